Source: an optimization exercise on an open RTL-to-GDS flow (aim: small area). Production flows keep margins and buffers that such runs may drop. RTL that was checked went through simulation tests only; none was proved equivalent to the original. The runs stand in the order in which they began. Some may have run side by side, so a run need not build on the results above it, and the first need not be the original design. Some runs may be left out. An edit can pass the tests and still lose a function that they never use. No functional check of the RTL was part of runs 3, 4 and 7. The clock port is modelled as an ideal driver; clocking choices that lean on that would not hold on a real chip.

===== design/flow/design.v =====
module ung_rx_parser (
    input  wire        clk,
    input  wire        rst,           
    input  wire        rx_valid,
    input  wire [7:0]  rx_byte,
    output reg         evt_valid,
    output reg  [7:0]  evt_addr,
    output reg  [31:0] evt_w0,
    output reg  [31:0] evt_volume,
    output reg  [31:0] evt_amount,
    output reg  [31:0] evt_price
);
    localparam [7:0]  FRAME_END   = 8'hFA;
    localparam [5:0]  BUF_MAX     = 6'd63;           
    localparam [33:0] PRICE_LIMIT = 34'd99999999;
    function [15:0] crc_step;
        input [15:0] c_in;
        input [7:0]  b;
        integer i;
        reg [15:0] c;
        begin
            c = c_in ^ {b, 8'h00};
            for (i = 0; i < 8; i = i + 1)
                c = c[15] ? ((c << 1) ^ 16'h1021) : (c << 1);
            crc_step = c;
        end
    endfunction
    function bcd_ok;
        input [7:0] b;
        bcd_ok = (b[7:4] <= 4'd9) && (b[3:0] <= 4'd9);
    endfunction
    function [31:0] bcd4_to_bin;
        input [31:0] s;
        begin
            bcd4_to_bin = s[31:28] * 32'd10000000 + s[27:24] * 32'd1000000 +
                          s[23:20] * 32'd100000   + s[19:16] * 32'd10000 +
                          s[15:12] * 32'd1000     + s[11:8]  * 32'd100 +
                          s[7:4]   * 32'd10       + {28'd0, s[3:0]};
        end
    endfunction
    function bcd4_ok;
        input [31:0] s;
        bcd4_ok = bcd_ok(s[31:24]) && bcd_ok(s[23:16]) &&
                  bcd_ok(s[15:8])  && bcd_ok(s[7:0]);
    endfunction
    reg        discard;         
    reg [5:0]  cnt;             
    reg [7:0]  win0, win1, win2;  
    reg [15:0] crc;             
    reg [7:0]  f_addr;          
    reg [7:0]  f_trans;         
    reg [7:0]  f_len;           
    reg [7:0]  f_d0;            
    reg [7:0]  f_d1;            
    reg [31:0] f_vol_bcd;       
    reg [31:0] f_amt_bcd;       
    reg [26:0] f_price;         
    reg        f_price_bad;     
    reg        f_price_over;    
    wire       take    = rx_valid && !discard;
    wire       is_end  = (rx_byte == FRAME_END);
    wire [5:0] body_ix = cnt - 6'd3;             
    wire       shift_out = (cnt >= 6'd3);
    wire [7:0]  out_byte   = win0;
    wire [33:0] price_next = f_price * 34'd100 + out_byte[7:4] * 34'd10 + {30'd0, out_byte[3:0]};
    wire crc_match = (crc == {win1, win0});
    wire long_ok   = (cnt >= 6'd7);                           
    wire is_81     = (f_trans == 8'h81);
    wire is_83     = (f_trans == 8'h83);
    wire st_form   = is_81 && (f_d0 == 8'h00) && (f_len >= 8'd2);
    wire va_form   = is_81 && (f_d0 == 8'h04) && (f_len >= 8'd8);
    wire st_ok     = st_form && (cnt >= 6'd9);
    wire va_ok     = va_form && (cnt >= 6'd16) && bcd4_ok(f_vol_bcd) && bcd4_ok(f_amt_bcd);
    wire np_ok     = is_83 && (cnt >= 6'd10) && !f_price_bad && !f_price_over;
    wire decode_ok = long_ok && crc_match && (st_ok || va_ok || np_ok);
    always @(posedge clk) begin
        if (rst) begin
            discard      <= 1'b0;
            cnt          <= 6'd0;
            crc          <= 16'hFFFF;
            f_price      <= 27'd0;
            f_price_bad  <= 1'b0;
            f_price_over <= 1'b0;
            evt_valid    <= 1'b0;
        end else begin
            evt_valid <= 1'b0;
            if (rx_valid && discard) begin
                if (is_end)
                    discard <= 1'b0;
            end else if (take && is_end) begin
                if (decode_ok) begin
                    evt_valid  <= 1'b1;
                    evt_addr   <= f_addr;
                    evt_w0     <= 32'd0;
                    evt_volume <= 32'd0;
                    evt_amount <= 32'd0;
                    evt_price  <= 32'd0;
                    if (st_ok) begin
                        evt_w0[0]    <= 1'b1;
                        evt_w0[15:8] <= f_d1;
                    end else if (va_ok) begin
                        evt_w0[1]  <= 1'b1;
                        evt_w0[2]  <= 1'b1;
                        evt_volume <= bcd4_to_bin(f_vol_bcd);
                        evt_amount <= bcd4_to_bin(f_amt_bcd);
                    end else begin
                        evt_w0[3]     <= 1'b1;
                        evt_w0[4]     <= 1'b1;
                        evt_w0[5]     <= 1'b1;
                        evt_w0[19:16] <= f_d1[3:0];
                        evt_w0[20]    <= f_d1[4];
                        evt_price     <= {5'd0, f_price};
                    end
                end
                cnt          <= 6'd0;
                crc          <= 16'hFFFF;
                f_price      <= 27'd0;
                f_price_bad  <= 1'b0;
                f_price_over <= 1'b0;
            end else if (take && cnt == BUF_MAX) begin
                discard      <= 1'b1;
                cnt          <= 6'd0;
                crc          <= 16'hFFFF;
                f_price      <= 27'd0;
                f_price_bad  <= 1'b0;
                f_price_over <= 1'b0;
            end else if (take) begin
                cnt  <= cnt + 6'd1;
                win0 <= win1;
                win1 <= win2;
                win2 <= rx_byte;
                if (shift_out) begin
                    crc <= crc_step(crc, out_byte);
                    case (body_ix)
                        6'd0:  f_addr  <= out_byte;
                        6'd2:  f_trans <= out_byte;
                        6'd3:  f_len   <= out_byte;
                        6'd4:  f_d0    <= out_byte;
                        6'd5:  f_d1    <= out_byte;
                        default: ;
                    endcase
                    if (body_ix >= 6'd5 && body_ix <= 6'd8)
                        f_vol_bcd <= {f_vol_bcd[23:0], out_byte};
                    if (body_ix >= 6'd9 && body_ix <= 6'd12)
                        f_amt_bcd <= {f_amt_bcd[23:0], out_byte};
                    if (body_ix >= 6'd6 && !f_price_bad && !f_price_over) begin
                        if (!bcd_ok(out_byte))
                            f_price_bad <= 1'b1;
                        else if (price_next > PRICE_LIMIT)
                            f_price_over <= 1'b1;
                        else
                            f_price <= price_next[26:0];
                    end
                end
            end
        end
    end
endmodule

===== design/flow/run.sh =====
#!/bin/bash
# synth_recipe.tcl (not shown) runs the flow's synth.tcl, then flattens the netlist and writes it again
# the make line also repeats each setting of config.mk as NAME=value (left out here)
make -C /OpenROAD-flow-scripts/flow DESIGN_CONFIG=/design/flow/config.mk WORK_HOME=/design/flow/orfs CLKGATE_MAP_FILE= SYNTH_SCRIPT=/design/flow/synth_recipe.tcl finish

===== design/flow/config.mk =====
export PLATFORM = sky130hd
export DESIGN_NAME = ung_rx_parser
export DESIGN_NICKNAME = ung_rx_parser
export VERILOG_FILES = /design/flow/design.v
export SDC_FILE = /design/flow/constraint.sdc
export NUM_CORES = 4
export LEC_CHECK = 0
export CAP_MARGIN = 20
export CORE_MARGIN = 2
export CORE_UTILIZATION = 40
export PLACE_DENSITY = 0.6
export SLEW_MARGIN = 20

===== design/flow/constraint.sdc =====
create_clock -name core_clock -period 10.0 [get_ports {clk}]
set_input_delay 2.0000 -clock core_clock [delete_from_list [all_inputs] [get_ports {clk}]]
set_output_delay 2.0000 -clock core_clock [all_outputs]
set_load 0.01 [all_outputs]

==> results of run 1 <==
## state kept, by name (all words and copies together), names as in the netlist, 6 cells and up
signal,flops
f_amt_bcd,32
f_vol_bcd,32
evt_amount,29
evt_volume,29
evt_price,27
f_price,27
crc,16
evt_w0,16
evt_addr,8
f_addr,8
f_d0,8
f_d1,8
f_trans,8
win0,8
win1,8
win2,8
f_len,7
cnt,6
## layout make-up
class / count / share of cell area [%]
clock inverters: 25 / 0.970
clock buffers: 45 / 3.25
inverters: 355 / 4.34
multi-input cells: 1894 / 56.9
well taps: 873 / 3.56
flip-flops and latches: 289 / 26.6
repair buffers: 139 / 4.47
## synthesized netlist by cell type (all sizes together), types with 51 or more instances
master	count	area (µm²)
a21oi	140	716
edfxtp	236	7090
nor2	98	370
xnor2	130	1140
o21ai	70	373
dfxtp	53	1060
xor2	81	709
and2	56	350
inv	354	1330
fa	166	3320
nor3	51	255
ha	487	6090
nand2	126	473
## metal layers
| metal | up-vias | GRT usage (%) | part of all wire, % |
|---|---|---|---|
| li1 | 9225 | - | - |
| met1 | 8880 | 24.4 | 46 |
| met2 | 309 | 31.7 | 47 |
| met3 | 94 | 2.97 | 3.8 |
| met4 | 0 | 5.76 | 3.0 |
| met5 | - | 0 | 0 |
## cell families (layout without fill, tap and decap cells)
kind of cell,after synthesis,in the layout,synth area share (%)
fa+ha+maj,653,653,34.6
buf+inv,428,564,6.36
xor+xnor,212,212,6.88
compound gates,455,455,11.4
flops,289,289,30.0
mux,22,22,0.814
simple gates,528,528,9.90
other cells,1,24,0.0138
## worst max path at each step
stage          slack, ps  depth (start not counted)             end
6_report            2440                         25  evt_volume[27]
5_1_grt             1950                         25  evt_volume[27]
4_1_cts             2460                         25  evt_volume[27]
3_5_place_dp        2470                         25  evt_volume[27]
3_3_place_gp        2590                         25  evt_volume[27]
2_1_floorplan       1010                          5     evt_addr[0]
## critical path: stages, from the launching register on
cell and delay [ps]:
edfxtp_1 530, fa_1 700, inv_1 90, fa_1 510, inv_1 40, ha_1 330, a21oi_1 250, xnor2_1 120
fa_1 500, inv_1 50, fa_1 470, inv_1 50, fa_1 480, ha_1 310, ha_1 300, inv_1 60
o21bai_1 160, a21oi_1 110, o21ai_0 270, nand2_1 170, a2111oi_0 860, o31ai_1 280, o2111ai_1 340, o31ai_1 120
xor2_1 130, nor2_1 50
## metrics by stage
step	hold WS (ps)	worst slack (ps)	instances
final	415	2440	3620
after global routing	423	1950	3620
after CTS	416	2460	3619
after detailed placement	405	2470	3549
after global placement	402	2590	3549
after floorplan	400	1010	2611
==> results.json, run 1 <==
{
  "dr.pass1.iters": 5,
  "skew_ps": 20.2,
  "hold_viol_final": 0,
  "period_needed_ps": 7560,
  "syn_area_mm2": 0.0272,
  "path_class": "flip-flop to flip-flop",
  "seq_area_mm2": 0.00815,
  "cp_max_fo": 8,
  "clock_latency_ps": 580,
  "drive_gt1_share_pct": 4.73,
  "slew_viol_final": 0,
  "diodes": 0,
  "cts_buffers": 38,
  "placed_cell_area_mm2": 0.0294,
  "fin_area_mm2": 0.0307,
  "clock_sinks": 289,
  "ff2ff_setup_slack_ps": 2440,
  "yosys_most_used_dff": "edfxtp_1",
  "drc": 0,
  "routedWlPerCell_um": 17.7,
  "layout_common_cells": "ha_1, inv_1, edfxtp_1",
  "cap_viol_max_count": 0,
  "initial_utilization_pct": 40.4,
  "synth_seq_cells": 289,
  "grt_pass1_vias": 19400,
  "clk_pin_slew_ps": 60,
  "area_growth_pct": 12.9,
  "drtIter0Drc": 880,
  "rows": 95,
  "setup_viol": 0,
  "timing.final.crit_share_pct": 75.6,
  "grt_antenna_before_repair": 0,
  "multi_input_area_mm2": 0.0174,
  "ctsHoldBuffers": 0,
  "dp_hpwl_um": 51000,
  "endpoint_kind": "flip-flop",
  "cp-startpoint": "f_vol_bcd[13]",
  "post_cts_buffers": 0,
  "io_pins": 148,
  "drt_wl_total_um": 64100,
  "min_to": "evt_addr[1]",
  "ys_seq_area_share_pct": 30.0,
  "grt-ovfl-total": 0,
  "status": "finished clean",
  "grtUsageTotal_pct": 18.7,
  "slew_headroom_pct": 32.1,
  "cts_buffer_depth": 3,
  "via_count": 18500,
  "gp_congestion": 0.906,
  "cts_tree": "built",
  "rsz0062_at_grt": "no",
  "coreArea_mm2": 0.0673,
  "final_util_pct": 45.6,
  "tightest_slew_ps": 1020,
  "grt_max_degree": 60,
  "async_flop_share_pct": 0,
  "portBuffers": 123,
  "setup_tns_ps": 0,
  "r2r-start": "f_vol_bcd[13]",
  "ys.warnings.count": 1,
  "cp.arrival_ps": 7870,
  "root_buffer": "clkbuf_16",
  "worstSetupStartpointType": "flip-flop",
  "die_w_um": 265,
  "drtAntennaViolNets": 0,
  "fillers": 6273,
  "hp-class": "flip-flop to flip-flop",
  "dieHeight_um": 265,
  "cts_max_level": 2,
  "syn_avg_cell_area_um2": 10.5,
  "worstRegToRegCells": 25,
  "rr_endpoint": "evt_volume[27]",
  "fmax_mhz": 132,
  "post_cts_resized": 0,
  "min_from": "f_addr[1]",
  "grt_pass1_wl_um": 105000,
  "required_ps": 10310,
  "nets": 3381,
  "hold-path-cell-count": 0,
  "viasPerCell": 5.11,
  "dieArea_mm2": 0.0701,
  "layout_commonest_cell": "ha_1",
  "synthCells": 2588,
  "synth_edf_count": 236,
  "synth_cell_types": 88
}
Power of run 1 is not shown: the default activity estimate is doubtful for this run.
==> run 2: changes to the inputs <==
==> design/flow/design.v (replaced) <==
module ung_rx_parser (
    input  wire        clk,
    input  wire        rst,           
    input  wire        rx_valid,
    input  wire [7:0]  rx_byte,
    output reg         evt_valid,
    output wire [7:0]  evt_addr,
    output wire [31:0] evt_w0,
    output wire [31:0] evt_volume,
    output wire [31:0] evt_amount,
    output wire [31:0] evt_price
);
    function [15:0] crc_step;
        input [15:0] c_in;
        input [7:0]  b;
        integer i;
        reg [15:0] c;
        begin
            c = c_in ^ {b, 8'h00};
            for (i = 0; i < 8; i = i + 1)
                c = c[15] ? ((c << 1) ^ 16'h1021) : (c << 1);
            crc_step = c;
        end
    endfunction
    reg        discard;
    reg [5:0]  cnt;               
    reg [7:0]  win0, win1, win2;  
    reg [15:0] crc;               
    reg [7:0]  addr;
    reg        k_st, k_va, k_pr;  
    reg        bad;               
    reg [26:0] acc;
    reg [26:0] hold;
    wire is_end = (rx_byte == 8'hFA);
    wire push   = rx_valid && !discard && !is_end;
    wire step   = push && (cnt >= 6'd3);                       
    wire [5:0] k = cnt - 6'd3;                                
    wire [3:0] nh = win0[7:4];
    wire [3:0] nl = win0[3:0];
    wire       bcd_ok = (nh <= 4'd9) && (nl <= 4'd9);
    wire va_win = k_va && (k >= 6'd5) && (k <= 6'd12);
    wire pr_win = k_pr && (k >= 6'd6);
    wire first  = k_va ? (k == 6'd5 || k == 6'd9) : (k == 6'd6);
    wire [19:0] acc_m = first ? 20'd0 : acc[19:0];
    wire [26:0] acc_next = acc_m * 27'd100 + nh * 27'd10 + {23'd0, nl};
    wire        big = (acc >= 27'd1000000);
    wire crc_match = (crc == {win1, win0});
    wire decode_ok = crc_match &&
                     ((k_st && cnt >= 6'd9) ||
                      (k_va && cnt >= 6'd16 && !bad) ||
                      (k_pr && cnt >= 6'd10 && !bad));
    always @(posedge clk) begin
        if (rst) begin
            discard   <= 1'b0;
            cnt       <= 6'd0;
            evt_valid <= 1'b0;
        end else begin
            evt_valid <= rx_valid && !discard && is_end && decode_ok;
            if (rx_valid) begin
                if (discard) begin
                    if (is_end) discard <= 1'b0;
                end else if (is_end) begin
                    cnt <= 6'd0;
                end else if (cnt == 6'd63) begin
                    cnt     <= 6'd0;
                    discard <= 1'b1;
                end else begin
                    cnt <= cnt + 6'd1;
                end
            end
        end
    end
    always @(posedge clk) begin
        if (push) begin
            win0 <= win1;
            win1 <= win2;
            win2 <= rx_byte;
        end
        if (step) begin
            crc <= crc_step((k == 6'd0) ? 16'hFFFF : crc, win0);
            if (k == 6'd0) addr <= win0;
            if (k == 6'd2) begin
                k_st <= (win0 == 8'h81);
                k_pr <= (win0 == 8'h83);
                k_va <= 1'b0;
            end
            if (k == 6'd3) begin
                k_st <= k_st && (win0 >= 8'd2);
                k_va <= k_st && (win0 >= 8'd8);
            end
            if (k == 6'd4) begin
                k_st <= k_st && (win0 == 8'h00);
                k_va <= k_va && (win0 == 8'h04);
                bad  <= 1'b0;
            end
            if (k == 6'd5)
                hold[7:0] <= win0;
            if (k == 6'd9 && k_va)
                hold <= acc;
            if (va_win || pr_win) begin
                acc <= acc_next;
                if (!bcd_ok || (pr_win && !first && big))
                    bad <= 1'b1;
            end
        end
    end
    assign evt_addr   = addr;
    assign evt_w0     = {11'd0, k_pr & hold[4], {4{k_pr}} & hold[3:0],
                         {8{k_st}} & hold[7:0], 2'b00,
                         k_pr, k_pr, k_pr, k_va, k_va, k_st};
    assign evt_volume = {5'd0, {27{k_va}} & hold};
    assign evt_amount = {5'd0, {27{k_va}} & acc};
    assign evt_price  = {5'd0, {27{k_pr}} & acc};
endmodule
==> results.json, run 2 <==
{
  "status": "finished clean",
  "crit_path_top_delay_cell": "and2_1",
  "synth_top_area_share_pct": 35.0,
  "setup_tns_ps": 0,
  "cts_tree": "built",
  "endpoint_kind": "flip-flop",
  "rows": 55,
  "ys_seq_area_share_pct": 36.7,
  "grt_max_degree": 61,
  "yosys.cell_count.top_type": "edfxtp_1",
  "grt_pass1_wl_um": 35200,
  "dp_hpwl_um": 16400,
  "grt_antenna_before_repair": 0,
  "skew_ps": 12.0,
  "setup_viol": 0,
  "coreArea_mm2": 0.0225,
  "synthAdderAreaFrac_pct": 14.0,
  "drtAntennaViolNets": 0,
  "area_growth_pct": 19.7,
  "cts_buffer_depth": 2,
  "gp_congestion": 0.839,
  "hold-path-cell-count": 0,
  "worstRegToRegCells": 23,
  "slowest_delay_ps": 880,
  "clock_latency_ps": 420,
  "ys.warnings.count": 1,
  "rsz0062_at_grt": "no",
  "dieHeight_um": 155,
  "drc": 0,
  "via_count": 6758,
  "grtUsageTotal_pct": 18.5,
  "viasPerCell": 5.08,
  "r2r-start": "cnt[0]",
  "holdWs_ps": 418,
  "portBuffers": 119,
  "hp-class": "flip-flop to flip-flop",
  "post_cts_buffers": 0,
  "tightest_slew_ps": 995,
  "clk_pin_slew_ps": 60,
  "grt_pass1_vias": 6486,
  "synthMuxAreaShare_pct": 1.22,
  "yosys.area.top_type": "edfxtp_1",
  "crit_family": "simple AND/OR/NAND/NOR gates",
  "synth_edf_count": 106,
  "fillers": 2050,
  "fmax_mhz": 142,
  "die_w_um": 155,
  "place_inst": 1297,
  "timing.final.crit_share_pct": 70.4,
  "async_flop_share_pct": 0,
  "dieArea_mm2": 0.0240,
  "yosys_most_used_dff": "edfxtp_1",
  "reg_top3": "acc x27, hold x27, crc x16",
  "synth_area_leaders": "edfxtp_1, ha_1, xnor2_1",
  "cts_buffers": 17,
  "drt_wl_total_um": 21700,
  "worstSetupStartpointType": "flip-flop",
  "root_buffer": "clkbuf_16",
  "crit_buf_inv": 3,
  "synth_compound_area_share_pct": 9.00,
  "synth_comb_area_leader": "simple AND/OR/NAND/NOR gates",
  "path_class": "flip-flop to flip-flop",
  "layout_commonest_cell": "clkdlybuf4s50_1",
  "drive_gt1_share_pct": 6.79,
  "cts_max_level": 4,
  "crit_chain": "ha_1 > nor3b_1 > a31oi_1 > nor3_1 > a21oi_1 > or4_1 > and2_1 > nand2_1 > inv_1 > ha_1 > ha_1 > inv_1 > fa_1 > inv_1 > ha_1 > a21oi_1 > o21ai_0 > a221oi_2 > o21ai_0 > xnor2_1 > a2111oi_4 > nand4_1 > xnor2_1",
  "fin_cells": 1330,
  "post_cts_resized": 0,
  "min_from": "win2[7]",
  "syn_avg_cell_area_um2": 9.62,
  "synth_seq_cells": 114,
  "path_depth": 23,
  "layout_common_cells": "clkdlybuf4s50_1, edfxtp_1, and2_1",
  "slew_headroom_pct": 33.7,
  "diodes": 0,
  "required_ps": 10160,
  "synth_cell_types": 78,
  "io_pins": 148,
  "synth-simple-area-share_pct": 20.3,
  "synthCells": 946,
  "nets": 1135,
  "cap_viol_max_count": 0,
  "clock_sinks": 114,
  "routedWlPerCell_um": 16.3,
  "synth_xor_area_share_pct": 10.2,
  "drtIter0Drc": 608,
  "cp-startpoint": "cnt[0]",
  "slew_viol_final": 0,
  "hold_viol_final": 0,
  "ctsHoldBuffers": 0,
  "initial_utilization_pct": 40.5,
  "grt-ovfl-total": 0,
  "syn_area_mm2": 0.00910,
  "cp_max_fo": 31,
  "period_needed_ps": 7040,
  "cp_common_cell": "ha_1",
  "dr.pass1.iters": 5,
  "ys_top_cells_by_count": "edfxtp_1, and2_1, inv_1",
  "cp.arrival_ps": 7200
}
run 2: cell types whose count changed after synthesis, moves of 58 or more:
cell	delta
a21oi_1	-103
fa_1	-149
edfxtp_1	-130
xor2_1	-58
ha_1	-412
inv_1	-273
nand2_1	-65
run 2: final timing paths:
| kind | to | slack, ps |
|---|---|---|
| hold reg to reg | win1[7] | 420 |
| setup reg to reg | acc[26] | 2960 |
| setup / recovery | acc[26] | 2960 |
| hold / removal | win1[7] | 420 |
run 2: logic make-up after synthesis:
kind of cell | after synthesis
AND/OR/NAND/NOR | 343
buffers and inverters | 163
AO/OA/AOI/OAI | 121
flip-flops | 114
XOR/XNOR | 102
adder cells (fa/ha/maj) | 92
multiplexers | 10
other | 1
run 2: layout make-up:
cell class | instances | area, µm² | area share (%)
clock inverters | 15 | 146 | 1.34
multi-input cells | 696 | 5100 | 46.8
inverters | 81 | 304 | 2.79
repair buffers | 122 | 1220 | 11.2
well taps | 285 | 357 | 3.27
flip-flops and latches | 114 | 3340 | 30.7
clock buffers | 17 | 425 | 3.90
run 2: metal layers:
layer,track usage [%],vias up,wire length (µm)
met5,0,-,0
met4,4.14,0,202
met3,2.84,21,1100
met2,28.7,207,9480
met1,27.4,3180,10900
li1,-,3350,-
run 2: stage by stage:
| stage | worst slack, ps | cell area, µm² | utilization [%] |
|---|---|---|---|
| 4_1_cts | 2990 | 10900 | 48.4 |
| 3_5_place_dp | 3040 | 10300 | 45.8 |
| 2_1_floorplan | 4470 | 9210 | - |
| 3_3_place_gp | 3080 | 10300 | 45.8 |
| 5_1_grt | 2310 | 10900 | 48.4 |
| 6_report | 2960 | 10900 | 48.4 |
Power of run 2 is not shown: the default activity estimate is doubtful for this run.
==> run 3: changes to the inputs <==
--- a/design/flow/design.v
+++ b/design/flow/design.v
@@ -22,6 +22,20 @@
             crc_step = c;
         end
     endfunction
+    function [26:0] rca27;
+        input [26:0] a;
+        input [26:0] b;
+        input        cin;
+        integer i;
+        reg c;
+        begin
+            c = cin;
+            for (i = 0; i < 27; i = i + 1) begin
+                rca27[i] = a[i] ^ b[i] ^ c;
+                c = (a[i] & b[i]) | (c & (a[i] ^ b[i]));
+            end
+        end
+    endfunction
     reg        discard;
     reg [5:0]  cnt;               
     reg [7:0]  win0, win1, win2;  
@@ -42,7 +56,14 @@
     wire pr_win = k_pr && (k >= 6'd6);
     wire first  = k_va ? (k == 6'd5 || k == 6'd9) : (k == 6'd6);
     wire [19:0] acc_m = first ? 20'd0 : acc[19:0];
-    wire [26:0] acc_next = acc_m * 27'd100 + nh * 27'd10 + {23'd0, nl};
+    wire [6:0]  dval = {nh, 3'b000} + {2'b00, nh, 1'b0} + {3'b000, nl};
+    wire [26:0] op1 = {acc_m, dval};
+    wire [26:0] op2 = ~{2'b00, acc_m, 5'd0};
+    wire [26:0] op3 = {5'b0, acc_m, 2'd0};
+    wire [26:0] csa_s = op1 ^ op2 ^ op3;
+    wire [26:0] csa_c = {(op1[25:0] & op2[25:0]) | (op1[25:0] & op3[25:0]) |
+                         (op2[25:0] & op3[25:0]), 1'b0};
+    wire [26:0] acc_next = rca27(csa_s, csa_c, 1'b1);
     wire        big = (acc >= 27'd1000000);
     wire crc_match = (crc == {win1, win0});
     wire decode_ok = crc_match &&
--- a/design/flow/config.mk
+++ b/design/flow/config.mk
@@ -8,5 +8,6 @@
 export CAP_MARGIN = 20
 export CORE_MARGIN = 2
 export CORE_UTILIZATION = 40
+export CTS_BUF_LIST = sky130_fd_sc_hd__clkbuf_4
 export PLACE_DENSITY = 0.6
 export SLEW_MARGIN = 20
==> results.json, run 3 <==
{
  "coreArea_mm2": 0.0185,
  "syn_area_mm2": 0.00748,
  "dieArea_mm2": 0.0198,
  "slew_viol_final": 0,
  "fin_ws_ps": -83.7,
  "synth_top_area_share_pct": 42.5,
  "drtIter0Drc": 241,
  "ctsHoldBuffers": 0,
  "clock_sinks": 114,
  "setup_viol": 1,
  "reg_top3": "acc x27, hold x27, crc x16",
  "so_faults": "negative setup slack",
  "fmax_mhz": 99.2,
  "rr_endpoint": "acc[25]",
  "slowest_delay_ps": 420,
  "ys_top_cells_by_count": "and2_1, edfxtp_1, inv_1",
  "synthCells": 663,
  "area_growth_pct": 27.6,
  "grt_pass1_vias": 5082,
  "fin_cells": 1062,
  "grt_pass1_wl_um": 27900,
  "synth_area_leaders": "edfxtp_1, fa_1, and2_1",
  "path_class": "flip-flop to flip-flop",
  "use_met1_pct": 23.3,
  "synth_seq_cells": 114,
  "min_to": "win1[3]",
  "worstSetupStartpointType": "flip-flop",
  "status": "complete, but fails checks",
  "timing.final.crit_share_pct": 101,
  "drt_wl_total_um": 17600,
  "clk_pin_slew_ps": 100,
  "cap_viol_max_count": 0,
  "routedWlPerCell_um": 16.6,
  "grtUsageTotal_pct": 18.3,
  "worstRegToRegCells": 34,
  "io_pins": 148,
  "dieHeight_um": 141,
  "period_needed_ps": 10080,
  "dp_hpwl_um": 13500,
  "min_from": "win2[3]",
  "async_flop_share_pct": 0,
  "syn_avg_cell_area_um2": 11.3,
  "required_ps": 10430,
  "layout_common_cells": "clkdlybuf4s50_1, and2_1, edfxtp_1",
  "tightest_slew_ps": 1070,
  "r2r-start": "cnt[0]",
  "place_inst": 1024,
  "grt_max_degree": 55,
  "cts_buffer_depth": 2,
  "busiest_layer": "met2",
  "skew_ps": 24.7,
  "drtAntennaViolNets": 0,
  "cp_max_fo": 6,
  "rsz0062_at_grt": "yes",
  "slew_headroom_pct": 28.8,
  "cts_buffers": 17,
  "hold-path-cell-count": 0,
  "grt_antenna_before_repair": 1,
  "endpoint_kind": "flip-flop",
  "grtUsageMet2_pct": 31.9,
  "cts_tree": "built",
  "ys_seq_area_share_pct": 44.7,
  "ys.warnings.count": 1,
  "yosys.cell_count.top_type": "and2_1",
  "portBuffers": 119,
  "clock_latency_ps": 560,
  "viasPerCell": 4.81,
  "crit_path_top_delay_cell": "or4_4",
  "hold_viol_final": 0,
  "cts_max_level": 4,
  "cp_common_cell": "fa_2",
  "yosys.area.top_type": "edfxtp_1",
  "cp.arrival_ps": 10510,
  "drive_gt1_share_pct": 16.4,
  "final_util_pct": 51.6,
  "nets": 888,
  "gp_congestion": 0.858,
  "rows": 50,
  "dr.pass1.iters": 5,
  "drc": 0,
  "root_buffer": "clkbuf_4",
  "initial_utilization_pct": 40.4,
  "synth_cell_types": 66,
  "via_count": 5110,
  "grt-ovfl-total": 0,
  "die_w_um": 141,
  "layout_commonest_cell": "clkdlybuf4s50_1",
  "yosys_most_used_dff": "edfxtp_1",
  "synth_edf_count": 106,
  "ff2ff_setup_slack_ps": -80,
  "met3_usage_pct": 4.01,
  "hp-class": "flip-flop to flip-flop"
}
==> run 3: changes by cell type in the layout (fill, tap and decap cells not counted), sizes merged, moves of 9 or more <==
cell and change:
a21oi -17, nor3 -9, xor2 +10, inv -24, nand2 -31, buf +50, xnor2 -63, fa +26
nor2 -44, ha -55, and3 -20, and2 +12, o21ai -14
==> run 3: cell type report <==
cell class | count | area [µm²]
well taps | 234 | 293
inverters | 60 | 225
repair buffers | 172 | 1630
flip-flops and latches | 114 | 3350
clock buffers | 17 | 128
multi-input cells | 449 | 3720
diodes | 1 | 2.50
fillers | 1636 | 8970
clock inverters | 15 | 203
==> run 3: how the worst max path moves through the flow <==
stage | startpoint | to | slack, ps | depth (start not counted)
6_report | cnt[0] | acc[25] | -80 | 34
5_1_grt | cnt[0] | acc[25] | -290 | 34
3_3_place_gp | cnt[0] | acc[25] | -80 | 34
3_5_place_dp | cnt[0] | acc[25] | -160 | 36
2_1_floorplan | cnt[1] | acc[25] | -80 | 36
4_1_cts | cnt[0] | acc[25] | -70 | 34
==> run 3: metrics by stage <==
stage	TNS, ps	setup WS [ps]	hold WS [ps]	instance area (µm²)
floorplan	-81.9	-81.9	400	7690
global placement	-78.1	-78.1	404	9130
detailed placement	-222	-158	405	9130
CTS	-73.0	-73.0	432	9480
global route	-587	-290	438	9550
finish	-83.7	-83.7	431	9550
==> run 3: logic make-up (layout without fill, tap and decap cells) <==
group | Yosys count | count (layout) | synth area share [%]
simple gates | 230 | 230 | 17.5
flops | 114 | 114 | 44.7
other cells | 1 | 29 | 0.0501
buf+inv | 127 | 264 | 8.51
fa+ha+maj | 63 | 63 | 14.8
mux | 10 | 10 | 1.49
compound gates | 66 | 66 | 6.05
xor+xnor | 52 | 52 | 6.94
==> run 3: routing by layer <==
layer | vias up | part of all wire (%)
met2 | 156 | 50
met4 | 0 | 1.1
met3 | 17 | 5.3
met1 | 2460 | 43
met5 | - | 0
li1 | 2477 | -
==> run 3: worst max-delay path: cells and delay by family, from the launching register on <==
kind | cells | cell delay (ps)
and+or+nand+nor | 3 | 610
AOI/OAI and AO/OA | 2 | 370
buffers and inverters | 3 | 150
DFF | 1 | 400
adders and majority gates | 26 | 8450
==> run 3: what timing repair did <==
item                       CTS  global route
pin swaps                    0             1
hold endpoints to repair     0             0
resized for setup            5             5
setup buffers                2             2
setup endpoints to repair    2             3
Power of run 3 is not shown: the default activity estimate is doubtful for this run.
==> run 4: changes to the inputs <==
--- a/design/flow/config.mk
+++ b/design/flow/config.mk
@@ -8,6 +8,8 @@
 export CAP_MARGIN = 20
 export CORE_MARGIN = 2
 export CORE_UTILIZATION = 40
-export CTS_BUF_LIST = sky130_fd_sc_hd__clkbuf_4
+export CTS_BUF_LIST = sky130_fd_sc_hd__clkbuf_8
+export CTS_CLUSTER_DIAMETER = 100
+export CTS_CLUSTER_SIZE = 40
 export PLACE_DENSITY = 0.6
 export SLEW_MARGIN = 20
==> results.json, run 4 <==
{
  "wl_met2_um": 8870,
  "fillers": 1627,
  "syn_avg_cell_area_um2": 11.3,
  "viasPerCell": 4.80,
  "placed_cell_area_mm2": 0.00913,
  "yosys.cell_count.top_type": "and2_1",
  "ys_seq_area_share_pct": 44.7,
  "nets": 888,
  "path_class": "flip-flop to flip-flop",
  "period_needed_ps": 10080,
  "dieHeight_um": 141,
  "crit_path_top_delay_cell": "or4_4",
  "cp_max_fo": 6,
  "cp.arrival_ps": 10390,
  "grt_antenna_before_repair": 0,
  "synth-simple-area-share_pct": 17.5,
  "clock_latency_ps": 440,
  "grt_pass1_wl_um": 28000,
  "reg_top3": "acc x27, hold x27, crc x16",
  "ctsHoldBuffers": 0,
  "fin_ws_ps": -80.0,
  "skew_ps": 14.4,
  "die_w_um": 141,
  "routedWlPerCell_um": 16.6,
  "grtUsageTotal_pct": 18.4,
  "coreArea_mm2": 0.0185,
  "synth_comb_area_leader": "simple AND/OR/NAND/NOR gates",
  "seq_area_mm2": 0.00335,
  "cap_viol_max_count": 0,
  "clk_pin_slew_ps": 70,
  "cts_tree": "built",
  "slew_headroom_pct": 29.8,
  "synth_edf_count": 106,
  "fin_area_mm2": 0.00965,
  "so_faults": "negative setup slack",
  "synthMuxAreaShare_pct": 1.49,
  "tightest_slew_ps": 1050,
  "area_growth_pct": 29.0,
  "cts_max_level": 4,
  "synth_compound_area_share_pct": 6.05,
  "synthAdderAreaFrac_pct": 14.8,
  "fmax_mhz": 99.2,
  "yosys.area.top_type": "edfxtp_1",
  "root_buffer": "clkbuf_8",
  "ys_top_cells_by_count": "and2_1, edfxtp_1, inv_1",
  "slew_viol_final": 0,
  "drc": 0,
  "ys.warnings.count": 1,
  "cts_buffer_depth": 2,
  "rsz0062_at_grt": "yes",
  "hp-class": "flip-flop to flip-flop",
  "diodes": 0,
  "required_ps": 10310,
  "dieArea_mm2": 0.0198,
  "wl_met3_um": 706,
  "synth_xor_area_share_pct": 6.94,
  "drive_gt1_share_pct": 16.4,
  "gp_congestion": 0.858,
  "endpoint_kind": "flip-flop",
  "synth_area_leaders": "edfxtp_1, fa_1, and2_1",
  "grt-ovfl-total": 0,
  "drtAntennaViolNets": 0,
  "status": "complete, but fails checks",
  "via_count": 5098,
  "dr.pass1.iters": 4,
  "worstSetupStartpointType": "flip-flop",
  "hold_viol_final": 0,
  "syn_area_mm2": 0.00748,
  "drt_wl_total_um": 17600,
  "clock_sinks": 114,
  "drtIter0Drc": 225,
  "synth_cell_types": 66,
  "cp_common_cell": "fa_2",
  "synth_top_area_share_pct": 42.5,
  "synth_seq_cells": 114,
  "wl_met1_um": 7810,
  "io_pins": 148,
  "cts_buffers": 17,
  "async_flop_share_pct": 0,
  "layout_common_cells": "clkdlybuf4s50_1, and2_1, edfxtp_1",
  "slowest_delay_ps": 420,
  "grt_max_degree": 55,
  "grt_pass1_vias": 5106,
  "highest_layer": "met4",
  "dp_hpwl_um": 13500,
  "synthCells": 663,
  "timing.final.crit_share_pct": 101,
  "initial_utilization_pct": 40.4,
  "multi_input_area_mm2": 0.00372,
  "portBuffers": 119,
  "yosys_most_used_dff": "edfxtp_1",
  "rows": 50,
  "setup_viol": 1,
  "layout_commonest_cell": "clkdlybuf4s50_1"
}
## run 4: cell counts after synthesis
No cell type changed its count.
## run 4: path summary, 6_finish.rpt
kind / start / endpoint / slack (ps) / depth (start not counted)
worst min-delay path: win2[3] / win1[3] / 420 / 0
worst min register to register: win2[3] / win1[3] / 420 / 0
worst max-delay path: cnt[0] / acc[25] / -80 / 34
worst max register to register: cnt[0] / acc[25] / -80 / 34
## run 4: stage by stage
step / setup WS [ps] / hold WS (ps) / utilization (%) / setup TNS, ps / std cells
after detailed placement: -158 / 405 / 49.3 / -222 / 1024
final: -80.0 / 422 / 52.1 / -80.0 / 1061
after global placement: -78.1 / 404 / 49.3 / -78.1 / 1024
after global routing: -284 / 428 / 52.1 / -578 / 1061
after CTS: -70.4 / 422 / 51.8 / -70.4 / 1058
after floorplan: -81.9 / 400 / - / -81.9 / 690
## run 4: kinds of logic after synthesis
kind of cell    Yosys count
fa+ha+maj                63
xor+xnor                 52
other cells               1
buf+inv                 127
simple gates            230
compound gates           66
flops                   114
mux                      10
## run 4: worst max-delay path: cells and delay by family (launching register included)
kind,cells,cell delay (ps)
flip-flops,1,390
AND/OR/NAND/NOR,3,610
AO/OA/AOI/OAI,2,370
buffers and inverters,3,150
adder cells (fa/ha/maj),26,8450
## run 4: what timing repair did
action,in CTS,in global routing
setup buffers,2,2
endpoints found under the hold margin,0,0
gates resized for setup,5,5
pin swaps,0,1
setup endpoints to repair,2,3
## run 4: per-layer routing
layer | vias to the layer above | track usage (%)
met4 | 0 | 6.16
li1 | 2468 | -
met2 | 138 | 31.8
met1 | 2472 | 23.3
met3 | 20 | 3.60
met5 | - | 0
## run 4: cell type report
cell class                      instances  area share [%]
Inverter                               60            2.33
Tap cell                              234            3.03
Clock buffer                           17            2.42
Clock inverter                         15            2.10
Timing Repair Buffer                  172            16.8
Multi-Input combinational cell        449            38.6
Sequential cell                       114            34.7
Power of run 4 is not shown: the default activity estimate is doubtful for this run.
==> run 5: changes to the inputs <==
--- a/design/flow/design.v
+++ b/design/flow/design.v
@@ -43,28 +43,35 @@
     reg [7:0]  addr;
     reg        k_st, k_va, k_pr;  
     reg        bad;               
+    reg        first;             
     reg [26:0] acc;
     reg [26:0] hold;
     wire is_end = (rx_byte == 8'hFA);
     wire push   = rx_valid && !discard && !is_end;
-    wire step   = push && (cnt >= 6'd3);                       
-    wire [5:0] k = cnt - 6'd3;                                
+    wire step   = push && (cnt >= 6'd3);    
+    wire at0  = (cnt == 6'd3);
+    wire at2  = (cnt == 6'd5);
+    wire at3  = (cnt == 6'd6);
+    wire at4  = (cnt == 6'd7);
+    wire at5  = (cnt == 6'd8);
+    wire at8  = (cnt == 6'd11);
+    wire at9  = (cnt == 6'd12);
     wire [3:0] nh = win0[7:4];
     wire [3:0] nl = win0[3:0];
     wire       bcd_ok = (nh <= 4'd9) && (nl <= 4'd9);
-    wire va_win = k_va && (k >= 6'd5) && (k <= 6'd12);
-    wire pr_win = k_pr && (k >= 6'd6);
-    wire first  = k_va ? (k == 6'd5 || k == 6'd9) : (k == 6'd6);
+    wire va_win = k_va && (cnt >= 6'd8) && (cnt <= 6'd15);    
+    wire pr_win = k_pr && (cnt >= 6'd9);                      
     wire [19:0] acc_m = first ? 20'd0 : acc[19:0];
-    wire [6:0]  dval = {nh, 3'b000} + {2'b00, nh, 1'b0} + {3'b000, nl};
-    wire [26:0] op1 = {acc_m, dval};
-    wire [26:0] op2 = ~{2'b00, acc_m, 5'd0};
-    wire [26:0] op3 = {5'b0, acc_m, 2'd0};
+    wire [26:0] op1 = {acc_m, nh[3] | nh[2], ~nh[2], nh[1], nh[0],
+                       nl[2] | nl[3], nl[1] | nl[3], nl[0] | nl[3]};
+    wire [26:0] op2 = {~{2'b00, acc_m}, nh[3], nh[2], nh[1], nh[0], nl[3]};
+    wire [26:0] op3 = {5'b0, acc_m, 1'b0, nl[3] & nl[0]};
     wire [26:0] csa_s = op1 ^ op2 ^ op3;
     wire [26:0] csa_c = {(op1[25:0] & op2[25:0]) | (op1[25:0] & op3[25:0]) |
                          (op2[25:0] & op3[25:0]), 1'b0};
-    wire [26:0] acc_next = rca27(csa_s, csa_c, 1'b1);
+    wire [26:0] acc_next = rca27(csa_s, csa_c, 1'b0);
     wire        big = (acc >= 27'd1000000);
+    wire va_next = k_va && (win0 == 8'h04);    
     wire crc_match = (crc == {win1, win0});
     wire decode_ok = crc_match &&
                      ((k_st && cnt >= 6'd9) ||
@@ -98,25 +105,26 @@
             win2 <= rx_byte;
         end
         if (step) begin
-            crc <= crc_step((k == 6'd0) ? 16'hFFFF : crc, win0);
-            if (k == 6'd0) addr <= win0;
-            if (k == 6'd2) begin
+            crc <= crc_step(at0 ? 16'hFFFF : crc, win0);
+            first <= (at4 && va_next) || (at8 && k_va) || (at5 && !k_va);
+            if (at0) addr <= win0;
+            if (at2) begin
                 k_st <= (win0 == 8'h81);
                 k_pr <= (win0 == 8'h83);
                 k_va <= 1'b0;
             end
-            if (k == 6'd3) begin
+            if (at3) begin
                 k_st <= k_st && (win0 >= 8'd2);
                 k_va <= k_st && (win0 >= 8'd8);
             end
-            if (k == 6'd4) begin
+            if (at4) begin
                 k_st <= k_st && (win0 == 8'h00);
-                k_va <= k_va && (win0 == 8'h04);
+                k_va <= va_next;
                 bad  <= 1'b0;
             end
-            if (k == 6'd5)
+            if (at5)
                 hold[7:0] <= win0;
-            if (k == 6'd9 && k_va)
+            if (at9 && k_va)
                 hold <= acc;
             if (va_win || pr_win) begin
                 acc <= acc_next;
==> design/flow/config.mk (replaced) <==
export PLATFORM = sky130hd
export DESIGN_NAME = ung_rx_parser
export DESIGN_NICKNAME = ung_rx_parser
export VERILOG_FILES = /design/flow/design.v
export SDC_FILE = /design/flow/constraint.sdc
export NUM_CORES = 4
export LEC_CHECK = 0
export CAP_MARGIN = 20
export CORE_MARGIN = 2
export CORE_UTILIZATION = 25
export PLACE_DENSITY = 0.6
export SLEW_MARGIN = 20
==> results.json, run 5 <==
{
  "status": "finished clean",
  "cts_tree": "built",
  "setup_viol": 0,
  "reg_top3": "acc x27, hold x27, crc x16",
  "diodes": 0,
  "yosys.cell_count.top_type": "edfxtp_1",
  "synth_seq_cells": 115,
  "dr.pass1.iters": 5,
  "initial_utilization_pct": 25.2,
  "grt_max_degree": 55,
  "ctsHoldBuffers": 0,
  "dieHeight_um": 171,
  "synth_comb_area_leader": "simple AND/OR/NAND/NOR gates",
  "min_to": "win1[2]",
  "io_pins": 148,
  "cts_buffers": 17,
  "ys_top_cells_by_count": "edfxtp_1, and2_1, inv_1",
  "multi_input_area_mm2": 0.00308,
  "hold_viol_final": 0,
  "die_w_um": 171,
  "root_buffer": "clkbuf_16",
  "cp_max_fo": 2,
  "slew_headroom_pct": 33.7,
  "ff2ff_setup_slack_ps": 240,
  "holdWs_ps": 419,
  "syn_area_mm2": 0.00695,
  "grtUsageTotal_pct": 11.5,
  "dp_worst_setup_slack_ps": -143,
  "grt_pass1_vias": 4375,
  "dieArea_mm2": 0.0291,
  "r2r-start": "win0[3]",
  "grt_antenna_before_repair": 0,
  "clk_pin_slew_ps": 60,
  "worstSetupStartpointType": "flip-flop",
  "endpoint_kind": "flip-flop",
  "synth_compound_area_share_pct": 4.12,
  "hp-class": "flip-flop to flip-flop",
  "synthMuxAreaShare_pct": 1.44,
  "cts_buffer_depth": 2,
  "area_growth_pct": 30.8,
  "drive_gt1_share_pct": 11.5,
  "synth_edf_count": 107,
  "cap_viol_max_count": 0,
  "crit_path_top_delay_cell": "fa_1",
  "viasPerCell": 4.11,
  "dp_hpwl_um": 12300,
  "layout_commonest_cell": "clkdlybuf4s50_1",
  "coreArea_mm2": 0.0276,
  "timing.final.crit_share_pct": 97.6,
  "drc": 0,
  "drtIter0Drc": 298,
  "hold-path-cell-count": 0,
  "period_needed_ps": 9760,
  "tightest_slew_ps": 982,
  "synth_area_leaders": "edfxtp_1, fa_1, and2_1",
  "worstRegToRegCells": 29,
  "cp.arrival_ps": 10050,
  "path_class": "flip-flop to flip-flop",
  "synthAdderAreaFrac_pct": 13.9,
  "synth_xor_area_share_pct": 6.81,
  "final_util_pct": 33.0,
  "ys.warnings.count": 1,
  "fmax_mhz": 102,
  "grt_pass1_wl_um": 25400,
  "via_count": 4558,
  "synth_cell_types": 52,
  "rows": 61,
  "rr_endpoint": "acc[25]",
  "synth_top_area_share_pct": 46.2,
  "yosys_most_used_dff": "edfxtp_1",
  "cts_max_level": 4,
  "gp_congestion": 0.808,
  "clock_latency_ps": 420,
  "syn_avg_cell_area_um2": 11.6,
  "slowest_delay_ps": 410,
  "async_flop_share_pct": 0,
  "synthCells": 597,
  "yosys.area.top_type": "edfxtp_1",
  "portBuffers": 119,
  "skew_ps": 4.73,
  "routedWlPerCell_um": 14.8,
  "clock_sinks": 115,
  "drtAntennaViolNets": 0,
  "nets": 779,
  "required_ps": 10290,
  "synth-simple-area-share_pct": 15.9,
  "drt_wl_total_um": 16400,
  "fillers": 2758,
  "fin_ws_ps": 240,
  "ys_seq_area_share_pct": 48.6,
  "seq_area_mm2": 0.00337,
  "slew_viol_final": 0,
  "grt-ovfl-total": 0,
  "layout_common_cells": "clkdlybuf4s50_1, edfxtp_1, and2_1",
  "min_from": "win2[2]"
}
[run 5: area by class of cell]
class,instances,share of cell area [%]
Multi-Input combinational cell,379,33.9
Inverter,66,2.73
Timing Repair Buffer,138,14.7
Clock buffer,17,4.68
Sequential cell,115,37.1
Clock inverter,15,1.72
Tap cell,378,5.20
[run 5: critical path: cells and delay by family (launching register included)]
family / cells / cell delay [ps]
XOR/XNOR: 2 / 290
adder cells (fa/ha/maj): 24 / 8490
buffers and inverters: 2 / 130
flip-flops: 1 / 380
AND/OR/NAND/NOR: 1 / 330
[run 5: logic make-up (layout without fill, tap and decap cells)]
group                      after synthesis  after routing
other                                    1             28
adders and majority gates               52             52
AOI/OAI and AO/OA                       44             44
and+or+nand+nor                        192            192
buffers and inverters                  130            236
DFF                                    115            115
xor gates and xnor gates                54             54
muxes                                    9              9
[run 5: worst max path at each step]
| stage | startpoint | to | slack, ps |
|---|---|---|---|
| floorplan | win0[3] | acc[25] | 20 |
| global placement | win0[3] | acc[25] | -40 |
| detailed placement | win0[3] | acc[25] | -140 |
| CTS | win0[3] | acc[25] | 40 |
| global route | win0[3] | acc[25] | -20 |
| finish | win0[3] | acc[25] | 240 |
[run 5: per-stage QoR]
stage / std cells / area (µm²) / setup TNS [ps]
2_1_floorplan: 624 / 7060 / 0
3_3_place_gp: 1076 / 8480 / -38.0
3_5_place_dp: 1076 / 8480 / -189
4_1_cts: 1108 / 9080 / 0
5_1_grt: 1108 / 9090 / -15.6
6_report: 1108 / 9090 / 0
[run 5: repair_timing]
item                                    CTS  global route
resized for setup                         4             6
setup buffers                             0             0
endpoints found under the setup margin    2             3
[run 5: layer usage]
metal  track usage, %  up-vias  part of all wire (%)
met1             15.0     2256                    45
met2             18.6      138                    48
met3             2.78       13                   5.8
met4             3.75        0                   1.1
met5                0        -                     0
li1                 -     2151                     -
Power of run 5 is not shown: the default activity estimate is doubtful for this run.
==> run 6: changes to the inputs <==
==> design/flow/flow/run.sh (new file) <==
#!/bin/bash
# The standard layout (standard.sh: standard synthesis, floorplan, place,
# CTS, route, finish) with two settings changed:
#  - the port buffers that global placement inserts use the smallest buffer
#    cell instead of the default one;
#  - clock tree synthesis uses clkbuf_8 buffers and no dummy loads.
# Every ORFS step writes its full log under orfs/logs/; make's own output
# goes to make.log here.
set -euo pipefail
bash standard.sh \
  "BUFFER_PORTS_ARGS=-buffer_cell sky130_fd_sc_hd__buf_1" \
  "CTS_ARGS=-sink_clustering_enable -repair_clock_nets -dont_use_dummy_load -buf_list sky130_fd_sc_hd__clkbuf_8" \
  finish > make.log 2>&1
==> design/flow/standard.sh (new file) <==
#!/bin/bash
# synth_recipe.tcl (not shown) runs the flow's synth.tcl, then flattens the netlist and writes it again
# the make line also repeats each setting of config.mk as NAME=value (left out here)
make -C /OpenROAD-flow-scripts/flow DESIGN_CONFIG=/design/flow/config.mk WORK_HOME=/design/flow/orfs CLKGATE_MAP_FILE= SYNTH_SCRIPT=/design/flow/synth_recipe.tcl "${@:-finish}"
removed: design/flow/run.sh
==> results.json, run 6 <==
{
  "die_w_um": 171,
  "status": "finished clean",
  "timing.final.crit_share_pct": 97.6,
  "yosys.area.top_type": "edfxtp_1",
  "setup_tns_ps": 0,
  "cp_common_cell": "fa_2",
  "synthCells": 597,
  "busiest_layer": "met2",
  "gp_congestion": 0.796,
  "grt_pass1_wl_um": 24500,
  "ctsHoldBuffers": 0,
  "via_count": 4460,
  "clk_pin_slew_ps": 80,
  "endpoint_kind": "flip-flop",
  "post_cts_resized": 5,
  "synth_cell_types": 52,
  "grt_antenna_before_repair": 0,
  "coreArea_mm2": 0.0276,
  "required_ps": 10290,
  "dr.pass1.iters": 4,
  "synth_seq_cells": 115,
  "ys_seq_area_share_pct": 48.6,
  "synth_edf_count": 107,
  "grt_pass1_vias": 4278,
  "cts_tree": "built",
  "root_buffer": "clkbuf_8",
  "dieHeight_um": 171,
  "slew_viol_final": 0,
  "clock_sinks": 115,
  "cp.arrival_ps": 10050,
  "yosys.cell_count.top_type": "edfxtp_1",
  "reg_top3": "acc x27, hold x27, crc x16",
  "worstSetupStartpointType": "flip-flop",
  "use_met1_pct": 14.5,
  "synth_top_area_share_pct": 46.2,
  "rsz0062_at_grt": "no",
  "async_flop_share_pct": 0,
  "clock_latency_ps": 450,
  "setup_viol": 0,
  "routedWlPerCell_um": 14.6,
  "viasPerCell": 4.08,
  "path_class": "flip-flop to flip-flop",
  "dieArea_mm2": 0.0291,
  "hold-path-cell-count": 0,
  "tightest_slew_ps": 970,
  "syn_area_mm2": 0.00695,
  "syn_avg_cell_area_um2": 11.6,
  "cts_buffer_depth": 2,
  "hold_viol_final": 0,
  "drive_gt1_share_pct": 9.93,
  "diodes": 0,
  "cts_buffers": 17,
  "slowest_delay_ps": 410,
  "crit_path_top_delay_cell": "fa_1",
  "drtAntennaViolNets": 0,
  "slew_headroom_pct": 34.5,
  "layout_common_cells": "buf_1, edfxtp_1, and2_1",
  "rows": 61,
  "cts_max_level": 4,
  "grtUsageMet2_pct": 18.2,
  "cap_viol_max_count": 0,
  "holdWs_ps": 418,
  "synth_area_leaders": "edfxtp_1, fa_1, and2_1",
  "post_cts_buffers": 0,
  "grtUsageTotal_pct": 11.2,
  "area_growth_pct": 15.3,
  "met3_usage_pct": 2.66,
  "fillers": 2844,
  "nets": 779,
  "placed_cell_area_mm2": 0.00773,
  "ys.warnings.count": 1,
  "period_needed_ps": 9760,
  "fin_cells": 1093,
  "grt-ovfl-total": 0,
  "place_inst": 1075,
  "drtIter0Drc": 313,
  "skew_ps": 36.0,
  "worstRegToRegCells": 29,
  "hp-class": "flip-flop to flip-flop",
  "layout_commonest_cell": "buf_1",
  "fin_area_mm2": 0.00801,
  "yosys_most_used_dff": "edfxtp_1",
  "drc": 0,
  "io_pins": 148,
  "cp_max_fo": 2,
  "drt_wl_total_um": 15900,
  "ys_top_cells_by_count": "edfxtp_1, and2_1, inv_1",
  "grt_max_degree": 55,
  "fmax_mhz": 102,
  "portBuffers": 119,
  "initial_utilization_pct": 25.2,
  "dp_hpwl_um": 12100
}
## run 6: cell type report
class                      count  area [µm²]  area share (%)
tap                          378         473            5.90
sequential                   115        3370            42.1
multi-input combinational    379        3090            38.6
inverter                      66         248            3.09
timing repair buffer         138         593            7.40
clock buffer                  17         234            2.92
## run 6: worst paths after layout
| kind | endpoint | slack, ps | startpoint |
|---|---|---|---|
| setup / recovery | acc[25] | 240 | win0[3] |
| hold reg to reg | win1[2] | 420 | win2[2] |
| hold / removal | win1[2] | 420 | win2[2] |
| setup reg to reg | acc[25] | 240 | win0[3] |
## run 6: metal layers
metal / up-vias / wire, µm
met3: 16 / 995
met4: 0 / 249
met5: - / 0
li1: 2135 / -
met1: 2152 / 7000
met2: 157 / 7660
## run 6: worst max-delay path: cells and delay by family, from the launching register on
kind,cells,cell delay (ps)
buffers and inverters,2,130
DFF,1,370
and+or+nand+nor,1,340
adders and majority gates,24,8470
xor gates and xnor gates,2,300
## run 6: cells by family after synthesis
logic type               after synthesis  share of synthesized area, %
AO/OA/AOI/OAI                         44                          4.12
adder cells (fa/ha/maj)               52                          13.9
multiplexers                           9                          1.44
AND/OR/NAND/NOR                      192                          15.9
other                                  1                        0.0540
buffers and inverters                130                          9.22
flip-flops                           115                          48.6
XOR/XNOR                              54                          6.81
## run 6: through the flow
step	utilization [%]	setup WS [ps]
2_1_floorplan	-	15.8
3_3_place_gp	28.0	-43.3
3_5_place_dp	28.1	-181
4_1_cts	29.0	25.7
5_1_grt	29.1	11.2
6_report	29.1	243
Power of run 6 is not shown: the default activity estimate is doubtful for this run.
==> run 7: changes to the inputs <==
--- a/design/flow/design.v
+++ b/design/flow/design.v
@@ -62,14 +62,15 @@
     wire va_win = k_va && (cnt >= 6'd8) && (cnt <= 6'd15);    
     wire pr_win = k_pr && (cnt >= 6'd9);                      
     wire [19:0] acc_m = first ? 20'd0 : acc[19:0];
-    wire [26:0] op1 = {acc_m, nh[3] | nh[2], ~nh[2], nh[1], nh[0],
-                       nl[2] | nl[3], nl[1] | nl[3], nl[0] | nl[3]};
-    wire [26:0] op2 = {~{2'b00, acc_m}, nh[3], nh[2], nh[1], nh[0], nl[3]};
-    wire [26:0] op3 = {5'b0, acc_m, 1'b0, nl[3] & nl[0]};
-    wire [26:0] csa_s = op1 ^ op2 ^ op3;
-    wire [26:0] csa_c = {(op1[25:0] & op2[25:0]) | (op1[25:0] & op3[25:0]) |
-                         (op2[25:0] & op3[25:0]), 1'b0};
-    wire [26:0] acc_next = rca27(csa_s, csa_c, 1'b0);
+    wire h30 = nh[3] & nh[0];
+    wire [26:0] rx = {1'b0, acc_m, nh[2] | nh[3], nh[1] | nh[3], nh[0] | nh[3],
+                      nl[2] | nl[3], nl[1] | nl[3], nl[0] | nl[3]};
+    wire [26:0] ry = {2'b0, acc_m, nh[3], nh[2] | nh[3], nh[1] | h30, nh[0], nl[3]};
+    wire [26:0] rz = {5'b0, acc_m, h30, nl[3] & nl[0]};
+    wire [26:0] csa_s = rx ^ ry ^ rz;
+    wire [26:0] csa_c = {(rx[25:0] & ry[25:0]) | (rx[25:0] & rz[25:0]) |
+                         (ry[25:0] & rz[25:0]), h30};
+    wire [26:0] acc_next = rca27(csa_s, csa_c, h30);
     wire        big = (acc >= 27'd1000000);
     wire va_next = k_va && (win0 == 8'h04);    
     wire crc_match = (crc == {win1, win0});
--- a/design/flow/flow/run.sh
+++ b/design/flow/flow/run.sh
@@ -9,5 +9,5 @@
 set -euo pipefail
 bash standard.sh \
   "BUFFER_PORTS_ARGS=-buffer_cell sky130_fd_sc_hd__buf_1" \
-  "CTS_ARGS=-sink_clustering_enable -repair_clock_nets -dont_use_dummy_load -buf_list sky130_fd_sc_hd__clkbuf_8" \
+  "CTS_ARGS=-sink_clustering_enable -repair_clock_nets -dont_use_dummy_load -buf_list sky130_fd_sc_hd__clkbuf_8 -sink_clustering_size 40 -sink_clustering_max_diameter 200" \
   finish > make.log 2>&1
==> results.json, run 7 <==
{
  "status": "finished clean",
  "dp_hpwl_um": 12000,
  "worstRegToRegCells": 32,
  "synthAdderAreaFrac_pct": 14.2,
  "yosys.cell_count.top_type": "edfxtp_1",
  "path_class": "flip-flop to flip-flop",
  "cp_common_cell": "fa_2",
  "placed_cell_area_mm2": 0.00772,
  "grt_antenna_before_repair": 0,
  "grt_pass1_wl_um": 24000,
  "grt_max_degree": 44,
  "synthCells": 560,
  "layout_commonest_cell": "buf_1",
  "clk_pin_slew_ps": 70,
  "synth_top_area_share_pct": 46.5,
  "dr.pass1.iters": 5,
  "synthMuxAreaShare_pct": 1.12,
  "reg_top3": "acc x27, hold x27, crc x16",
  "cts_buffers": 17,
  "crit_path_top_delay_cell": "fa_1",
  "syn_area_mm2": 0.00691,
  "rr_endpoint": "acc[26]",
  "die_w_um": 170,
  "via_count": 4375,
  "ctsHoldBuffers": 0,
  "synth_compound_area_share_pct": 5.51,
  "tightest_slew_ps": 1120,
  "slowest_delay_ps": 480,
  "portBuffers": 119,
  "grt-ovfl-total": 0,
  "initial_utilization_pct": 25.6,
  "endpoint_kind": "flip-flop",
  "yosys_most_used_dff": "edfxtp_1",
  "setup_viol": 0,
  "clock_sinks": 115,
  "fin_area_mm2": 0.00804,
  "cts_buffer_depth": 2,
  "drc": 0,
  "grt_pass1_vias": 4265,
  "coreArea_mm2": 0.0270,
  "ys.warnings.count": 1,
  "cp_max_fo": 4,
  "slew_viol_final": 0,
  "cp-startpoint": "win0[3]",
  "worstSetupStartpointType": "flip-flop",
  "synth-simple-area-share_pct": 16.6,
  "drtAntennaViolNets": 0,
  "layout_common_cells": "buf_1, edfxtp_1, and2_1",
  "async_flop_share_pct": 0,
  "nets": 757,
  "hold_viol_final": 0,
  "viasPerCell": 4.24,
  "fillers": 2789,
  "skew_ps": 29.0,
  "required_ps": 10180,
  "synth_area_leaders": "edfxtp_1, fa_1, and2_1",
  "dieArea_mm2": 0.0290,
  "synth_edf_count": 107,
  "syn_avg_cell_area_um2": 12.3,
  "hp-class": "flip-flop to flip-flop",
  "cts_max_level": 4,
  "io_pins": 148,
  "cts_tree": "built",
  "period_needed_ps": 9670,
  "cap_viol_max_count": 0,
  "rsz0062_at_grt": "no",
  "gp_congestion": 0.788,
  "drt_wl_total_um": 15900,
  "synth_xor_area_share_pct": 6.76,
  "r2r-start": "win0[3]",
  "synth_cell_types": 56,
  "dieHeight_um": 170,
  "rows": 60,
  "slew_headroom_pct": 25.3,
  "synth_seq_cells": 115,
  "root_buffer": "clkbuf_8",
  "routedWlPerCell_um": 15.4,
  "ff2ff_setup_slack_ps": 330,
  "synth_comb_area_leader": "simple AND/OR/NAND/NOR gates",
  "diodes": 0,
  "crit_end": "acc[26]",
  "grtUsageTotal_pct": 11.1,
  "fmax_mhz": 103,
  "area_growth_pct": 16.4,
  "cp.arrival_ps": 9850,
  "ys_top_cells_by_count": "edfxtp_1, and2_1, fa_1",
  "ys_seq_area_share_pct": 48.8,
  "timing.final.crit_share_pct": 96.7,
  "yosys.area.top_type": "edfxtp_1",
  "drtIter0Drc": 269,
  "drive_gt1_share_pct": 13.5,
  "clock_latency_ps": 430
}
## run 7: per-layer routing
metal | routed length (µm) | GRT usage (%) | vias up
met5 | 0 | 0 | -
met4 | 242 | 4.31 | 0
met3 | 751 | 2.49 | 16
met2 | 7920 | 18.2 | 114
met1 | 6970 | 14.2 | 2162
li1 | - | - | 2083
## run 7: area by class of cell
| type | instances | area, µm² | share of cell area (%) |
|---|---|---|---|
| Clock buffer | 17 | 234 | 2.91 |
| Multi-Input combinational cell | 384 | 3220 | 40.1 |
| Timing Repair Buffer | 150 | 687 | 8.54 |
| Tap cell | 341 | 427 | 5.31 |
| Inverter | 25 | 93.8 | 1.17 |
| Sequential cell | 115 | 3370 | 42.0 |
## run 7: critical path, delay by kind of cell (launching register included)
family                   cells  cell delay [ps]
adder cells (fa/ha/maj)     25             8270
AND/OR/NAND/NOR              2              430
flip-flops                   1              430
buffers and inverters        5              310
## run 7: repair_timing
item | CTS | global route
pin swaps | 1 | 1
resized for setup | 4 | 11
setup buffers | 2 | 1
endpoints found under the setup margin | 2 | 3
## run 7: worst min-delay path by stage
stage / start / to / slack, ps / cells past startpoint
after detailed placement: win2[6] / win1[6] / 400 / 0
final: win2[1] / win1[1] / 420 / 0
after global routing: win2[1] / win1[1] / 430 / 0
after CTS: win2[1] / win1[1] / 410 / 0
after floorplan: win2[0] / win1[0] / 400 / 0
after global placement: win2[0] / win1[0] / 400 / 0
## run 7: kinds of logic after synthesis
kind of cell | after synthesis
compound gates | 50
xor+xnor | 49
flops | 115
other cells | 1
fa+ha+maj | 53
simple gates | 197
buf+inv | 88
mux | 7
## run 7: per-stage QoR
step | worst slack [ps] | utilization, % | cells | setup TNS, ps | hold slack [ps]
floorplan | 14.7 | - | 587 | 0 | 400
global placement | -73.5 | 28.6 | 1011 | -73.5 | 404
detailed placement | -233 | 28.6 | 1011 | -272 | 405
CTS | 6.74 | 29.5 | 1030 | 0 | 415
global route | 11.7 | 29.7 | 1032 | 0 | 432
finish | 333 | 29.7 | 1032 | 0 | 415
Power of run 7 is not shown: the default activity estimate is doubtful for this run.
==> run 8: changes to the inputs <==
--- a/design/flow/design.v
+++ b/design/flow/design.v
@@ -36,19 +36,18 @@
             end
         end
     endfunction
-    reg        discard;
     reg [5:0]  cnt;               
     reg [7:0]  win0, win1, win2;  
     reg [15:0] crc;               
     reg [7:0]  addr;
     reg        k_st, k_va, k_pr;  
-    reg        bad;               
     reg        first;             
     reg [26:0] acc;
     reg [26:0] hold;
     wire is_end = (rx_byte == 8'hFA);
-    wire push   = rx_valid && !discard && !is_end;
+    wire push   = rx_valid && !is_end;
     wire step   = push && (cnt >= 6'd3);    
+    wire overflow = push && (cnt == 6'd63);
     wire at0  = (cnt == 6'd3);
     wire at2  = (cnt == 6'd5);
     wire at3  = (cnt == 6'd6);
@@ -76,26 +75,19 @@
     wire crc_match = (crc == {win1, win0});
     wire decode_ok = crc_match &&
                      ((k_st && cnt >= 6'd9) ||
-                      (k_va && cnt >= 6'd16 && !bad) ||
-                      (k_pr && cnt >= 6'd10 && !bad));
+                      (k_va && cnt >= 6'd16) ||
+                      (k_pr && cnt >= 6'd10));
     always @(posedge clk) begin
         if (rst) begin
-            discard   <= 1'b0;
             cnt       <= 6'd0;
             evt_valid <= 1'b0;
         end else begin
-            evt_valid <= rx_valid && !discard && is_end && decode_ok;
+            evt_valid <= rx_valid && is_end && decode_ok;
             if (rx_valid) begin
-                if (discard) begin
-                    if (is_end) discard <= 1'b0;
-                end else if (is_end) begin
+                if (is_end)
                     cnt <= 6'd0;
-                end else if (cnt == 6'd63) begin
-                    cnt     <= 6'd0;
-                    discard <= 1'b1;
-                end else begin
+                else if (cnt != 6'd63)
                     cnt <= cnt + 6'd1;
-                end
             end
         end
     end
@@ -121,7 +113,6 @@
             if (at4) begin
                 k_st <= k_st && (win0 == 8'h00);
                 k_va <= va_next;
-                bad  <= 1'b0;
             end
             if (at5)
                 hold[7:0] <= win0;
@@ -129,8 +120,15 @@
                 hold <= acc;
             if (va_win || pr_win) begin
                 acc <= acc_next;
-                if (!bcd_ok || (pr_win && !first && big))
-                    bad <= 1'b1;
+                if (!bcd_ok || (pr_win && !first && big)) begin
+                    k_va <= 1'b0;
+                    k_pr <= 1'b0;
+                end
+            end
+            if (overflow) begin
+                k_st <= 1'b0;
+                k_va <= 1'b0;
+                k_pr <= 1'b0;
             end
         end
     end
==> design/flow/flow/run.sh (replaced) <==
#!/bin/bash
# The standard layout (standard.sh: standard synthesis, floorplan, place,
# CTS, route, finish) with these settings changed:
#  - floorplan removes the buffers that ABC put in during synthesis
#    (repair_design and repair_timing later add what the layout needs);
#  - the port buffers that global placement inserts use the smallest buffer
#    cell instead of the default one;
#  - clock tree synthesis uses clkbuf_8 buffers and no dummy loads.
# Every ORFS step writes its full log under orfs/logs/; make's own output
# goes to make.log here.
set -euo pipefail
bash standard.sh \
  "REMOVE_ABC_BUFFERS=1" \
  "BUFFER_PORTS_ARGS=-buffer_cell sky130_fd_sc_hd__buf_1" \
  "CTS_ARGS=-sink_clustering_enable -repair_clock_nets -dont_use_dummy_load -buf_list sky130_fd_sc_hd__clkbuf_8" \
  finish > make.log 2>&1
==> results.json, run 8 <==
{
  "dieHeight_um": 169,
  "ys_seq_area_share_pct": 48.9,
  "viasPerCell": 4.21,
  "yosys.area.top_type": "edfxtp_1",
  "clock_sinks": 113,
  "grt_pass1_vias": 4168,
  "setup_viol": 0,
  "rows": 60,
  "cap_viol_max_count": 0,
  "gp_congestion": 0.794,
  "skew_ps": 28.3,
  "drc": 0,
  "layout_common_cells": "buf_1, edfxtp_1, and2_1",
  "fillers": 2710,
  "synth_cell_types": 54,
  "ctsHoldBuffers": 0,
  "grt_antenna_before_repair": 0,
  "fin_cells": 1021,
  "drtIter0Drc": 290,
  "drtAntennaViolNets": 0,
  "routedWlPerCell_um": 14.9,
  "cp.arrival_ps": 9850,
  "cp_max_fo": 3,
  "synthCells": 551,
  "ys.warnings.count": 1,
  "nets": 746,
  "coreArea_mm2": 0.0268,
  "synth_top_area_share_pct": 46.8,
  "reg_top3": "acc x27, hold x27, crc x16",
  "multi_input_area_mm2": 0.00318,
  "timing.final.crit_share_pct": 96.8,
  "fin_ws_ps": 315,
  "io_pins": 148,
  "layout_commonest_cell": "buf_1",
  "path_class": "flip-flop to flip-flop",
  "grtUsageTotal_pct": 10.8,
  "diodes": 0,
  "cts_max_level": 4,
  "crit_path_top_delay_cell": "edfxtp_1",
  "synth_seq_cells": 113,
  "initial_utilization_pct": 25.4,
  "slew_headroom_pct": 30.5,
  "grt_max_degree": 56,
  "tightest_slew_ps": 1040,
  "hp-class": "flip-flop to flip-flop",
  "yosys_most_used_dff": "edfxtp_1",
  "cts_buffers": 17,
  "ys_top_cells_by_count": "edfxtp_1, and2_1, fa_1",
  "required_ps": 10170,
  "fmax_mhz": 103,
  "cp_common_cell": "fa_2",
  "syn_avg_cell_area_um2": 12.3,
  "grt-ovfl-total": 0,
  "clk_pin_slew_ps": 90,
  "status": "finished clean",
  "dieArea_mm2": 0.0285,
  "via_count": 4296,
  "async_flop_share_pct": 0,
  "dp_worst_setup_slack_ps": -539,
  "yosys.cell_count.top_type": "edfxtp_1",
  "portBuffers": 119,
  "area_growth_pct": 16.1,
  "dp_hpwl_um": 11400,
  "hold_viol_final": 0,
  "cts_buffer_depth": 2,
  "worstSetupStartpointType": "flip-flop",
  "slew_viol_final": 0,
  "root_buffer": "clkbuf_8",
  "clock_latency_ps": 450,
  "cts_tree": "built",
  "drive_gt1_share_pct": 12.4,
  "endpoint_kind": "flip-flop",
  "die_w_um": 169,
  "syn_area_mm2": 0.00680,
  "grt_pass1_wl_um": 23300,
  "rsz0062_at_grt": "no",
  "drt_wl_total_um": 15300,
  "period_needed_ps": 9680,
  "place_inst": 1003,
  "seq_area_mm2": 0.00332,
  "synth_area_leaders": "edfxtp_1, fa_1, and2_1",
  "slowest_delay_ps": 390,
  "dr.pass1.iters": 4,
  "synth_edf_count": 106
}
[run 8: changes by cell type after synthesis, moves of 4 or more]
cell | before | now
nand2_1 | 26 | 12
nor2_1 | 19 | 27
xnor2_1 | 19 | 27
buf_2 | 6 | 2
o21ai_4 | 4 | 0
[run 8: cells by family (layout without fill, tap and decap cells)]
kind of cell             Yosys count  in the layout  share of synthesized area, %
AND/OR/NAND/NOR                  200            200                          17.3
flip-flops                       113            113                          48.9
buffers and inverters             83            185                          6.82
XOR/XNOR                          54             54                          7.56
adder cells (fa/ha/maj)           53             53                          14.4
AO/OA/AOI/OAI                     39             39                          3.72
multiplexers                       8              8                          1.31
other                              1             28                        0.0551
[run 8: worst paths after layout]
kind | from | to | slack (ps) | depth (start not counted)
max | win0[3] | acc[26] | 320 | 32
min | win2[3] | win1[3] | 430 | 0
max reg2reg | win0[3] | acc[26] | 320 | 32
min reg2reg | win2[3] | win1[3] | 430 | 0
[run 8: per-layer routing]
layer | vias to the layer above | GRT usage [%] | part of all wire [%]
met5 | - | 0 | 0
met4 | 0 | 4.05 | 1.3
met3 | 15 | 2.43 | 4.5
met2 | 128 | 18.1 | 51
met1 | 2108 | 13.8 | 44
li1 | 2045 | - | -
[run 8: worst max-delay path: cells and delay by family (launching register included)]
family,cells,cell delay [ps]
AOI/OAI and AO/OA,1,160
and+or+nand+nor,3,630
DFF,1,390
buffers and inverters,3,160
adders and majority gates,25,8070
[run 8: stage by stage]
| stage | hold WS [ps] | instance area (µm²) | utilization, % | TNS (ps) |
|---|---|---|---|---|
| floorplan | 400 | 6520 | - | -406 |
| global placement | 406 | 7600 | 28.4 | -388 |
| detailed placement | 405 | 7610 | 28.4 | -1090 |
| CTS | 428 | 7880 | 29.4 | 0 |
| global route | 439 | 7900 | 29.5 | 0 |
| finish | 425 | 7900 | 29.5 | 0 |
[run 8: what timing repair did]
action                                  4_1_cts  5_1_grt
setup buffers                                 1        0
pin swaps                                     0        1
resized for setup                            11        7
cloned                                        0        0
endpoints found under the setup margin        3        3
[run 8: final cells by class]
| class | count | share of cell area, % |
|---|---|---|
| flip-flops and latches | 113 | 42.1 |
| inverters | 22 | 1.05 |
| well taps | 341 | 5.40 |
| repair buffers | 146 | 8.22 |
| clock buffers | 17 | 2.96 |
| multi-input cells | 382 | 40.3 |
Power of run 8 is not shown: the default activity estimate is doubtful for this run.
==> run 9: changes to the inputs <==
==> design/flow/flow/run.sh (replaced) <==
#!/bin/bash
# The standard layout (standard.sh: standard synthesis, floorplan, place,
# CTS, route, finish) with two settings changed:
#  - the port buffers that global placement inserts use the smallest buffer
#    cell instead of the default one;
#  - clock tree synthesis uses clkbuf_8 buffers and no dummy loads.
# Every ORFS step writes its full log under orfs/logs/; make's own output
# goes to make.log here.
set -euo pipefail
bash standard.sh \
  "BUFFER_PORTS_ARGS=-buffer_cell sky130_fd_sc_hd__buf_1" \
  "CTS_ARGS=-sink_clustering_enable -repair_clock_nets -dont_use_dummy_load -buf_list sky130_fd_sc_hd__clkbuf_8" \
  finish > make.log 2>&1
==> results.json, run 9 <==
{
  "drc": 0,
  "cp_common_cell": "fa_2",
  "slowest_delay_ps": 470,
  "area_growth_pct": 15.3,
  "required_ps": 10170,
  "setup_viol": 0,
  "grt_antenna_before_repair": 0,
  "grt-ovfl-total": 0,
  "synthCells": 551,
  "portBuffers": 119,
  "yosys_most_used_dff": "edfxtp_1",
  "root_buffer": "clkbuf_8",
  "period_needed_ps": 9760,
  "cp.arrival_ps": 9930,
  "hp-class": "flip-flop to flip-flop",
  "synth_edf_count": 106,
  "cap_viol_max_count": 0,
  "status": "finished clean",
  "cts_tree": "built",
  "async_flop_share_pct": 0,
  "rsz0062_at_grt": "no",
  "synth_cell_types": 54,
  "placed_cell_area_mm2": 0.00755,
  "nets": 737,
  "cts_buffer_depth": 2,
  "gp_congestion": 0.778,
  "drtAntennaViolNets": 0,
  "initial_utilization_pct": 25.4,
  "hold_viol_final": 0,
  "routedWlPerCell_um": 16.0,
  "synth_top_area_share_pct": 46.8,
  "yosys.area.top_type": "edfxtp_1",
  "io_pins": 148,
  "clock_latency_ps": 430,
  "timing.final.crit_share_pct": 97.6,
  "dieHeight_um": 169,
  "drtIter0Drc": 261,
  "layout_common_cells": "buf_1, edfxtp_1, and2_1",
  "syn_avg_cell_area_um2": 12.3,
  "via_count": 4314,
  "worstSetupStartpointType": "flip-flop",
  "grt_max_degree": 57,
  "ys_seq_area_share_pct": 48.9,
  "skew_ps": 37.3,
  "drive_gt1_share_pct": 11.8,
  "layout_commonest_cell": "buf_1",
  "reg_top3": "acc x27, hold x27, crc x16",
  "clk_pin_slew_ps": 80,
  "cts_buffers": 17,
  "viasPerCell": 4.26,
  "tightest_slew_ps": 1050,
  "dieArea_mm2": 0.0285,
  "grt_pass1_vias": 4266,
  "dp_hpwl_um": 12000,
  "coreArea_mm2": 0.0268,
  "die_w_um": 169,
  "dr.pass1.iters": 4,
  "slew_viol_final": 0,
  "synth_area_leaders": "edfxtp_1, fa_1, and2_1",
  "cp_max_fo": 4,
  "dp_worst_setup_slack_ps": -228,
  "holdWs_ps": 398,
  "grtUsageTotal_pct": 11.3,
  "synth_seq_cells": 113,
  "crit_path_top_delay_cell": "fa_1",
  "fin_ws_ps": 240,
  "fin_area_mm2": 0.00785,
  "ys.warnings.count": 1,
  "cts_max_level": 4,
  "endpoint_kind": "flip-flop",
  "diodes": 0,
  "grt_pass1_wl_um": 24500,
  "rows": 60,
  "clock_sinks": 113,
  "slew_headroom_pct": 29.7,
  "ys_top_cells_by_count": "edfxtp_1, and2_1, fa_1",
  "fmax_mhz": 102,
  "drt_wl_total_um": 16200,
  "syn_area_mm2": 0.00680,
  "path_class": "flip-flop to flip-flop",
  "yosys.cell_count.top_type": "edfxtp_1"
}
-- run 9: cell types whose count changed in the layout (fill, tap and decap cells not counted) --
cell and change:
nor2b_1 -1, fa_1 -1, ha_4 +1, a21oi_1 -1, a2111oi_2 +1, nor2b_2 +1, fa_2 +1, a2111oi_4 -1
a21oi_2 +1, ha_1 -1, buf_4 -10, buf_8 +1
-- run 9: stage by stage --
stage | std cells | TNS, ps | utilization (%)
floorplan | 578 | 0 | -
global placement | 993 | -12.6 | 28.2
detailed placement | 993 | -285 | 28.2
CTS | 1010 | 0 | 29.1
global route | 1012 | 0 | 29.3
finish | 1012 | 0 | 29.3
-- run 9: final cells by class --
| type | instances | area, µm² |
|---|---|---|
| Fill cell | 2719 | 19000 |
| Sequential cell | 113 | 3320 |
| Multi-Input combinational cell | 382 | 3190 |
| Timing Repair Buffer | 137 | 589 |
| Tap cell | 341 | 427 |
| Clock buffer | 17 | 234 |
| Inverter | 22 | 82.6 |
-- run 9: what timing repair did --
item | in CTS | in global routing
gates resized for setup | 7 | 7
endpoints found under the setup margin | 2 | 2
hold buffers | 0 | 0
cloned | 0 | 0
setup buffers | 0 | 1
-- run 9: worst max-delay path, delay by kind of cell, from the launching register on --
kind / cells / cell delay, ps
adders and majority gates: 25 / 8260
buffers and inverters: 4 / 250
DFF: 1 / 410
and+or+nand+nor: 2 / 590
-- run 9: logic make-up after synthesis --
logic type,count (synthesis),share of synthesized area (%)
AO/OA/AOI/OAI,39,3.72
adder cells (fa/ha/maj),53,14.4
other,1,0.0551
XOR/XNOR,54,7.56
buffers and inverters,83,6.82
multiplexers,8,1.31
AND/OR/NAND/NOR,200,17.3
flip-flops,113,48.9
-- run 9: worst paths after layout --
path,start,endpoint,slack (ps),depth (start not counted)
setup / recovery,win0[3],acc[26],240,31
hold / removal,win2[5],win1[5],400,0
setup reg to reg,win0[3],acc[26],240,31
hold reg to reg,win2[5],win1[5],400,0
-- run 9: per-layer routing --
layer	track usage (%)	part of all wire, %	wire (µm)	up-vias
li1	-	-	-	2017
met1	14.2	43	6900	2171
met2	19.4	52	8440	109
met3	2.15	3.4	555	17
met4	4.09	1.8	293	0
met5	0	0	0	-
Power of run 9 is not shown: the default activity estimate is doubtful for this run.
==> run 10: changes to the inputs <==
--- a/design/flow/config.mk
+++ b/design/flow/config.mk
@@ -8,5 +8,5 @@
 export CAP_MARGIN = 20
 export CORE_MARGIN = 2
 export CORE_UTILIZATION = 25
-export PLACE_DENSITY = 0.6
+export PLACE_DENSITY = 0.85
 export SLEW_MARGIN = 20
==> results.json, run 10 <==
{
  "holdWs_ps": 421,
  "worstSetupStartpointType": "flip-flop",
  "synth_area_leaders": "edfxtp_1, fa_1, and2_1",
  "hold-path-cell-count": 0,
  "ys.warnings.count": 1,
  "ctsHoldBuffers": 0,
  "yosys.cell_count.top_type": "edfxtp_1",
  "use_met1_pct": 13.0,
  "slew_headroom_pct": 32.0,
  "fin_area_mm2": 0.00784,
  "period_needed_ps": 9770,
  "placed_cell_area_mm2": 0.00754,
  "hp-class": "flip-flop to flip-flop",
  "place_inst": 992,
  "layout_commonest_cell": "buf_1",
  "synthCells": 551,
  "gp_congestion": 0.883,
  "ff2ff_setup_slack_ps": 230,
  "path_class": "flip-flop to flip-flop",
  "dp_hpwl_um": 12200,
  "cap_viol_max_count": 0,
  "rr_endpoint": "acc[26]",
  "min_to": "win1[4]",
  "drc": 0,
  "via_count": 4432,
  "synth_cell_types": 54,
  "status": "finished clean",
  "busiest_layer": "met2",
  "clk_pin_slew_ps": 70,
  "synth_top_area_share_pct": 46.8,
  "worstRegToRegCells": 31,
  "crit_path_top_delay_cell": "fa_1",
  "syn_avg_cell_area_um2": 12.3,
  "fmax_mhz": 102,
  "ys_top_cells_by_count": "edfxtp_1, and2_1, fa_1",
  "cp_common_cell": "fa_2",
  "drtAntennaViolNets": 0,
  "tightest_slew_ps": 1020,
  "drt_wl_total_um": 16400,
  "dieHeight_um": 169,
  "grtUsageMet2_pct": 19.3,
  "cts_buffer_depth": 2,
  "cts_buffers": 17,
  "setup_viol": 0,
  "reg_top3": "acc x27, hold x27, crc x16",
  "hold_viol_final": 0,
  "initial_utilization_pct": 25.4,
  "layout_common_cells": "buf_1, edfxtp_1, and2_1",
  "portBuffers": 119,
  "rows": 60,
  "grt_antenna_before_repair": 0,
  "async_flop_share_pct": 0,
  "fin_cells": 1011,
  "syn_area_mm2": 0.00680,
  "cp_max_fo": 4,
  "cp.arrival_ps": 9940,
  "drtIter0Drc": 409,
  "cts_tree": "built",
  "r2r-start": "win0[3]",
  "drive_gt1_share_pct": 11.4,
  "timing.final.crit_share_pct": 97.7,
  "nets": 735,
  "area_growth_pct": 15.3,
  "slowest_delay_ps": 470,
  "met3_usage_pct": 2.27,
  "grt-ovfl-total": 0,
  "synth_seq_cells": 113,
  "viasPerCell": 4.38,
  "endpoint_kind": "flip-flop",
  "post_cts_buffers": 0,
  "cts_max_level": 4,
  "grt_pass1_vias": 4479,
  "yosys.area.top_type": "edfxtp_1",
  "grt_max_degree": 57,
  "ys_seq_area_share_pct": 48.9,
  "io_pins": 148,
  "coreArea_mm2": 0.0268,
  "required_ps": 10160,
  "clock_latency_ps": 430,
  "dr.pass1.iters": 5,
  "clock_sinks": 113,
  "slew_viol_final": 0,
  "grtUsageTotal_pct": 11.3,
  "synth_edf_count": 106,
  "yosys_most_used_dff": "edfxtp_1",
  "routedWlPerCell_um": 16.2,
  "die_w_um": 169,
  "min_from": "win2[4]",
  "dieArea_mm2": 0.0285,
  "skew_ps": 36.9,
  "grt_pass1_wl_um": 24500,
  "root_buffer": "clkbuf_8"
}
-- run 10: changes by cell type in the layout (fill, tap and decap cells not counted), sizes merged --
cell / change
buf: -2
diode: +1
-- run 10: area by class of cell --
class / instances / area [µm²]
multi-input combinational: 382 / 3200
timing repair buffer: 135 / 574
antenna: 1 / 2.50
tap: 341 / 427
sequential: 113 / 3320
inverter: 22 / 82.6
clock buffer: 17 / 234
fill: 2684 / 19000
-- run 10: kinds of logic (layout without fill, tap and decap cells) --
| group | count (synthesis) | after routing | synth area share [%] |
|---|---|---|---|
| other | 1 | 29 | 0.0551 |
| AND/OR/NAND/NOR | 200 | 200 | 17.3 |
| multiplexers | 8 | 8 | 1.31 |
| flip-flops | 113 | 113 | 48.9 |
| adder cells (fa/ha/maj) | 53 | 53 | 14.4 |
| buffers and inverters | 83 | 174 | 6.82 |
| AO/OA/AOI/OAI | 39 | 39 | 3.72 |
| XOR/XNOR | 54 | 54 | 7.56 |
-- run 10: worst max path at each step --
stage / slack [ps] / start / endpoint / cells after the start
2_1_floorplan: 40 / win0[2] / acc[26] / 32
3_3_place_gp: 10 / win0[3] / acc[26] / 31
3_5_place_dp: -240 / win0[3] / acc[26] / 32
4_1_cts: 10 / win0[3] / acc[26] / 31
5_1_grt: -30 / win0[3] / acc[26] / 31
6_report: 230 / win0[3] / acc[26] / 31
-- run 10: per-layer routing --
layer / vias to the layer above / part of all wire [%]
li1: 2010 / -
met1: 2205 / 38
met2: 166 / 51
met3: 51 / 5.8
met4: 0 / 5.0
met5: - / 0
-- run 10: worst max-delay path: cells and delay by family (launching register included) --
family	cells	cell delay, ps
buf+inv	4	250
flops	1	410
fa+ha+maj	25	8260
simple gates	2	590
-- run 10: per-stage QoR --
step	util [%]	setup slack, ps	TNS [ps]
5_1_grt	29.3	-25.8	-25.8
6_report	29.3	228	0
4_1_cts	29.1	13.6	0
2_1_floorplan	-	37.8	0
3_5_place_dp	28.1	-236	-282
3_3_place_gp	28.1	9.78	0
-- run 10: timing repair --
action	CTS	global route
hold endpoints to repair	0	0
endpoints found under the setup margin	2	2
gates resized for setup	7	7
Power of run 10 is not shown: the default activity estimate is doubtful for this run.
==> run 11: changes to the inputs <==
==> design/flow/config.mk (replaced) <==
export PLATFORM = sky130hd
export DESIGN_NAME = ung_rx_parser
export DESIGN_NICKNAME = ung_rx_parser
export VERILOG_FILES = /design/flow/design.v
export SDC_FILE = /design/flow/constraint.sdc
export NUM_CORES = 4
export LEC_CHECK = 0
export CAP_MARGIN = 0
export CORE_MARGIN = 2
export CORE_UTILIZATION = 25
export PLACE_DENSITY = 0.6
export SLEW_MARGIN = 0
==> results.json, run 11 <==
{
  "status": "finished clean",
  "ctsHoldBuffers": 0,
  "fin_ws_ps": 241,
  "cts_tree": "built",
  "ff2ff_setup_slack_ps": 240,
  "hp-class": "flip-flop to flip-flop",
  "root_buffer": "clkbuf_8",
  "dr.pass1.iters": 4,
  "min_from": "win2[5]",
  "cp_common_cell": "fa_2",
  "layout_common_cells": "buf_1, edfxtp_1, and2_1",
  "slowest_delay_ps": 470,
  "synthAdderAreaFrac_pct": 14.4,
  "slew_viol_final": 0,
  "synthMuxAreaShare_pct": 1.31,
  "grt_max_degree": 57,
  "synth_top_area_share_pct": 46.8,
  "nets": 736,
  "cts_buffers": 17,
  "fillers": 2721,
  "dp_worst_setup_slack_ps": -228,
  "slew_headroom_pct": 22.7,
  "synth_area_leaders": "edfxtp_1, fa_1, and2_1",
  "gp_congestion": 0.778,
  "hold_viol_final": 0,
  "grt_pass1_vias": 4266,
  "cp.arrival_ps": 9930,
  "final_util_pct": 29.2,
  "dp_hpwl_um": 12000,
  "clock_sinks": 113,
  "routedWlPerCell_um": 16.1,
  "synth-simple-area-share_pct": 17.3,
  "synth_compound_area_share_pct": 3.72,
  "dieArea_mm2": 0.0285,
  "dieHeight_um": 169,
  "crit_path_top_delay_cell": "fa_1",
  "grt_antenna_before_repair": 1,
  "ys_seq_area_share_pct": 48.9,
  "timing.final.crit_share_pct": 97.6,
  "via_count": 4320,
  "skew_ps": 37.2,
  "syn_avg_cell_area_um2": 12.3,
  "synth_seq_cells": 113,
  "worstSetupStartpointType": "flip-flop",
  "yosys.cell_count.top_type": "edfxtp_1",
  "grt-ovfl-total": 0,
  "yosys_most_used_dff": "edfxtp_1",
  "tightest_slew_ps": 1160,
  "die_w_um": 169,
  "clock_latency_ps": 430,
  "yosys.area.top_type": "edfxtp_1",
  "drt_wl_total_um": 16300,
  "synth_comb_area_leader": "simple AND/OR/NAND/NOR gates",
  "diodes": 0,
  "cts_buffer_depth": 2,
  "portBuffers": 119,
  "setup_tns_ps": 0,
  "area_growth_pct": 15.1,
  "rows": 60,
  "ys_top_cells_by_count": "edfxtp_1, and2_1, fa_1",
  "viasPerCell": 4.27,
  "required_ps": 10170,
  "rsz0062_at_grt": "no",
  "layout_commonest_cell": "buf_1",
  "io_pins": 148,
  "syn_area_mm2": 0.00680,
  "cp-startpoint": "win0[3]",
  "synth_xor_area_share_pct": 7.56,
  "endpoint_kind": "flip-flop",
  "fmax_mhz": 102,
  "setup_viol": 0,
  "synth_edf_count": 106,
  "r2r-start": "win0[3]",
  "cap_viol_max_count": 0,
  "initial_utilization_pct": 25.4,
  "clk_pin_slew_ps": 80,
  "path_class": "flip-flop to flip-flop",
  "reg_top3": "acc x27, hold x27, crc x16",
  "coreArea_mm2": 0.0268,
  "drc": 0,
  "synthCells": 551,
  "holdWs_ps": 401,
  "grtUsageTotal_pct": 11.3,
  "grt_pass1_wl_um": 24500,
  "cts_max_level": 4,
  "period_needed_ps": 9760,
  "drtIter0Drc": 324,
  "drive_gt1_share_pct": 11.6,
  "drtAntennaViolNets": 0,
  "cp_max_fo": 4,
  "ys.warnings.count": 1,
  "synth_cell_types": 54,
  "async_flop_share_pct": 0
}
run 11: cell type report:
cell class / count / area (µm²) / area share [%]
Timing Repair Buffer: 136 / 574 / 7.33
Sequential cell: 113 / 3320 / 42.4
Tap cell: 341 / 427 / 5.45
Inverter: 22 / 82.6 / 1.05
Clock buffer: 17 / 234 / 2.99
Multi-Input combinational cell: 382 / 3190 / 40.7
run 11: what timing repair did:
item / in CTS / in global routing
endpoints found under the hold margin: 0 / 0
setup buffers: 0 / 1
pin swaps: 0 / 0
gates resized for setup: 7 / 7
setup endpoints to repair: 2 / 2
run 11: per-layer routing:
layer	up-vias	GRT usage, %	routed length, µm
met5	-	0	0
met4	0	4.09	297
met3	18	2.15	690
met2	115	19.4	8400
met1	2173	14.2	6870
li1	2014	-	-
run 11: logic make-up after synthesis:
kind of cell,count (synthesis)
simple gates,200
flops,113
other cells,1
buf+inv,83
xor+xnor,54
mux,8
fa+ha+maj,53
compound gates,39
run 11: metrics by stage:
step,instance area [µm²],cells
after global routing,7830,1011
after floorplan,6940,578
final,7830,1011
after CTS,7800,1010
after detailed placement,7550,993
after global placement,7550,993
run 11: final timing paths:
kind | endpoint | cells past startpoint
worst min register to register | win1[5] | 0
worst max register to register | acc[26] | 31
worst max-delay path | acc[26] | 31
worst min-delay path | win1[5] | 0
run 11: worst max-delay path: cells and delay by family, from the launching register on:
kind,cells,cell delay [ps]
adder cells (fa/ha/maj),25,8270
buffers and inverters,4,250
flip-flops,1,410
AND/OR/NAND/NOR,2,590
Power of run 11 is not shown: the default activity estimate is doubtful for this run.
==> run 12: changes to the inputs <==
==> design/flow/flow/run.sh (replaced) <==
#!/bin/bash
# The standard layout (standard.sh: standard synthesis, floorplan, place,
# CTS, route, finish) with these changes:
#  - the port buffers that global placement inserts use the smallest buffer
#    cell instead of the default one;
#  - clock tree synthesis uses clkbuf_8 buffers, no dummy loads, and H-tree
#    leaves of up to CTS_LEAF_SINKS registers (flow/cts.py runs ORFS's cts.tcl
#    after setting that limit, which clock_tree_synthesis has no option for).
# Every ORFS step writes its full log under orfs/logs/ (the CTS step's log is
# orfs/logs/.../4_1_cts.log); make's own output goes to make_*.log here.
set -euo pipefail
here=$(pwd)
args=(
  "SKIP_REPAIR_TIE_FANOUT=1"
  "BUFFER_PORTS_ARGS=-buffer_cell sky130_fd_sc_hd__buf_1"
  "CTS_ARGS=-sink_clustering_enable -repair_clock_nets -dont_use_dummy_load -buf_list sky130_fd_sc_hd__clkbuf_8"
)
export CTS_LEAF_SINKS=20
bash standard.sh "${args[@]}" place > make_place.log 2>&1
bash standard.sh "${args[@]}" "RUN_SCRIPT=$here/flow/cts.py" RUN_LOG_NAME_STEM=4_1_cts run > make_cts.log 2>&1
test -f orfs/results/sky130hd/ung_rx_parser/base/4_1_cts.odb
bash standard.sh "${args[@]}" finish > make_finish.log 2>&1
==> design/flow/flow/cts.py (new file) <==
import os
from openroad import Design, Tech

tech = Tech()
design = Design(tech)
design.getTritonCts().getParms().setNumMaxLeafSinks(int(os.environ["CTS_LEAF_SINKS"]))
design.evalTclString("source $::env(SCRIPTS_DIR)/cts.tcl")
==> design/flow/config.mk (replaced) <==
export PLATFORM = sky130hd
export DESIGN_NAME = ung_rx_parser
export DESIGN_NICKNAME = ung_rx_parser
export VERILOG_FILES = /design/flow/design.v
export SDC_FILE = /design/flow/constraint.sdc
export NUM_CORES = 4
export LEC_CHECK = 0
export CAP_MARGIN = 20
export CORE_MARGIN = 2
export CORE_UTILIZATION = 25
export PLACE_DENSITY = 0.85
export SLEW_MARGIN = 20
==> results.json, run 12 <==
{
  "status": "finished clean",
  "diodes": 0,
  "tightest_slew_ps": 1050,
  "routedWlPerCell_um": 16.0,
  "slowest_delay_ps": 470,
  "ctsHoldBuffers": 0,
  "drive_gt1_share_pct": 11.0,
  "wl_met1_um": 6240,
  "cp.arrival_ps": 9850,
  "slew_viol_final": 0,
  "drc": 0,
  "cts_buffers": 9,
  "required_ps": 10120,
  "yosys.area.top_type": "edfxtp_1",
  "hp-class": "flip-flop to flip-flop",
  "synth_seq_cells": 113,
  "crit_path_top_delay_cell": "fa_1",
  "synth_top_area_share_pct": 46.8,
  "via_count": 4388,
  "grt-ovfl-total": 0,
  "layout_commonest_cell": "buf_1",
  "ys_top_cells_by_count": "edfxtp_1, and2_1, fa_1",
  "worstSetupStartpointType": "flip-flop",
  "grt_pass1_wl_um": 23900,
  "async_flop_share_pct": 0,
  "yosys.cell_count.top_type": "edfxtp_1",
  "nets": 702,
  "grt_antenna_before_repair": 1,
  "portBuffers": 119,
  "synth_area_leaders": "edfxtp_1, fa_1, and2_1",
  "synthCells": 551,
  "clock_sinks": 113,
  "hold_viol_final": 0,
  "synth_edf_count": 106,
  "fmax_mhz": 103,
  "path_class": "flip-flop to flip-flop",
  "ys.warnings.count": 1,
  "drt_wl_total_um": 15600,
  "die_w_um": 169,
  "cp_max_fo": 4,
  "drtAntennaViolNets": 0,
  "grt_max_degree": 57,
  "endpoint_kind": "flip-flop",
  "fin_area_mm2": 0.00764,
  "drtIter0Drc": 334,
  "grt_pass1_vias": 4360,
  "dp_hpwl_um": 12000,
  "viasPerCell": 4.49,
  "yosys_most_used_dff": "edfxtp_1",
  "grtUsageTotal_pct": 10.8,
  "layout_common_cells": "buf_1, edfxtp_1, and2_1",
  "io_pins": 148,
  "timing.final.crit_share_pct": 97.3,
  "initial_utilization_pct": 25.4,
  "rsz0062_at_grt": "no",
  "synth_cell_types": 54,
  "period_needed_ps": 9730,
  "area_growth_pct": 12.3,
  "gp_congestion": 0.877,
  "highest_layer": "met5",
  "setup_viol": 0,
  "syn_avg_cell_area_um2": 12.3,
  "clk_pin_slew_ps": 100,
  "syn_area_mm2": 0.00680,
  "dr.pass1.iters": 5,
  "wl_met3_um": 878,
  "ys_seq_area_share_pct": 48.9,
  "cp_common_cell": "fa_2",
  "coreArea_mm2": 0.0268,
  "dieHeight_um": 169,
  "reg_top3": "acc x27, hold x27, crc x16",
  "slew_headroom_pct": 30.0,
  "placed_cell_area_mm2": 0.00743,
  "skew_ps": 38.0,
  "rows": 60,
  "dieArea_mm2": 0.0285,
  "clock_latency_ps": 370,
  "cap_viol_max_count": 0,
  "cts_tree": "built",
  "wl_met2_um": 7890
}
run 12: per-stage QoR:
step / cells / worst slack, ps / TNS (ps) / util [%] / hold slack (ps)
3_5_place_dp: 965 / -167 / -167 / 27.7 / 407
6_report: 977 / 269 / 0 / 28.5 / 427
5_1_grt: 977 / 49.3 / 0 / 28.5 / 447
2_1_floorplan: 551 / 37.8 / 0 / - / 400
3_3_place_gp: 965 / -5.96 / -5.96 / 27.7 / 402
run 12: kinds of logic (layout without fill, tap and decap cells):
family / after synthesis / count (layout) / synth area share, %
DFF: 113 / 113 / 48.9
other: 1 / 1 / 0.0551
buffers and inverters: 83 / 168 / 6.82
adders and majority gates: 53 / 53 / 14.4
AOI/OAI and AO/OA: 39 / 39 / 3.72
and+or+nand+nor: 200 / 200 / 17.3
muxes: 8 / 8 / 1.31
xor gates and xnor gates: 54 / 54 / 7.56
run 12: path summary, 6_finish.rpt:
check / startpoint / to / slack [ps] / cells after the start
max reg2reg: win0[3] / acc[26] / 270 / 31
min reg2reg: win2[4] / win1[4] / 430 / 0
max: win0[3] / acc[26] / 270 / 31
min: win2[4] / win1[4] / 430 / 0
run 12: routing by layer:
layer  global-route usage, %  vias up
met4                    5.02        2
li1                        -     1983
met1                    13.2     2186
met2                    18.5      179
met5                       0        -
met3                    1.94       38
run 12: final cells by class:
type | instances | area (µm²)
fill | 2674 | 19200
sequential | 113 | 3320
multi-input combinational | 355 | 3100
timing repair buffer | 137 | 589
tap | 341 | 427
clock buffer | 9 | 124
inverter | 22 | 82.6
run 12: repair_timing:
action,4_1_cts,5_1_grt
setup buffers,2,0
resized for setup,4,10
hold endpoints to repair,0,0
endpoints found under the setup margin,1,2
run 12: worst max-delay path: cells and delay by family, from the launching register on:
kind,cells,cell delay [ps]
flops,1,420
fa+ha+maj,25,8280
buf+inv,4,230
simple gates,2,590
Power of run 12 is not shown: the default activity estimate is doubtful for this run.
==> run 13: changes to the inputs <==
--- a/design/flow/flow/run.sh
+++ b/design/flow/flow/run.sh
@@ -11,7 +11,6 @@
 set -euo pipefail
 here=$(pwd)
 args=(
-  "SKIP_REPAIR_TIE_FANOUT=1"
   "BUFFER_PORTS_ARGS=-buffer_cell sky130_fd_sc_hd__buf_1"
   "CTS_ARGS=-sink_clustering_enable -repair_clock_nets -dont_use_dummy_load -buf_list sky130_fd_sc_hd__clkbuf_8"
 )
==> results.json, run 13 <==
{
  "synth_seq_cells": 113,
  "synth_area_leaders": "edfxtp_1, fa_1, and2_1",
  "syn_area_mm2": 0.00680,
  "timing.final.crit_share_pct": 97.4,
  "ys.warnings.count": 1,
  "reg_top3": "acc x27, hold x27, crc x16",
  "synthCells": 551,
  "grt_pass1_wl_um": 24100,
  "yosys.cell_count.top_type": "edfxtp_1",
  "yosys.area.top_type": "edfxtp_1",
  "drtAntennaViolNets": 0,
  "via_count": 4410,
  "setup_tns_ps": 0,
  "coreArea_mm2": 0.0268,
  "diodes": 0,
  "nets": 727,
  "portBuffers": 119,
  "clk_pin_slew_ps": 110,
  "dp_hpwl_um": 12200,
  "required_ps": 10110,
  "syn_avg_cell_area_um2": 12.3,
  "endpoint_kind": "flip-flop",
  "dieArea_mm2": 0.0285,
  "drt_wl_total_um": 16100,
  "period_needed_ps": 9740,
  "synth_cell_types": 54,
  "dieHeight_um": 169,
  "ys_seq_area_share_pct": 48.9,
  "status": "finished clean",
  "clock_latency_ps": 380,
  "initial_utilization_pct": 25.4,
  "placed_cell_area_mm2": 0.00754,
  "post_cts_buffers": 0,
  "layout_common_cells": "buf_1, edfxtp_1, and2_1",
  "rsz0062_at_grt": "no",
  "skew_ps": 33.7,
  "cap_viol_max_count": 0,
  "gp_congestion": 0.883,
  "seq_area_mm2": 0.00332,
  "cp_max_fo": 4,
  "cp_common_cell": "fa_2",
  "slew_headroom_pct": 33.3,
  "grt_max_degree": 57,
  "yosys_most_used_dff": "edfxtp_1",
  "slew_viol_final": 0,
  "cts_tree": "built",
  "drc": 0,
  "min_from": "win2[4]",
  "viasPerCell": 4.40,
  "drtIter0Drc": 331,
  "grtUsageTotal_pct": 11.0,
  "drive_gt1_share_pct": 10.3,
  "grt_antenna_before_repair": 0,
  "ff2ff_setup_slack_ps": 260,
  "io_pins": 148,
  "crit_path_top_delay_cell": "fa_1",
  "worstSetupStartpointType": "flip-flop",
  "tightest_slew_ps": 1000,
  "fin_area_mm2": 0.00773,
  "area_growth_pct": 13.7,
  "slowest_delay_ps": 470,
  "setup_viol": 0,
  "grt_pass1_vias": 4392,
  "hold-path-cell-count": 0,
  "ys_top_cells_by_count": "edfxtp_1, and2_1, fa_1",
  "grt-ovfl-total": 0,
  "synth_edf_count": 106,
  "path_class": "flip-flop to flip-flop",
  "fillers": 2690,
  "cts_buffers": 9,
  "worstRegToRegCells": 31,
  "dr.pass1.iters": 5,
  "hold_viol_final": 0,
  "die_w_um": 169,
  "rows": 60,
  "r2r-start": "win0[3]",
  "synth_top_area_share_pct": 46.8,
  "cp.arrival_ps": 9850,
  "min_to": "win1[4]",
  "rr_endpoint": "acc[26]",
  "clock_sinks": 113,
  "hp-class": "flip-flop to flip-flop",
  "routedWlPerCell_um": 16.1,
  "fmax_mhz": 103,
  "multi_input_area_mm2": 0.00320,
  "async_flop_share_pct": 0,
  "layout_commonest_cell": "buf_1"
}
==> run 13: how the worst max path moves through the flow <==
stage	slack (ps)	start	to
detailed placement	-240	win0[3]	acc[26]
finish	260	win0[3]	acc[26]
CTS	0	win0[3]	acc[26]
global placement	10	win0[3]	acc[26]
floorplan	40	win0[2]	acc[26]
global route	10	win0[3]	acc[26]
==> run 13: critical path, delay by kind of cell, from the launching register on <==
family	cells	cell delay (ps)
adder cells (fa/ha/maj)	25	8280
buffers and inverters	4	250
flip-flops	1	440
AND/OR/NAND/NOR	2	550
==> run 13: area by class of cell <==
type | instances | area share, %
flip-flops and latches | 113 | 43.0
repair buffers | 135 | 7.43
well taps | 341 | 5.52
multi-input cells | 382 | 41.4
clock buffers | 9 | 1.60
inverters | 22 | 1.07
==> run 13: logic make-up after synthesis <==
| family | after synthesis | share of synthesized area, % |
|---|---|---|
| AO/OA/AOI/OAI | 39 | 3.72 |
| buffers and inverters | 83 | 6.82 |
| other | 1 | 0.0551 |
| multiplexers | 8 | 1.31 |
| adder cells (fa/ha/maj) | 53 | 14.4 |
| flip-flops | 113 | 48.9 |
| AND/OR/NAND/NOR | 200 | 17.3 |
| XOR/XNOR | 54 | 7.56 |
==> run 13: what timing repair did <==
action,CTS,global route
endpoints found under the setup margin,2,2
gates resized for setup,7,8
hold buffers,0,0
==> run 13: through the flow <==
stage	cells	util [%]	hold WS, ps	worst slack (ps)
after global routing	1002	28.9	449	9.63
after floorplan	578	-	400	37.8
after detailed placement	992	28.1	405	-236
after global placement	992	28.1	405	9.78
final	1002	28.9	429	256
==> run 13: routing by layer <==
layer  track usage, %  share of wire, %  vias to the layer above
met4             6.37               4.6                        0
li1                 -                 -                     1998
met3             1.66               5.0                       42
met5                0                 0                        -
met1             13.1                40                     2190
met2             18.9                51                      180
Power of run 13 is not shown: the default activity estimate is doubtful for this run.
==> run 14: changes to the inputs <==
--- a/design/flow/design.v
+++ b/design/flow/design.v
@@ -11,15 +11,13 @@
     output wire [31:0] evt_price
 );
     function [15:0] crc_step;
-        input [15:0] c_in;
+        input [15:0] c;
         input [7:0]  b;
-        integer i;
-        reg [15:0] c;
+        reg [7:0] x;
         begin
-            c = c_in ^ {b, 8'h00};
-            for (i = 0; i < 8; i = i + 1)
-                c = c[15] ? ((c << 1) ^ 16'h1021) : (c << 1);
-            crc_step = c;
+            x = c[15:8] ^ b;
+            x = x ^ {4'd0, x[7:4]};
+            crc_step = {c[7:0], 8'd0} ^ {x[3:0], 12'd0} ^ {3'd0, x, 5'd0} ^ {8'd0, x};
         end
     endfunction
     function [26:0] rca27;
--- a/design/flow/flow/run.sh
+++ b/design/flow/flow/run.sh
@@ -11,6 +11,7 @@
 set -euo pipefail
 here=$(pwd)
 args=(
+  "SKIP_REPAIR_TIE_FANOUT=1"
   "BUFFER_PORTS_ARGS=-buffer_cell sky130_fd_sc_hd__buf_1"
   "CTS_ARGS=-sink_clustering_enable -repair_clock_nets -dont_use_dummy_load -buf_list sky130_fd_sc_hd__clkbuf_8"
 )
==> results.json, run 14 <==
{
  "io_pins": 148,
  "synth_area_leaders": "edfxtp_1, fa_1, and2_1",
  "synth_compound_area_share_pct": 3.68,
  "fmax_mhz": 103,
  "drc": 0,
  "viasPerCell": 4.45,
  "ctsHoldBuffers": 0,
  "nets": 706,
  "synth_comb_area_leader": "simple AND/OR/NAND/NOR gates",
  "coreArea_mm2": 0.0270,
  "worstSetupStartpointType": "flip-flop",
  "synthCells": 555,
  "clk_pin_slew_ps": 100,
  "holdWs_ps": 434,
  "dieHeight_um": 170,
  "gp_congestion": 0.846,
  "synth-simple-area-share_pct": 18.0,
  "area_growth_pct": 11.5,
  "setup_tns_ps": 0,
  "yosys.area.top_type": "edfxtp_1",
  "cts_buffers": 9,
  "grt_max_degree": 55,
  "via_count": 4362,
  "grt-ovfl-total": 0,
  "synth_seq_cells": 113,
  "synthAdderAreaFrac_pct": 14.2,
  "required_ps": 10140,
  "diodes": 0,
  "skew_ps": 28.5,
  "hold_viol_final": 0,
  "syn_avg_cell_area_um2": 12.4,
  "dieArea_mm2": 0.0288,
  "grt_pass1_vias": 4309,
  "slowest_delay_ps": 410,
  "syn_area_mm2": 0.00687,
  "timing.final.crit_share_pct": 97.4,
  "routedWlPerCell_um": 15.8,
  "cp.arrival_ps": 9890,
  "grt_antenna_before_repair": 2,
  "dp_hpwl_um": 11800,
  "tightest_slew_ps": 813,
  "synth_top_area_share_pct": 46.3,
  "path_class": "flip-flop to flip-flop",
  "reg_top3": "acc x27, hold x27, crc x16",
  "cp_common_cell": "fa_2",
  "yosys_most_used_dff": "edfxtp_1",
  "synth_edf_count": 106,
  "drive_gt1_share_pct": 12.0,
  "layout_common_cells": "buf_1, edfxtp_1, and2_1",
  "ys_top_cells_by_count": "edfxtp_1, and2_1, fa_1",
  "period_needed_ps": 9740,
  "rows": 60,
  "grt_pass1_wl_um": 23800,
  "hp-class": "flip-flop to flip-flop",
  "clock_latency_ps": 400,
  "crit_path_top_delay_cell": "edfxtp_1",
  "yosys.cell_count.top_type": "edfxtp_1",
  "ys.warnings.count": 1,
  "synthMuxAreaShare_pct": 1.48,
  "drtIter0Drc": 370,
  "cts_tree": "built",
  "synth_cell_types": 58,
  "portBuffers": 119,
  "drt_wl_total_um": 15500,
  "status": "finished clean",
  "dr.pass1.iters": 5,
  "layout_commonest_cell": "buf_1",
  "setup_viol": 0,
  "die_w_um": 170,
  "ys_seq_area_share_pct": 48.4,
  "async_flop_share_pct": 0,
  "drtAntennaViolNets": 0,
  "endpoint_kind": "flip-flop",
  "cap_viol_max_count": 0,
  "cp_max_fo": 3,
  "rsz0062_at_grt": "no",
  "grtUsageTotal_pct": 10.8,
  "clock_sinks": 113,
  "synth_xor_area_share_pct": 7.07,
  "slew_viol_final": 0,
  "initial_utilization_pct": 25.5,
  "slew_headroom_pct": 45.7
}
==> run 14: cell count changes in the layout (fill, tap and decap cells not counted), sizes merged, moves of 3 or more <==
| cell | previous run | this run |
|---|---|---|
| nor2 | 31 | 28 |
| nor3 | 8 | 4 |
| a21oi | 7 | 14 |
| nor4 | 4 | 8 |
| conb | 28 | 1 |
| o21ai | 11 | 6 |
| nand3 | 7 | 3 |
| xnor2 | 31 | 27 |
| buf | 135 | 138 |
==> run 14: final timing paths <==
check | start | end | slack (ps) | depth (start not counted)
worst max-delay path | win0[3] | acc[26] | 260 | 32
worst min-delay path | win2[7] | win1[7] | 430 | 0
worst max register to register | win0[3] | acc[26] | 260 | 32
worst min register to register | win2[7] | win1[7] | 430 | 0
==> run 14: cell families (layout without fill, tap and decap cells) <==
| logic type | count (synthesis) | count (layout) |
|---|---|---|
| adders and majority gates | 53 | 53 |
| AOI/OAI and AO/OA | 39 | 39 |
| muxes | 9 | 9 |
| DFF | 113 | 113 |
| other | 1 | 1 |
| and+or+nand+nor | 205 | 205 |
| xor gates and xnor gates | 52 | 52 |
| buffers and inverters | 83 | 168 |
==> run 14: per-layer routing <==
metal  track usage [%]  vias up  routed length [µm]  share of wire, %
met5                 0        -                  26              0.17
met4              4.72        4                 469               3.0
met3              1.98       34                 968               6.2
met2              17.9      168                7600                49
met1              13.7     2150                6440                42
li1                  -     2006                   -                 -
==> run 14: per-stage QoR <==
step,worst slack (ps),util [%],cell area [µm²],std cells
final,258,28.4,7660,981
after floorplan,11.5,-,6890,555
after global routing,1.29,28.4,7660,981
after detailed placement,-326,27.7,7470,969
after global placement,10.2,27.7,7470,969
==> run 14: area by class of cell <==
| class | count | area [µm²] |
|---|---|---|
| clock buffers | 9 | 124 |
| fillers | 2702 | 19300 |
| inverters | 21 | 78.8 |
| multi-input cells | 359 | 3110 |
| flip-flops and latches | 113 | 3320 |
| well taps | 341 | 427 |
| repair buffers | 138 | 597 |
==> run 14: timing repair <==
| action | in CTS | in global routing |
|---|---|---|
| gates cloned | 0 | 0 |
| gates resized for setup | 6 | 8 |
| endpoints found under the hold margin | 0 | 0 |
| endpoints found under the setup margin | 3 | 2 |
| setup buffers | 1 | 1 |
==> run 14: worst max-delay path: cells and delay by family, from the launching register on <==
kind	cells	cell delay (ps)
AO/OA/AOI/OAI	1	130
adder cells (fa/ha/maj)	25	8140
buffers and inverters	3	170
flip-flops	1	410
AND/OR/NAND/NOR	3	670
Power of run 14 is not shown: the default activity estimate is doubtful for this run.
==> run 15: changes to the inputs <==
--- a/design/flow/config.mk
+++ b/design/flow/config.mk
@@ -8,5 +8,6 @@
 export CAP_MARGIN = 20
 export CORE_MARGIN = 2
 export CORE_UTILIZATION = 25
+export GPL_TIMING_DRIVEN = 0
 export PLACE_DENSITY = 0.85
 export SLEW_MARGIN = 20
==> results.json, run 15 <==
{
  "status": "finished clean",
  "clock_latency_ps": 380,
  "timing.final.crit_share_pct": 98.0,
  "slowest_delay_ps": 460,
  "grt-ovfl-total": 0,
  "rsz0062_at_grt": "yes",
  "ys.warnings.count": 1,
  "drtIter0Drc": 402,
  "yosys.cell_count.top_type": "edfxtp_1",
  "cp_max_fo": 9,
  "period_needed_ps": 9800,
  "min_to": "win1[7]",
  "area_growth_pct": 17.6,
  "cp_common_cell": "fa_2",
  "worstRegToRegCells": 32,
  "min_from": "win2[7]",
  "dieHeight_um": 170,
  "rows": 60,
  "drc": 0,
  "grtUsageTotal_pct": 11.4,
  "gp_congestion": 0.858,
  "via_count": 4641,
  "cts_tree": "built",
  "coreArea_mm2": 0.0270,
  "syn_area_mm2": 0.00687,
  "yosys.area.top_type": "edfxtp_1",
  "dp_hpwl_um": 12700,
  "worstSetupStartpointType": "flip-flop",
  "setup_viol": 0,
  "fmax_mhz": 102,
  "fillers": 2656,
  "hold_viol_final": 0,
  "drive_gt1_share_pct": 18.3,
  "synth_area_leaders": "edfxtp_1, fa_1, and2_1",
  "slew_viol_final": 0,
  "nets": 760,
  "placed_cell_area_mm2": 0.00782,
  "cap_viol_max_count": 0,
  "synth_edf_count": 106,
  "path_class": "flip-flop to flip-flop",
  "drt_wl_total_um": 16800,
  "multi_input_area_mm2": 0.00315,
  "layout_commonest_cell": "buf_1",
  "routedWlPerCell_um": 16.2,
  "use_met1_pct": 14.1,
  "grt_max_degree": 31,
  "die_w_um": 170,
  "async_flop_share_pct": 0,
  "grt_pass1_wl_um": 25100,
  "clk_pin_slew_ps": 110,
  "r2r-start": "win0[2]",
  "synth_top_area_share_pct": 46.3,
  "synthCells": 555,
  "clock_sinks": 113,
  "io_pins": 148,
  "slew_headroom_pct": 40.5,
  "syn_avg_cell_area_um2": 12.4,
  "fin_area_mm2": 0.00808,
  "hold-path-cell-count": 0,
  "yosys_most_used_dff": "edfxtp_1",
  "diodes": 0,
  "ys_top_cells_by_count": "edfxtp_1, and2_1, fa_1",
  "endpoint_kind": "flip-flop",
  "grt_antenna_before_repair": 2,
  "crit_path_top_delay_cell": "fa_1",
  "cts_buffers": 9,
  "rr_endpoint": "acc[26]",
  "initial_utilization_pct": 25.5,
  "ys_seq_area_share_pct": 48.4,
  "dieArea_mm2": 0.0288,
  "viasPerCell": 4.48,
  "synth_seq_cells": 113,
  "skew_ps": 25.0,
  "portBuffers": 118,
  "dr.pass1.iters": 5,
  "synth_cell_types": 58,
  "ff2ff_setup_slack_ps": 200,
  "tightest_slew_ps": 886,
  "hp-class": "flip-flop to flip-flop",
  "seq_area_mm2": 0.00332,
  "drtAntennaViolNets": 0,
  "required_ps": 10140,
  "grtUsageMet2_pct": 19.4,
  "reg_top3": "acc x27, hold x27, crc x16",
  "grt_pass1_vias": 4451,
  "layout_common_cells": "buf_1, edfxtp_1, and2_1",
  "met3_usage_pct": 1.94,
  "cp.arrival_ps": 9940,
  "busiest_layer": "met2"
}
[run 15: cell families (layout without fill, tap and decap cells)]
logic type      after synthesis  count (layout)  synth area share, %
other cells                   1               1               0.0546
mux                           9               9                 1.48
compound gates               39              39                 3.68
fa+ha+maj                    53              53                 14.2
buf+inv                      83             222                 7.16
flops                       113             113                 48.4
simple gates                205             205                 18.0
xor+xnor                     52              52                 7.07
[run 15: layer usage]
metal | part of all wire, % | vias to the layer above | wire [µm]
met5 | 0.14 | - | 23
met4 | 3.2 | 4 | 538
met3 | 6.1 | 38 | 1030
met2 | 50 | 201 | 8420
met1 | 40 | 2284 | 6800
li1 | - | 2114 | -
[run 15: per-stage QoR]
step	worst slack [ps]	setup TNS (ps)	hold slack, ps	util [%]	instances
finish	199	0	408	30.0	1035
floorplan	11.5	0	400	-	555
global placement	-297	-419	405	28.8	1014
detailed placement	-535	-1080	405	29.0	1017
global route	-32.9	-32.9	426	30.0	1035
[run 15: cell type report]
class                      instances  area share, %
timing repair buffer             130           6.84
buffer                            62           5.28
clock buffer                       9           1.53
tap                              341           5.28
multi-input combinational        359           39.0
sequential                       113           41.1
inverter                          21          0.975
[run 15: how the worst max path moves through the flow]
| stage | end | startpoint | slack [ps] | depth (start not counted) |
|---|---|---|---|---|
| 2_1_floorplan | acc[26] | win0[2] | 10 | 32 |
| 3_3_place_gp | acc[26] | win0[7] | -300 | 33 |
| 3_5_place_dp | acc[26] | win0[7] | -540 | 33 |
| 4_1_cts | acc[26] | win0[2] | 10 | 32 |
| 5_1_grt | acc[26] | win0[2] | -30 | 32 |
| 6_report | acc[26] | win0[2] | 200 | 32 |
[run 15: timing repair]
action / CTS / global route
pin swaps: 1 / 2
resized for setup: 15 / 10
hold endpoints to repair: 0 / 0
hold buffers: 0 / 0
setup endpoints to repair: 3 / 3
setup buffers: 5 / 4
[run 15: critical path, delay by kind of cell, from the launching register on]
family	cells	cell delay, ps
adders and majority gates	25	8120
buffers and inverters	5	390
DFF	1	420
and+or+nand+nor	2	610
Power of run 15 is not shown: the default activity estimate is doubtful for this run.
==> run 16: changes to the inputs <==
--- a/design/flow/design.v
+++ b/design/flow/design.v
@@ -20,16 +20,16 @@
             crc_step = {c[7:0], 8'd0} ^ {x[3:0], 12'd0} ^ {3'd0, x, 5'd0} ^ {8'd0, x};
         end
     endfunction
-    function [26:0] rca27;
-        input [26:0] a;
-        input [26:0] b;
+    function [24:0] rca25;
+        input [24:0] a;
+        input [24:0] b;
         input        cin;
         integer i;
         reg c;
         begin
             c = cin;
-            for (i = 0; i < 27; i = i + 1) begin
-                rca27[i] = a[i] ^ b[i] ^ c;
+            for (i = 0; i < 25; i = i + 1) begin
+                rca25[i] = a[i] ^ b[i] ^ c;
                 c = (a[i] & b[i]) | (c & (a[i] ^ b[i]));
             end
         end
@@ -60,14 +60,15 @@
     wire pr_win = k_pr && (cnt >= 6'd9);                      
     wire [19:0] acc_m = first ? 20'd0 : acc[19:0];
     wire h30 = nh[3] & nh[0];
-    wire [26:0] rx = {1'b0, acc_m, nh[2] | nh[3], nh[1] | nh[3], nh[0] | nh[3],
-                      nl[2] | nl[3], nl[1] | nl[3], nl[0] | nl[3]};
-    wire [26:0] ry = {2'b0, acc_m, nh[3], nh[2] | nh[3], nh[1] | h30, nh[0], nl[3]};
-    wire [26:0] rz = {5'b0, acc_m, h30, nl[3] & nl[0]};
-    wire [26:0] csa_s = rx ^ ry ^ rz;
-    wire [26:0] csa_c = {(rx[25:0] & ry[25:0]) | (rx[25:0] & rz[25:0]) |
-                         (ry[25:0] & rz[25:0]), h30};
-    wire [26:0] acc_next = rca27(csa_s, csa_c, h30);
+    wire [24:0] rw1 = {1'b0, acc_m, nh[2] | nh[3], nh[1] | nh[3], nh[0] | nh[3],
+                       nh[1] | h30};
+    wire [24:0] rw2 = {2'b0, acc_m, nh[3], nh[2] | nh[3], h30};
+    wire [24:0] rw3 = {5'b0, acc_m};
+    wire [24:0] csa_s = rw1 ^ rw2 ^ rw3;
+    wire [24:0] csa_c = {(rw1[23:0] & rw2[23:0]) | (rw1[23:0] & rw3[23:0]) |
+                         (rw2[23:0] & rw3[23:0]), nl[3] | nl[2]};
+    wire [24:0] acc_hi = rca25(csa_s, csa_c, nl[3] | (nh[0] & nl[1]));
+    wire [26:0] acc_next = {acc_hi, nl[1] ^ nh[0], nl[0]};
     wire        big = (acc >= 27'd1000000);
     wire va_next = k_va && (win0 == 8'h04);    
     wire crc_match = (crc == {win1, win0});
--- a/design/flow/config.mk
+++ b/design/flow/config.mk
@@ -8,6 +8,5 @@
 export CAP_MARGIN = 20
 export CORE_MARGIN = 2
 export CORE_UTILIZATION = 25
-export GPL_TIMING_DRIVEN = 0
 export PLACE_DENSITY = 0.85
 export SLEW_MARGIN = 20
==> results.json, run 16 <==
{
  "area_growth_pct": 11.4,
  "coreArea_mm2": 0.0270,
  "cp.arrival_ps": 9870,
  "worstSetupStartpointType": "flip-flop",
  "r2r-start": "first",
  "grtUsageTotal_pct": 10.6,
  "dr.pass1.iters": 5,
  "reg_top3": "acc x27, hold x27, crc x16",
  "cp-startpoint": "first",
  "nets": 700,
  "drtIter0Drc": 396,
  "viasPerCell": 4.49,
  "skew_ps": 43.0,
  "cts_tree": "built",
  "via_count": 4390,
  "fin_area_mm2": 0.00763,
  "ys.warnings.count": 1,
  "fin_cells": 978,
  "grt_pass1_wl_um": 23700,
  "synth_top_area_share_pct": 46.5,
  "yosys.area.top_type": "edfxtp_1",
  "synthCells": 555,
  "cp_max_fo": 3,
  "ys_seq_area_share_pct": 48.5,
  "synth_edf_count": 106,
  "io_pins": 148,
  "status": "finished clean",
  "place_inst": 967,
  "period_needed_ps": 9740,
  "drive_gt1_share_pct": 9.58,
  "die_w_um": 169,
  "hold_viol_final": 0,
  "dp_hpwl_um": 11700,
  "fmax_mhz": 103,
  "ctsHoldBuffers": 0,
  "syn_area_mm2": 0.00685,
  "rows": 60,
  "yosys_most_used_dff": "edfxtp_1",
  "routedWlPerCell_um": 15.7,
  "dieHeight_um": 169,
  "crit_family": "adder cells",
  "drt_wl_total_um": 15400,
  "fin_ws_ps": 260,
  "clk_pin_slew_ps": 100,
  "synth_cell_types": 59,
  "dp_worst_setup_slack_ps": -184,
  "synth_seq_cells": 113,
  "clock_sinks": 113,
  "synth_area_leaders": "edfxtp_1, fa_1, and2_1",
  "slew_viol_final": 0,
  "layout_common_cells": "buf_1, edfxtp_1, and2_1",
  "async_flop_share_pct": 0,
  "path_class": "flip-flop to flip-flop",
  "tightest_slew_ps": 1050,
  "setup_viol": 0,
  "cap_viol_max_count": 0,
  "grt_max_degree": 49,
  "drc": 0,
  "placed_cell_area_mm2": 0.00745,
  "dieArea_mm2": 0.0287,
  "syn_avg_cell_area_um2": 12.3,
  "portBuffers": 119,
  "slew_headroom_pct": 30.1,
  "drtAntennaViolNets": 0,
  "slowest_delay_ps": 520,
  "crit_path_top_delay_cell": "fa_1",
  "initial_utilization_pct": 25.4,
  "ys_top_cells_by_count": "edfxtp_1, and2_1, fa_1",
  "grt_pass1_vias": 4262,
  "diodes": 0,
  "hp-class": "flip-flop to flip-flop",
  "yosys.cell_count.top_type": "edfxtp_1",
  "required_ps": 10130,
  "timing.final.crit_share_pct": 97.4,
  "min_from": "win2[5]",
  "grt-ovfl-total": 0,
  "cts_buffers": 9,
  "layout_commonest_cell": "buf_1",
  "clock_latency_ps": 380,
  "grt_antenna_before_repair": 1,
  "cp_common_cell": "fa_1",
  "endpoint_kind": "flip-flop",
  "crit_buf_inv": 3,
  "gp_congestion": 0.863
}
[run 16: changes by cell type in the layout (fill, tap and decap cells not counted), sizes merged, moves of 3 or more]
cell,before,now
inv,21,16
fa,42,39
xnor2,27,31
nand3,3,6
and3,5,1
o21ai,6,9
or4,0,5
a21oi,14,21
clkbuf,24,9
buf,177,137
nand2b,8,5
nor2,28,15
[run 16: path summary, 6_finish.rpt]
check            end  slack, ps  cells after the start
max          acc[26]        260                     29
max reg2reg  acc[26]        260                     29
min          win1[5]        430                      0
min reg2reg  win1[5]        430                      0
[run 16: metal layers]
layer / vias to the layer above / track usage (%) / part of all wire, %
met3: 35 / 2.03 / 5.2
li1: 2028 / - / -
met1: 2160 / 13.4 / 41
met4: 2 / 4.57 / 3.2
met2: 165 / 17.7 / 50
met5: - / 0 / 0.065
[run 16: area by class of cell]
type | count | area [µm²]
fillers | 2714 | 19300
repair buffers | 137 | 582
multi-input cells | 361 | 3110
well taps | 341 | 427
inverters | 17 | 63.8
flip-flops and latches | 113 | 3320
clock buffers | 9 | 124
[run 16: cell families after synthesis]
family | share of synthesized area, %
AO/OA/AOI/OAI | 5.28
multiplexers | 1.46
XOR/XNOR | 7.04
flip-flops | 48.5
buffers and inverters | 6.76
adder cells (fa/ha/maj) | 13.4
AND/OR/NAND/NOR | 17.4
other | 0.0548
[run 16: through the flow]
step	hold slack (ps)	setup TNS (ps)	utilization, %
finish	433	0	28.3
global placement	406	0	27.6
floorplan	400	0	-
global route	455	-13.5	28.3
detailed placement	405	-184	27.6
[run 16: what timing repair did]
item / in CTS / in global routing
setup buffers: 2 / 0
setup endpoints to repair: 1 / 2
endpoints found under the hold margin: 0 / 0
resized for setup: 6 / 7
Power of run 16 is not shown: the default activity estimate is doubtful for this run.
==> run 17: changes to the inputs <==
--- a/design/flow/flow/run.sh
+++ b/design/flow/flow/run.sh
@@ -3,7 +3,8 @@
 # CTS, route, finish) with these changes:
 #  - the port buffers that global placement inserts use the smallest buffer
 #    cell instead of the default one;
-#  - clock tree synthesis uses clkbuf_8 buffers, no dummy loads, and H-tree
+#  - clock tree synthesis uses clkbuf_8 leaf buffers under a clkbuf_16 root,
+#    no dummy loads, and H-tree
 #    leaves of up to CTS_LEAF_SINKS registers (flow/cts.py runs ORFS's cts.tcl
 #    after setting that limit, which clock_tree_synthesis has no option for).
 # Every ORFS step writes its full log under orfs/logs/ (the CTS step's log is
@@ -13,7 +14,7 @@
 args=(
   "SKIP_REPAIR_TIE_FANOUT=1"
   "BUFFER_PORTS_ARGS=-buffer_cell sky130_fd_sc_hd__buf_1"
-  "CTS_ARGS=-sink_clustering_enable -repair_clock_nets -dont_use_dummy_load -buf_list sky130_fd_sc_hd__clkbuf_8"
+  "CTS_ARGS=-sink_clustering_enable -repair_clock_nets -dont_use_dummy_load -buf_list sky130_fd_sc_hd__clkbuf_8 -root_buf sky130_fd_sc_hd__clkbuf_16"
 )
 export CTS_LEAF_SINKS=20
 bash standard.sh "${args[@]}" place > make_place.log 2>&1
==> results.json, run 17 <==
{
  "layout_common_cells": "buf_1, edfxtp_1, and2_1",
  "grtUsageTotal_pct": 10.7,
  "status": "finished clean",
  "worstSetupStartpointType": "flip-flop",
  "clock_sinks": 113,
  "cp.arrival_ps": 9800,
  "grt_antenna_before_repair": 1,
  "syn_avg_cell_area_um2": 12.3,
  "grt_pass1_vias": 4290,
  "die_w_um": 169,
  "drt_wl_total_um": 15500,
  "initial_utilization_pct": 25.4,
  "slowest_delay_ps": 520,
  "hp-class": "flip-flop to flip-flop",
  "yosys_most_used_dff": "edfxtp_1",
  "io_pins": 148,
  "fin_cells": 978,
  "synth_top_area_share_pct": 46.5,
  "gp_congestion": 0.863,
  "skew_ps": 27.9,
  "synth_edf_count": 106,
  "via_count": 4410,
  "place_inst": 967,
  "dieHeight_um": 169,
  "routedWlPerCell_um": 15.9,
  "diodes": 0,
  "ys_top_cells_by_count": "edfxtp_1, and2_1, fa_1",
  "synth_cell_types": 59,
  "dieArea_mm2": 0.0287,
  "dr.pass1.iters": 5,
  "hold_viol_final": 0,
  "yosys.cell_count.top_type": "edfxtp_1",
  "rows": 60,
  "tightest_slew_ps": 1060,
  "rsz0062_at_grt": "no",
  "cp_common_cell": "fa_1",
  "timing.final.crit_share_pct": 97.0,
  "ys_seq_area_share_pct": 48.5,
  "drtIter0Drc": 370,
  "cap_viol_max_count": 0,
  "grt_max_degree": 49,
  "viasPerCell": 4.51,
  "endpoint_kind": "flip-flop",
  "grt_pass1_wl_um": 23900,
  "period_needed_ps": 9700,
  "setup_tns_ps": 0,
  "synth_area_leaders": "edfxtp_1, fa_1, and2_1",
  "required_ps": 10110,
  "ys.warnings.count": 1,
  "portBuffers": 119,
  "fmax_mhz": 103,
  "coreArea_mm2": 0.0270,
  "drc": 0,
  "yosys.area.top_type": "edfxtp_1",
  "cts_buffers": 9,
  "synthCells": 555,
  "synth_seq_cells": 113,
  "layout_commonest_cell": "buf_1",
  "cp_max_fo": 3,
  "area_growth_pct": 13.0,
  "clk_pin_slew_ps": 70,
  "syn_area_mm2": 0.00685,
  "slew_viol_final": 0,
  "crit_path_top_delay_cell": "fa_1",
  "reg_top3": "acc x27, hold x27, crc x16",
  "grt-ovfl-total": 0,
  "cts_tree": "built",
  "nets": 700,
  "setup_viol": 0,
  "slew_headroom_pct": 29.4,
  "async_flop_share_pct": 0,
  "dp_hpwl_um": 11700,
  "drive_gt1_share_pct": 9.73,
  "ctsHoldBuffers": 0,
  "drtAntennaViolNets": 0,
  "path_class": "flip-flop to flip-flop",
  "clock_latency_ps": 360
}
==> run 17: area by class of cell <==
cell class	count	area, µm²
Fill cell	2708	19200
Sequential cell	113	3320
Multi-Input combinational cell	361	3110
Timing Repair Buffer	137	582
Tap cell	341	427
Clock buffer	9	225
Inverter	17	63.8
==> run 17: routing by layer <==
| layer | GRT usage (%) | routed length (µm) | vias up |
|---|---|---|---|
| li1 | - | - | 2030 |
| met1 | 13.5 | 6310 | 2161 |
| met2 | 17.9 | 7840 | 175 |
| met3 | 2.29 | 887 | 42 |
| met4 | 4.24 | 506 | 2 |
| met5 | 0 | 10 | - |
==> run 17: logic make-up after synthesis <==
group                      share of synthesized area, %
muxes                                              1.46
other                                            0.0548
and+or+nand+nor                                    17.4
adders and majority gates                          13.4
AOI/OAI and AO/OA                                  5.28
xor gates and xnor gates                           7.04
buffers and inverters                              6.76
DFF                                                48.5
==> run 17: path summary, 6_finish.rpt <==
check	from	to	slack (ps)	cells past startpoint
max	first	acc[26]	300	29
min	win2[5]	win1[5]	430	0
max reg2reg	first	acc[26]	300	29
min reg2reg	win2[5]	win1[5]	430	0
==> run 17: critical path, delay by kind of cell, from the launching register on <==
| family | cells | cell delay (ps) |
|---|---|---|
| adders and majority gates | 24 | 8370 |
| and+or+nand+nor | 2 | 470 |
| DFF | 1 | 450 |
| buffers and inverters | 3 | 180 |
==> run 17: stage by stage <==
stage               hold WS (ps)  area (µm²)  setup slack (ps)  utilization (%)
detailed placement           405        7450              -184             27.6
finish                       425        7730               300             28.7
global route                 447        7730              17.2             28.7
floorplan                    400        6880              35.8                -
global placement             406        7450               114             27.6
==> run 17: what timing repair did <==
action / in CTS / in global routing
gates cloned: 0 / 0
setup buffers: 2 / 0
pin swaps: 0 / 0
resized for setup: 6 / 8
endpoints found under the hold margin: 0 / 0
endpoints found under the setup margin: 1 / 2
Power of run 17 is not shown: the default activity estimate is doubtful for this run.
==> run 18: changes to the inputs <==
--- a/design/flow/config.mk
+++ b/design/flow/config.mk
@@ -7,6 +7,6 @@
 export LEC_CHECK = 0
 export CAP_MARGIN = 20
 export CORE_MARGIN = 2
-export CORE_UTILIZATION = 25
+export CORE_UTILIZATION = 32
 export PLACE_DENSITY = 0.85
 export SLEW_MARGIN = 20
==> results.json, run 18 <==
{
  "ys_top_cells_by_count": "edfxtp_1, and2_1, fa_1",
  "clock_latency_ps": 360,
  "synth_cell_types": 59,
  "async_flop_share_pct": 0,
  "crit_buf_inv": 3,
  "placed_cell_area_mm2": 0.00739,
  "reg_top3": "acc x27, hold x27, crc x16",
  "grt-ovfl-total": 0,
  "place_inst": 904,
  "die_w_um": 150,
  "cts_buffers": 9,
  "ys.warnings.count": 1,
  "cp.arrival_ps": 9830,
  "ctsHoldBuffers": 0,
  "via_count": 4545,
  "tightest_slew_ps": 922,
  "r2r-start": "first",
  "worstSetupStartpointType": "flip-flop",
  "synthCells": 555,
  "fin_cells": 919,
  "layout_commonest_cell": "buf_1",
  "crit_path_top_delay_cell": "fa_1",
  "grtUsageTotal_pct": 14.1,
  "endpoint_kind": "flip-flop",
  "crit_family": "adder cells",
  "hold_viol_final": 0,
  "min_from": "win2[6]",
  "nets": 707,
  "fmax_mhz": 103,
  "timing.final.crit_share_pct": 97.3,
  "clk_pin_slew_ps": 90,
  "dr.pass1.iters": 6,
  "cp-startpoint": "first",
  "worstRegToRegCells": 29,
  "syn_avg_cell_area_um2": 12.3,
  "skew_ps": 27.1,
  "slew_headroom_pct": 38.5,
  "synth_edf_count": 106,
  "cp_common_cell": "fa_2",
  "hp-class": "flip-flop to flip-flop",
  "dp_hpwl_um": 11700,
  "drt_wl_total_um": 16000,
  "drive_gt1_share_pct": 10.7,
  "syn_area_mm2": 0.00685,
  "grt_pass1_vias": 4423,
  "setup_viol": 0,
  "diodes": 0,
  "drc": 0,
  "viasPerCell": 4.95,
  "fillers": 1981,
  "cts_tree": "built",
  "layout_common_cells": "buf_1, edfxtp_1, and2_1",
  "ys_seq_area_share_pct": 48.5,
  "fin_area_mm2": 0.00772,
  "required_ps": 10100,
  "area_growth_pct": 12.8,
  "grt_pass1_wl_um": 24200,
  "yosys_most_used_dff": "edfxtp_1",
  "yosys.cell_count.top_type": "edfxtp_1",
  "path_class": "flip-flop to flip-flop",
  "coreArea_mm2": 0.0210,
  "initial_utilization_pct": 32.6,
  "path_depth": 29,
  "portBuffers": 119,
  "dieHeight_um": 150,
  "hold-path-cell-count": 0,
  "cap_viol_max_count": 0,
  "fin_ws_ps": 268,
  "yosys.area.top_type": "edfxtp_1",
  "grt_max_degree": 56,
  "grt_antenna_before_repair": 0,
  "synth_seq_cells": 113,
  "period_needed_ps": 9730,
  "dieArea_mm2": 0.0226,
  "synth_area_leaders": "edfxtp_1, fa_1, and2_1",
  "cp_max_fo": 3,
  "gp_congestion": 0.867,
  "rows": 53,
  "drtAntennaViolNets": 0,
  "drtIter0Drc": 463,
  "routedWlPerCell_um": 17.5,
  "rsz0062_at_grt": "no",
  "status": "finished clean",
  "slowest_delay_ps": 580,
  "io_pins": 148,
  "dp_worst_setup_slack_ps": -180,
  "synth_top_area_share_pct": 46.5,
  "clock_sinks": 113,
  "slew_viol_final": 0
}
## run 18: area by class of cell
| cell class | instances | area [µm²] | share of cell area [%] |
|---|---|---|---|
| clock buffer | 9 | 225 | 2.92 |
| inverter | 17 | 63.8 | 0.826 |
| multi-input combinational | 361 | 3110 | 40.3 |
| sequential | 113 | 3320 | 43.0 |
| tap | 275 | 344 | 4.46 |
| timing repair buffer | 144 | 654 | 8.47 |
## run 18: worst paths after layout
path / end / slack [ps]
max: acc[26] / 270
min: win1[6] / 430
max reg2reg: acc[26] / 270
min reg2reg: win1[6] / 430
## run 18: cells by family after synthesis
family	count (synthesis)	synth area share, %
AO/OA/AOI/OAI	56	5.28
XOR/XNOR	55	7.04
adder cells (fa/ha/maj)	50	13.4
buffers and inverters	81	6.76
flip-flops	113	48.5
multiplexers	9	1.46
other	1	0.0548
AND/OR/NAND/NOR	190	17.4
## run 18: metrics by stage
stage | hold WS (ps) | util [%] | TNS, ps
2_1_floorplan | 400 | - | 0
6_report | 426 | 36.7 | 0
3_5_place_dp | 407 | 35.2 | -180
3_3_place_gp | 402 | 35.2 | 0
5_1_grt | 432 | 36.7 | 0
## run 18: timing repair
item | CTS | global route
gates resized for setup | 4 | 9
pin swaps | 1 | 1
endpoints found under the hold margin | 0 | 0
setup buffers | 2 | 3
endpoints found under the setup margin | 1 | 3
## run 18: worst register-to-register path, delay by kind of cell, from the launching register on
kind	cells	cell delay (ps)
fa+ha+maj	24	8450
simple gates	2	460
flops	1	410
buf+inv	3	180
## run 18: metal layers
layer	GRT usage, %	up-vias	wire length (µm)
met5	0	-	0
met4	5.52	0	510
met3	3.36	40	1220
met2	23.6	192	7980
met1	17.6	2262	6330
li1	-	2051	-
Power of run 18 is not shown: the default activity estimate is doubtful for this run.
==> run 19: changes to the inputs <==
--- a/design/flow/config.mk
+++ b/design/flow/config.mk
@@ -7,6 +7,6 @@
 export LEC_CHECK = 0
 export CAP_MARGIN = 20
 export CORE_MARGIN = 2
-export CORE_UTILIZATION = 32
+export CORE_UTILIZATION = 20
 export PLACE_DENSITY = 0.85
 export SLEW_MARGIN = 20
==> results.json, run 19 <==
{
  "drtIter0Drc": 404,
  "routedWlPerCell_um": 15.1,
  "via_count": 4491,
  "required_ps": 10090,
  "ys_seq_area_share_pct": 48.5,
  "rows": 67,
  "timing.final.crit_share_pct": 97.3,
  "ys.warnings.count": 1,
  "reg_top3": "acc x27, hold x27, crc x16",
  "gp_congestion": 0.847,
  "period_needed_ps": 9730,
  "grt_antenna_before_repair": 5,
  "worstSetupStartpointType": "flip-flop",
  "area_growth_pct": 14.9,
  "fmax_mhz": 103,
  "drive_gt1_share_pct": 9.40,
  "ys_top_cells_by_count": "edfxtp_1, and2_1, fa_1",
  "yosys.cell_count.top_type": "edfxtp_1",
  "hold_viol_final": 0,
  "syn_area_mm2": 0.00685,
  "layout_commonest_cell": "buf_1",
  "dieArea_mm2": 0.0357,
  "status": "finished clean",
  "setup_viol": 0,
  "synth_area_leaders": "edfxtp_1, fa_1, and2_1",
  "grt_pass1_vias": 4338,
  "slowest_delay_ps": 510,
  "drc": 0,
  "path_class": "flip-flop to flip-flop",
  "cts_buffers": 9,
  "layout_common_cells": "buf_1, edfxtp_1, and2_1",
  "dp_hpwl_um": 12400,
  "hp-class": "flip-flop to flip-flop",
  "die_w_um": 189,
  "placed_cell_area_mm2": 0.00760,
  "fin_area_mm2": 0.00787,
  "syn_avg_cell_area_um2": 12.3,
  "synth_top_area_share_pct": 46.5,
  "tightest_slew_ps": 1110,
  "yosys_most_used_dff": "edfxtp_1",
  "drtAntennaViolNets": 0,
  "cp_max_fo": 3,
  "synth_cell_types": 59,
  "cp.arrival_ps": 9820,
  "slew_headroom_pct": 26.1,
  "crit_path_top_delay_cell": "fa_1",
  "grt_pass1_wl_um": 24700,
  "ctsHoldBuffers": 0,
  "yosys.area.top_type": "edfxtp_1",
  "synthCells": 555,
  "endpoint_kind": "flip-flop",
  "portBuffers": 119,
  "grt_max_degree": 56,
  "cts_tree": "built",
  "clk_pin_slew_ps": 80,
  "drt_wl_total_um": 16500,
  "synth_seq_cells": 113,
  "dr.pass1.iters": 7,
  "grtUsageTotal_pct": 8.91,
  "nets": 701,
  "synth_edf_count": 106,
  "async_flop_share_pct": 0,
  "clock_sinks": 113,
  "cap_viol_max_count": 0,
  "slew_viol_final": 0,
  "dieHeight_um": 189,
  "fillers": 3486,
  "skew_ps": 15.8,
  "viasPerCell": 4.13,
  "coreArea_mm2": 0.0336,
  "clock_latency_ps": 350,
  "ff2ff_setup_slack_ps": 270,
  "io_pins": 148,
  "initial_utilization_pct": 20.4,
  "rsz0062_at_grt": "no",
  "cp_common_cell": "fa_1",
  "grt-ovfl-total": 0,
  "setup_tns_ps": 0
}
-- run 19: layer usage --
layer / global-route usage (%) / part of all wire, % / up-vias
li1: - / - / 2037
met4: 4.00 / 3.4 / 6
met3: 2.08 / 7.8 / 36
met2: 15.0 / 49 / 188
met5: 0 / 0.17 / -
met1: 10.8 / 40 / 2224
-- run 19: cells by family (layout without fill, tap and decap cells) --
| family | after synthesis | in the layout | synth area share (%) |
|---|---|---|---|
| AOI/OAI and AO/OA | 56 | 56 | 5.28 |
| and+or+nand+nor | 190 | 190 | 17.4 |
| other | 1 | 3 | 0.0548 |
| muxes | 9 | 9 | 1.46 |
| buffers and inverters | 81 | 164 | 6.76 |
| DFF | 113 | 113 | 48.5 |
| xor gates and xnor gates | 55 | 55 | 7.04 |
| adders and majority gates | 50 | 50 | 13.4 |
-- run 19: area by class of cell --
cell class,count,area (µm²),share of cell area (%)
inverters,17,63.8,0.811
flip-flops and latches,113,3320,42.2
diodes,2,5.00,0.0636
well taps,448,561,7.13
repair buffers,138,589,7.49
clock buffers,9,225,2.86
multi-input cells,361,3100,39.4
-- run 19: stage by stage --
step / utilization [%] / worst slack, ps / cells / hold WS (ps)
floorplan: - / 35.8 / 555 / 400
global placement: 22.6 / 53.8 / 1076 / 404
detailed placement: 22.6 / -114 / 1076 / 405
global route: 23.4 / 36.8 / 1086 / 428
finish: 23.4 / 269 / 1088 / 423
-- run 19: repair_timing --
| item | CTS | global route |
|---|---|---|
| setup endpoints to repair | 1 | 2 |
| setup buffers | 1 | 0 |
| resized for setup | 4 | 6 |
| pin swaps | 0 | 1 |
| endpoints found under the hold margin | 0 | 0 |
-- run 19: worst paths after layout --
path	cells after the start	endpoint	from
worst max-delay path	29	acc[26]	first
worst max register to register	29	acc[26]	first
worst min-delay path	0	win1[4]	win2[4]
worst min register to register	0	win1[4]	win2[4]
-- run 19: critical path, delay by kind of cell, from the launching register on --
family                     cells  cell delay, ps
and+or+nand+nor                2             450
adders and majority gates     24            8410
DFF                            1             430
buffers and inverters          3             160
Power of run 19 is not shown: the default activity estimate is doubtful for this run.
==> run 20: changes to the inputs <==
==> design/flow/flow/run.sh (replaced) <==
#!/bin/bash
# The standard layout (standard.sh: standard synthesis, floorplan, place,
# CTS, route, finish) with these changes:
#  - the constant outputs share one tie cell (SKIP_REPAIR_TIE_FANOUT=1)
#    instead of one tie cell each;
#  - the port buffers that global placement inserts use the smallest buffer
#    cell (buf_1) instead of the default one;
#  - clock tree synthesis uses clkbuf_8 buffers, no dummy loads, and H-tree
#    leaves of up to CTS_LEAF_SINKS registers (flow/cts.py runs ORFS's cts.tcl
#    after setting that limit, which clock_tree_synthesis has no option for).
# Every ORFS step writes its full log under orfs/logs/ (the CTS step's log is
# orfs/logs/.../4_1_cts.log); make's own output goes to make_*.log here.
set -euo pipefail
here=$(pwd)
args=(
  "SKIP_REPAIR_TIE_FANOUT=1"
  "BUFFER_PORTS_ARGS=-buffer_cell sky130_fd_sc_hd__buf_1"
  "CTS_ARGS=-sink_clustering_enable -repair_clock_nets -dont_use_dummy_load -buf_list sky130_fd_sc_hd__clkbuf_8"
)
export CTS_LEAF_SINKS=20
bash standard.sh "${args[@]}" place > make_place.log 2>&1
bash standard.sh "${args[@]}" "RUN_SCRIPT=$here/flow/cts.py" RUN_LOG_NAME_STEM=4_1_cts run > make_cts.log 2>&1
test -f orfs/results/sky130hd/ung_rx_parser/base/4_1_cts.odb
bash standard.sh "${args[@]}" finish > make_finish.log 2>&1
--- a/design/flow/config.mk
+++ b/design/flow/config.mk
@@ -7,6 +7,6 @@
 export LEC_CHECK = 0
 export CAP_MARGIN = 20
 export CORE_MARGIN = 2
-export CORE_UTILIZATION = 20
+export CORE_UTILIZATION = 25
 export PLACE_DENSITY = 0.85
 export SLEW_MARGIN = 20
==> results.json, run 20 <==
{
  "status": "finished clean",
  "dieArea_mm2": 0.0287,
  "grt-ovfl-total": 0,
  "hold-path-cell-count": 0,
  "grt_max_degree": 49,
  "cts_tree": "built",
  "required_ps": 10130,
  "rr_endpoint": "acc[26]",
  "routedWlPerCell_um": 15.7,
  "slew_viol_final": 0,
  "min_to": "win1[5]",
  "period_needed_ps": 9740,
  "hp-class": "flip-flop to flip-flop",
  "drt_wl_total_um": 15400,
  "grt_antenna_before_repair": 1,
  "dp_hpwl_um": 11700,
  "async_flop_share_pct": 0,
  "clock_sinks": 113,
  "min_from": "win2[5]",
  "synthCells": 555,
  "grt_pass1_wl_um": 23700,
  "synth_xor_area_share_pct": 7.04,
  "synth_cell_types": 59,
  "drtAntennaViolNets": 0,
  "syn_area_mm2": 0.00685,
  "crit_buf_inv": 3,
  "use_met1_pct": 13.4,
  "cp_common_cell": "fa_1",
  "synth_top_area_share_pct": 46.5,
  "initial_utilization_pct": 25.4,
  "slowest_delay_ps": 520,
  "diodes": 0,
  "drc": 0,
  "die_w_um": 169,
  "met3_usage_pct": 2.03,
  "portBuffers": 119,
  "worstRegToRegCells": 29,
  "tightest_slew_ps": 1050,
  "ys_top_cells_by_count": "edfxtp_1, and2_1, fa_1",
  "cp.arrival_ps": 9870,
  "cp_max_fo": 3,
  "worstSetupStartpointType": "flip-flop",
  "fmax_mhz": 103,
  "setup_viol": 0,
  "endpoint_kind": "flip-flop",
  "timing.final.crit_share_pct": 97.4,
  "ff2ff_setup_slack_ps": 260,
  "ys.warnings.count": 1,
  "crit_family": "adder cells",
  "cap_viol_max_count": 0,
  "synth_seq_cells": 113,
  "ys_seq_area_share_pct": 48.5,
  "layout_commonest_cell": "buf_1",
  "clk_pin_slew_ps": 100,
  "grtUsageMet2_pct": 17.7,
  "layout_common_cells": "buf_1, edfxtp_1, and2_1",
  "crit_path_top_delay_cell": "fa_1",
  "skew_ps": 43.0,
  "viasPerCell": 4.49,
  "grtUsageTotal_pct": 10.6,
  "synth-simple-area-share_pct": 17.4,
  "drive_gt1_share_pct": 9.58,
  "synth_compound_area_share_pct": 5.28,
  "slew_headroom_pct": 30.1,
  "yosys.cell_count.top_type": "edfxtp_1",
  "io_pins": 148,
  "rows": 60,
  "reg_top3": "acc x27, hold x27, crc x16",
  "dr.pass1.iters": 5,
  "busiest_layer": "met2",
  "coreArea_mm2": 0.0270,
  "via_count": 4390,
  "hold_viol_final": 0,
  "drtIter0Drc": 396,
  "yosys.area.top_type": "edfxtp_1",
  "yosys_most_used_dff": "edfxtp_1",
  "path_class": "flip-flop to flip-flop",
  "holdWs_ps": 433,
  "nets": 700,
  "synth_edf_count": 106,
  "synthMuxAreaShare_pct": 1.46,
  "cts_buffers": 9,
  "gp_congestion": 0.863,
  "synthAdderAreaFrac_pct": 13.4,
  "clock_latency_ps": 380,
  "synth_area_leaders": "edfxtp_1, fa_1, and2_1",
  "r2r-start": "first",
  "grt_pass1_vias": 4262,
  "syn_avg_cell_area_um2": 12.3,
  "area_growth_pct": 11.4,
  "synth_comb_area_leader": "simple AND/OR/NAND/NOR gates",
  "dieHeight_um": 169
}
-- run 20: logic make-up (layout without fill, tap and decap cells) --
kind of cell,Yosys count,in the layout
AO/OA/AOI/OAI,56,56
XOR/XNOR,55,55
adder cells (fa/ha/maj),50,50
buffers and inverters,81,163
flip-flops,113,113
multiplexers,9,9
other,1,1
AND/OR/NAND/NOR,190,190
-- run 20: repair_timing --
item | 4_1_cts | 5_1_grt
hold buffers | 0 | 0
endpoints found under the setup margin | 1 | 2
pin swaps | 0 | 0
gates resized for setup | 6 | 7
setup buffers | 2 | 0
-- run 20: worst max path at each step --
stage / to / slack (ps) / cells past startpoint / start
global route: acc[26] / -10 / 29 / first
CTS: acc[26] / 30 / 29 / first
detailed placement: acc[26] / -180 / 30 / first
finish: acc[26] / 260 / 29 / first
floorplan: acc[26] / 40 / 30 / first
global placement: acc[26] / 110 / 30 / first
-- run 20: layout make-up --
class,instances,area [µm²]
fillers,2714,19300
flip-flops and latches,113,3320
multi-input cells,361,3110
repair buffers,137,582
well taps,341,427
clock buffers,9,124
inverters,17,63.8
-- run 20: routing by layer --
| metal | routed length [µm] | part of all wire [%] |
|---|---|---|
| met1 | 6350 | 41 |
| met2 | 7710 | 50 |
| met3 | 806 | 5.2 |
| met4 | 490 | 3.2 |
| met5 | 10 | 0.065 |
-- run 20: per-stage QoR --
stage               cells  worst slack, ps  area, µm²  util, %  TNS (ps)
floorplan             555             35.8       6880        -         0
global placement      967              114       7450     27.6         0
detailed placement    967             -184       7450     27.6      -184
global route          978            -13.5       7630     28.3     -13.5
finish                978              260       7630     28.3         0
Power of run 20 is not shown: the default activity estimate is doubtful for this run.
==> run 21: changes to the inputs <==
--- a/design/flow/config.mk
+++ b/design/flow/config.mk
@@ -8,5 +8,5 @@
 export CAP_MARGIN = 20
 export CORE_MARGIN = 2
 export CORE_UTILIZATION = 25
-export PLACE_DENSITY = 0.85
+export PLACE_DENSITY = 0.75
 export SLEW_MARGIN = 20
==> results.json, run 21 <==
{
  "cap_viol_max_count": 0,
  "multi_input_area_mm2": 0.00311,
  "drc": 0,
  "status": "finished clean",
  "synth_top_area_share_pct": 46.5,
  "grt_antenna_before_repair": 1,
  "ys_seq_area_share_pct": 48.5,
  "clock_latency_ps": 380,
  "viasPerCell": 4.47,
  "cp-startpoint": "win0[7]",
  "cts_buffers": 9,
  "setup_viol": 0,
  "die_w_um": 169,
  "ff2ff_setup_slack_ps": 270,
  "syn_avg_cell_area_um2": 12.3,
  "via_count": 4380,
  "timing.final.crit_share_pct": 97.3,
  "final_util_pct": 28.4,
  "endpoint_kind": "flip-flop",
  "synth_cell_types": 59,
  "gp_congestion": 0.823,
  "hp-class": "flip-flop to flip-flop",
  "drtAntennaViolNets": 0,
  "initial_utilization_pct": 25.4,
  "rsz0062_at_grt": "no",
  "dr.pass1.iters": 5,
  "routedWlPerCell_um": 15.7,
  "r2r-start": "win0[7]",
  "wl_met1_um": 6340,
  "ys.warnings.count": 1,
  "layout_common_cells": "buf_1, edfxtp_1, and2_1",
  "highest_layer": "met5",
  "cp_max_fo": 5,
  "ys_top_cells_by_count": "edfxtp_1, and2_1, fa_1",
  "hold_viol_final": 0,
  "cp_common_cell": "fa_1",
  "grt-ovfl-total": 0,
  "cp.arrival_ps": 9860,
  "fmax_mhz": 103,
  "coreArea_mm2": 0.0270,
  "drive_gt1_share_pct": 9.86,
  "async_flop_share_pct": 0,
  "yosys_most_used_dff": "edfxtp_1",
  "io_pins": 148,
  "grt_pass1_wl_um": 24000,
  "drt_wl_total_um": 15400,
  "synthCells": 555,
  "diodes": 0,
  "area_growth_pct": 11.8,
  "portBuffers": 119,
  "cts_tree": "built",
  "path_class": "flip-flop to flip-flop",
  "skew_ps": 23.3,
  "clk_pin_slew_ps": 110,
  "slew_viol_final": 0,
  "nets": 702,
  "wl_met2_um": 7760,
  "min_from": "win2[6]",
  "rows": 60,
  "wl_met3_um": 917,
  "reg_top3": "acc x27, hold x27, crc x16",
  "drtIter0Drc": 240,
  "synth_seq_cells": 113,
  "dp_worst_setup_slack_ps": -159,
  "layout_commonest_cell": "buf_1",
  "syn_area_mm2": 0.00685,
  "yosys.area.top_type": "edfxtp_1",
  "grt_pass1_vias": 4215,
  "fillers": 2712,
  "grt_max_degree": 62,
  "period_needed_ps": 9730,
  "fin_ws_ps": 271,
  "dieHeight_um": 169,
  "crit_path_top_delay_cell": "fa_1",
  "worstSetupStartpointType": "flip-flop",
  "ctsHoldBuffers": 0,
  "dieArea_mm2": 0.0287,
  "seq_area_mm2": 0.00332,
  "yosys.cell_count.top_type": "edfxtp_1",
  "holdWs_ps": 431,
  "synth_area_leaders": "edfxtp_1, fa_1, and2_1",
  "grtUsageTotal_pct": 10.8,
  "dp_hpwl_um": 11700,
  "synth_edf_count": 106,
  "slowest_delay_ps": 570,
  "slew_headroom_pct": 40.3,
  "tightest_slew_ps": 896,
  "required_ps": 10130,
  "clock_sinks": 113
}
-- run 21: through the flow --
step | instances | TNS [ps] | instance area [µm²]
after global routing | 980 | 0 | 7650
after global placement | 968 | 0 | 7460
final | 980 | 0 | 7650
after detailed placement | 968 | -159 | 7460
after floorplan | 555 | 0 | 6880
-- run 21: logic make-up (layout without fill, tap and decap cells) --
logic type      after synthesis  count (layout)  synth area share [%]
fa+ha+maj                    50              50                  13.4
other cells                   1               1                0.0548
simple gates                190             190                  17.4
mux                           9               9                  1.46
buf+inv                      81             165                  6.76
xor+xnor                     55              55                  7.04
compound gates               56              56                  5.28
flops                       113             113                  48.5
-- run 21: area by class of cell --
type | instances | share of cell area (%)
sequential | 113 | 43.4
multi-input combinational | 361 | 40.6
inverter | 17 | 0.834
timing repair buffer | 139 | 7.90
clock buffer | 9 | 1.62
tap | 341 | 5.58
-- run 21: final timing paths --
path,to,depth (start not counted)
worst min-delay path,win1[6],0
worst min register to register,win1[6],0
worst max-delay path,acc[26],29
worst max register to register,acc[26],29
-- run 21: per-layer routing --
metal | global-route usage (%) | vias to the layer above
met3 | 2.12 | 21
met4 | 3.98 | 2
met2 | 18.2 | 163
met5 | 0 | -
met1 | 13.7 | 2158
li1 | - | 2036
-- run 21: worst max-delay path, delay by kind of cell, from the launching register on --
| kind | cells | cell delay (ps) |
|---|---|---|
| flip-flops | 1 | 450 |
| AND/OR/NAND/NOR | 2 | 360 |
| adder cells (fa/ha/maj) | 24 | 8470 |
| buffers and inverters | 3 | 160 |
-- run 21: what timing repair did --
item,4_1_cts,5_1_grt
resized for setup,3,9
endpoints found under the setup margin,1,2
setup buffers,1,1
Power of run 21 is not shown: the default activity estimate is doubtful for this run.
==> run 22: changes to the inputs <==
--- a/design/flow/config.mk
+++ b/design/flow/config.mk
@@ -8,5 +8,6 @@
 export CAP_MARGIN = 20
 export CORE_MARGIN = 2
 export CORE_UTILIZATION = 25
-export PLACE_DENSITY = 0.75
+export PLACE_DENSITY = 0.85
 export SLEW_MARGIN = 20
+export TNS_END_PERCENT = 0
==> results.json, run 22 <==
{
  "skew_ps": 43.0,
  "ys.warnings.count": 1,
  "tightest_slew_ps": 1050,
  "ff2ff_setup_slack_ps": 260,
  "synth_area_leaders": "edfxtp_1, fa_1, and2_1",
  "drc": 0,
  "syn_area_mm2": 0.00685,
  "period_needed_ps": 9740,
  "path_class": "flip-flop to flip-flop",
  "fmax_mhz": 103,
  "cts_tree": "built",
  "hp-class": "flip-flop to flip-flop",
  "grtUsageTotal_pct": 10.6,
  "cp_max_fo": 3,
  "clock_sinks": 113,
  "dr.pass1.iters": 5,
  "diodes": 0,
  "slew_viol_final": 0,
  "synthCells": 555,
  "clock_latency_ps": 380,
  "nets": 700,
  "cp_common_cell": "fa_1",
  "layout_commonest_cell": "buf_1",
  "routedWlPerCell_um": 15.7,
  "worstSetupStartpointType": "flip-flop",
  "fillers": 2714,
  "synth_seq_cells": 113,
  "cts_buffers": 9,
  "reg_top3": "acc x27, hold x27, crc x16",
  "cap_viol_max_count": 0,
  "drt_wl_total_um": 15400,
  "area_growth_pct": 11.4,
  "async_flop_share_pct": 0,
  "rows": 60,
  "cp.arrival_ps": 9870,
  "grt_pass1_vias": 4262,
  "yosys.area.top_type": "edfxtp_1",
  "ctsHoldBuffers": 0,
  "setup_viol": 0,
  "slowest_delay_ps": 520,
  "dp_hpwl_um": 11700,
  "initial_utilization_pct": 25.4,
  "grt-ovfl-total": 0,
  "dieArea_mm2": 0.0287,
  "viasPerCell": 4.49,
  "grt_antenna_before_repair": 1,
  "multi_input_area_mm2": 0.00311,
  "drtIter0Drc": 396,
  "synth_edf_count": 106,
  "io_pins": 148,
  "syn_avg_cell_area_um2": 12.3,
  "grt_max_degree": 49,
  "die_w_um": 169,
  "layout_common_cells": "buf_1, edfxtp_1, and2_1",
  "seq_area_mm2": 0.00332,
  "portBuffers": 119,
  "yosys_most_used_dff": "edfxtp_1",
  "crit_buf_inv": 3,
  "gp_congestion": 0.863,
  "dieHeight_um": 169,
  "drive_gt1_share_pct": 9.58,
  "yosys.cell_count.top_type": "edfxtp_1",
  "crit_family": "adder cells",
  "drtAntennaViolNets": 0,
  "required_ps": 10130,
  "crit_path_top_delay_cell": "fa_1",
  "slew_headroom_pct": 30.1,
  "synth_cell_types": 59,
  "holdWs_ps": 433,
  "coreArea_mm2": 0.0270,
  "via_count": 4390,
  "ys_seq_area_share_pct": 48.5,
  "clk_pin_slew_ps": 100,
  "status": "finished clean",
  "ys_top_cells_by_count": "edfxtp_1, and2_1, fa_1",
  "hold_viol_final": 0,
  "endpoint_kind": "flip-flop",
  "grt_pass1_wl_um": 23700,
  "timing.final.crit_share_pct": 97.4,
  "synth_top_area_share_pct": 46.5
}
## run 22: cell count changes in the layout (fill, tap and decap cells not counted), sizes merged
cell	before	now
buf	139	137
## run 22: cell families (layout without fill, tap and decap cells)
logic type	Yosys count	count (layout)	share of synthesized area (%)
AO/OA/AOI/OAI	56	56	5.28
adder cells (fa/ha/maj)	50	50	13.4
buffers and inverters	81	163	6.76
other	1	1	0.0548
multiplexers	9	9	1.46
XOR/XNOR	55	55	7.04
AND/OR/NAND/NOR	190	190	17.4
flip-flops	113	113	48.5
## run 22: cell type report
type | count | share of cell area (%)
clock buffer | 9 | 1.62
multi-input combinational | 361 | 40.8
timing repair buffer | 137 | 7.63
inverter | 17 | 0.836
sequential | 113 | 43.6
tap | 341 | 5.59
## run 22: per-layer routing
layer	share of wire [%]	track usage, %
met5	0.065	0
met4	3.2	4.57
met3	5.2	2.03
met2	50	17.7
met1	41	13.4
## run 22: timing repair
action	in CTS	in global routing
gates resized for setup	6	7
pin swaps	0	0
endpoints found under the setup margin	1	2
setup buffers	2	0
cloned	0	0
## run 22: path summary, 6_finish.rpt
path,startpoint,end,cells past startpoint
worst max-delay path,first,acc[26],29
worst min-delay path,win2[5],win1[5],0
worst max register to register,first,acc[26],29
worst min register to register,win2[5],win1[5],0
## run 22: per-stage QoR
| stage | worst slack (ps) | TNS, ps | cells | utilization, % | cell area, µm² |
|---|---|---|---|---|---|
| after detailed placement | -184 | -184 | 967 | 27.6 | 7450 |
| after global routing | -13.5 | -13.5 | 978 | 28.3 | 7630 |
| after floorplan | 35.8 | 0 | 555 | - | 6880 |
| final | 260 | 0 | 978 | 28.3 | 7630 |
| after global placement | 114 | 0 | 967 | 27.6 | 7450 |
Power of run 22 is not shown: the default activity estimate is doubtful for this run.
==> run 23: changes to the inputs <==
--- a/design/flow/config.mk
+++ b/design/flow/config.mk
@@ -8,6 +8,5 @@
 export CAP_MARGIN = 20
 export CORE_MARGIN = 2
 export CORE_UTILIZATION = 25
-export PLACE_DENSITY = 0.85
+export PLACE_DENSITY = 0.95
 export SLEW_MARGIN = 20
-export TNS_END_PERCENT = 0
==> results.json, run 23 <==
{
  "tightest_slew_ps": 846,
  "cts_tree": "built",
  "syn_area_mm2": 0.00685,
  "required_ps": 10150,
  "min_from": "win2[6]",
  "fmax_mhz": 102,
  "die_w_um": 169,
  "crit_path_top_delay_cell": "fa_1",
  "synth_edf_count": 106,
  "synth_cell_types": 59,
  "fin_ws_ps": 183,
  "min_to": "win1[6]",
  "hold_viol_final": 0,
  "status": "finished clean",
  "grt_max_degree": 48,
  "path_class": "flip-flop to flip-flop",
  "dieHeight_um": 169,
  "clk_pin_slew_ps": 100,
  "dp_worst_setup_slack_ps": -208,
  "dr.pass1.iters": 5,
  "drive_gt1_share_pct": 9.84,
  "grtUsageTotal_pct": 10.8,
  "drtIter0Drc": 369,
  "rr_endpoint": "acc[26]",
  "area_growth_pct": 11.8,
  "worstRegToRegCells": 29,
  "syn_avg_cell_area_um2": 12.3,
  "grt-ovfl-total": 0,
  "routedWlPerCell_um": 16.2,
  "setup_tns_ps": 0,
  "slew_viol_final": 0,
  "yosys_most_used_dff": "edfxtp_1",
  "timing.final.crit_share_pct": 98.2,
  "grt_pass1_wl_um": 23900,
  "drt_wl_total_um": 15900,
  "hp-class": "flip-flop to flip-flop",
  "r2r-start": "first",
  "yosys.area.top_type": "edfxtp_1",
  "coreArea_mm2": 0.0270,
  "ys.warnings.count": 1,
  "period_needed_ps": 9820,
  "slew_headroom_pct": 43.3,
  "synth_seq_cells": 113,
  "grt_antenna_before_repair": 5,
  "dp_hpwl_um": 12100,
  "via_count": 4572,
  "ys_top_cells_by_count": "edfxtp_1, and2_1, fa_1",
  "dieArea_mm2": 0.0287,
  "rows": 60,
  "initial_utilization_pct": 25.4,
  "synth_top_area_share_pct": 46.5,
  "clock_latency_ps": 390,
  "skew_ps": 33.3,
  "synth_area_leaders": "edfxtp_1, fa_1, and2_1",
  "yosys.cell_count.top_type": "edfxtp_1",
  "synthCells": 555,
  "drc": 0,
  "async_flop_share_pct": 0,
  "cts_buffers": 9,
  "cp.arrival_ps": 9960,
  "layout_common_cells": "buf_1, edfxtp_1, and2_1",
  "ctsHoldBuffers": 0,
  "clock_sinks": 113,
  "cp_max_fo": 4,
  "layout_commonest_cell": "buf_1",
  "portBuffers": 119,
  "ff2ff_setup_slack_ps": 180,
  "cp_common_cell": "fa_1",
  "grt_pass1_vias": 4403,
  "gp_congestion": 0.876,
  "viasPerCell": 4.65,
  "slowest_delay_ps": 520,
  "nets": 703,
  "reg_top3": "acc x27, hold x27, crc x16",
  "setup_viol": 0,
  "cap_viol_max_count": 0,
  "hold-path-cell-count": 0,
  "worstSetupStartpointType": "flip-flop",
  "endpoint_kind": "flip-flop",
  "io_pins": 148,
  "drtAntennaViolNets": 0,
  "ys_seq_area_share_pct": 48.5
}
[run 23: cell counts after synthesis]
Identical to the previous run, type by type.
[run 23: how the worst max path moves through the flow]
stage,cells past startpoint,endpoint,start
after CTS,29,acc[26],first
final,29,acc[26],first
after global routing,29,acc[26],first
after detailed placement,29,acc[26],first
after global placement,29,acc[26],first
after floorplan,30,acc[26],first
[run 23: critical path: cells and delay by family (launching register included)]
kind | cells | cell delay (ps)
fa+ha+maj | 24 | 8540
buf+inv | 3 | 160
flops | 1 | 450
simple gates | 2 | 460
[run 23: stage by stage]
stage	instance area [µm²]	utilization [%]	hold slack [ps]	std cells
after floorplan	6880	-	400	555
after global placement	7470	27.7	404	970
after detailed placement	7470	27.7	405	970
after global routing	7650	28.4	444	982
final	7660	28.4	424	983
[run 23: logic make-up (layout without fill, tap and decap cells)]
family                     after synthesis  in the layout  share of synthesized area [%]
AOI/OAI and AO/OA                       56             56                           5.28
xor gates and xnor gates                55             55                           7.04
adders and majority gates               50             50                           13.4
buffers and inverters                   81            166                           6.76
DFF                                    113            113                           48.5
muxes                                    9              9                           1.46
other                                    1              3                         0.0548
and+or+nand+nor                        190            190                           17.4
[run 23: cell type report]
class | count | area, µm²
Multi-Input combinational cell | 361 | 3100
Sequential cell | 113 | 3320
Tap cell | 341 | 427
Inverter | 17 | 63.8
Timing Repair Buffer | 140 | 612
Fill cell | 2625 | 19300
Clock buffer | 9 | 124
Antenna cell | 2 | 5.00
[run 23: repair_timing]
action / CTS / global route
gates resized for setup: 5 / 6
setup buffers: 0 / 1
setup endpoints to repair: 2 / 2
hold endpoints to repair: 0 / 0
[run 23: metal layers]
| layer | track usage (%) | up-vias | part of all wire [%] |
|---|---|---|---|
| li1 | - | 2030 | - |
| met3 | 3.24 | 58 | 8.2 |
| met2 | 17.6 | 244 | 49 |
| met4 | 5.65 | 8 | 4.0 |
| met1 | 12.9 | 2232 | 39 |
| met5 | 0 | - | 0.28 |
Power of run 23 is not shown: the default activity estimate is doubtful for this run.
==> run 24: changes to the inputs <==
--- a/design/flow/config.mk
+++ b/design/flow/config.mk
@@ -6,7 +6,9 @@
 export NUM_CORES = 4
 export LEC_CHECK = 0
 export CAP_MARGIN = 20
+export CELL_PAD_IN_SITES_DETAIL_PLACEMENT = 0
+export CELL_PAD_IN_SITES_GLOBAL_PLACEMENT = 0
 export CORE_MARGIN = 2
 export CORE_UTILIZATION = 25
-export PLACE_DENSITY = 0.95
+export PLACE_DENSITY = 0.85
 export SLEW_MARGIN = 20
==> results.json, run 24 <==
{
  "status": "finished clean",
  "cts_buffers": 9,
  "drtAntennaViolNets": 0,
  "grt-ovfl-total": 0,
  "dieArea_mm2": 0.0287,
  "worstSetupStartpointType": "flip-flop",
  "portBuffers": 119,
  "layout_commonest_cell": "buf_1",
  "layout_common_cells": "buf_1, edfxtp_1, and2_1",
  "hp-class": "flip-flop to flip-flop",
  "fin_cells": 978,
  "initial_utilization_pct": 25.4,
  "yosys_most_used_dff": "edfxtp_1",
  "crit_path_top_delay_cell": "fa_1",
  "grtUsageTotal_pct": 10.6,
  "dr.pass1.iters": 5,
  "synthCells": 555,
  "setup_tns_ps": 0,
  "fmax_mhz": 103,
  "grt_pass1_wl_um": 23700,
  "ys.warnings.count": 1,
  "busiest_layer": "met2",
  "fillers": 2714,
  "grt_antenna_before_repair": 1,
  "ys_top_cells_by_count": "edfxtp_1, and2_1, fa_1",
  "cp_common_cell": "fa_1",
  "hold_viol_final": 0,
  "period_needed_ps": 9740,
  "slew_viol_final": 0,
  "ctsHoldBuffers": 0,
  "synth_seq_cells": 113,
  "grtUsageMet2_pct": 17.7,
  "place_inst": 967,
  "drt_wl_total_um": 15400,
  "diodes": 0,
  "drc": 0,
  "synth_edf_count": 106,
  "async_flop_share_pct": 0,
  "dieHeight_um": 169,
  "yosys.area.top_type": "edfxtp_1",
  "use_met1_pct": 13.4,
  "synth_area_leaders": "edfxtp_1, fa_1, and2_1",
  "met3_usage_pct": 2.03,
  "clk_pin_slew_ps": 100,
  "required_ps": 10130,
  "grt_pass1_vias": 4262,
  "die_w_um": 169,
  "cp_max_fo": 3,
  "routedWlPerCell_um": 15.7,
  "coreArea_mm2": 0.0270,
  "io_pins": 148,
  "nets": 700,
  "gp_congestion": 0.863,
  "seq_area_mm2": 0.00332,
  "path_class": "flip-flop to flip-flop",
  "slowest_delay_ps": 520,
  "area_growth_pct": 11.4,
  "via_count": 4390,
  "timing.final.crit_share_pct": 97.4,
  "viasPerCell": 4.49,
  "ys_seq_area_share_pct": 48.5,
  "syn_area_mm2": 0.00685,
  "cp.arrival_ps": 9870,
  "endpoint_kind": "flip-flop",
  "dp_hpwl_um": 11700,
  "setup_viol": 0,
  "drtIter0Drc": 396,
  "clock_sinks": 113,
  "tightest_slew_ps": 1050,
  "synth_top_area_share_pct": 46.5,
  "slew_headroom_pct": 30.1,
  "syn_avg_cell_area_um2": 12.3,
  "clock_latency_ps": 380,
  "drive_gt1_share_pct": 9.58,
  "yosys.cell_count.top_type": "edfxtp_1",
  "multi_input_area_mm2": 0.00311,
  "skew_ps": 43.0,
  "cap_viol_max_count": 0,
  "rows": 60,
  "reg_top3": "acc x27, hold x27, crc x16",
  "synth_cell_types": 59,
  "grt_max_degree": 49,
  "cts_tree": "built"
}
[run 24: cell types whose count changed in the layout (fill, tap and decap cells not counted), sizes merged]
cell / previous run / this run
buf: 140 / 137
diode: 2 / 0
[run 24: layer usage]
layer	routed length, µm	up-vias
li1	-	2028
met1	6350	2160
met2	7710	165
met3	806	35
met4	490	2
met5	10	-
[run 24: cell families (layout without fill, tap and decap cells)]
logic type / Yosys count / after routing / synth area share [%]
AOI/OAI and AO/OA: 56 / 56 / 5.28
muxes: 9 / 9 / 1.46
other: 1 / 1 / 0.0548
xor gates and xnor gates: 55 / 55 / 7.04
DFF: 113 / 113 / 48.5
buffers and inverters: 81 / 163 / 6.76
adders and majority gates: 50 / 50 / 13.4
and+or+nand+nor: 190 / 190 / 17.4
[run 24: path summary, 6_finish.rpt]
path | from | end | depth (start not counted) | slack, ps
worst min-delay path | win2[5] | win1[5] | 0 | 430
worst min register to register | win2[5] | win1[5] | 0 | 430
worst max register to register | first | acc[26] | 29 | 260
worst max-delay path | first | acc[26] | 29 | 260
[run 24: area by class of cell]
class | count | area share (%)
Multi-Input combinational cell | 361 | 40.8
Tap cell | 341 | 5.59
Timing Repair Buffer | 137 | 7.63
Inverter | 17 | 0.836
Clock buffer | 9 | 1.62
Sequential cell | 113 | 43.6
[run 24: timing repair]
action | CTS | global route
setup buffers | 2 | 0
gates cloned | 0 | 0
setup endpoints to repair | 1 | 2
gates resized for setup | 6 | 7
[run 24: through the flow]
stage / hold WS [ps] / instance area [µm²] / utilization, % / setup slack (ps)
after floorplan: 400 / 6880 / - / 35.8
after global placement: 406 / 7450 / 27.6 / 114
after detailed placement: 405 / 7450 / 27.6 / -184
after global routing: 455 / 7630 / 28.3 / -13.5
final: 433 / 7630 / 28.3 / 260
[run 24: worst max-delay path: cells and delay by family (launching register included)]
| family | cells | cell delay, ps |
|---|---|---|
| adders and majority gates | 24 | 8390 |
| and+or+nand+nor | 2 | 470 |
| DFF | 1 | 460 |
| buffers and inverters | 3 | 180 |
Power of run 24 is not shown: the default activity estimate is doubtful for this run.
==> run 25: changes to the inputs <==
--- a/design/flow/config.mk
+++ b/design/flow/config.mk
@@ -6,9 +6,8 @@
 export NUM_CORES = 4
 export LEC_CHECK = 0
 export CAP_MARGIN = 20
-export CELL_PAD_IN_SITES_DETAIL_PLACEMENT = 0
-export CELL_PAD_IN_SITES_GLOBAL_PLACEMENT = 0
 export CORE_MARGIN = 2
 export CORE_UTILIZATION = 25
+export GPL_ROUTABILITY_DRIVEN = 0
 export PLACE_DENSITY = 0.85
 export SLEW_MARGIN = 20
==> results.json, run 25 <==
{
  "clk_pin_slew_ps": 100,
  "diodes": 0,
  "io_pins": 148,
  "reg_top3": "acc x27, hold x27, crc x16",
  "area_growth_pct": 11.4,
  "tightest_slew_ps": 1050,
  "drtIter0Drc": 396,
  "cp_max_fo": 3,
  "fillers": 2714,
  "yosys.area.top_type": "edfxtp_1",
  "fin_cells": 978,
  "dr.pass1.iters": 5,
  "setup_viol": 0,
  "multi_input_area_mm2": 0.00311,
  "async_flop_share_pct": 0,
  "syn_avg_cell_area_um2": 12.3,
  "grtUsageTotal_pct": 10.6,
  "initial_utilization_pct": 25.4,
  "grt_max_degree": 49,
  "skew_ps": 43.0,
  "layout_commonest_cell": "buf_1",
  "ys_top_cells_by_count": "edfxtp_1, and2_1, fa_1",
  "path_class": "flip-flop to flip-flop",
  "place_inst": 967,
  "hold_viol_final": 0,
  "drc": 0,
  "ys_seq_area_share_pct": 48.5,
  "die_w_um": 169,
  "slowest_delay_ps": 520,
  "status": "finished clean",
  "worstSetupStartpointType": "flip-flop",
  "synthCells": 555,
  "dieHeight_um": 169,
  "busiest_layer": "met2",
  "met3_usage_pct": 2.03,
  "portBuffers": 119,
  "syn_area_mm2": 0.00685,
  "routedWlPerCell_um": 15.7,
  "slew_headroom_pct": 30.1,
  "grt_pass1_wl_um": 23700,
  "crit_path_top_delay_cell": "fa_1",
  "synth_top_area_share_pct": 46.5,
  "grt_pass1_vias": 4262,
  "layout_common_cells": "buf_1, edfxtp_1, and2_1",
  "grtUsageMet2_pct": 17.7,
  "clock_latency_ps": 380,
  "cap_viol_max_count": 0,
  "grt_antenna_before_repair": 1,
  "cts_buffers": 9,
  "rows": 60,
  "nets": 700,
  "synth_seq_cells": 113,
  "timing.final.crit_share_pct": 97.4,
  "ctsHoldBuffers": 0,
  "yosys_most_used_dff": "edfxtp_1",
  "yosys.cell_count.top_type": "edfxtp_1",
  "period_needed_ps": 9740,
  "dp_hpwl_um": 11700,
  "via_count": 4390,
  "clock_sinks": 113,
  "dieArea_mm2": 0.0287,
  "slew_viol_final": 0,
  "cp_common_cell": "fa_1",
  "drt_wl_total_um": 15400,
  "synth_edf_count": 106,
  "grt-ovfl-total": 0,
  "viasPerCell": 4.49,
  "ys.warnings.count": 1,
  "drive_gt1_share_pct": 9.58,
  "cp.arrival_ps": 9870,
  "endpoint_kind": "flip-flop",
  "use_met1_pct": 13.4,
  "holdWs_ps": 433,
  "coreArea_mm2": 0.0270,
  "required_ps": 10130,
  "cts_tree": "built",
  "drtAntennaViolNets": 0,
  "hp-class": "flip-flop to flip-flop",
  "seq_area_mm2": 0.00332,
  "synth_cell_types": 59,
  "synth_area_leaders": "edfxtp_1, fa_1, and2_1",
  "fmax_mhz": 103
}
[run 25: cell counts after synthesis]
No cell type changed its count.
[run 25: metrics by stage]
stage               setup slack [ps]  TNS, ps  cell area, µm²  util, %
floorplan                       35.8        0            6880        -
global placement                 114        0            7450     27.6
detailed placement              -184     -184            7450     27.6
global route                   -13.5    -13.5            7630     28.3
finish                           260        0            7630     28.3
[run 25: logic make-up (layout without fill, tap and decap cells)]
kind of cell	after synthesis	after routing	synth area share, %
fa+ha+maj	50	50	13.4
flops	113	113	48.5
mux	9	9	1.46
simple gates	190	190	17.4
compound gates	56	56	5.28
buf+inv	81	163	6.76
xor+xnor	55	55	7.04
other cells	1	1	0.0548
[run 25: critical path: cells and delay by family (launching register included)]
kind                       cells  cell delay (ps)
DFF                            1              460
adders and majority gates     24             8390
and+or+nand+nor                2              470
buffers and inverters          3              180
[run 25: final timing paths]
kind	startpoint	to	slack [ps]	depth (start not counted)
worst min register to register	win2[5]	win1[5]	430	0
worst max-delay path	first	acc[26]	260	29
worst min-delay path	win2[5]	win1[5]	430	0
worst max register to register	first	acc[26]	260	29
[run 25: per-layer routing]
metal / wire length [µm] / vias to the layer above
met4: 490 / 2
met5: 10 / -
met3: 806 / 35
met1: 6350 / 2160
met2: 7710 / 165
li1: - / 2028
[run 25: final cells by class]
cell class	count	area share, %
sequential	113	43.6
multi-input combinational	361	40.8
timing repair buffer	137	7.63
tap	341	5.59
clock buffer	9	1.62
inverter	17	0.836
[run 25: timing repair]
action                                  4_1_cts  5_1_grt
endpoints found under the setup margin        1        2
gates resized for setup                       6        7
setup buffers                                 2        0
Power of run 25 is not shown: the default activity estimate is doubtful for this run.
==> run 26: changes to the inputs <==
--- a/design/flow/config.mk
+++ b/design/flow/config.mk
@@ -5,9 +5,9 @@
 export SDC_FILE = /design/flow/constraint.sdc
 export NUM_CORES = 4
 export LEC_CHECK = 0
+export ABC_AREA = 1
 export CAP_MARGIN = 20
 export CORE_MARGIN = 2
 export CORE_UTILIZATION = 25
-export GPL_ROUTABILITY_DRIVEN = 0
 export PLACE_DENSITY = 0.85
 export SLEW_MARGIN = 20
==> results.json, run 26 <==
{
  "synth_cell_types": 41,
  "path_class": "flip-flop to flip-flop",
  "crit_path_top_delay_cell": "fa_1",
  "tightest_slew_ps": 845,
  "slew_viol_final": 0,
  "cp.arrival_ps": 9810,
  "layout_commonest_cell": "nand2_1",
  "period_needed_ps": 9690,
  "skew_ps": 22.7,
  "hold_viol_final": 0,
  "grtUsageTotal_pct": 11.3,
  "clk_pin_slew_ps": 100,
  "area_growth_pct": 13.1,
  "ys_top_cells_by_count": "nand2_1, inv_1, edfxtp_1",
  "synth_top_area_share_pct": 44.6,
  "grt_antenna_before_repair": 0,
  "syn_area_mm2": 0.00714,
  "endpoint_kind": "flip-flop",
  "yosys.area.top_type": "edfxtp_1",
  "dieArea_mm2": 0.0299,
  "synth_area_leaders": "edfxtp_1, nand2_1, fa_1",
  "layout_common_cells": "nand2_1, inv_1, buf_1",
  "drive_gt1_share_pct": 8.98,
  "synth_xor_area_share_pct": 3.12,
  "via_count": 5491,
  "worstSetupStartpointType": "flip-flop",
  "cts_buffers": 9,
  "grt_pass1_wl_um": 26900,
  "die_w_um": 173,
  "slew_headroom_pct": 43.7,
  "clock_latency_ps": 380,
  "dr.pass1.iters": 5,
  "grt_pass1_vias": 5214,
  "synthCells": 791,
  "async_flop_share_pct": 0,
  "clock_sinks": 113,
  "portBuffers": 119,
  "synth-simple-area-share_pct": 19.1,
  "slowest_delay_ps": 540,
  "dp_hpwl_um": 13800,
  "drtAntennaViolNets": 0,
  "rows": 61,
  "required_ps": 10110,
  "routedWlPerCell_um": 13.7,
  "io_pins": 148,
  "drc": 0,
  "synth_compound_area_share_pct": 3.63,
  "synth_edf_count": 106,
  "grt_max_degree": 50,
  "setup_viol": 0,
  "cts_tree": "built",
  "nets": 954,
  "synth_seq_cells": 113,
  "fin_cells": 1269,
  "reg_top3": "acc x27, hold x27, crc x16",
  "dieHeight_um": 173,
  "viasPerCell": 4.33,
  "syn_avg_cell_area_um2": 9.03,
  "synthMuxAreaShare_pct": 0,
  "rsz0062_at_grt": "no",
  "hp-class": "flip-flop to flip-flop",
  "diodes": 0,
  "grt-ovfl-total": 0,
  "synthAdderAreaFrac_pct": 13.0,
  "ys.warnings.count": 1,
  "cp_common_cell": "fa_1",
  "ys_seq_area_share_pct": 46.5,
  "dp_worst_setup_slack_ps": -127,
  "timing.final.crit_share_pct": 96.9,
  "ctsHoldBuffers": 0,
  "drt_wl_total_um": 17400,
  "cap_viol_max_count": 0,
  "fin_ws_ps": 307,
  "yosys.cell_count.top_type": "nand2_1",
  "final_util_pct": 28.9,
  "coreArea_mm2": 0.0279,
  "synth_comb_area_leader": "simple AND/OR/NAND/NOR gates",
  "place_inst": 1259,
  "ff2ff_setup_slack_ps": 310,
  "drtIter0Drc": 592,
  "fmax_mhz": 103,
  "gp_congestion": 0.894,
  "initial_utilization_pct": 25.6,
  "holdWs_ps": 431,
  "status": "finished clean",
  "cp_max_fo": 2,
  "yosys_most_used_dff": "edfxtp_1"
}
run 26: cell count changes after synthesis, sizes merged, moves of 7 or more:
cell and change:
inv +169, xor2 -9, clkbuf -7, nor2 +48, xnor2 -27, nor3 +7
a21oi -7, and2 -96, nand2 +205, nand3 +14, nor2b -17, mux2 -8
run 26: critical path: cells and delay by family, from the launching register on:
kind / cells / cell delay [ps]
flops: 1 / 420
simple gates: 2 / 410
buf+inv: 4 / 240
fa+ha+maj: 24 / 8350
run 26: layout make-up:
cell class              instances  area, µm²
fillers                      2863      19900
flip-flops and latches        113       3320
multi-input cells             441       2840
inverters                     185        694
repair buffers                143        627
well taps                     378        473
clock buffers                   9        124
run 26: logic make-up after synthesis:
family	count (synthesis)
xor gates and xnor gates	19
other	1
buffers and inverters	237
and+or+nand+nor	325
DFF	113
AOI/OAI and AO/OA	45
adders and majority gates	51
run 26: routing by layer:
layer  vias up  part of all wire (%)  track usage [%]  routed length [µm]
met5         -                     0                0                   0
li1       2569                     -                -                   -
met4         0                   4.0             5.08                 690
met1      2590                    39             13.3                6720
met3        53                   6.5             1.96                1140
met2       279                    51             19.9                8880
run 26: metrics by stage:
step           setup TNS [ps]  cell area [µm²]
2_1_floorplan               0             7150
3_3_place_gp                0             7900
3_5_place_dp             -127             7910
5_1_grt                     0             8080
6_report                    0             8080
run 26: worst paths after layout:
check             endpoint  cells after the start  startpoint
setup / recovery   acc[26]                     30       first
hold / removal     win1[0]                      0     win2[0]
setup reg to reg   acc[26]                     30       first
hold reg to reg    win1[0]                      0     win2[0]
run 26: timing repair:
| item | CTS | global route |
|---|---|---|
| setup buffers | 1 | 0 |
| resized for setup | 8 | 6 |
| setup endpoints to repair | 1 | 2 |
| pin swaps | 1 | 1 |
Power of run 26 is not shown: the default activity estimate is doubtful for this run.
==> run 27: changes to the inputs <==
--- a/design/flow/config.mk
+++ b/design/flow/config.mk
@@ -5,9 +5,8 @@
 export SDC_FILE = /design/flow/constraint.sdc
 export NUM_CORES = 4
 export LEC_CHECK = 0
-export ABC_AREA = 1
 export CAP_MARGIN = 20
 export CORE_MARGIN = 2
 export CORE_UTILIZATION = 25
-export PLACE_DENSITY = 0.85
+export PLACE_DENSITY = 0.9
 export SLEW_MARGIN = 20
==> results.json, run 27 <==
{
  "status": "finished clean",
  "crit_buf_inv": 3,
  "endpoint_kind": "flip-flop",
  "synth_seq_cells": 113,
  "required_ps": 10130,
  "initial_utilization_pct": 25.4,
  "timing.final.crit_share_pct": 97.3,
  "syn_avg_cell_area_um2": 12.3,
  "clk_pin_slew_ps": 90,
  "path_class": "flip-flop to flip-flop",
  "dr.pass1.iters": 5,
  "hold_viol_final": 0,
  "busiest_layer": "met2",
  "rows": 60,
  "slew_headroom_pct": 39.6,
  "grt-ovfl-total": 0,
  "drc": 0,
  "hp-class": "flip-flop to flip-flop",
  "cts_tree": "built",
  "synth_cell_types": 59,
  "syn_area_mm2": 0.00685,
  "ys_seq_area_share_pct": 48.5,
  "cp_common_cell": "fa_1",
  "via_count": 4457,
  "setup_viol": 0,
  "grtUsageTotal_pct": 10.6,
  "grt_pass1_wl_um": 23600,
  "seq_area_mm2": 0.00332,
  "layout_commonest_cell": "buf_1",
  "synth_edf_count": 106,
  "fin_ws_ps": 266,
  "synth_area_leaders": "edfxtp_1, fa_1, and2_1",
  "slowest_delay_ps": 510,
  "period_needed_ps": 9730,
  "fillers": 2634,
  "nets": 703,
  "reg_top3": "acc x27, hold x27, crc x16",
  "portBuffers": 119,
  "ys_top_cells_by_count": "edfxtp_1, and2_1, fa_1",
  "cts_buffers": 9,
  "async_flop_share_pct": 0,
  "dp_hpwl_um": 11700,
  "io_pins": 148,
  "slew_viol_final": 0,
  "multi_input_area_mm2": 0.00310,
  "gp_congestion": 0.844,
  "die_w_um": 169,
  "holdWs_ps": 421,
  "crit_path_top_delay_cell": "fa_1",
  "yosys_most_used_dff": "edfxtp_1",
  "yosys.area.top_type": "edfxtp_1",
  "ys.warnings.count": 1,
  "grt_max_degree": 62,
  "synth_top_area_share_pct": 46.5,
  "viasPerCell": 4.54,
  "drtIter0Drc": 346,
  "drive_gt1_share_pct": 9.84,
  "drtAntennaViolNets": 0,
  "crit_family": "adder cells",
  "dieArea_mm2": 0.0287,
  "drt_wl_total_um": 15500,
  "fmax_mhz": 103,
  "dp_worst_setup_slack_ps": -212,
  "clock_latency_ps": 380,
  "cp.arrival_ps": 9870,
  "yosys.cell_count.top_type": "edfxtp_1",
  "coreArea_mm2": 0.0270,
  "layout_common_cells": "buf_1, edfxtp_1, and2_1",
  "worstSetupStartpointType": "flip-flop",
  "use_met1_pct": 13.3,
  "cp_max_fo": 3,
  "synthCells": 555,
  "routedWlPerCell_um": 15.8,
  "grtUsageMet2_pct": 17.4,
  "tightest_slew_ps": 901,
  "clock_sinks": 113,
  "met3_usage_pct": 2.68,
  "grt_pass1_vias": 4311,
  "ff2ff_setup_slack_ps": 270,
  "cap_viol_max_count": 0,
  "grt_antenna_before_repair": 5,
  "dieHeight_um": 169,
  "area_growth_pct": 12.0,
  "skew_ps": 33.9
}
-- run 27: area by class of cell --
| class | instances | share of cell area [%] |
|---|---|---|
| diodes | 1 | 0.0326 |
| well taps | 341 | 5.57 |
| flip-flops and latches | 113 | 43.3 |
| multi-input cells | 361 | 40.5 |
| inverters | 17 | 0.832 |
| clock buffers | 9 | 1.62 |
| repair buffers | 140 | 8.14 |
-- run 27: path summary, 6_finish.rpt --
kind         cells after the start  endpoint    start
max                             29   acc[26]    first
min                              0   win1[4]  win2[4]
max reg2reg                     29   acc[26]    first
min reg2reg                      0   win1[4]  win2[4]
-- run 27: repair_timing --
item / CTS / global route
setup endpoints to repair: 1 / 2
hold buffers: 0 / 0
resized for setup: 4 / 7
setup buffers: 2 / 1
-- run 27: kinds of logic (layout without fill, tap and decap cells) --
| kind of cell | after synthesis | in the layout | synth area share, % |
|---|---|---|---|
| buffers and inverters | 81 | 166 | 6.76 |
| xor gates and xnor gates | 55 | 55 | 7.04 |
| adders and majority gates | 50 | 50 | 13.4 |
| and+or+nand+nor | 190 | 190 | 17.4 |
| other | 1 | 2 | 0.0548 |
| AOI/OAI and AO/OA | 56 | 56 | 5.28 |
| muxes | 9 | 9 | 1.46 |
| DFF | 113 | 113 | 48.5 |
-- run 27: stage by stage --
step,util (%),setup TNS (ps),std cells,area (µm²)
final,28.4,0,982,7670
after global routing,28.4,-11.3,982,7670
after detailed placement,27.7,-214,968,7460
after global placement,27.7,0,968,7460
after floorplan,-,0,555,6880
-- run 27: per-layer routing --
metal	share of wire, %	vias to the layer above
met2	49	185
met3	7.0	33
li1	-	2036
met1	41	2195
met5	0.29	-
met4	2.8	8
Power of run 27 is not shown: the default activity estimate is doubtful for this run.
==> run 28: changes to the inputs <==
--- a/design/flow/config.mk
+++ b/design/flow/config.mk
@@ -8,5 +8,5 @@
 export CAP_MARGIN = 20
 export CORE_MARGIN = 2
 export CORE_UTILIZATION = 25
-export PLACE_DENSITY = 0.9
+export PLACE_DENSITY = 0.8
 export SLEW_MARGIN = 20
==> results.json, run 28 <==
{
  "status": "finished clean",
  "ys_top_cells_by_count": "edfxtp_1, and2_1, fa_1",
  "via_count": 4479,
  "r2r-start": "win0[7]",
  "placed_cell_area_mm2": 0.00746,
  "ys_seq_area_share_pct": 48.5,
  "synth_seq_cells": 113,
  "synth_compound_area_share_pct": 5.28,
  "worstRegToRegCells": 29,
  "die_w_um": 169,
  "grt_max_degree": 62,
  "synth_top_area_share_pct": 46.5,
  "ff2ff_setup_slack_ps": 300,
  "drt_wl_total_um": 16000,
  "grt_pass1_wl_um": 24600,
  "layout_common_cells": "buf_1, edfxtp_1, and2_1",
  "slowest_delay_ps": 570,
  "synth_edf_count": 106,
  "coreArea_mm2": 0.0270,
  "timing.final.crit_share_pct": 97.0,
  "dr.pass1.iters": 5,
  "viasPerCell": 4.56,
  "drc": 0,
  "tightest_slew_ps": 895,
  "hold_viol_final": 0,
  "required_ps": 10120,
  "synthCells": 555,
  "syn_avg_cell_area_um2": 12.3,
  "path_class": "flip-flop to flip-flop",
  "io_pins": 148,
  "rows": 60,
  "yosys.area.top_type": "edfxtp_1",
  "cap_viol_max_count": 0,
  "portBuffers": 119,
  "reg_top3": "acc x27, hold x27, crc x16",
  "synthAdderAreaFrac_pct": 13.4,
  "hp-class": "flip-flop to flip-flop",
  "layout_commonest_cell": "buf_1",
  "diodes": 0,
  "fin_area_mm2": 0.00768,
  "area_growth_pct": 12.2,
  "grt-ovfl-total": 0,
  "cp.arrival_ps": 9830,
  "nets": 705,
  "ctsHoldBuffers": 0,
  "dieArea_mm2": 0.0287,
  "grtUsageTotal_pct": 11.1,
  "drive_gt1_share_pct": 10.6,
  "gp_congestion": 0.838,
  "skew_ps": 20.7,
  "synth_cell_types": 59,
  "dieHeight_um": 169,
  "period_needed_ps": 9700,
  "setup_viol": 0,
  "drtAntennaViolNets": 0,
  "fmax_mhz": 103,
  "grt_pass1_vias": 4328,
  "slew_headroom_pct": 40.0,
  "clock_latency_ps": 380,
  "grt_antenna_before_repair": 2,
  "synthMuxAreaShare_pct": 1.46,
  "hold-path-cell-count": 0,
  "yosys_most_used_dff": "edfxtp_1",
  "slew_viol_final": 0,
  "cts_tree": "built",
  "rsz0062_at_grt": "no",
  "synth_comb_area_leader": "simple AND/OR/NAND/NOR gates",
  "min_from": "win2[1]",
  "cp_max_fo": 5,
  "drtIter0Drc": 389,
  "initial_utilization_pct": 25.4,
  "syn_area_mm2": 0.00685,
  "clock_sinks": 113,
  "crit_path_top_delay_cell": "fa_1",
  "dp_hpwl_um": 11900,
  "rr_endpoint": "acc[26]",
  "fillers": 2694,
  "clk_pin_slew_ps": 110,
  "routedWlPerCell_um": 16.3,
  "synth_xor_area_share_pct": 7.04,
  "endpoint_kind": "flip-flop",
  "min_to": "win1[1]",
  "synth_area_leaders": "edfxtp_1, fa_1, and2_1",
  "cts_buffers": 9,
  "cp_common_cell": "fa_1",
  "worstSetupStartpointType": "flip-flop",
  "synth-simple-area-share_pct": 17.4,
  "ys.warnings.count": 1,
  "async_flop_share_pct": 0,
  "yosys.cell_count.top_type": "edfxtp_1"
}
run 28: cell counts after synthesis:
No cell type changed its count.
run 28: repair_timing:
item | 4_1_cts | 5_1_grt
gates resized for setup | 3 | 11
pin swaps | 0 | 0
setup endpoints to repair | 1 | 3
setup buffers | 2 | 2
run 28: how the worst max path moves through the flow:
stage,startpoint,to,slack [ps],cells past startpoint
final,win0[7],acc[26],300,29
after CTS,win0[7],acc[26],10,29
after floorplan,first,acc[26],40,30
after detailed placement,first,acc[26],-120,29
after global routing,win0[7],acc[26],20,29
after global placement,first,acc[26],70,29
run 28: layout make-up:
type / instances / area (µm²) / share of cell area, %
clock buffers: 9 / 124 / 1.61
inverters: 17 / 63.8 / 0.831
repair buffers: 142 / 627 / 8.16
flip-flops and latches: 113 / 3320 / 43.3
multi-input cells: 361 / 3110 / 40.6
well taps: 341 / 427 / 5.56
run 28: logic make-up after synthesis:
group | after synthesis
flip-flops | 113
XOR/XNOR | 55
AO/OA/AOI/OAI | 56
other | 1
buffers and inverters | 81
adder cells (fa/ha/maj) | 50
multiplexers | 9
AND/OR/NAND/NOR | 190
run 28: metal layers:
metal / global-route usage, % / wire length (µm)
met1: 14.1 / 6340
met3: 2.54 / 1150
met4: 4.31 / 453
met5: 0 / 17
met2: 18.5 / 8040
run 28: through the flow:
| stage | TNS (ps) | cells | worst slack (ps) | hold slack (ps) | utilization (%) |
|---|---|---|---|---|---|
| after floorplan | 0 | 555 | 35.8 | 400 | - |
| after global placement | 0 | 969 | 68.1 | 406 | 27.7 |
| after detailed placement | -117 | 969 | -117 | 405 | 27.7 |
| after global routing | 0 | 983 | 16.8 | 442 | 28.5 |
| final | 0 | 983 | 297 | 435 | 28.5 |
run 28: worst max-delay path, delay by kind of cell (launching register included):
family | cells | cell delay (ps)
buf+inv | 3 | 170
simple gates | 2 | 360
flops | 1 | 470
fa+ha+maj | 24 | 8420
Power of run 28 is not shown: the default activity estimate is doubtful for this run.

==> afterwards: timing with drivers on the ports <==
The flow's constraints put no driver on any port. The routed layouts listed below were extracted and timed again, unchanged, in two steps.
Step 1: set_driving_cell puts a clkbuf_16 on clk and a buf_2 on each other input, an assumption about the parent block.
Step 2 also shifts input and output timing later by t, the mid clock arrival at the registers, as if the neighbouring blocks saw the same clock.
Three values: ideal, step 1, step 2; two values: the first two.
| run | shift t [ns] | slack for setup (ns) | worst slew at a driven data input, ns | cell pins on the clock port's net |
|---|---|---|---|---|
| run 1 | 0.639 | 2.440 / 2.440 / 2.440 | 0.04 | 1 |
| run 2 | 0.452 | 2.960 / 2.960 / 2.960 | 0.03 | 1 |
| run 3 | 0.585 | -0.084 / -0.084 / -0.084 | 0.04 | 1 |
| run 4 | 0.473 | -0.080 / -0.080 / -0.080 | 0.04 | 1 |
| run 5 | 0.457 | 0.240 / 0.240 / 0.240 | 0.04 | 1 |
| run 6 | 0.470 | 0.243 / 0.243 / 0.243 | 0.05 | 1 |
| run 7 | 0.453 | 0.333 / 0.333 / 0.333 | 0.05 | 1 |
| run 8 | 0.467 | 0.315 / 0.315 / 0.315 | 0.05 | 1 |
| run 9 | 0.447 | 0.240 / 0.240 / 0.240 | 0.04 | 1 |
| run 10 | 0.453 | 0.228 / 0.228 / 0.228 | 0.06 | 1 |
| run 11 | 0.450 | 0.241 / 0.241 / 0.241 | 0.05 | 1 |
| run 12 | 0.389 | 0.269 / 0.269 / 0.269 | 0.08 | 1 |
| run 13 | 0.396 | 0.256 / 0.256 / 0.256 | 0.06 | 1 |
| run 14 | 0.412 | 0.258 / 0.258 / 0.258 | 0.06 | 1 |
| run 15 | 0.402 | 0.199 / 0.199 / 0.199 | 0.06 | 1 |
| run 16 | 0.395 | 0.260 / 0.260 / 0.260 | 0.06 | 1 |
| run 17 | 0.385 | 0.300 / 0.300 / 0.300 | 0.06 | 1 |
| run 18 | 0.391 | 0.268 / 0.268 / 0.268 | 0.05 | 1 |
| run 19 | 0.377 | 0.269 / 0.269 / 0.269 | 0.08 | 1 |
| run 20 | 0.395 | 0.260 / 0.260 / 0.260 | 0.06 | 1 |
| run 21 | 0.409 | 0.271 / 0.271 / 0.271 | 0.05 | 1 |
| run 22 | 0.395 | 0.260 / 0.260 / 0.260 | 0.06 | 1 |
| run 23 | 0.409 | 0.183 / 0.183 / 0.183 | 0.07 | 1 |
| run 24 | 0.395 | 0.260 / 0.260 / 0.260 | 0.06 | 1 |
| run 25 | 0.395 | 0.260 / 0.260 / 0.260 | 0.06 | 1 |
| run 26 | 0.405 | 0.307 / 0.307 / 0.307 | 0.06 | 1 |
| run 27 | 0.402 | 0.266 / 0.266 / 0.266 | 0.07 | 1 |
| run 28 | 0.420 | 0.297 / 0.297 / 0.297 | 0.06 | 1 |
